What follows belongs to an exercise in optimizing a design on an open flow for small area and a short achievable clock period; a production flow would make more cautious choices. The RTL was checked by simulation tests, not by an equivalence proof against the original design. Order is by start time. A run may have started before the one above it ended, and the first run may already hold edits. The series may have gaps, and a smaller design here may also do less where the tests do not look. Power and IR drop assume default switching activity.

--- flow/run.sh ---
#!/bin/bash
# synth_recipe.tcl (not shown) runs the flow's synth.tcl, then flattens the netlist and writes it again
# the make line also repeats each setting of config.mk as NAME=value (left out here)
make -C /OpenROAD-flow-scripts/flow DESIGN_CONFIG=/design/flow/config.mk WORK_HOME=/design/flow/orfs CLKGATE_MAP_FILE= SYNTH_SCRIPT=/design/flow/synth_recipe.tcl finish
--- flow/config.mk ---
export PLATFORM = sky130hd
export DESIGN_NAME = xfold_engine
export DESIGN_NICKNAME = xfold_engine
export VERILOG_FILES = /design/flow/design.v
export SDC_FILE = /design/flow/constraint.sdc
export NUM_CORES = 4
export LEC_CHECK = 0
export CAP_MARGIN = 20
export CORE_MARGIN = 2
export CORE_UTILIZATION = 40
export SLEW_MARGIN = 20
--- flow/constraint.sdc ---
create_clock -name core_clock -period 10.0 [get_ports {clk}]
set_input_delay 2.0000 -clock core_clock [delete_from_list [all_inputs] [get_ports {clk}]]
set_output_delay 2.0000 -clock core_clock [all_outputs]
set_load 0.01 [all_outputs]
--- flow/design.v ---
module xfold_engine #(
    parameter [7:0]  STX           = 8'h02,
    parameter [7:0]  ETX           = 8'h03,
    parameter [7:0]  ACK           = 8'h06,
    parameter [7:0]  NAK           = 8'h15,
    parameter [7:0]  MAX_PAYLOAD   = 8'd64,
    parameter        RX_AUTO_RESET = 1'b0,
    parameter [7:0]  RETRY_BUDGET  = 8'd3,
    parameter [15:0] ACK_TIMEOUT   = 16'd0
) (
    input             clk,
    input             rst,
    input             cmd_valid,
    input      [31:0] cmd,
    input             sink_ready,
    output reg        resp_valid,
    output reg        resp_ill,
    output reg [31:0] resp,
    output reg        txo_valid,
    output reg [7:0]  txo_data,
    output reg        txo_final
);
    localparam [3:0] OP_NOP = 4'h0, OP_CHK_SEED = 4'h1, OP_CHK_FOLD = 4'h2,
                     OP_RX_FEED = 4'h3, OP_RX_RESET = 4'h4, OP_RX_READ = 4'h5,
                     OP_TX_LOAD = 4'h6, OP_TX_BEGIN = 4'h7, OP_TX_NEXT = 4'h8,
                     OP_TX_RESET = 4'h9, OP_ARQ_SEND = 4'hA, OP_ACK = 4'hB,
                     OP_ARQ_ABORT = 4'hC, OP_READ = 4'hD, OP_CLR_ILL = 4'hE;
    localparam [2:0] RX_WAIT_STX = 3'd0, RX_WAIT_LEN = 3'd1, RX_READ_DATA = 3'd2,
                     RX_CHECK_CHK = 3'd3, RX_WAIT_ETX = 3'd4, RX_DONE = 3'd5,
                     RX_ERROR = 3'd6;
    localparam [1:0] RXE_NONE = 2'd0, RXE_OVERFLOW = 2'd1, RXE_CHK = 2'd2,
                     RXE_FRAMING = 2'd3;
    localparam [2:0] TX_IDLE = 3'd0, TX_SEND_STX = 3'd1, TX_SEND_LEN = 3'd2,
                     TX_SEND_DATA = 3'd3, TX_SEND_CHK = 3'd4, TX_SEND_ETX = 3'd5,
                     TX_DONE = 3'd6, TX_ERROR = 3'd7;
    localparam [1:0] TXE_NONE = 2'd0, TXE_OVERFLOW = 2'd1;
    localparam [2:0] ARQ_IDLE = 3'd0, ARQ_SENDING = 3'd1, ARQ_WAIT_ACK = 3'd2,
                     ARQ_ACKED = 3'd3, ARQ_EXHAUSTED = 3'd4, ARQ_OVERFLOW = 3'd5;
    reg [7:0]  chk_acc;
    reg        ill;
    reg [2:0]  rx_state;
    reg [1:0]  rx_err;
    reg [7:0]  rx_len;
    reg [7:0]  rx_count;
    reg [7:0]  rx_chk;
    reg [7:0]  rx_buf [0:MAX_PAYLOAD-1];
    reg [2:0]  tx_state;
    reg [1:0]  tx_err;
    reg [7:0]  tx_len;
    reg [7:0]  tx_cursor;
    reg [7:0]  tx_chk;
    reg [7:0]  tx_buf [0:MAX_PAYLOAD-1];
    reg [2:0]  arq_state;
    reg [7:0]  arq_attempts;
    reg [15:0] arq_timer;
    wire [3:0]  op  = cmd[31:28];
    wire [10:0] rsv = cmd[27:17];
    wire [8:0]  a   = cmd[16:8];
    wire [7:0]  d   = cmd[7:0];
    wire uses_a = (op == OP_RX_READ) || (op == OP_TX_LOAD) ||
                  (op == OP_TX_BEGIN) || (op == OP_ARQ_SEND);
    wire uses_d = (op == OP_CHK_SEED) || (op == OP_CHK_FOLD) || (op == OP_RX_FEED) ||
                  (op == OP_TX_LOAD) || (op == OP_ACK) || (op == OP_READ);
    wire decode_ill = (rsv != 11'd0) || (op == 4'hF) ||
                      (!uses_a && a != 9'd0) || (!uses_d && d != 8'd0) ||
                      (op == OP_READ && d > 8'd7);
    wire arq_busy   = (arq_state == ARQ_SENDING) || (arq_state == ARQ_WAIT_ACK);
    wire tx_sending = (tx_state >= TX_SEND_STX) && (tx_state <= TX_SEND_ETX);
    wire state_ill = ((op == OP_TX_LOAD) &&
                      (arq_busy || tx_sending || a >= {1'b0, MAX_PAYLOAD})) ||
                     ((op == OP_TX_BEGIN || op == OP_TX_NEXT ||
                       op == OP_TX_RESET || op == OP_ARQ_SEND) && arq_busy);
    wire cmd_ill = decode_ill || state_ill;
    reg [7:0] begin_chk;
    integer i;
    always @* begin
        begin_chk = STX ^ a[7:0];
        for (i = 0; i < MAX_PAYLOAD; i = i + 1)
            if (i < a)
                begin_chk = begin_chk ^ tx_buf[i];
    end
    function [31:0] rxstat;
        input [2:0] st; input [1:0] er; input [7:0] ln, cnt, ck;
        begin
            rxstat = {ck, cnt, ln, 1'b0, st, er,
                      (st == RX_DONE) ? 2'd1 : (st == RX_ERROR) ? 2'd2 : 2'd0};
        end
    endfunction
    function [1:0] tx_status;
        input [2:0] st;
        begin
            case (st)
                TX_IDLE:  tx_status = 2'd0;
                TX_DONE:  tx_status = 2'd2;
                TX_ERROR: tx_status = 2'd3;
                default:  tx_status = 2'd1;
            endcase
        end
    endfunction
    function [31:0] txstat;
        input [2:0] st; input [1:0] er; input [7:0] ln, cur, ck;
        begin
            txstat = {ck, cur, ln, 1'b0, st, er, tx_status(st)};
        end
    endfunction
    reg [7:0]  n_chk_acc;
    reg        n_ill;
    reg [2:0]  n_rx_state;
    reg [1:0]  n_rx_err;
    reg [7:0]  n_rx_len, n_rx_count, n_rx_chk;
    reg [2:0]  n_tx_state;
    reg [1:0]  n_tx_err;
    reg [7:0]  n_tx_len, n_tx_cursor, n_tx_chk;
    reg [2:0]  n_arq_state;
    reg [7:0]  n_arq_attempts;
    reg [15:0] n_arq_timer;
    reg        rx_we;
    reg [7:0]  rx_waddr, rx_wdata;
    reg        tx_we;
    reg [7:0]  tx_waddr, tx_wdata;
    reg        emit;
    reg [7:0]  emit_byte;
    reg        emit_final;
    reg [31:0] cmd_resp;
    always @* begin
        n_chk_acc      = chk_acc;
        n_ill          = ill;
        n_rx_state     = rx_state;
        n_rx_err       = rx_err;
        n_rx_len       = rx_len;
        n_rx_count     = rx_count;
        n_rx_chk       = rx_chk;
        n_tx_state     = tx_state;
        n_tx_err       = tx_err;
        n_tx_len       = tx_len;
        n_tx_cursor    = tx_cursor;
        n_tx_chk       = tx_chk;
        n_arq_state    = arq_state;
        n_arq_attempts = arq_attempts;
        n_arq_timer    = arq_timer;
        rx_we = 1'b0; rx_waddr = rx_count; rx_wdata = d;
        tx_we = 1'b0; tx_waddr = a[7:0];   tx_wdata = d;
        emit = 1'b0; emit_byte = 8'h00; emit_final = 1'b0;
        cmd_resp = 32'h0;
        if (cmd_valid && !cmd_ill) begin
            case (op)
                OP_CHK_SEED: begin
                    n_chk_acc = d;
                    cmd_resp  = {24'h0, n_chk_acc};
                end
                OP_CHK_FOLD: begin
                    n_chk_acc = chk_acc ^ d;
                    cmd_resp  = {24'h0, n_chk_acc};
                end
                OP_RX_FEED: begin
                    if ((rx_state == RX_DONE || rx_state == RX_ERROR) && RX_AUTO_RESET) begin
                        n_rx_state = RX_WAIT_STX; n_rx_err = RXE_NONE;
                        n_rx_len = 8'h00; n_rx_count = 8'h00; n_rx_chk = 8'h00;
                    end
                    case (n_rx_state)
                        RX_WAIT_STX: begin
                            if (d == STX) begin
                                n_rx_chk   = STX;
                                n_rx_len   = 8'h00;
                                n_rx_count = 8'h00;
                                n_rx_state = RX_WAIT_LEN;
                            end
                        end
                        RX_WAIT_LEN: begin
                            n_rx_len = d;
                            n_rx_chk = n_rx_chk ^ d;
                            if (d > MAX_PAYLOAD) begin
                                n_rx_state = RX_ERROR; n_rx_err = RXE_OVERFLOW;
                            end else if (d == 8'h00)
                                n_rx_state = RX_CHECK_CHK;
                            else
                                n_rx_state = RX_READ_DATA;
                        end
                        RX_READ_DATA: begin
                            if (n_rx_count >= n_rx_len || n_rx_count >= MAX_PAYLOAD) begin
                                n_rx_state = RX_ERROR; n_rx_err = RXE_OVERFLOW;
                            end else begin
                                rx_we      = 1'b1;
                                rx_waddr   = n_rx_count;
                                n_rx_chk   = n_rx_chk ^ d;
                                n_rx_count = n_rx_count + 8'd1;
                                if (n_rx_count == n_rx_len)
                                    n_rx_state = RX_CHECK_CHK;
                            end
                        end
                        RX_CHECK_CHK: begin
                            if (d == n_rx_chk)
                                n_rx_state = RX_WAIT_ETX;
                            else begin
                                n_rx_state = RX_ERROR; n_rx_err = RXE_CHK;
                            end
                        end
                        RX_WAIT_ETX: begin
                            if (d == ETX)
                                n_rx_state = RX_DONE;
                            else begin
                                n_rx_state = RX_ERROR; n_rx_err = RXE_FRAMING;
                            end
                        end
                        default: ;  
                    endcase
                    cmd_resp = rxstat(n_rx_state, n_rx_err, n_rx_len, n_rx_count, n_rx_chk);
                end
                OP_RX_RESET: begin
                    n_rx_state = RX_WAIT_STX; n_rx_err = RXE_NONE;
                    n_rx_len = 8'h00; n_rx_count = 8'h00; n_rx_chk = 8'h00;
                    cmd_resp = 32'h0;
                end
                OP_RX_READ: begin
                    if (rx_state == RX_DONE && a < {1'b0, rx_len})
                        cmd_resp = {24'h0, rx_buf[a[7:0]]};
                    else
                        cmd_resp = 32'h0;
                end
                OP_TX_LOAD: begin
                    tx_we    = 1'b1;
                    cmd_resp = txstat(tx_state, tx_err, tx_len, tx_cursor, tx_chk);
                end
                OP_TX_BEGIN, OP_ARQ_SEND: begin
                    n_tx_state = TX_IDLE; n_tx_err = TXE_NONE;
                    n_tx_len = 8'h00; n_tx_cursor = 8'h00; n_tx_chk = 8'h00;
                    if (a > {1'b0, MAX_PAYLOAD}) begin
                        n_tx_state = TX_ERROR; n_tx_err = TXE_OVERFLOW;
                    end else begin
                        n_tx_len   = a[7:0];
                        n_tx_chk   = begin_chk;
                        n_tx_state = TX_SEND_STX;
                    end
                    if (op == OP_ARQ_SEND) begin
                        n_arq_attempts = 8'h00;
                        n_arq_timer    = 16'h0;
                        n_arq_state    = (n_tx_state == TX_ERROR) ? ARQ_OVERFLOW : ARQ_SENDING;
                        cmd_resp = {n_arq_timer, n_arq_attempts, 5'b0, n_arq_state};
                    end else
                        cmd_resp = txstat(n_tx_state, n_tx_err, n_tx_len, n_tx_cursor, n_tx_chk);
                end
                OP_TX_NEXT: begin
                    case (tx_state)
                        TX_SEND_STX: begin
                            emit = 1'b1; emit_byte = STX;
                            n_tx_state = TX_SEND_LEN;
                        end
                        TX_SEND_LEN: begin
                            emit = 1'b1; emit_byte = tx_len;
                            n_tx_state = (tx_len == 8'h00) ? TX_SEND_CHK : TX_SEND_DATA;
                        end
                        TX_SEND_DATA: begin
                            emit = 1'b1; emit_byte = tx_buf[tx_cursor];
                            n_tx_cursor = tx_cursor + 8'd1;
                            if (n_tx_cursor == tx_len) n_tx_state = TX_SEND_CHK;
                        end
                        TX_SEND_CHK: begin
                            emit = 1'b1; emit_byte = tx_chk;
                            n_tx_state = TX_SEND_ETX;
                        end
                        TX_SEND_ETX: begin
                            emit = 1'b1; emit_byte = ETX; emit_final = 1'b1;
                            n_tx_state = TX_DONE;
                        end
                        default: ;  
                    endcase
                    cmd_resp = {18'h0, n_tx_err, tx_status(n_tx_state), emit_final, emit, emit_byte};
                end
                OP_TX_RESET: begin
                    n_tx_state = TX_IDLE; n_tx_err = TXE_NONE;
                    n_tx_len = 8'h00; n_tx_cursor = 8'h00; n_tx_chk = 8'h00;
                    cmd_resp = 32'h0;
                end
                OP_ACK: begin
                    if (arq_state == ARQ_WAIT_ACK) begin
                        if (d == ACK)
                            n_arq_state = ARQ_ACKED;
                        else if (d == NAK) begin
                            n_arq_attempts = arq_attempts + 8'd1;
                            if (n_arq_attempts < RETRY_BUDGET) begin
                                n_tx_state  = TX_SEND_STX;
                                n_tx_err    = TXE_NONE;
                                n_tx_cursor = 8'h00;
                                n_arq_state = ARQ_SENDING;
                            end else
                                n_arq_state = ARQ_EXHAUSTED;
                        end
                    end
                    cmd_resp = {n_arq_timer, n_arq_attempts, 5'b0, n_arq_state};
                end
                OP_ARQ_ABORT: begin
                    if (arq_busy) begin
                        n_tx_state = TX_IDLE; n_tx_err = TXE_NONE;
                        n_tx_len = 8'h00; n_tx_cursor = 8'h00; n_tx_chk = 8'h00;
                    end
                    n_arq_state = ARQ_IDLE; n_arq_attempts = 8'h00; n_arq_timer = 16'h0;
                    cmd_resp = 32'h0;
                end
                OP_READ: begin
                    case (d[2:0])
                        3'd0: cmd_resp = {30'h0, arq_busy, ill};
                        3'd1: cmd_resp = rxstat(rx_state, rx_err, rx_len, rx_count, rx_chk);
                        3'd2: cmd_resp = txstat(tx_state, tx_err, tx_len, tx_cursor, tx_chk);
                        3'd3: cmd_resp = {arq_timer, arq_attempts, 5'b0, arq_state};
                        3'd4: cmd_resp = {24'h0, chk_acc};
                        3'd5: cmd_resp = {NAK, ACK, ETX, STX};
                        3'd6: cmd_resp = {15'h0, RX_AUTO_RESET, RETRY_BUDGET, MAX_PAYLOAD};
                        default: cmd_resp = {16'h0, ACK_TIMEOUT};
                    endcase
                end
                OP_CLR_ILL: begin
                    n_ill    = 1'b0;
                    cmd_resp = 32'h0;
                end
                default: cmd_resp = 32'h0;  
            endcase
        end else if (cmd_valid) begin
            n_ill = 1'b1;  
        end
        if (n_arq_state == ARQ_SENDING) begin
            if (sink_ready) begin
                case (n_tx_state)
                    TX_SEND_STX: begin
                        emit = 1'b1; emit_byte = STX;
                        n_tx_state = TX_SEND_LEN;
                    end
                    TX_SEND_LEN: begin
                        emit = 1'b1; emit_byte = n_tx_len;
                        n_tx_state = (n_tx_len == 8'h00) ? TX_SEND_CHK : TX_SEND_DATA;
                    end
                    TX_SEND_DATA: begin
                        emit = 1'b1; emit_byte = tx_buf[n_tx_cursor];
                        n_tx_cursor = n_tx_cursor + 8'd1;
                        if (n_tx_cursor == n_tx_len) n_tx_state = TX_SEND_CHK;
                    end
                    TX_SEND_CHK: begin
                        emit = 1'b1; emit_byte = n_tx_chk;
                        n_tx_state = TX_SEND_ETX;
                    end
                    TX_SEND_ETX: begin
                        emit = 1'b1; emit_byte = ETX; emit_final = 1'b1;
                        n_tx_state = TX_DONE;
                    end
                    default: ;
                endcase
                if (emit_final) begin
                    n_arq_state = ARQ_WAIT_ACK;
                    n_arq_timer = 16'h0;
                end
            end
        end else if (n_arq_state == ARQ_WAIT_ACK && ACK_TIMEOUT != 16'd0) begin
            n_arq_timer = n_arq_timer + 16'd1;
            if (n_arq_timer == ACK_TIMEOUT) begin
                n_arq_attempts = n_arq_attempts + 8'd1;
                if (n_arq_attempts < RETRY_BUDGET) begin
                    n_tx_state  = TX_SEND_STX;
                    n_tx_err    = TXE_NONE;
                    n_tx_cursor = 8'h00;
                    n_arq_state = ARQ_SENDING;
                end else
                    n_arq_state = ARQ_EXHAUSTED;
            end
        end
    end
    always @* begin
        resp_valid = !rst && cmd_valid;
        resp_ill   = !rst && cmd_valid && cmd_ill;
        resp       = (!rst && cmd_valid && !cmd_ill) ? cmd_resp : 32'h0;
        txo_valid  = !rst && emit;
        txo_data   = (!rst && emit) ? emit_byte : 8'h00;
        txo_final  = !rst && emit && emit_final;
    end
    always @(posedge clk) begin
        if (rst) begin
            chk_acc      <= 8'h00;
            ill          <= 1'b0;
            rx_state     <= RX_WAIT_STX;
            rx_err       <= RXE_NONE;
            rx_len       <= 8'h00;
            rx_count     <= 8'h00;
            rx_chk       <= 8'h00;
            tx_state     <= TX_IDLE;
            tx_err       <= TXE_NONE;
            tx_len       <= 8'h00;
            tx_cursor    <= 8'h00;
            tx_chk       <= 8'h00;
            arq_state    <= ARQ_IDLE;
            arq_attempts <= 8'h00;
            arq_timer    <= 16'h0;
        end else begin
            chk_acc      <= n_chk_acc;
            ill          <= n_ill;
            rx_state     <= n_rx_state;
            rx_err       <= n_rx_err;
            rx_len       <= n_rx_len;
            rx_count     <= n_rx_count;
            rx_chk       <= n_rx_chk;
            tx_state     <= n_tx_state;
            tx_err       <= n_tx_err;
            tx_len       <= n_tx_len;
            tx_cursor    <= n_tx_cursor;
            tx_chk       <= n_tx_chk;
            arq_state    <= n_arq_state;
            arq_attempts <= n_arq_attempts;
            arq_timer    <= n_arq_timer;
        end
    end
    always @(posedge clk) begin
        if (!rst && rx_we) rx_buf[rx_waddr] <= rx_wdata;
        if (!rst && tx_we) tx_buf[tx_waddr] <= tx_wdata;
    end
endmodule
==> results.toml, run 1 <==
[status]
outcome = "timing/DRC/antenna clean"

[timing]
whs_ns = 0.457
rsz0062_at_grt = "no"
skew_ns = 0.0584
slew_headroom = 0.160
max_freq_ghz = 0.102
period_needed_ns = 9.79
finalSetupViolations = 0
period_share = 0.979
fin_tns_setup_ns = 0
slew_viol_final = 0
tightest_slew_ns = 1.26
finalHoldViolCount = 0

[synthesis]
yosys_warnings = 1
synth-async-reset-ratio = 0
syn-mean-instance-area_um2 = 11.3
synth_ff_type = "edfxtp_1"
synth_top_area_share = 0.506
yosys.area.top_type = "edfxtp_1"
synth_cell_types = 108
synth-edff-count = 1024
yosys-top-cells-area = "edfxtp_1 (51%), mux4_2 (7.0%), nand2_1 (5.9%), xnor2_1 (5.3%), dfxtp_1 (3.1%)"
synth_cells = 5375
syn-cell-area_mm2 = 0.0608
ys_seq_area_frac = 0.537
yosysMostFrequentCell = "edfxtp_1"
synth_common_cells = "edfxtp_1 (1024), nand2_1 (961), nor2_1 (387)"
synth-seq-cells = 1117

[floorplan]
coreArea_mm2 = 0.151
num_rows = 143
die_w_um = 394
initial_utilization = 0.402
dieArea_mm2 = 0.155
die_h_um = 394
io-pin-count = 80

[clock_tree]
clk_pin_slew_ns = 0.06
clock-sinks = 1117
numCtsBuffers = 130
ctsHoldBuffers = 0
cts_root_buf = "clkbuf_16"
cts.htree.levels = 4
clk_latency_ns = 0.81
cts_buffer_depth = 3
cts_tree = "built"

[place]
port_buffers = 79
gp_congestion = 1.06
dp_hpwl_mm = 244

[cells_and_area]
seqCellArea_mm2 = 0.0326
drive_gt1_frac = 0.165
num-nets-final = 5724
area_growth_pct = 16.5
n_fill_cell = 14000
multi_input_area_mm2 = 0.0267

[global_routing]
grt_pass1_wl_mm = 434
grt_pass1_vias = 47600
grtUsageTotal = 0.412
grt_max_degree = 115
grt-ovfl-total = 0
antenna_found_initial = 28

[worst_setup_path]
slowest_delay_ns = 0.66
crit_top_cell = "buf_4"
worstSetupStartpointType = "input pin"
path_cells = "clkdlybuf4s50_1 > buf_4 > nand2b_1 > a32oi_1 > a222oi_1 > buf_4 > and3_1 > nand4_1 > nand2_4 > inv_6 > buf_12 > buf_12 > nand2_1 > o22ai_1 > o21ai_0 > a21oi_1 > o22ai_1 > buf_4 > a21oi_1 > nor3_2 > buf_4 > clkdlybuf4s50_1"
crit_type = "in -> out"
cp-end-kind = "primary output"
path_max_fanout = 31
required_ns = 8.00
crit_slowest_cell = "clkdlybuf4s50_1"
arrival_ns = 7.79

[routing]
drt_iter0_markers = 9378
avgRoutedWirePerCell_um = 41.9
drt-total-wl_mm = 327
vias = 51900
ant_nets = 0
dr.pass1.iters = 7
drt-vias-per-instance = 6.63
drt_drc_violations_left = 0

[pwr]
ir_drop_mv = 0.174
p_leak_nw = 24.0
power_density_mw_per_mm2 = 155

[hold_path]
min_path_type = "reg -> reg"

[run]
maxCapViolations = 0
[layer usage]
layer | GRT usage | vias to the layer above | share of wire | wire length, um
li1 | - | 20700 | - | -
met1 | 0.580 | 26400 | 0.40 | 132000
met2 | 0.580 | 4094 | 0.41 | 135000
met3 | 0.133 | 666 | 0.13 | 43400
met4 | 0.175 | 16 | 0.051 | 16600
met5 | 0 | - | 0.00034 | 112
[critical path, delay by kind of cell]
family | cells | cell delay [ns]
buf+inv | 9 | 2.62
simple gates | 6 | 1.58
compound gates | 7 | 1.51
[per-stage QoR]
| stage | total power, mW | cells | area [um2] | util | setup WS, ns |
|---|---|---|---|---|---|
| after floorplan | 5.56 | 5375 | 60800 | - | 2.66 |
| after global placement | 6.10 | 7565 | 66300 | 0.438 | 0.0543 |
| after detailed placement | 6.11 | 7566 | 66400 | 0.438 | 0.00146 |
| after CTS | 10.9 | 7803 | 70700 | 0.467 | 0.201 |
| after global routing | 11.1 | 7804 | 70800 | 0.468 | 0.0480 |
| final | 10.9 | 7816 | 70800 | 0.468 | 0.214 |
[sequential cells by signal (all words and copies together), names as in the netlist]
name          count
tx_cursor         8
tx_len            8
tx_state          3
tx_err            1
rx_count          8
tx_buf          512
tx_chk            8
rx_buf          512
arq_attempts      8
rx_len            8
arq_state         3
rx_chk            8
rx_state          3
ill               1
chk_acc           8
rx_err            2
arq_timer        16
[power breakdown]
| part | internal [mW] | switching, mW |
|---|---|---|
| clock | 2.74 | 2.16 |
| sequential | 5.09 | 0.000220 |
| combinational | 0.293 | 0.655 |
| total | 8.12 | 2.82 |
[layout by cell type (no fill, tap or decap), types with 38 or more instances in the layout]
| cell type | netlist | layout |
|---|---|---|
| mux2i_1 | 181 | 181 |
| xnor2_1 | 371 | 370 |
| dfxtp_1 | 93 | 90 |
| o22ai_1 | 109 | 109 |
| nand2b_1 | 38 | 38 |
| nand2_1 | 961 | 959 |
| o21ai_0 | 269 | 265 |
| a31oi_1 | 55 | 53 |
| clkbuf_16 | 0 | 130 |
| edfxtp_1 | 1024 | 1024 |
| mux2_2 | 64 | 64 |
| buf_4 | 14 | 400 |
| clkdlybuf4s50_1 | 0 | 62 |
| nor2_1 | 387 | 380 |
| clkbuf_1 | 207 | 38 |
| nor3_1 | 63 | 60 |
| o221ai_1 | 73 | 73 |
| o211ai_1 | 47 | 47 |
| a21oi_1 | 193 | 192 |
| mux4_2 | 188 | 188 |
| xor2_1 | 137 | 137 |
| nand3_1 | 176 | 174 |
| and3_1 | 40 | 40 |
| a22oi_1 | 44 | 44 |
[logic make-up after synthesis]
logic type               Yosys count  share of synthesized area
AO/OA/AOI/OAI                   1051                      0.113
XOR/XNOR                         509                     0.0736
adder cells (fa/ha/maj)           27                    0.00527
buffers and inverters            383                     0.0263
flip-flops                      1117                      0.537
multiplexers                     433                      0.111
AND/OR/NAND/NOR                 1855                      0.134
[path summary, 6_finish.rpt]
kind / startpoint / cells after the start / slack, ns / end
max reg2reg: tx_state[2] / 11 / 4.10 / rx_buf[36][2]
min: arq_timer[13] / 1 / 0.46 / arq_timer[13]
min reg2reg: arq_timer[13] / 1 / 0.46 / arq_timer[13]
max: cmd[28] / 22 / 0.21 / txo_data[6]
[what timing repair did]
item | in CTS | in global routing
setup buffers | 0 | 0
endpoints found under the setup margin | 1 | 4
resized for setup | 2 | 6
pin swaps | 0 | 0
gates cloned | 0 | 0
[area by class of cell]
cell class / count / share of cell area
Sequential cell: 1117 / 0.461
Inverter: 37 / 0.00203
Clock buffer: 170 / 0.0483
Tap cell: 2030 / 0.0359
Timing Repair Buffer: 507 / 0.0616
Multi-Input combinational cell: 3875 / 0.377
Clock inverter: 67 / 0.0135
Antenna cell: 13 / 0.000459
==> run 2: changes to the inputs <==
==> flow/design.v (replaced) <==
module xfold_engine (
    input             clk,
    input             rst,
    input             cmd_valid,
    input      [31:0] cmd,
    input             sink_ready,
    output            resp_valid,
    output            resp_ill,
    output     [31:0] resp,
    output            txo_valid,
    output     [7:0]  txo_data,
    output            txo_final
);
    localparam [7:0] STX = 8'h02, ETX = 8'h03, ACK = 8'h06, NAK = 8'h15;
    localparam [2:0] RX_WAIT_STX = 3'd0, RX_WAIT_LEN = 3'd1, RX_READ_DATA = 3'd2,
                     RX_CHECK_CHK = 3'd3, RX_WAIT_ETX = 3'd4, RX_DONE = 3'd5,
                     RX_ERROR = 3'd6;
    localparam [2:0] TX_IDLE = 3'd0, TX_SEND_STX = 3'd1, TX_SEND_LEN = 3'd2,
                     TX_SEND_DATA = 3'd3, TX_SEND_CHK = 3'd4, TX_SEND_ETX = 3'd5,
                     TX_DONE = 3'd6, TX_ERROR = 3'd7;
    localparam [2:0] ARQ_IDLE = 3'd0, ARQ_SENDING = 3'd1, ARQ_WAIT_ACK = 3'd2,
                     ARQ_ACKED = 3'd3, ARQ_EXHAUSTED = 3'd4, ARQ_OVERFLOW = 3'd5;
    reg [7:0]   chk_acc;
    reg         ill;
    reg [2:0]   rx_state;
    reg [1:0]   rx_err;
    reg [7:0]   rx_len;
    reg [6:0]   rx_count;
    reg [7:0]   rx_chk;
    reg [7:0]   rx_buf [0:63];
    reg [2:0]   tx_state;
    reg [6:0]   tx_len;
    reg [6:0]   tx_cursor;
    reg [7:0]   tx_chk;
    reg [511:0] tx_pf;
    reg [7:0]   tx_nbyte;
    reg [7:0]   tx_pcur;
    reg [2:0]   arq_state;
    reg [1:0]   arq_attempts;
    wire [3:0]  op  = cmd[31:28];
    wire [8:0]  a   = cmd[16:8];
    wire [7:0]  d   = cmd[7:0];
    wire rsv_z = (cmd[27:17] == 11'd0);
    wire a_z   = (a == 9'd0);
    wire d_z   = (d == 8'd0);
    wire arq_busy   = (arq_state == ARQ_SENDING) || (arq_state == ARQ_WAIT_ACK);
    wire arq_send_s = (arq_state == ARQ_SENDING);
    wire arq_wait_s = (arq_state == ARQ_WAIT_ACK);
    wire tx_sending = (tx_state != TX_IDLE) && (tx_state != TX_DONE) && (tx_state != TX_ERROR);
    wire a_big      = a[8] | a[7] | (a[6] & (a[5:0] != 6'd0));    
    reg ok;    
    always @* begin
        case (op)
            4'h0, 4'h4, 4'hC, 4'hE: ok = a_z && d_z;
            4'h1, 4'h2, 4'h3, 4'hB: ok = a_z;
            4'h5:                   ok = d_z;
            4'h6:                   ok = !arq_busy && !tx_sending && (a[8:6] == 3'd0);
            4'h7, 4'hA:             ok = d_z && !arq_busy;
            4'h8, 4'h9:             ok = a_z && d_z && !arq_busy;
            4'hD:                   ok = a_z && (d[7:3] == 5'd0);
            default:                ok = 1'b0;
        endcase
        ok = ok && rsv_z;
    end
    wire go   = cmd_valid && ok;
    wire go_seed  = go && op == 4'h1;
    wire go_fold  = go && op == 4'h2;
    wire go_feed  = go && op == 4'h3;
    wire go_rxrst = go && op == 4'h4;
    wire go_rxrd  = go && op == 4'h5;
    wire go_load  = go && op == 4'h6;
    wire go_begin = go && op == 4'h7;
    wire go_next  = go && op == 4'h8;
    wire go_txrst = go && op == 4'h9;
    wire go_send  = go && op == 4'hA;
    wire go_ack   = go && op == 4'hB;
    wire go_abort = go && op == 4'hC;
    wire go_read  = go && op == 4'hD;
    wire go_clr   = go && op == 4'hE;
    wire [7:0] pf [0:63];
    genvar g;
    generate
        for (g = 0; g < 64; g = g + 1) begin : g_pf
            assign pf[g] = tx_pf[8*g +: 8];
        end
    endgenerate
    wire [7:0] pf_below = a[6] ? pf[63] : (a[5:0] == 6'd0) ? 8'h00 : pf[a[5:0] - 6'd1];
    wire       is_data = (tx_state == TX_SEND_DATA);
    wire [5:0] rd2_idx = tx_sending ? (is_data ? tx_cursor[5:0] + 6'd1 : 6'd0) : a[5:0];
    wire [7:0] pf_rd2  = pf[rd2_idx];
    wire [7:0] begin_chk = STX ^ a[7:0] ^ pf_below;
    wire [7:0] load_delta = pf_rd2 ^ pf_below ^ d;
    reg [2:0] n_rx_state;
    reg [1:0] n_rx_err;
    reg [7:0] n_rx_len, n_rx_chk;
    reg [6:0] n_rx_count;
    reg       rx_we;
    always @* begin
        n_rx_state = rx_state; n_rx_err = rx_err; n_rx_len = rx_len;
        n_rx_count = rx_count; n_rx_chk = rx_chk; rx_we = 1'b0;
        if (go_feed) begin
            case (rx_state)
                RX_WAIT_STX: if (d == STX) begin
                    n_rx_chk = STX; n_rx_len = 8'h00; n_rx_count = 7'h00;
                    n_rx_state = RX_WAIT_LEN;
                end
                RX_WAIT_LEN: begin
                    n_rx_len = d;
                    n_rx_chk = rx_chk ^ d;
                    if (d > 8'd64) begin
                        n_rx_state = RX_ERROR; n_rx_err = 2'd1;
                    end else if (d == 8'h00)
                        n_rx_state = RX_CHECK_CHK;
                    else
                        n_rx_state = RX_READ_DATA;
                end
                RX_READ_DATA: begin
                    rx_we      = 1'b1;
                    n_rx_chk   = rx_chk ^ d;
                    n_rx_count = rx_count + 7'd1;
                    if ({1'b0, n_rx_count} == rx_len) n_rx_state = RX_CHECK_CHK;
                end
                RX_CHECK_CHK: begin
                    if (d == rx_chk) n_rx_state = RX_WAIT_ETX;
                    else begin n_rx_state = RX_ERROR; n_rx_err = 2'd2; end
                end
                RX_WAIT_ETX: begin
                    if (d == ETX) n_rx_state = RX_DONE;
                    else begin n_rx_state = RX_ERROR; n_rx_err = 2'd3; end
                end
                default: ;
            endcase
        end
        if (go_rxrst) begin
            n_rx_state = RX_WAIT_STX; n_rx_err = 2'd0; n_rx_len = 8'h00;
            n_rx_count = 7'h00; n_rx_chk = 8'h00;
        end
    end
    function [31:0] rxstat;
        input [2:0] st; input [1:0] er; input [7:0] ln; input [6:0] cnt; input [7:0] ck;
        begin
            rxstat = {ck, 1'b0, cnt, ln, 1'b0, st, er,
                      (st == RX_DONE) ? 2'd1 : (st == RX_ERROR) ? 2'd2 : 2'd0};
        end
    endfunction
    function [1:0] tx_status;
        input [2:0] st;
        begin
            case (st)
                TX_IDLE:  tx_status = 2'd0;
                TX_DONE:  tx_status = 2'd2;
                TX_ERROR: tx_status = 2'd3;
                default:  tx_status = 2'd1;
            endcase
        end
    endfunction
    function [31:0] txstat;
        input [2:0] st; input [6:0] ln, cur; input [7:0] ck;
        begin
            txstat = {ck, 1'b0, cur, 1'b0, ln, 1'b0, st, 1'b0, (st == TX_ERROR), tx_status(st)};
        end
    endfunction
    reg [7:0] cur_byte;
    always @* begin
        case (tx_state)
            TX_SEND_STX:  cur_byte = STX;
            TX_SEND_LEN:  cur_byte = {1'b0, tx_len};
            TX_SEND_DATA: cur_byte = tx_nbyte;
            TX_SEND_CHK:  cur_byte = tx_chk;
            TX_SEND_ETX:  cur_byte = ETX;
            default:      cur_byte = 8'h00;
        endcase
    end
    wire ack_ack  = go_ack && arq_wait_s && (d == ACK);
    wire ack_nak  = go_ack && arq_wait_s && (d == NAK);
    wire nak_retry = ack_nak && (arq_attempts != 2'd2);
    wire nak_exh   = ack_nak && (arq_attempts == 2'd2);
    wire send_ok   = go_send && !a_big;
    wire restart   = send_ok || nak_retry;
    wire cont      = arq_send_s && !go_abort;
    wire tick      = sink_ready && (restart || cont);
    wire step_cur  = (go_next || (cont && sink_ready)) && tx_sending;
    wire       last_data = (tx_cursor + 7'd1 == tx_len);
    reg  [2:0] stepped;
    always @* begin
        case (tx_state)
            TX_SEND_STX:  stepped = TX_SEND_LEN;
            TX_SEND_LEN:  stepped = (tx_len == 7'd0) ? TX_SEND_CHK : TX_SEND_DATA;
            TX_SEND_DATA: stepped = last_data ? TX_SEND_CHK : TX_SEND_DATA;
            TX_SEND_CHK:  stepped = TX_SEND_ETX;
            TX_SEND_ETX:  stepped = TX_DONE;
            default:      stepped = tx_state;
        endcase
    end
    reg [2:0] n_tx_state;
    reg [6:0] n_tx_len, n_tx_cursor;
    reg [7:0] n_tx_chk, n_tx_nbyte, n_tx_pcur;
    reg [2:0] n_arq_state;
    reg [1:0] n_arq_attempts;
    always @* begin
        n_tx_state = tx_state; n_tx_len = tx_len; n_tx_cursor = tx_cursor;
        n_tx_chk = tx_chk; n_tx_nbyte = tx_nbyte; n_tx_pcur = tx_pcur;
        n_arq_state = arq_state; n_arq_attempts = arq_attempts;
        if (go_begin || go_send) begin
            n_tx_cursor = 7'd0;
            if (a_big) begin
                n_tx_state = TX_ERROR; n_tx_len = 7'd0; n_tx_chk = 8'h00;
            end else begin
                n_tx_state = TX_SEND_STX; n_tx_len = a[6:0]; n_tx_chk = begin_chk;
            end
        end
        if (go_txrst || (go_abort && arq_busy)) begin
            n_tx_state = TX_IDLE; n_tx_len = 7'd0; n_tx_cursor = 7'd0; n_tx_chk = 8'h00;
        end
        if (go_send) begin
            n_arq_attempts = 2'd0;
            n_arq_state = a_big ? ARQ_OVERFLOW : ARQ_SENDING;
        end
        if (ack_ack) n_arq_state = ARQ_ACKED;
        if (ack_nak) begin
            n_arq_attempts = arq_attempts + 2'd1;
            if (nak_retry) begin
                n_tx_state = TX_SEND_STX; n_tx_cursor = 7'd0; n_arq_state = ARQ_SENDING;
            end else
                n_arq_state = ARQ_EXHAUSTED;
        end
        if (go_abort) begin
            n_arq_state = ARQ_IDLE; n_arq_attempts = 2'd0;
        end
        if (restart && sink_ready) n_tx_state = TX_SEND_LEN;
        if (step_cur) begin
            n_tx_state = stepped;
            case (tx_state)
                TX_SEND_LEN: begin
                    n_tx_nbyte = pf_rd2;
                    n_tx_pcur  = pf_rd2;
                end
                TX_SEND_DATA: begin
                    n_tx_cursor = tx_cursor + 7'd1;
                    n_tx_nbyte = pf_rd2 ^ tx_pcur;
                    n_tx_pcur  = pf_rd2;
                end
                TX_SEND_ETX: if (cont) n_arq_state = ARQ_WAIT_ACK;
                default: ;
            endcase
        end
    end
    wire live = !rst && cmd_valid;
    wire emit_cur = !rst && step_cur;
    wire emit_stx = !rst && restart && sink_ready;
    assign txo_valid = emit_cur || emit_stx;
    assign txo_data  = ({8{emit_cur}} & cur_byte) | ({8{emit_stx}} & STX);
    assign txo_final = emit_cur && (tx_state == TX_SEND_ETX);
    assign resp_valid = live;
    assign resp_ill   = live && !ok;
    wire [31:0] txstat_cur  = txstat(tx_state, tx_len, tx_cursor, tx_chk);
    wire [31:0] rxstat_cur  = rxstat(rx_state, rx_err, rx_len, rx_count, rx_chk);
    wire [31:0] arqstat_cur = {22'h0, arq_attempts, 5'b0, arq_state};
    wire [31:0] begin_word = a_big ? {24'h0, 1'b0, TX_ERROR, 2'd1, 2'd3}
                                   : {begin_chk, 8'h00, 1'b0, a[6:0], 1'b0, TX_SEND_STX, 2'd0, 2'd1};
    wire [31:0] next_word = {18'h0, 1'b0, (tx_state == TX_ERROR), tx_status(stepped),
                             tx_sending && (tx_state == TX_SEND_ETX), tx_sending,
                             tx_sending ? cur_byte : 8'h00};
    reg [2:0] ack_st;
    always @* begin
        if (!arq_wait_s)     ack_st = arq_state;
        else if (d == ACK)   ack_st = ARQ_ACKED;
        else if (d == NAK)   ack_st = (arq_attempts == 2'd2) ? ARQ_EXHAUSTED : ARQ_SENDING;
        else                 ack_st = ARQ_WAIT_ACK;
    end
    wire [1:0]  ack_att  = (arq_wait_s && d == NAK) ? arq_attempts + 2'd1 : arq_attempts;
    wire [31:0] arq_word = op[0] ? {22'h0, ack_att, 5'b0, ack_st}
                                 : {29'h0, a_big ? ARQ_OVERFLOW : ARQ_SENDING};
    wire rx_hit = (rx_state == RX_DONE) && (a < {1'b0, rx_len});
    reg [31:0] read_word;
    always @* begin
        case (d[2:0])
            3'd0: read_word = {30'h0, arq_busy, ill};
            3'd1: read_word = rxstat_cur;
            3'd2: read_word = txstat_cur;
            3'd3: read_word = arqstat_cur;
            3'd4: read_word = {24'h0, chk_acc};
            3'd5: read_word = {NAK, ACK, ETX, STX};
            3'd6: read_word = 32'h00000340;
            default: read_word = 32'h0;
        endcase
    end
    wire [7:0] chk_word = go_seed ? d : (chk_acc ^ d);
    reg [31:0] r;
    always @* begin
        r = 32'h0;
        case (op)
            4'h1, 4'h2: r = {24'h0, chk_word};
            4'h3:       r = rxstat(n_rx_state, n_rx_err, n_rx_len, n_rx_count, n_rx_chk);
            4'h5:       r = rx_hit ? {24'h0, rx_buf[a[5:0]]} : 32'h0;
            4'h6:       r = txstat_cur;
            4'h7:       r = begin_word;
            4'h8:       r = next_word;
            4'hA, 4'hB: r = arq_word;
            4'hD:       r = read_word;
            default:    r = 32'h0;
        endcase
    end
    assign resp = (live && ok) ? r : 32'h0;
    always @(posedge clk) begin
        if (rst) begin
            chk_acc      <= 8'h00;
            ill          <= 1'b0;
            rx_state     <= RX_WAIT_STX;
            rx_err       <= 2'd0;
            rx_len       <= 8'h00;
            rx_count     <= 7'h00;
            rx_chk       <= 8'h00;
            tx_state     <= TX_IDLE;
            tx_len       <= 7'd0;
            tx_cursor    <= 7'd0;
            tx_chk       <= 8'h00;
            arq_state    <= ARQ_IDLE;
            arq_attempts <= 2'd0;
        end else begin
            if (go_seed || go_fold) chk_acc <= chk_word;
            if (cmd_valid && !ok) ill <= 1'b1;
            else if (go_clr)      ill <= 1'b0;
            rx_state     <= n_rx_state;
            rx_err       <= n_rx_err;
            rx_len       <= n_rx_len;
            rx_count     <= n_rx_count;
            rx_chk       <= n_rx_chk;
            tx_state     <= n_tx_state;
            tx_len       <= n_tx_len;
            tx_cursor    <= n_tx_cursor;
            tx_chk       <= n_tx_chk;
            arq_state    <= n_arq_state;
            arq_attempts <= n_arq_attempts;
        end
    end
    always @(posedge clk) begin
        tx_nbyte <= n_tx_nbyte;
        tx_pcur  <= n_tx_pcur;
    end
    always @(posedge clk)
        if (!rst && rx_we) rx_buf[rx_count[5:0]] <= d;
    wire [7:0] load_x = (go_load && !rst) ? load_delta : 8'h00;
    generate
        for (g = 0; g < 64; g = g + 1) begin : g_load
            wire upd = (a[5:0] <= g);
            always @(posedge clk)
                tx_pf[8*g +: 8] <= tx_pf[8*g +: 8] ^ (load_x & {8{upd}});
        end
    endgenerate
endmodule
==> results.toml, run 2 <==
[cells_and_area]
design_area_mm2 = 0.0615
area_growth_pct = 15.7
final_common_cell = "dfxtp_1"
drive_gt1_frac = 0.161
num-nets-final = 4996
final_cell_mix = "dfxtp_1 (579), nor2_1 (544), edfxtp_1 (528)"

[timing]
whs_ns = 0.474
tightest_slew_ns = 1.35
fin_tns_setup_ns = 0
fin_ws_ns = 0.482
skew_ns = 0.109
rsz0062_at_grt = "no"
period_share = 0.952
slew_headroom = 0.0981
slew_viol_final = 0
max_freq_ghz = 0.105
period_needed_ns = 9.52
finalSetupViolations = 0
finalHoldViolCount = 0

[pwr]
p_sw_frac = 0.259
ir_drop_mv = 0.197
finalPower_mw = 10.2
p_int_mw = 7.53
power_density_mw_per_mm2 = 165
p_comb_frac = 0.078
pwr-share-clk = 0.455
p_seq_frac = 0.467
p_sw_mw = 2.63
p_leak_nw = 23.2

[global_routing]
grt_pass1_vias = 43400
grt-ovfl-total = 0
grt_max_degree = 85
grt_pass1_wl_mm = 419
antenna_found_initial = 52
grtUsageTotal = 0.466

[place]
dp_hpwl_mm = 231
gp_congestion = 1.14
pre_cts_ws_ns = 1.05
port_buffers = 78
placed_cell_area_mm2 = 0.0572

[run]
maxCapViolations = 0

[floorplan]
num_rows = 133
initial_utilization = 0.404
die_h_um = 368
die_w_um = 368
coreArea_mm2 = 0.132
dieArea_mm2 = 0.136
io-pin-count = 80

[clock_tree]
cts.htree.levels = 3
clk_pin_slew_ns = 0.06
clk_latency_ns = 0.82
cts_root_buf = "clkbuf_16"
cts_tree = "built"
numCtsBuffers = 118
ctsHoldBuffers = 0
cts_buffer_depth = 3
clock-sinks = 1107
cts.repair.resized = 0
cts_setup_buffers = 0

[worst_setup_path]
crit_slowest_cell = "a22oi_1"
cp_num_buf_inv = 4
cp_top_family = "compound AO/OA/AOI/OAI gates"
path_max_fanout = 20
required_ns = 8.00
crit_type = "in -> out"
path_cells = "buf_2 > buf_4 > nand4bb_1 > nor2_1 > buf_4 > a22oi_1 > nand3_1 > nor4_1 > nand3_1 > a22oi_1 > xor2_1 > nor2_1 > a221oi_1 > nor2_1 > clkdlybuf4s50_1"
crit_top_cell = "nor2_1"
cp-end-kind = "primary output"
slowest_delay_ns = 1.04
arrival_ns = 7.52
worstSetupStartpointType = "input pin"

[synthesis]
ys_seq_area_frac = 0.517
synth_top_area_share = 0.298
yosys.area.top_type = "edfxtp_1"
synth_cells = 4802
synth-edff-count = 528
synth_ff_type = "dfxtp_1"
synth_cell_types = 111
yosys_warnings = 1
synth-seq-cells = 1107
yosysMostFrequentCell = "nor2_1"
synth-async-reset-ratio = 0
yosys-top-cells-area = "edfxtp_1 (30%), dfxtp_1 (22%), xor2_1 (7.1%), mux4_2 (7.1%), nor2_1 (4.2%)"
syn-mean-instance-area_um2 = 11.1
synth_common_cells = "nor2_1 (600), dfxtp_1 (579), edfxtp_1 (528)"
syn-cell-area_mm2 = 0.0531

[routing]
drt-total-wl_mm = 319
drt_drc_violations_left = 0
ant_nets = 0
drt_iter0_markers = 7901
vias = 47000
dr.pass1.iters = 16
avgRoutedWirePerCell_um = 46.6
drt-vias-per-instance = 6.86

[hold_path]
min_path_type = "reg -> reg"

[status]
outcome = "timing/DRC/antenna clean"
run 2: final cells by class:
type	instances	area (um2)
fillers	12100	70100
flip-flops and latches	1107	27400
multi-input cells	3337	24600
clock buffers	149	3180
repair buffers	341	2990
well taps	1755	2200
clock inverters	73	885
inverters	41	154
diodes	38	95.1
run 2: power groups by stage:
stage	logic (mW)	clock network (mW)	registers [mW]
3_3_place_gp	0.749	0	4.84
4_1_cts	0.749	4.64	4.74
5_1_grt	0.783	4.81	4.74
2_1_floorplan	0.355	0	4.84
6_report	0.792	4.62	4.74
3_5_place_dp	0.749	0	4.84
run 2: cells by family after synthesis:
kind of cell,count (synthesis),share of synthesized area
AOI/OAI and AO/OA,1001,0.134
muxes,223,0.0821
and+or+nand+nor,1523,0.138
other,1,0.0000706
xor gates and xnor gates,575,0.0960
adders and majority gates,14,0.00330
buffers and inverters,358,0.0303
DFF,1107,0.517
run 2: worst paths after layout:
| check | start | to | slack, ns | cells past startpoint |
|---|---|---|---|---|
| max | cmd[13] | resp[28] | 0.48 | 15 |
| max reg2reg | tx_cursor[0] | tx_pf[195] | 2.25 | 16 |
| min reg2reg | tx_pf[0] | tx_pf[0] | 0.47 | 1 |
| min | tx_pf[0] | tx_pf[0] | 0.47 | 1 |
run 2: stage by stage:
step,std cells,util
2_1_floorplan,4802,-
3_3_place_gp,6576,0.434
3_5_place_dp,6577,0.435
4_1_cts,6799,0.465
5_1_grt,6807,0.467
6_report,6841,0.467
run 2: routing by layer:
metal | vias up | GRT usage | routed length, um
li1 | 18300 | - | -
met1 | 23600 | 0.530 | 113000
met2 | 3645 | 0.694 | 138000
met3 | 1466 | 0.164 | 31800
met4 | 32 | 0.407 | 36300
met5 | - | 0 | 228
==> run 3: changes to the inputs <==
--- a/flow/design.v
+++ b/flow/design.v
@@ -27,7 +27,7 @@
     reg [7:0]   rx_len;
     reg [6:0]   rx_count;
     reg [7:0]   rx_chk;
-    reg [7:0]   rx_buf [0:63];
+    reg [511:0] rx_buf;
     reg [2:0]   tx_state;
     reg [6:0]   tx_len;
     reg [6:0]   tx_cursor;
@@ -77,17 +77,18 @@
     wire go_abort = go && op == 4'hC;
     wire go_read  = go && op == 4'hD;
     wire go_clr   = go && op == 4'hE;
-    wire [7:0] pf [0:63];
     genvar g;
-    generate
-        for (g = 0; g < 64; g = g + 1) begin : g_pf
-            assign pf[g] = tx_pf[8*g +: 8];
-        end
-    endgenerate
-    wire [7:0] pf_below = a[6] ? pf[63] : (a[5:0] == 6'd0) ? 8'h00 : pf[a[5:0] - 6'd1];
+    wire [63:0] a_oh;
+    xf_dec64 u_adec (.s(a[5:0]), .oh(a_oh));
+    wire [7:0] pfb_rd;
+    xf_aomux u_pfb (.in({tx_pf[503:0], 8'h00}), .oh(a_oh), .out(pfb_rd));
+    wire [7:0] pf_below = a[6] ? tx_pf[511:504] : pfb_rd;
     wire       is_data = (tx_state == TX_SEND_DATA);
     wire [5:0] rd2_idx = tx_sending ? (is_data ? tx_cursor[5:0] + 6'd1 : 6'd0) : a[5:0];
-    wire [7:0] pf_rd2  = pf[rd2_idx];
+    wire [7:0] pf_rd2;
+    wire [63:0] rd2_oh;
+    xf_dec64 u_rd2dec (.s(rd2_idx), .oh(rd2_oh));
+    xf_aomux u_pf2 (.in(tx_pf), .oh(rd2_oh), .out(pf_rd2));
     wire [7:0] begin_chk = STX ^ a[7:0] ^ pf_below;
     wire [7:0] load_delta = pf_rd2 ^ pf_below ^ d;
     reg [2:0] n_rx_state;
@@ -271,6 +272,8 @@
     wire [1:0]  ack_att  = (arq_wait_s && d == NAK) ? arq_attempts + 2'd1 : arq_attempts;
     wire [31:0] arq_word = op[0] ? {22'h0, ack_att, 5'b0, ack_st}
                                  : {29'h0, a_big ? ARQ_OVERFLOW : ARQ_SENDING};
+    wire [7:0] rx_rd;
+    xf_aomux u_rxrd (.in(rx_buf), .oh(a_oh), .out(rx_rd));
     wire rx_hit = (rx_state == RX_DONE) && (a < {1'b0, rx_len});
     reg [31:0] read_word;
     always @* begin
@@ -292,7 +295,7 @@
         case (op)
             4'h1, 4'h2: r = {24'h0, chk_word};
             4'h3:       r = rxstat(n_rx_state, n_rx_err, n_rx_len, n_rx_count, n_rx_chk);
-            4'h5:       r = rx_hit ? {24'h0, rx_buf[a[5:0]]} : 32'h0;
+            4'h5:       r = rx_hit ? {24'h0, rx_rd} : 32'h0;
             4'h6:       r = txstat_cur;
             4'h7:       r = begin_word;
             4'h8:       r = next_word;
@@ -338,8 +341,12 @@
         tx_nbyte <= n_tx_nbyte;
         tx_pcur  <= n_tx_pcur;
     end
-    always @(posedge clk)
-        if (!rst && rx_we) rx_buf[rx_count[5:0]] <= d;
+    generate
+        for (g = 0; g < 64; g = g + 1) begin : g_rxw
+            always @(posedge clk)
+                if (!rst && rx_we && rx_count[5:0] == g) rx_buf[8*g +: 8] <= d;
+        end
+    endgenerate
     wire [7:0] load_x = (go_load && !rst) ? load_delta : 8'h00;
     generate
         for (g = 0; g < 64; g = g + 1) begin : g_load
@@ -349,3 +356,28 @@
         end
     endgenerate
 endmodule
+module xf_dec64 (
+    input  [5:0]  s,
+    output [63:0] oh
+);
+    genvar k;
+    generate
+        for (k = 0; k < 64; k = k + 1) begin : g_k
+            assign oh[k] = (s == k);
+        end
+    endgenerate
+endmodule
+module xf_aomux (
+    input  [511:0] in,
+    input  [63:0]  oh,
+    output [7:0]   out
+);
+    reg [7:0] o;
+    integer k;
+    always @* begin
+        o = 8'h00;
+        for (k = 0; k < 64; k = k + 1)
+            o = o | (in[8*k +: 8] & {8{oh[k]}});
+    end
+    assign out = o;
+endmodule
--- a/flow/config.mk
+++ b/flow/config.mk
@@ -8,4 +8,6 @@
 export CAP_MARGIN = 20
 export CORE_MARGIN = 2
 export CORE_UTILIZATION = 40
+export SETUP_SLACK_MARGIN = 4
 export SLEW_MARGIN = 20
+export SYNTH_HIERARCHICAL = 1
==> results.toml, run 3 <==
[status]
outcome = "timing/DRC/antenna clean"

[timing]
max_freq_ghz = 0.137
skew_ns = 0.0514
slew_headroom = 0.223
finalHoldViolCount = 0
rsz0062_at_grt = "yes"
period_needed_ns = 7.29
slew_viol_final = 0
fin_tns_setup_ns = 0
finalSetupViolations = 0
tightest_slew_ns = 1.16
period_share = 0.729

[routing]
drt-total-wl_mm = 253
ant_nets = 0
dr.pass1.iters = 5
vias = 41900
drt_drc_violations_left = 0
avgRoutedWirePerCell_um = 38.4
drt_iter0_markers = 5771
drt-vias-per-instance = 6.36

[pwr]
p_leak_nw = 20.3
ir_drop_mv = 0.154
power_density_mw_per_mm2 = 155

[clock_tree]
cts_root_buf = "clkbuf_16"
cts_tree = "built"
cts_buffer_depth = 3
clk_pin_slew_ns = 0.07
clock-sinks = 1107
cts.htree.levels = 3
ctsHoldBuffers = 0
numCtsBuffers = 117
clk_latency_ns = 0.79

[cells_and_area]
n_fill_cell = 11100
final_common_cell = "dfxtp_1"
final_cell_mix = "dfxtp_1 (579), nand2_1 (575), edfxtp_1 (528)"
num-nets-final = 4885
fin_cells = 6590
design_area_mm2 = 0.0622
area_growth_pct = 23.6
drive_gt1_frac = 0.218

[worst_setup_path]
worstSetupStartpointType = "input pin"
crit_type = "in -> out"
path_max_fanout = 8
cp-end-kind = "primary output"
required_ns = 8.00
arrival_ns = 5.29

[global_routing]
grt_pass1_wl_mm = 339
grtUsageTotal = 0.386
grt_pass1_vias = 38700
grt_max_degree = 70
grt-ovfl-total = 0
antenna_found_initial = 15

[synthesis]
synth_common_cells = "nand2_1 (584), dfxtp_1 (579), xnor2_1 (530)"
yosys.area.top_type = "edfxtp_1"
synth_top_area_share = 0.315
syn-mean-instance-area_um2 = 10.9
synth-async-reset-ratio = 0
synth-edff-count = 528
yosys-top-cells-area = "edfxtp_1 (32%), dfxtp_1 (23%), xnor2_1 (9.2%), a22o_1 (6.8%), a221oi_1 (6.8%)"
synth_cells = 4605
yosys_warnings = 8
synth-seq-cells = 1107
yosysMostFrequentCell = "nand2_1"
syn-cell-area_mm2 = 0.0503
synth_ff_type = "dfxtp_1"
ys_seq_area_frac = 0.546
synth_cell_types = 87

[floorplan]
die_h_um = 359
num_rows = 130
io-pin-count = 80
die_w_um = 359
initial_utilization = 0.402
dieArea_mm2 = 0.129
coreArea_mm2 = 0.125

[place]
dp_cells = 6164
placed_cell_area_mm2 = 0.0537
gp_congestion = 1.05
port_buffers = 78
dp_hpwl_mm = 190

[run]
maxCapViolations = 0

[hold_path]
min_path_type = "reg -> reg"
## run 3: worst paths after layout
kind	startpoint	end	slack (ns)	cells after the start
setup / recovery	cmd[11]	resp[28]	2.71	14
hold reg to reg	tx_chk[7]	tx_chk[7]	0.48	2
hold / removal	tx_chk[7]	tx_chk[7]	0.48	2
setup reg to reg	tx_state[1]	tx_pf[127]	4.04	16
## run 3: final cells by class
| type | count | area (um2) | area share |
|---|---|---|---|
| timing repair buffer | 470 | 4490 | 0.0722 |
| inverter | 25 | 93.8 | 0.00151 |
| clock buffer | 164 | 3240 | 0.0520 |
| antenna | 6 | 15.0 | 0.000242 |
| tap | 1650 | 2060 | 0.0332 |
| multi-input combinational | 3115 | 24100 | 0.388 |
| sequential | 1107 | 27400 | 0.442 |
| clock inverter | 53 | 682 | 0.0110 |
## run 3: layer usage
layer,GRT usage,vias up,share of wire
li1,-,17700,-
met1,0.510,21200,0.40
met2,0.586,2410,0.43
met3,0.0757,605,0.084
met4,0.234,10,0.077
met5,0.000370,-,0.00026
## run 3: report_power, final
group / internal (mW) / switching, mW
clock: 2.53 / 1.95
sequential: 4.74 / 0.000383
combinational: 0.123 / 0.319
total: 7.39 / 2.27
## run 3: critical path, stage by stage
cell and delay, ns:
buf_16 0.11, buf_4 0.18, or4b_4 0.25, nor2_4 0.10, a22o_1 0.27, a221oi_2 0.27
buf_4 0.19, nand4_1 0.33, or4_4 0.68, mux2i_4 0.21, xnor2_2 0.11, a221oi_2 0.30
a31oi_2 0.12, buf_2 0.16
## run 3: per-module statistics from Yosys (local to each module, per instance)
module	flops+latches	times used	cells	cell area, um2
xfold_engine	1107	1	3335	40700
xf_aomux	0	3	360	2870
xf_dec64	0	2	95	465
## run 3: through the flow
stage | hold WS (ns) | total power, mW | utilization | setup slack (ns)
2_1_floorplan | 0.442 | 5.00 | - | 3.62
3_3_place_gp | 0.454 | 5.20 | 0.428 | 0.984
3_5_place_dp | 0.465 | 5.20 | 0.428 | 1.05
4_1_cts | 0.476 | 9.67 | 0.488 | 2.72
5_1_grt | 0.496 | 9.88 | 0.496 | 2.69
6_report | 0.479 | 9.66 | 0.496 | 2.71
## run 3: logic make-up after synthesis
family          count (synthesis)  synth area share
other cells                     1         0.0000746
simple gates                 1377             0.130
mux                            19           0.00386
xor+xnor                      572            0.0999
flops                        1107             0.546
buf+inv                       394            0.0383
compound gates               1121             0.179
fa+ha+maj                      14           0.00343
## run 3: what timing repair did
item,in CTS,in global routing
gates cloned,12,1
endpoints found under the setup margin,567,536
gates resized for setup,627,144
pin swaps,118,104
setup buffers,143,47
==> run 4: changes to the inputs <==
--- a/flow/design.v
+++ b/flow/design.v
@@ -82,14 +82,15 @@
     xf_dec64 u_adec (.s(a[5:0]), .oh(a_oh));
     wire [7:0] pfb_rd;
     xf_aomux u_pfb (.in({tx_pf[503:0], 8'h00}), .oh(a_oh), .out(pfb_rd));
-    wire [7:0] pf_below = a[6] ? tx_pf[511:504] : pfb_rd;
+    wire [7:0] pf_below = pfb_rd | (tx_pf[511:504] & {8{a[6]}});   
+    wire [7:0] begin_x  = STX ^ a[7:0] ^ (tx_pf[511:504] & {8{a[6]}});
     wire       is_data = (tx_state == TX_SEND_DATA);
     wire [5:0] rd2_idx = tx_sending ? (is_data ? tx_cursor[5:0] + 6'd1 : 6'd0) : a[5:0];
     wire [7:0] pf_rd2;
     wire [63:0] rd2_oh;
     xf_dec64 u_rd2dec (.s(rd2_idx), .oh(rd2_oh));
     xf_aomux u_pf2 (.in(tx_pf), .oh(rd2_oh), .out(pf_rd2));
-    wire [7:0] begin_chk = STX ^ a[7:0] ^ pf_below;
+    wire [7:0] begin_chk = pfb_rd ^ begin_x;
     wire [7:0] load_delta = pf_rd2 ^ pf_below ^ d;
     reg [2:0] n_rx_state;
     reg [1:0] n_rx_err;
@@ -258,7 +259,7 @@
     wire [31:0] rxstat_cur  = rxstat(rx_state, rx_err, rx_len, rx_count, rx_chk);
     wire [31:0] arqstat_cur = {22'h0, arq_attempts, 5'b0, arq_state};
     wire [31:0] begin_word = a_big ? {24'h0, 1'b0, TX_ERROR, 2'd1, 2'd3}
-                                   : {begin_chk, 8'h00, 1'b0, a[6:0], 1'b0, TX_SEND_STX, 2'd0, 2'd1};
+                                   : {8'h00, 8'h00, 1'b0, a[6:0], 1'b0, TX_SEND_STX, 2'd0, 2'd1};
     wire [31:0] next_word = {18'h0, 1'b0, (tx_state == TX_ERROR), tx_status(stepped),
                              tx_sending && (tx_state == TX_SEND_ETX), tx_sending,
                              tx_sending ? cur_byte : 8'h00};
@@ -295,7 +296,7 @@
         case (op)
             4'h1, 4'h2: r = {24'h0, chk_word};
             4'h3:       r = rxstat(n_rx_state, n_rx_err, n_rx_len, n_rx_count, n_rx_chk);
-            4'h5:       r = rx_hit ? {24'h0, rx_rd} : 32'h0;
+            4'h5:       r = 32'h0;
             4'h6:       r = txstat_cur;
             4'h7:       r = begin_word;
             4'h8:       r = next_word;
@@ -304,7 +305,13 @@
             default:    r = 32'h0;
         endcase
     end
-    assign resp = (live && ok) ? r : 32'h0;
+    wire [31:0] resp_e = (live && ok) ? r : 32'h0;
+    wire s_rx = live && ok && (op == 4'h5) && rx_hit;
+    wire s_bg = live && ok && (op == 4'h7) && !a_big;
+    wire [7:0] resp_lo, resp_hi;
+    xf_late u_late (.e_lo(resp_e[7:0]), .e_hi(resp_e[31:24]), .s_rx(s_rx), .s_bg(s_bg),
+                    .rx_rd(rx_rd), .pfb_rd(pfb_rd), .bx(begin_x), .lo(resp_lo), .hi(resp_hi));
+    assign resp = {resp_hi, resp_e[23:8], resp_lo};
     always @(posedge clk) begin
         if (rst) begin
             chk_acc      <= 8'h00;
@@ -356,6 +363,20 @@
         end
     endgenerate
 endmodule
+module xf_late (
+    input  [7:0] e_lo,
+    input  [7:0] e_hi,
+    input        s_rx,
+    input        s_bg,
+    input  [7:0] rx_rd,
+    input  [7:0] pfb_rd,
+    input  [7:0] bx,
+    output [7:0] lo,
+    output [7:0] hi
+);
+    assign lo = e_lo | (rx_rd & {8{s_rx}});
+    assign hi = e_hi | ((pfb_rd ^ bx) & {8{s_bg}});
+endmodule
 module xf_dec64 (
     input  [5:0]  s,
     output [63:0] oh
==> results.toml, run 4 <==
[timing]
period_share = 0.692
fin_tns_setup_ns = 0
max_freq_ghz = 0.145
tightest_slew_ns = 1.37
skew_ns = 0.0350
finalSetupViolations = 0
slew_headroom = 0.0839
slew_viol_final = 0
rsz0062_at_grt = "yes"
finalHoldViolCount = 0
period_needed_ns = 6.92
fin_ws_ns = 3.08

[floorplan]
die_w_um = 360
die_h_um = 360
coreArea_mm2 = 0.126
io-pin-count = 80
initial_utilization = 0.403
num_rows = 130
dieArea_mm2 = 0.130

[clock_tree]
cts.htree.levels = 3
clk_pin_slew_ns = 0.06
cts_tree = "built"
clock-sinks = 1107
cts_buffer_depth = 3
clk_latency_ns = 0.79
ctsHoldBuffers = 0
cts_root_buf = "clkbuf_16"
numCtsBuffers = 120

[synthesis]
yosysMostFrequentCell = "nor2_1"
synth-edff-count = 528
synth-async-reset-ratio = 0
synth_cell_types = 94
synth_ff_type = "dfxtp_1"
yosys-top-cells-area = "edfxtp_1 (31%), dfxtp_1 (23%), a221oi_1 (6.7%), a22o_1 (6.7%), xor2_1 (5.8%)"
synth_top_area_share = 0.313
synthMuxAreaShare = 0.00321
synth_comb_area_leader = "compound AO/OA/AOI/OAI gates"
yosys_warnings = 8
synth-adder-area-share = 0.00341
syn-cell-area_mm2 = 0.0507
synth_cells = 4654
synth-seq-cells = 1107
yosys.area.top_type = "edfxtp_1"
synth_common_cells = "nor2_1 (589), dfxtp_1 (579), edfxtp_1 (528)"
syn-mean-instance-area_um2 = 10.9
synth-xor-area-share = 0.103
synthSimpleGateAreaFrac = 0.124
ys_seq_area_frac = 0.542
synth_compound_area_frac = 0.185

[global_routing]
grt-ovfl-total = 0
antenna_found_initial = 11
grt_max_degree = 70
grtUsageTotal = 0.399
grt_pass1_vias = 41200
grt_pass1_wl_mm = 358

[cells_and_area]
final_cell_mix = "dfxtp_1 (579), edfxtp_1 (528), nor2_1 (522)"
final_common_cell = "dfxtp_1"
drive_gt1_frac = 0.242
num-nets-final = 5012
area_growth_pct = 25.6

[worst_setup_path]
worstSetupStartpointType = "input pin"
crit_type = "in -> out"
path_max_fanout = 8
cp-end-kind = "primary output"
arrival_ns = 4.92
required_ns = 8.00

[place]
gp_congestion = 1.13
port_buffers = 78
pre_cts_ws_ns = 0.385
dp_hpwl_mm = 191

[hold_path]
min_path_type = "reg -> reg"

[pwr]
p_comb_frac = 0.051
ir_drop_mv = 0.180
p_sw_mw = 2.34
pwr-share-clk = 0.466
p_sw_frac = 0.238
p_int_mw = 7.47
p_seq_frac = 0.484
power_density_mw_per_mm2 = 154
p_leak_nw = 23.8

[routing]
dr.pass1.iters = 9
drt-total-wl_mm = 269
avgRoutedWirePerCell_um = 40.0
drt_drc_violations_left = 0
vias = 44800
ant_nets = 0
drt-vias-per-instance = 6.66
drt_iter0_markers = 7165

[run]
maxCapViolations = 0

[status]
outcome = "timing/DRC/antenna clean"
-- run 4: cell types whose count changed after synthesis, sizes merged, moves of 12 or more --
| cell | previous run | this run |
|---|---|---|
| xor2 | 41 | 335 |
| xnor2 | 530 | 258 |
| nor2 | 323 | 594 |
| nand2 | 584 | 327 |
| nand2b | 80 | 23 |
| a21o | 7 | 31 |
| buf | 167 | 189 |
| and2 | 15 | 28 |
| a22oi | 9 | 21 |
| o31ai | 0 | 12 |
-- run 4: power by group through the flow --
| stage | combinational, mW | sequential [mW] | clock [mW] |
|---|---|---|---|
| finish | 0.497 | 4.74 | 4.56 |
| global route | 0.497 | 4.74 | 4.76 |
| detailed placement | 0.354 | 4.84 | 0 |
| CTS | 0.443 | 4.74 | 4.58 |
| floorplan | 0.157 | 4.84 | 0 |
| global placement | 0.353 | 4.84 | 0 |
-- run 4: path summary, 6_finish.rpt --
check / start / endpoint / slack (ns) / depth (start not counted)
hold reg to reg: tx_chk[2] / tx_chk[2] / 0.48 / 2
hold / removal: tx_chk[2] / tx_chk[2] / 0.48 / 2
setup reg to reg: tx_state[1] / rx_err[1] / 3.79 / 41
setup / recovery: cmd[10] / resp[28] / 3.08 / 13
-- run 4: area by class of cell --
| type | instances | area (um2) |
|---|---|---|
| Clock inverter | 66 | 706 |
| Antenna cell | 5 | 12.5 |
| Inverter | 32 | 136 |
| Tap cell | 1650 | 2060 |
| Sequential cell | 1107 | 27400 |
| Fill cell | 11000 | 61900 |
| Timing Repair Buffer | 553 | 5440 |
| Clock buffer | 157 | 3280 |
| Multi-Input combinational cell | 3149 | 24500 |
-- run 4: kinds of logic after synthesis --
family / count (synthesis)
AO/OA/AOI/OAI: 1160
XOR/XNOR: 593
adder cells (fa/ha/maj): 14
buffers and inverters: 413
flip-flops: 1107
multiplexers: 16
other: 1
AND/OR/NAND/NOR: 1350
-- run 4: critical path, stage by stage --
cell and delay (ns):
buf_16 0.12, buf_12 0.13, buf_4 0.13, nand4bb_4 0.12
nor2_4 0.07, buf_6 0.14, a22o_1 0.21, a221oi_4 0.25
nand4_1 0.52, or4_4 0.68, xor2_2 0.18, a21o_1 0.22
buf_6 0.13
-- run 4: routing by layer --
| layer | wire length (um) | GRT usage | vias to the layer above |
|---|---|---|---|
| met5 | 154 | 0 | - |
| met4 | 22500 | 0.264 | 8 |
| met3 | 30900 | 0.103 | 895 |
| met2 | 112000 | 0.580 | 3359 |
| met1 | 103000 | 0.524 | 22500 |
| li1 | - | - | 18000 |
-- run 4: per-module statistics from Yosys (local to each module, per instance) --
module | cells inside | cell area [um2] | times used | flops+latches
xf_late | 26 | 200 | 1 | 0
xfold_engine | 3358 | 40900 | 1 | 1107
xf_dec64 | 95 | 465 | 2 | 0
xf_aomux | 360 | 2870 | 3 | 0
-- run 4: metrics by stage --
step,hold WS (ns),std cells,total power [mW],utilization,cell area (um2)
after detailed placement,0.468,6172,5.19,0.422,53000
after global routing,0.503,6715,10.0,0.507,63600
final,0.477,6719,9.80,0.507,63600
after CTS,0.478,6638,9.76,0.495,62100
after floorplan,0.442,4662,5.00,-,50900
after global placement,0.457,6172,5.19,0.422,53000
-- run 4: timing repair --
action / CTS / global route
gates cloned: 15 / 5
pin swaps: 201 / 103
setup buffers: 228 / 70
resized for setup: 816 / 165
setup endpoints to repair: 1059 / 477
==> run 5: changes to the inputs <==
--- a/flow/config.mk
+++ b/flow/config.mk
@@ -7,7 +7,7 @@
 export LEC_CHECK = 0
 export CAP_MARGIN = 20
 export CORE_MARGIN = 2
-export CORE_UTILIZATION = 40
+export CORE_UTILIZATION = 55
 export SETUP_SLACK_MARGIN = 4
 export SLEW_MARGIN = 20
 export SYNTH_HIERARCHICAL = 1
==> results.toml, run 5 <==
[cells_and_area]
num-nets-final = 4933
area_growth_pct = 23.1
final_cell_mix = "dfxtp_1 (576), edfxtp_1 (528), nor2_1 (522)"
multi_input_area_mm2 = 0.0247
n_fill_cell = 6393
drive_gt1_frac = 0.226
final_common_cell = "dfxtp_1"
fin_cells = 6181
seqCellArea_mm2 = 0.0275

[floorplan]
dieArea_mm2 = 0.0945
initial_utilization = 0.553
num_rows = 111
die_w_um = 307
io-pin-count = 80
coreArea_mm2 = 0.0915
die_h_um = 307

[place]
dp_hpwl_mm = 175
port_buffers = 78
dp_cells = 5687
gp_congestion = 1.20

[timing]
period_share = 0.704
max_freq_ghz = 0.142
rsz0062_at_grt = "yes"
tightest_slew_ns = 1.30
skew_ns = 0.0565
slew_viol_final = 0
fin_tns_setup_ns = 0
finalSetupViolations = 0
slew_headroom = 0.136
period_needed_ns = 7.04
finalHoldViolCount = 0

[synthesis]
synth_cell_types = 94
synth_common_cells = "nor2_1 (589), dfxtp_1 (579), edfxtp_1 (528)"
yosys.area.top_type = "edfxtp_1"
synth-edff-count = 528
synthMuxAreaShare = 0.00321
synth_compound_area_frac = 0.185
synth-seq-cells = 1107
ys_seq_area_frac = 0.542
synth_cells = 4654
synth-async-reset-ratio = 0
synth_ff_type = "dfxtp_1"
synth-xor-area-share = 0.103
synth_comb_area_leader = "compound AO/OA/AOI/OAI gates"
syn-mean-instance-area_um2 = 10.9
syn-cell-area_mm2 = 0.0507
synth_top_area_share = 0.313
yosys_warnings = 8
yosysMostFrequentCell = "nor2_1"
yosys-top-cells-area = "edfxtp_1 (31%), dfxtp_1 (23%), a221oi_1 (6.7%), a22o_1 (6.7%), xor2_1 (5.8%)"
synthSimpleGateAreaFrac = 0.124
synth-adder-area-share = 0.00341

[clock_tree]
cts_root_buf = "clkbuf_16"
clk_pin_slew_ns = 0.06
clock-sinks = 1107
cts.htree.levels = 3
ctsHoldBuffers = 0
clk_latency_ns = 0.78
cts_buffer_depth = 3
cts_tree = "built"
numCtsBuffers = 112

[worst_setup_path]
crit_type = "in -> out"
worstSetupStartpointType = "input pin"
cp-end-kind = "primary output"
path_max_fanout = 16
crit_path_start = "cmd[8]"
timing.rr.start = "tx_cursor[2]"
required_ns = 8.00
arrival_ns = 5.04

[global_routing]
grt_max_degree = 45
grt-ovfl-total = 0
grt_pass1_vias = 41200
antenna_found_initial = 23
grt_pass1_wl_mm = 338
grtUsageTotal = 0.517

[pwr]
p_leak_nw = 23.3
ir_drop_mv = 0.227
power_density_mw_per_mm2 = 154
finalPower_mw = 9.62

[routing]
drt-vias-per-instance = 7.45
ant_nets = 0
vias = 46000
dr.pass1.iters = 13
drt_iter0_markers = 8595
drt_drc_violations_left = 0
drt-total-wl_mm = 254
avgRoutedWirePerCell_um = 41.2

[run]
maxCapViolations = 0

[status]
outcome = "timing/DRC/antenna clean"

[hold_path]
min_from = "tx_pf[433]"
min_path_type = "reg -> reg"
==> run 5: cell count changes in the layout (fill, tap and decap cells not counted), moves of 7 or more <==
cell,before,now
a221oi_4,27,45
or2_4,11,4
a22o_1,381,372
nor2_4,26,35
nor2_2,46,37
clkdlybuf4s50_1,9,16
buf_12,41,34
diode_2,5,17
buf_4,330,279
a221oi_1,234,211
buf_6,108,86
==> run 5: final cells by class <==
type                            instances  share of cell area
Timing Repair Buffer                  483              0.0763
Sequential cell                      1107               0.440
Clock buffer                          153              0.0503
Tap cell                             1186              0.0238
Antenna cell                           17            0.000682
Inverter                               32             0.00199
Multi-Input combinational cell       3148               0.396
Clock inverter                         55              0.0104
==> run 5: critical path, cell delays in order <==
cell and delay [ns]:
buf_8 0.07, buf_12 0.15, nand2b_4 0.24, buf_4 0.17, buf_4 0.11, nor2_1 0.03
buf_4 0.25, a221oi_2 0.39, nand4_1 0.34, or4_4 0.69, xor2_1 0.18, a21o_1 0.21
buf_2 0.15
==> run 5: report_power, final <==
part           switching (mW)  total [mW]  leakage, nW  internal, mW
Combinational           0.351       0.490         12.0         0.139
Clock                    1.92        4.39         1.84          2.47
Sequential           0.000173        4.74         9.41          4.74
Total                    2.28        9.62         23.3          7.34
==> run 5: kinds of logic (layout without fill, tap and decap cells) <==
group | count (synthesis) | in the layout
AND/OR/NAND/NOR | 1350 | 1355
AO/OA/AOI/OAI | 1160 | 1161
flip-flops | 1107 | 1107
XOR/XNOR | 593 | 593
buffers and inverters | 413 | 723
multiplexers | 16 | 16
adder cells (fa/ha/maj) | 14 | 14
other | 1 | 26
==> run 5: metrics by stage <==
| stage | area [um2] | util | setup WS (ns) | hold WS, ns |
|---|---|---|---|---|
| 4_1_cts | 60700 | 0.663 | 3.21 | 0.484 |
| 5_1_grt | 62300 | 0.681 | 3.03 | 0.493 |
| 3_3_place_gp | 52200 | 0.571 | 1.43 | 0.468 |
| 3_5_place_dp | 52300 | 0.571 | 1.37 | 0.473 |
| 6_report | 62400 | 0.681 | 2.96 | 0.489 |
| 2_1_floorplan | 50900 | - | 3.84 | 0.442 |
==> run 5: path summary, 6_finish.rpt <==
check	to	slack, ns	cells after the start
min reg2reg	tx_pf[433]	0.49	1
max	resp[29]	2.96	13
max reg2reg	tx_pf[393]	3.86	19
min	tx_pf[433]	0.49	1
==> run 5: modules after synthesis, one instance, submodules excluded <==
module	cell area, um2	flip-flops and latches	times used
xf_late	200	0	1
xf_aomux	2870	0	3
xfold_engine	40900	1107	1
xf_dec64	465	0	2
==> run 5: repair_timing <==
item	CTS	global route
gates cloned	16	5
setup buffers	164	83
setup endpoints to repair	778	538
pin swaps	155	104
hold endpoints to repair	0	0
resized for setup	796	154
==> run 5: metal layers <==
layer	routed length [um]	vias up	track usage
met5	345	-	0.00517
li1	-	17900	-
met1	89300	22200	0.661
met2	99800	4592	0.722
met3	41000	1317	0.211
met4	24100	28	0.327
==> run 6: changes to the inputs <==
--- a/flow/config.mk
+++ b/flow/config.mk
@@ -7,7 +7,8 @@
 export LEC_CHECK = 0
 export CAP_MARGIN = 20
 export CORE_MARGIN = 2
-export CORE_UTILIZATION = 55
+export CORE_UTILIZATION = 40
 export SETUP_SLACK_MARGIN = 4
 export SLEW_MARGIN = 20
 export SYNTH_HIERARCHICAL = 1
+export TNS_END_PERCENT = 0
==> results.toml, run 6 <==
[status]
outcome = "timing/DRC/antenna clean"

[pwr]
p_leak_nw = 22.9
power_density_mw_per_mm2 = 159
pwr-share-clk = 0.467
finalPower_mw = 9.73
p_int_mw = 7.40
ir_drop_mv = 0.169
p_comb_frac = 0.046
p_seq_frac = 0.487
p_sw_frac = 0.239
p_sw_mw = 2.33

[routing]
avgRoutedWirePerCell_um = 39.9
ant_nets = 0
drt-vias-per-instance = 6.54
dr.pass1.iters = 7
vias = 43200
drt_iter0_markers = 6890
drt-total-wl_mm = 263
drt_drc_violations_left = 0

[floorplan]
num_rows = 130
die_h_um = 360
coreArea_mm2 = 0.126
die_w_um = 360
io-pin-count = 80
dieArea_mm2 = 0.130
initial_utilization = 0.403

[timing]
finalHoldViolCount = 0
period_share = 0.708
skew_ns = 0.0723
rsz0062_at_grt = "yes"
slew_headroom = 0.173
max_freq_ghz = 0.141
period_needed_ns = 7.08
fin_tns_setup_ns = 0
slew_viol_final = 0
finalSetupViolations = 0
tightest_slew_ns = 1.23

[worst_setup_path]
r2r_cells = 16
crit_slowest_cell = "or4_1"
timing.rr.start = "tx_cursor[0]"
r2r_slack_ns = 3.01
crit_type = "in -> reg"
slowest_delay_ns = 0.83
arrival_ns = 7.72
cp-end-kind = "register"
reg2reg_to = "tx_pf[351]"
path_max_fanout = 24
crit_top_cell = "buf_4"
worstSetupStartpointType = "input pin"
path_cells = "buf_16 > buf_12 > buf_4 > a22oi_1 > o21ai_1 > buf_4 > or4b_1 > nor2_1 > a22o_1 > a221oi_1 > nand4_1 > or4_1 > xnor2_1 > xnor2_1 > or2_2 > buf_4 > nor2_1 > xor2_1"
required_ns = 10.64

[clock_tree]
clock-sinks = 1107
cts_tree = "built"
cts.htree.levels = 3
cts_buffer_depth = 3
clk_latency_ns = 0.82
clk_pin_slew_ns = 0.06
cts_root_buf = "clkbuf_16"
numCtsBuffers = 119

[synthesis]
ys_seq_area_frac = 0.542
synth-edff-count = 528
synth-seq-cells = 1107
syn-cell-area_mm2 = 0.0507
yosys_warnings = 8
synth_top_area_share = 0.313
synth_cell_types = 94
syn-mean-instance-area_um2 = 10.9
synth_ff_type = "dfxtp_1"
yosysMostFrequentCell = "nor2_1"
synth_cells = 4654
synth-async-reset-ratio = 0
yosys.area.top_type = "edfxtp_1"
synth_common_cells = "nor2_1 (589), dfxtp_1 (579), edfxtp_1 (528)"
yosys-top-cells-area = "edfxtp_1 (31%), dfxtp_1 (23%), a221oi_1 (6.7%), a22o_1 (6.7%), xor2_1 (5.8%)"

[global_routing]
grtUsageTotal = 0.396
antenna_found_initial = 9
grt_max_degree = 71
grt-ovfl-total = 0
grt_pass1_vias = 40400
grt_pass1_wl_mm = 354

[run]
maxCapViolations = 0

[hold_path]
min_to = "tx_chk[4]"
min_path_type = "reg -> reg"
min_from = "tx_chk[4]"
min_path_cells = 2

[place]
dp_cells = 6200
placed_cell_area_mm2 = 0.0532
dp_hpwl_mm = 197
gp_congestion = 1.09
port_buffers = 78

[cells_and_area]
area_growth_pct = 21.2
num-nets-final = 4890
design_area_mm2 = 0.0614
n_fill_cell = 11300
final_cell_mix = "dfxtp_1 (579), nor2_1 (545), edfxtp_1 (528)"
drive_gt1_frac = 0.196
fin_cells = 6598
final_common_cell = "dfxtp_1"
[run 6: cell counts after synthesis]
Identical to the previous run, type by type.
[run 6: power groups by stage]
stage,logic [mW],clock network [mW],registers [mW]
after floorplan,0.157,0,4.84
after global placement,0.362,0,4.84
after detailed placement,0.361,0,4.84
after CTS,0.422,4.57,4.74
final,0.448,4.54,4.74
after global routing,0.449,4.74,4.74
[run 6: cell type report]
class / instances / area (um2) / area share
flip-flops and latches: 1107 / 27400 / 0.447
multi-input cells: 3146 / 23800 / 0.388
repair buffers: 435 / 3920 / 0.0638
clock buffers: 156 / 3260 / 0.0532
well taps: 1650 / 2060 / 0.0336
clock inverters: 69 / 739 / 0.0120
inverters: 32 / 124 / 0.00202
diodes: 3 / 7.51 / 0.000122
[run 6: critical path: cells and delay by family]
| family | cells | cell delay (ns) |
|---|---|---|
| simple gates | 6 | 2.54 |
| compound gates | 4 | 1.37 |
| xor+xnor | 3 | 0.63 |
| buf+inv | 5 | 1.08 |
[run 6: stage by stage]
step	hold slack [ns]	utilization	setup slack (ns)
finish	0.486	0.489	2.92
global route	0.502	0.489	3.09
CTS	0.481	0.484	3.14
detailed placement	0.471	0.424	1.25
global placement	0.465	0.424	1.20
floorplan	0.442	-	3.84
[run 6: kinds of logic (layout without fill, tap and decap cells)]
| logic type | count (synthesis) | after routing | share of synthesized area |
|---|---|---|---|
| other cells | 1 | 12 | 0.0000740 |
| buf+inv | 413 | 692 | 0.0404 |
| mux | 16 | 16 | 0.00321 |
| compound gates | 1160 | 1160 | 0.185 |
| flops | 1107 | 1107 | 0.542 |
| fa+ha+maj | 14 | 14 | 0.00341 |
| simple gates | 1350 | 1354 | 0.124 |
| xor+xnor | 593 | 593 | 0.103 |
[run 6: worst max path at each step]
stage,startpoint,endpoint,slack (ns),depth (start not counted)
after floorplan,cmd[5],resp[24],3.84,10
after global placement,cmd[9],resp[25],1.20,11
after detailed placement,cmd[9],resp[25],1.25,11
after CTS,cmd[8],resp[24],3.14,13
after global routing,cmd[17],resp[0],3.09,13
final,cmd[10],tx_pf[351],2.92,18
[run 6: routing by layer]
layer / vias to the layer above / global-route usage / part of all wire
met3: 764 / 0.0871 / 0.10
met1: 21600 / 0.534 / 0.40
met2: 3016 / 0.577 / 0.42
li1: 17800 / - / -
met5: - / 0 / 0.00033
met4: 8 / 0.250 / 0.082
[run 6: per-module statistics from Yosys (local to each module, per instance)]
module	flops+latches	times used	cells inside	cell area, um2
xf_aomux	0	3	360	2870
xf_dec64	0	2	95	465
xf_late	0	1	26	200
xfold_engine	1107	1	3358	40900
[run 6: repair_timing]
action,CTS,global route
endpoints found under the setup margin,902,554
setup buffers,127,26
gates cloned,11,0
gates resized for setup,529,79
pin swaps,107,40
hold buffers,0,0
==> run 7: changes to the inputs <==
==> flow/design.v (replaced) <==
module xfold_engine (
    input             clk,
    input             rst,
    input             cmd_valid,
    input      [31:0] cmd,
    input             sink_ready,
    output            resp_valid,
    output            resp_ill,
    output     [31:0] resp,
    output            txo_valid,
    output     [7:0]  txo_data,
    output            txo_final
);
    localparam [7:0] STX = 8'h02, ETX = 8'h03, ACK = 8'h06, NAK = 8'h15;
    localparam [2:0] RX_WAIT_STX = 3'd0, RX_WAIT_LEN = 3'd1, RX_READ_DATA = 3'd2,
                     RX_CHECK_CHK = 3'd3, RX_WAIT_ETX = 3'd4, RX_DONE = 3'd5,
                     RX_ERROR = 3'd6;
    localparam [2:0] TX_IDLE = 3'd0, TX_SEND_STX = 3'd1, TX_SEND_LEN = 3'd2,
                     TX_SEND_DATA = 3'd3, TX_SEND_CHK = 3'd4, TX_SEND_ETX = 3'd5,
                     TX_DONE = 3'd6, TX_ERROR = 3'd7;
    localparam [2:0] ARQ_IDLE = 3'd0, ARQ_SENDING = 3'd1, ARQ_WAIT_ACK = 3'd2,
                     ARQ_ACKED = 3'd3, ARQ_EXHAUSTED = 3'd4, ARQ_OVERFLOW = 3'd5;
    reg [7:0]   chk_acc;
    reg         ill;
    reg [2:0]   rx_state;
    reg [1:0]   rx_err;
    reg [7:0]   rx_len;
    reg [6:0]   rx_count;
    reg [7:0]   rx_chk;
    reg [511:0] rx_buf;
    reg [2:0]   tx_state;
    reg [6:0]   tx_len;
    reg [6:0]   tx_cursor;
    reg [7:0]   tx_chk;
    reg [511:0] tx_pf;
    reg [7:0]   tx_nbyte;
    reg [7:0]   tx_pcur;
    reg [2:0]   arq_state;
    reg [1:0]   arq_attempts;
    wire [3:0]  op  = cmd[31:28];
    wire [8:0]  a   = cmd[16:8];
    wire [7:0]  d   = cmd[7:0];
    wire arq_busy   = (arq_state == ARQ_SENDING) || (arq_state == ARQ_WAIT_ACK);
    wire arq_send_s = (arq_state == ARQ_SENDING);
    wire arq_wait_s = (arq_state == ARQ_WAIT_ACK);
    wire tx_sending = (tx_state != TX_IDLE) && (tx_state != TX_DONE) && (tx_state != TX_ERROR);
    wire a_big      = a[8] | a[7] | (a[6] & (a[5:0] != 6'd0));    
    wire bad, go_seed, go_fold, go_feed, go_rxrst, go_load, go_begin, go_next, go_txrst,
         go_send, go_ack, go_abort, go_clr;
    wire g_rx, g_bg, g_bgo, g_txs, g_sendok, g_sendbig, g_r0, g_r1, g_r3, g_r4, g_r5, g_r6;
    wire ack_ack, ack_nak, nak_retry, restart, cont, step_cur, emit_cur, emit_stx;
    xf_gate u_gate (
        .cmd(cmd), .cmd_valid(cmd_valid), .rst(rst), .sink_ready(sink_ready),
        .arq_busy(arq_busy), .arq_send_s(arq_send_s), .arq_wait_s(arq_wait_s),
        .att2(arq_attempts == 2'd2), .tx_etx(tx_state == TX_SEND_ETX),
        .tx_sending(tx_sending), .rx_done(rx_state == RX_DONE), .rx_len(rx_len),
        .resp_valid(resp_valid), .resp_ill(resp_ill), .bad(bad),
        .go_seed(go_seed), .go_fold(go_fold), .go_feed(go_feed), .go_rxrst(go_rxrst),
        .go_load(go_load), .go_begin(go_begin), .go_next(go_next), .go_txrst(go_txrst),
        .go_send(go_send), .go_ack(go_ack), .go_abort(go_abort), .go_clr(go_clr),
        .g_rx(g_rx), .g_bg(g_bg), .g_bgo(g_bgo), .g_txs(g_txs), .g_sendok(g_sendok),
        .g_sendbig(g_sendbig), .g_r0(g_r0), .g_r1(g_r1), .g_r3(g_r3), .g_r4(g_r4),
        .g_r5(g_r5), .g_r6(g_r6),
        .ack_ack(ack_ack), .ack_nak(ack_nak), .nak_retry(nak_retry), .restart(restart),
        .cont(cont), .step_cur(step_cur), .emit_cur(emit_cur), .emit_stx(emit_stx),
        .txo_valid(txo_valid), .txo_final(txo_final)
    );
    genvar g;
    wire [63:0] a_oh;
    xf_dec64 u_adec (.s(a[5:0]), .oh(a_oh));
    wire [7:0] pfb_rd;
    xf_aomux u_pfb (.in({tx_pf[503:0], 8'h00}), .oh(a_oh), .out(pfb_rd));
    wire [7:0] top_pf   = tx_pf[511:504] & {8{a[6]}};
    wire [7:0] pf_below = pfb_rd | top_pf;
    wire [7:0] begin_x  = STX ^ a[7:0] ^ top_pf;
    wire [7:0] begin_chk = pfb_rd ^ begin_x;
    wire       is_data = (tx_state == TX_SEND_DATA);
    wire [5:0] rd2_idx = tx_sending ? (is_data ? tx_cursor[5:0] + 6'd1 : 6'd0) : a[5:0];
    wire [7:0] pf_rd2;
    wire [63:0] rd2_oh;
    xf_dec64 u_rd2dec (.s(rd2_idx), .oh(rd2_oh));
    xf_aomux u_pf2 (.in(tx_pf), .oh(rd2_oh), .out(pf_rd2));
    wire [7:0] load_delta = pf_rd2 ^ pf_below ^ d;
    wire [7:0] rx_rd;
    xf_aomux u_rxrd (.in(rx_buf), .oh(a_oh), .out(rx_rd));
    reg [2:0] f_rx_state;
    reg [1:0] f_rx_err;
    reg [7:0] f_rx_len, f_rx_chk;
    reg [6:0] f_rx_count;
    always @* begin
        f_rx_state = rx_state; f_rx_err = rx_err; f_rx_len = rx_len;
        f_rx_count = rx_count; f_rx_chk = rx_chk;
        case (rx_state)
            RX_WAIT_STX: if (d == STX) begin
                f_rx_chk = STX; f_rx_len = 8'h00; f_rx_count = 7'h00;
                f_rx_state = RX_WAIT_LEN;
            end
            RX_WAIT_LEN: begin
                f_rx_len = d;
                f_rx_chk = rx_chk ^ d;
                if (d > 8'd64) begin
                    f_rx_state = RX_ERROR; f_rx_err = 2'd1;
                end else if (d == 8'h00)
                    f_rx_state = RX_CHECK_CHK;
                else
                    f_rx_state = RX_READ_DATA;
            end
            RX_READ_DATA: begin
                f_rx_chk   = rx_chk ^ d;
                f_rx_count = rx_count + 7'd1;
                if ({1'b0, f_rx_count} == rx_len) f_rx_state = RX_CHECK_CHK;
            end
            RX_CHECK_CHK: begin
                if (d == rx_chk) f_rx_state = RX_WAIT_ETX;
                else begin f_rx_state = RX_ERROR; f_rx_err = 2'd2; end
            end
            RX_WAIT_ETX: begin
                if (d == ETX) f_rx_state = RX_DONE;
                else begin f_rx_state = RX_ERROR; f_rx_err = 2'd3; end
            end
            default: ;
        endcase
    end
    wire rx_we = go_feed && (rx_state == RX_READ_DATA);
    wire       rx_clr     = go_rxrst;
    wire [2:0] n_rx_state = go_feed ? f_rx_state : rx_clr ? RX_WAIT_STX : rx_state;
    wire [1:0] n_rx_err   = go_feed ? f_rx_err   : rx_clr ? 2'd0 : rx_err;
    wire [7:0] n_rx_len   = go_feed ? f_rx_len   : rx_clr ? 8'h00 : rx_len;
    wire [6:0] n_rx_count = go_feed ? f_rx_count : rx_clr ? 7'h00 : rx_count;
    wire [7:0] n_rx_chk   = go_feed ? f_rx_chk   : rx_clr ? 8'h00 : rx_chk;
    function [31:0] rxstat;
        input [2:0] st; input [1:0] er; input [7:0] ln; input [6:0] cnt; input [7:0] ck;
        begin
            rxstat = {ck, 1'b0, cnt, ln, 1'b0, st, er,
                      (st == RX_DONE) ? 2'd1 : (st == RX_ERROR) ? 2'd2 : 2'd0};
        end
    endfunction
    function [1:0] tx_status;
        input [2:0] st;
        begin
            case (st)
                TX_IDLE:  tx_status = 2'd0;
                TX_DONE:  tx_status = 2'd2;
                TX_ERROR: tx_status = 2'd3;
                default:  tx_status = 2'd1;
            endcase
        end
    endfunction
    function [31:0] txstat;
        input [2:0] st; input [6:0] ln, cur; input [7:0] ck;
        begin
            txstat = {ck, 1'b0, cur, 1'b0, ln, 1'b0, st, 1'b0, (st == TX_ERROR), tx_status(st)};
        end
    endfunction
    reg [7:0] cur_byte;
    always @* begin
        case (tx_state)
            TX_SEND_STX:  cur_byte = STX;
            TX_SEND_LEN:  cur_byte = {1'b0, tx_len};
            TX_SEND_DATA: cur_byte = tx_nbyte;
            TX_SEND_CHK:  cur_byte = tx_chk;
            TX_SEND_ETX:  cur_byte = ETX;
            default:      cur_byte = 8'h00;
        endcase
    end
    wire       last_data = (tx_cursor + 7'd1 == tx_len);
    reg  [2:0] stepped;
    always @* begin
        case (tx_state)
            TX_SEND_STX:  stepped = TX_SEND_LEN;
            TX_SEND_LEN:  stepped = (tx_len == 7'd0) ? TX_SEND_CHK : TX_SEND_DATA;
            TX_SEND_DATA: stepped = last_data ? TX_SEND_CHK : TX_SEND_DATA;
            TX_SEND_CHK:  stepped = TX_SEND_ETX;
            TX_SEND_ETX:  stepped = TX_DONE;
            default:      stepped = tx_state;
        endcase
    end
    reg [2:0] n_tx_state;
    reg [6:0] n_tx_len, n_tx_cursor;
    reg [7:0] n_tx_chk, n_tx_nbyte, n_tx_pcur;
    reg [2:0] n_arq_state;
    reg [1:0] n_arq_attempts;
    always @* begin
        n_tx_state = tx_state; n_tx_len = tx_len; n_tx_cursor = tx_cursor;
        n_tx_chk = tx_chk; n_tx_nbyte = tx_nbyte; n_tx_pcur = tx_pcur;
        n_arq_state = arq_state; n_arq_attempts = arq_attempts;
        if (go_begin || go_send) begin
            n_tx_cursor = 7'd0;
            if (a_big) begin
                n_tx_state = TX_ERROR; n_tx_len = 7'd0; n_tx_chk = 8'h00;
            end else begin
                n_tx_state = TX_SEND_STX; n_tx_len = a[6:0]; n_tx_chk = begin_chk;
            end
        end
        if (go_txrst || (go_abort && arq_busy)) begin
            n_tx_state = TX_IDLE; n_tx_len = 7'd0; n_tx_cursor = 7'd0; n_tx_chk = 8'h00;
        end
        if (go_send) begin
            n_arq_attempts = 2'd0;
            n_arq_state = a_big ? ARQ_OVERFLOW : ARQ_SENDING;
        end
        if (ack_ack) n_arq_state = ARQ_ACKED;
        if (ack_nak) begin
            n_arq_attempts = arq_attempts + 2'd1;
            if (nak_retry) begin
                n_tx_state = TX_SEND_STX; n_tx_cursor = 7'd0; n_arq_state = ARQ_SENDING;
            end else
                n_arq_state = ARQ_EXHAUSTED;
        end
        if (go_abort) begin
            n_arq_state = ARQ_IDLE; n_arq_attempts = 2'd0;
        end
        if (restart && sink_ready) n_tx_state = TX_SEND_LEN;
        if (step_cur) begin
            n_tx_state = stepped;
            case (tx_state)
                TX_SEND_LEN: begin
                    n_tx_nbyte = pf_rd2;
                    n_tx_pcur  = pf_rd2;
                end
                TX_SEND_DATA: begin
                    n_tx_cursor = tx_cursor + 7'd1;
                    n_tx_nbyte = pf_rd2 ^ tx_pcur;
                    n_tx_pcur  = pf_rd2;
                end
                TX_SEND_ETX: if (cont) n_arq_state = ARQ_WAIT_ACK;
                default: ;
            endcase
        end
    end
    assign txo_data  = ({8{emit_cur}} & cur_byte) | ({8{emit_stx}} & STX);
    wire [31:0] txstat_cur  = txstat(tx_state, tx_len, tx_cursor, tx_chk);
    wire [31:0] rxstat_cur  = rxstat(rx_state, rx_err, rx_len, rx_count, rx_chk);
    wire [9:0]  arqstat_cur = {arq_attempts, 5'b0, arq_state};
    wire [13:0] next_word = {1'b0, (tx_state == TX_ERROR), tx_status(stepped),
                             tx_sending && (tx_state == TX_SEND_ETX), tx_sending,
                             tx_sending ? cur_byte : 8'h00};
    reg [2:0] ack_st;
    always @* begin
        if (!arq_wait_s)     ack_st = arq_state;
        else if (d == ACK)   ack_st = ARQ_ACKED;
        else if (d == NAK)   ack_st = (arq_attempts == 2'd2) ? ARQ_EXHAUSTED : ARQ_SENDING;
        else                 ack_st = ARQ_WAIT_ACK;
    end
    wire [1:0] ack_att  = (arq_wait_s && d == NAK) ? arq_attempts + 2'd1 : arq_attempts;
    wire [9:0] ack_word = {ack_att, 5'b0, ack_st};
    wire [7:0] chk_word = go_seed ? d : (chk_acc ^ d);
    wire [31:0] feed_word = rxstat(f_rx_state, f_rx_err, f_rx_len, f_rx_count, f_rx_chk);
    xf_out u_out (
        .g_chk(go_seed | go_fold), .w_chk(op[1] ? (chk_acc ^ d) : d),
        .g_feed(go_feed), .w_feed(feed_word),
        .g_rx(g_rx), .w_rx(rx_rd),
        .g_txs(g_txs), .w_txs(txstat_cur),
        .g_bg(g_bg), .w_bg({a[6:0], 8'h11}), .bg_pf(pfb_rd), .bg_x(begin_x),
        .g_bgo(g_bgo),
        .g_next(go_next), .w_next(next_word),
        .g_sendok(g_sendok), .g_sendbig(g_sendbig),
        .g_ack(go_ack), .w_ack(ack_word),
        .g_r0(g_r0), .w_r0({arq_busy, ill}),
        .g_r1(g_r1), .w_r1(rxstat_cur),
        .g_r3(g_r3), .w_r3(arqstat_cur),
        .g_r4(g_r4), .w_r4(chk_acc),
        .g_r5(g_r5), .g_r6(g_r6),
        .resp(resp)
    );
    always @(posedge clk) begin
        if (rst) begin
            chk_acc      <= 8'h00;
            ill          <= 1'b0;
            rx_state     <= RX_WAIT_STX;
            rx_err       <= 2'd0;
            rx_len       <= 8'h00;
            rx_count     <= 7'h00;
            rx_chk       <= 8'h00;
            tx_state     <= TX_IDLE;
            tx_len       <= 7'd0;
            tx_cursor    <= 7'd0;
            tx_chk       <= 8'h00;
            arq_state    <= ARQ_IDLE;
            arq_attempts <= 2'd0;
        end else begin
            if (go_seed || go_fold) chk_acc <= chk_word;
            if (bad) ill <= 1'b1;
            else if (go_clr)      ill <= 1'b0;
            rx_state     <= n_rx_state;
            rx_err       <= n_rx_err;
            rx_len       <= n_rx_len;
            rx_count     <= n_rx_count;
            rx_chk       <= n_rx_chk;
            tx_state     <= n_tx_state;
            tx_len       <= n_tx_len;
            tx_cursor    <= n_tx_cursor;
            tx_chk       <= n_tx_chk;
            arq_state    <= n_arq_state;
            arq_attempts <= n_arq_attempts;
        end
    end
    always @(posedge clk) begin
        tx_nbyte <= n_tx_nbyte;
        tx_pcur  <= n_tx_pcur;
    end
    generate
        for (g = 0; g < 64; g = g + 1) begin : g_rxw
            always @(posedge clk)
                if (!rst && rx_we && rx_count[5:0] == g) rx_buf[8*g +: 8] <= d;
        end
    endgenerate
    wire [7:0] load_x = (go_load && !rst) ? load_delta : 8'h00;
    generate
        for (g = 0; g < 64; g = g + 1) begin : g_load
            wire upd = (a[5:0] <= g);
            always @(posedge clk)
                tx_pf[8*g +: 8] <= tx_pf[8*g +: 8] ^ (load_x & {8{upd}});
        end
    endgenerate
endmodule
module xf_gate (
    input  [31:0] cmd,
    input         cmd_valid,
    input         rst,
    input         sink_ready,
    input         arq_busy,
    input         arq_send_s,
    input         arq_wait_s,
    input         att2,
    input         tx_etx,
    input         tx_sending,
    input         rx_done,
    input  [7:0]  rx_len,
    output        resp_valid,
    output        resp_ill,
    output        bad,
    output        go_seed, go_fold, go_feed, go_rxrst, go_load, go_begin, go_next,
    output        go_txrst, go_send, go_ack, go_abort, go_clr,
    output        g_rx, g_bg, g_bgo, g_txs, g_sendok, g_sendbig,
    output        g_r0, g_r1, g_r3, g_r4, g_r5, g_r6,
    output        ack_ack, ack_nak, nak_retry, restart, cont, step_cur, emit_cur, emit_stx,
    output        txo_valid, txo_final
);
    wire [3:0] op = cmd[31:28];
    wire [8:0] a  = cmd[16:8];
    wire [7:0] d  = cmd[7:0];
    wire rsv_z = (cmd[27:17] == 11'd0);
    wire a_z   = (a == 9'd0);
    wire d_z   = (d == 8'd0);
    wire a_big = a[8] | a[7] | (a[6] & (a[5:0] != 6'd0));
    wire live  = cmd_valid && !rst;
    wire lr    = live && rsv_z;
    wire o0 = op == 4'h0, o1 = op == 4'h1, o2 = op == 4'h2, o3 = op == 4'h3;
    wire o4 = op == 4'h4, o5 = op == 4'h5, o6 = op == 4'h6, o7 = op == 4'h7;
    wire o8 = op == 4'h8, o9 = op == 4'h9, oa = op == 4'hA, ob = op == 4'hB;
    wire oc = op == 4'hC, od = op == 4'hD, oe = op == 4'hE;
    wire ok = rsv_z && (
        ((o0 | o4 | oc | oe) && a_z && d_z) ||
        ((o1 | o2 | o3 | ob) && a_z) ||
        (o5 && d_z) ||
        (o6 && !arq_busy && !tx_sending && a[8:6] == 3'd0) ||
        ((o7 | oa) && d_z && !arq_busy) ||
        ((o8 | o9) && a_z && d_z && !arq_busy) ||
        (od && a_z && d[7:3] == 5'd0));
    assign resp_valid = live;
    assign resp_ill   = live && !ok;
    assign bad        = cmd_valid && !ok;
    assign go_seed  = lr && o1 && a_z;
    assign go_fold  = lr && o2 && a_z;
    assign go_feed  = lr && o3 && a_z;
    assign go_rxrst = lr && o4 && a_z && d_z;
    assign go_load  = lr && o6 && !arq_busy && !tx_sending && a[8:6] == 3'd0;
    assign go_begin = lr && o7 && d_z && !arq_busy;
    assign go_next  = lr && o8 && a_z && d_z && !arq_busy;
    assign go_txrst = lr && o9 && a_z && d_z && !arq_busy;
    assign go_send  = lr && oa && d_z && !arq_busy;
    assign go_ack   = lr && ob && a_z;
    assign go_abort = lr && oc && a_z && d_z;
    assign go_clr   = lr && oe && a_z && d_z;
    wire rd = lr && od && a_z && d[7:3] == 5'd0;
    assign g_rx      = lr && o5 && d_z && rx_done && (a < {1'b0, rx_len});
    assign g_bg      = go_begin && !a_big;
    assign g_bgo     = go_begin && a_big;
    assign g_sendok  = go_send && !a_big;
    assign g_sendbig = go_send && a_big;
    assign g_txs     = go_load || (rd && d[2:0] == 3'd2);
    assign g_r0      = rd && d[2:0] == 3'd0;
    assign g_r1      = rd && d[2:0] == 3'd1;
    assign g_r3      = rd && d[2:0] == 3'd3;
    assign g_r4      = rd && d[2:0] == 3'd4;
    assign g_r5      = rd && d[2:0] == 3'd5;
    assign g_r6      = rd && d[2:0] == 3'd6;
    assign ack_ack   = go_ack && arq_wait_s && d == 8'h06;
    assign ack_nak   = go_ack && arq_wait_s && d == 8'h15;
    assign nak_retry = ack_nak && !att2;
    assign restart   = g_sendok || nak_retry;
    assign cont      = arq_send_s && !go_abort;
    assign step_cur  = tx_sending && (go_next || (cont && sink_ready));
    assign emit_cur  = !rst && step_cur;
    assign emit_stx  = restart && sink_ready;
    assign txo_valid = emit_cur || emit_stx;
    assign txo_final = emit_cur && tx_etx;
endmodule
module xf_out (
    input         g_chk,  input [7:0]  w_chk,
    input         g_feed, input [31:0] w_feed,
    input         g_rx,   input [7:0]  w_rx,
    input         g_txs,  input [31:0] w_txs,
    input         g_bg,   input [14:0] w_bg, input [7:0] bg_pf, input [7:0] bg_x,
    input         g_bgo,
    input         g_next, input [13:0] w_next,
    input         g_sendok, g_sendbig,
    input         g_ack,  input [9:0]  w_ack,
    input         g_r0,   input [1:0]  w_r0,
    input         g_r1,   input [31:0] w_r1,
    input         g_r3,   input [9:0]  w_r3,
    input         g_r4,   input [7:0]  w_r4,
    input         g_r5,   g_r6,
    output [31:0] resp
);
    assign resp = ({24'h0, w_chk & {8{g_chk}}})
                | (w_feed & {32{g_feed}})
                | ({24'h0, w_rx & {8{g_rx}}})
                | (w_txs & {32{g_txs}})
                | ({(bg_pf ^ bg_x), 9'h0, w_bg} & {32{g_bg}})
                | ({24'h0, 8'h77} & {32{g_bgo}})
                | ({18'h0, w_next} & {32{g_next}})
                | ({31'h0, g_sendok}) | ({29'h0, g_sendbig, 1'b0, g_sendbig})
                | ({22'h0, w_ack} & {32{g_ack}})
                | ({30'h0, w_r0} & {32{g_r0}})
                | (w_r1 & {32{g_r1}})
                | ({22'h0, w_r3} & {32{g_r3}})
                | ({24'h0, w_r4} & {32{g_r4}})
                | (32'h15060302 & {32{g_r5}})
                | (32'h00000340 & {32{g_r6}});
endmodule
module xf_dec64 (
    input  [5:0]  s,
    output [63:0] oh
);
    genvar k;
    generate
        for (k = 0; k < 64; k = k + 1) begin : g_k
            assign oh[k] = (s == k);
        end
    endgenerate
endmodule
module xf_aomux (
    input  [511:0] in,
    input  [63:0]  oh,
    output [7:0]   out
);
    reg [7:0] o;
    integer k;
    always @* begin
        o = 8'h00;
        for (k = 0; k < 64; k = k + 1)
            o = o | (in[8*k +: 8] & {8{oh[k]}});
    end
    assign out = o;
endmodule
==> results.toml, run 7 <==
[status]
outcome = "timing/DRC/antenna clean"

[routing]
drt_drc_violations_left = 0
ant_nets = 0
drt_iter0_markers = 6425
drt-vias-per-instance = 6.52
dr.pass1.iters = 9
avgRoutedWirePerCell_um = 37.9
vias = 41800
drt-total-wl_mm = 243

[worst_setup_path]
cp-end-kind = "register"
path_max_fanout = 21
crit_type = "in -> reg"
required_ns = 10.61
worstSetupStartpointType = "input pin"
arrival_ns = 7.78

[timing]
finalSetupViolations = 0
slew_viol_final = 0
max_freq_ghz = 0.139
tightest_slew_ns = 1.22
fin_tns_setup_ns = 0
rsz0062_at_grt = "yes"
slew_headroom = 0.187
finalHoldViolCount = 0
period_needed_ns = 7.17
skew_ns = 0.0636
period_share = 0.717

[synthesis]
synth-async-reset-ratio = 0
syn-mean-instance-area_um2 = 10.9
ys_seq_area_frac = 0.546
syn-cell-area_mm2 = 0.0502
synth_common_cells = "dfxtp_1 (579), edfxtp_1 (528), nand2_1 (498)"
synth-seq-cells = 1107
yosys-top-cells-area = "edfxtp_1 (32%), dfxtp_1 (23%), a22o_1 (7.5%), a221oi_1 (6.8%), xnor2_1 (6.7%)"
synth_ff_type = "dfxtp_1"
synth_cell_types = 83
synth_top_area_share = 0.316
synth-edff-count = 528
synth_cells = 4589
yosys_warnings = 8
yosysMostFrequentCell = "dfxtp_1"
yosys.area.top_type = "edfxtp_1"

[cells_and_area]
design_area_mm2 = 0.0594
area_growth_pct = 18.2
final_cell_mix = "dfxtp_1 (579), edfxtp_1 (528), nand2_1 (484)"
final_common_cell = "dfxtp_1"
num-nets-final = 4696
drive_gt1_frac = 0.156

[hold_path]
min_path_type = "reg -> reg"

[floorplan]
dieArea_mm2 = 0.128
die_w_um = 358
die_h_um = 358
io-pin-count = 80
initial_utilization = 0.402
coreArea_mm2 = 0.125
num_rows = 130

[clock_tree]
clk_latency_ns = 0.80
cts_tree = "built"
cts_root_buf = "clkbuf_16"
clk_pin_slew_ns = 0.06
cts_buffer_depth = 3
clock-sinks = 1107
cts.htree.levels = 3
numCtsBuffers = 117

[place]
gp_congestion = 1.14
placed_cell_area_mm2 = 0.0525
dp_hpwl_mm = 178
port_buffers = 78

[run]
maxCapViolations = 0

[global_routing]
grtUsageTotal = 0.370
grt_max_degree = 65
grt_pass1_wl_mm = 327
grt_pass1_vias = 38000
antenna_found_initial = 19
grt-ovfl-total = 0

[pwr]
p_leak_nw = 21.1
ir_drop_mv = 0.162
power_density_mw_per_mm2 = 164
run 7: critical path, cell delays in order:
cell and delay, ns:
buf_16 0.11, buf_4 0.14, buf_4 0.29, nand2_1 0.08
o21ai_1 0.09, buf_4 0.26, nand4bb_1 0.51, nor2_1 0.32
a22o_1 0.28, a221oi_1 0.94, nand4_1 0.27, or4_1 0.67
xor2_1 0.25, xnor2_1 0.61, and2_4 0.57, nand2_1 0.13
xnor2_1 0.15
run 7: Yosys stat by module, one instance, submodules excluded:
| module | flip-flops and latches | cell area, um2 |
|---|---|---|
| xf_aomux | 0 | 2870 |
| xf_dec64 | 0 | 465 |
| xf_gate | 0 | 875 |
| xf_out | 0 | 1040 |
| xfold_engine | 1107 | 38800 |
run 7: power breakdown:
group | switching, mW | internal [mW]
logic | 0.300 | 0.102
registers | 0.000567 | 4.74
clock network | 1.97 | 2.60
total | 2.27 | 7.44
run 7: timing repair:
item | CTS | global route
gates resized for setup | 384 | 71
endpoints found under the setup margin | 1073 | 597
hold buffers | 0 | 0
gates cloned | 6 | 3
pin swaps | 76 | 33
setup buffers | 71 | 5
hold endpoints to repair | 0 | 0
run 7: logic make-up (layout without fill, tap and decap cells):
kind of cell | after synthesis | in the layout | synth area share
flip-flops | 1107 | 1107 | 0.546
buffers and inverters | 407 | 526 | 0.0392
AND/OR/NAND/NOR | 1368 | 1373 | 0.126
XOR/XNOR | 597 | 597 | 0.104
multiplexers | 6 | 6 | 0.00120
AO/OA/AOI/OAI | 1089 | 1089 | 0.179
adder cells (fa/ha/maj) | 13 | 13 | 0.00324
other | 2 | 44 | 0.000149
run 7: through the flow:
| step | worst slack [ns] | total power [mW] | std cells | hold WS, ns | util |
|---|---|---|---|---|---|
| after floorplan | 3.95 | 4.98 | 4622 | 0.445 | - |
| after global placement | 1.01 | 5.17 | 6093 | 0.465 | 0.420 |
| after detailed placement | 1.22 | 5.17 | 6093 | 0.470 | 0.420 |
| after CTS | 3.10 | 9.72 | 6388 | 0.481 | 0.471 |
| after global routing | 3.05 | 9.93 | 6396 | 0.506 | 0.475 |
| final | 2.83 | 9.71 | 6405 | 0.485 | 0.475 |
run 7: final cells by class:
cell class,count,area [um2]
clock buffers,145,3120
diodes,9,22.5
repair buffers,272,2570
fillers,11200,65700
well taps,1650,2060
clock inverters,73,913
inverters,36,135
flip-flops and latches,1107,27400
multi-input cells,3113,23100
run 7: routing by layer:
| metal | track usage | routed length (um) | vias up |
|---|---|---|---|
| li1 | - | - | 17200 |
| met1 | 0.501 | 97400 | 20800 |
| met2 | 0.537 | 101000 | 2985 |
| met3 | 0.101 | 27400 | 734 |
| met4 | 0.195 | 16400 | 18 |
| met5 | 0 | 139 | - |
run 7: path summary, 6_finish.rpt:
check                   start    endpoint  slack, ns  depth (start not counted)
setup / recovery      cmd[13]   tx_pf[61]       2.83                         17
hold / removal     tx_pf[438]  tx_pf[438]       0.48                          1
setup reg to reg  tx_state[2]   tx_pf[94]       2.89                         16
hold reg to reg    tx_pf[438]  tx_pf[438]       0.48                          1
==> run 8: changes to the inputs <==
--- a/flow/design.v
+++ b/flow/design.v
@@ -66,21 +66,28 @@
         .txo_valid(txo_valid), .txo_final(txo_final)
     );
     genvar g;
-    wire [63:0] a_oh;
-    xf_dec64 u_adec (.s(a[5:0]), .oh(a_oh));
+    wire [63:0] a_oh;    
+    xf_dec64e u_adec (.s(a[6:0]), .oh(a_oh));
     wire [7:0] pfb_rd;
-    xf_aomux u_pfb (.in({tx_pf[503:0], 8'h00}), .oh(a_oh), .out(pfb_rd));
-    wire [7:0] top_pf   = tx_pf[511:504] & {8{a[6]}};
-    wire [7:0] pf_below = pfb_rd | top_pf;
-    wire [7:0] begin_x  = STX ^ a[7:0] ^ top_pf;
-    wire [7:0] begin_chk = pfb_rd ^ begin_x;
+    xf_aomux u_pfb (.in({tx_pf[503:0], STX}), .oh(a_oh), .out(pfb_rd));
+    wire [7:0] top_pf    = tx_pf[511:504] & {8{a[6]}};
+    wire [7:0] begin_chk = pfb_rd | top_pf;
+    function [7:0] step_x;
+        input [6:0] k;
+        integer j;
+        begin
+            step_x = 8'h01;
+            for (j = 1; j < 8; j = j + 1)
+                step_x[j] = step_x[j-1] & k[j-1];
+        end
+    endfunction
     wire       is_data = (tx_state == TX_SEND_DATA);
     wire [5:0] rd2_idx = tx_sending ? (is_data ? tx_cursor[5:0] + 6'd1 : 6'd0) : a[5:0];
     wire [7:0] pf_rd2;
     wire [63:0] rd2_oh;
     xf_dec64 u_rd2dec (.s(rd2_idx), .oh(rd2_oh));
     xf_aomux u_pf2 (.in(tx_pf), .oh(rd2_oh), .out(pf_rd2));
-    wire [7:0] load_delta = pf_rd2 ^ pf_below ^ d;
+    wire [7:0] load_delta = pf_rd2 ^ pfb_rd ^ step_x(a[6:0]) ^ d;
     wire [7:0] rx_rd;
     xf_aomux u_rxrd (.in(rx_buf), .oh(a_oh), .out(rx_rd));
     reg [2:0] f_rx_state;
@@ -215,12 +222,12 @@
             n_tx_state = stepped;
             case (tx_state)
                 TX_SEND_LEN: begin
-                    n_tx_nbyte = pf_rd2;
+                    n_tx_nbyte = pf_rd2 ^ STX ^ 8'h01;
                     n_tx_pcur  = pf_rd2;
                 end
                 TX_SEND_DATA: begin
                     n_tx_cursor = tx_cursor + 7'd1;
-                    n_tx_nbyte = pf_rd2 ^ tx_pcur;
+                    n_tx_nbyte = pf_rd2 ^ tx_pcur ^ step_x(tx_cursor + 7'd1);
                     n_tx_pcur  = pf_rd2;
                 end
                 TX_SEND_ETX: if (cont) n_arq_state = ARQ_WAIT_ACK;
@@ -251,7 +258,7 @@
         .g_feed(go_feed), .w_feed(feed_word),
         .g_rx(g_rx), .w_rx(rx_rd),
         .g_txs(g_txs), .w_txs(txstat_cur),
-        .g_bg(g_bg), .w_bg({a[6:0], 8'h11}), .bg_pf(pfb_rd), .bg_x(begin_x),
+        .g_bg(g_bg), .w_bg({a[6:0], 8'h11}), .bg_pf(pfb_rd), .bg_top(top_pf),
         .g_bgo(g_bgo),
         .g_next(go_next), .w_next(next_word),
         .g_sendok(g_sendok), .g_sendbig(g_sendbig),
@@ -402,7 +409,7 @@
     input         g_feed, input [31:0] w_feed,
     input         g_rx,   input [7:0]  w_rx,
     input         g_txs,  input [31:0] w_txs,
-    input         g_bg,   input [14:0] w_bg, input [7:0] bg_pf, input [7:0] bg_x,
+    input         g_bg,   input [14:0] w_bg, input [7:0] bg_pf, input [7:0] bg_top,
     input         g_bgo,
     input         g_next, input [13:0] w_next,
     input         g_sendok, g_sendbig,
@@ -418,7 +425,7 @@
                 | (w_feed & {32{g_feed}})
                 | ({24'h0, w_rx & {8{g_rx}}})
                 | (w_txs & {32{g_txs}})
-                | ({(bg_pf ^ bg_x), 9'h0, w_bg} & {32{g_bg}})
+                | ({(bg_pf | bg_top), 9'h0, w_bg} & {32{g_bg}})
                 | ({24'h0, 8'h77} & {32{g_bgo}})
                 | ({18'h0, w_next} & {32{g_next}})
                 | ({31'h0, g_sendok}) | ({29'h0, g_sendbig, 1'b0, g_sendbig})
@@ -435,6 +442,17 @@
     output [63:0] oh
 );
     genvar k;
+    generate
+        for (k = 0; k < 64; k = k + 1) begin : g_k
+            assign oh[k] = (s == k);
+        end
+    endgenerate
+endmodule
+module xf_dec64e (
+    input  [6:0]  s,
+    output [63:0] oh
+);
+    genvar k;
     generate
         for (k = 0; k < 64; k = k + 1) begin : g_k
             assign oh[k] = (s == k);
==> results.toml, run 8 <==
[status]
outcome = "timing/DRC/antenna clean"

[worst_setup_path]
required_ns = 8.00
worstSetupStartpointType = "input pin"
timing.rr.start = "tx_cursor[4]"
path_cells = "buf_16 > or3b_4 > nor2_1 > buf_6 > a22o_2 > a221oi_4 > nand4_1 > or4_4 > o21ai_2 > nand2_1 > clkdlybuf4s15_1"
cp_num_buf_inv = 3
reg2reg_to = "tx_pf[103]"
crit_type = "in -> out"
r2r_cells = 18
path_max_fanout = 16
r2r_slack_ns = 2.92
slowest_delay_ns = 0.76
cp_top_family = "simple AND/OR/NAND/NOR gates"
cp-end-kind = "primary output"
crit_slowest_cell = "or4_4"
arrival_ns = 5.28

[cells_and_area]
fin_cells = 6453
seqCellArea_mm2 = 0.0274
area_growth_pct = 18.0
final_common_cell = "dfxtp_1"
num-nets-final = 4751
design_area_mm2 = 0.0598
multi_input_area_mm2 = 0.0230
n_fill_cell = 11300
drive_gt1_frac = 0.159
final_cell_mix = "dfxtp_1 (579), edfxtp_1 (528), nand2_1 (501)"

[timing]
max_freq_ghz = 0.137
skew_ns = 0.0854
finalSetupViolations = 0
finalHoldViolCount = 0
fin_tns_setup_ns = 0
slew_headroom = 0.160
slew_viol_final = 0
period_share = 0.728
rsz0062_at_grt = "yes"
period_needed_ns = 7.28
tightest_slew_ns = 1.26

[global_routing]
antenna_found_initial = 12
grt_pass1_vias = 38500
grt-ovfl-total = 0
grt_pass1_wl_mm = 334
grtUsageTotal = 0.371
grt_max_degree = 69

[synthesis]
ys_seq_area_frac = 0.542
synth_cell_types = 96
syn-mean-instance-area_um2 = 11.0
synth_common_cells = "dfxtp_1 (579), edfxtp_1 (528), nand2_1 (502)"
yosys_warnings = 8
synth_top_area_share = 0.313
synth-edff-count = 528
synth_ff_type = "dfxtp_1"
syn-cell-area_mm2 = 0.0507
synth-seq-cells = 1107
yosys.area.top_type = "edfxtp_1"
yosys-top-cells-area = "edfxtp_1 (31%), dfxtp_1 (23%), xnor2_1 (8.5%), a22o_1 (7.4%), a221oi_1 (6.8%)"
synth_cells = 4601
yosysMostFrequentCell = "dfxtp_1"
synth-async-reset-ratio = 0

[place]
gp_congestion = 1.11
placed_cell_area_mm2 = 0.0534
port_buffers = 78
dp_cells = 6159
dp_hpwl_mm = 185

[pwr]
power_density_mw_per_mm2 = 164
finalPower_mw = 9.81
ir_drop_mv = 0.169
p_leak_nw = 20.5

[floorplan]
io-pin-count = 80
num_rows = 130
initial_utilization = 0.403
dieArea_mm2 = 0.130
die_w_um = 360
coreArea_mm2 = 0.126
die_h_um = 360

[clock_tree]
cts_buffer_depth = 3
clk_pin_slew_ns = 0.06
cts_root_buf = "clkbuf_16"
cts_tree = "built"
numCtsBuffers = 119
clock-sinks = 1107
clk_latency_ns = 0.80
cts.htree.levels = 3

[routing]
drt-total-wl_mm = 248
drt_iter0_markers = 6632
vias = 42000
drt-vias-per-instance = 6.51
avgRoutedWirePerCell_um = 38.4
ant_nets = 0
drt_drc_violations_left = 0
dr.pass1.iters = 10

[run]
maxCapViolations = 0

[hold_path]
min_to = "tx_pf[303]"
min_path_cells = 1
min_from = "tx_pf[303]"
min_path_type = "reg -> reg"
## run 8: cell types whose count changed in the layout (fill, tap and decap cells not counted), sizes merged, moves of 7 or more
cell / previous run / this run
nand3: 36 / 84
clkinvlp: 16 / 5
nand4: 107 / 115
nor2: 466 / 371
dlygate4sd2: 21 / 9
a22oi: 26 / 33
clkdlybuf4s50: 23 / 33
inv: 37 / 48
xnor2: 386 / 490
or2: 19 / 12
o21ai: 64 / 84
xor2: 211 / 103
buf: 213 / 256
clkinv: 42 / 50
## run 8: cell families after synthesis
logic type               Yosys count  synth area share
buffers and inverters            416            0.0418
multiplexers                       9           0.00183
AND/OR/NAND/NOR                 1347             0.127
AO/OA/AOI/OAI                   1109             0.180
other                              2          0.000148
adder cells (fa/ha/maj)           17           0.00420
flip-flops                      1107             0.542
XOR/XNOR                         594             0.103
## run 8: how the worst max path moves through the flow
stage | end | cells after the start | slack, ns | from
after floorplan | resp[1] | 11 | 3.93 | cmd[13]
after global placement | resp[29] | 10 | 1.06 | cmd[14]
after detailed placement | resp[29] | 10 | 1.04 | cmd[14]
after CTS | resp[5] | 12 | 2.90 | cmd[12]
after global routing | resp[18] | 10 | 2.79 | cmd[27]
final | resp[29] | 11 | 2.72 | cmd[13]
## run 8: area by class of cell
type	count	area share
sequential	1107	0.459
multi-input combinational	3113	0.385
clock buffer	142	0.0527
timing repair buffer	316	0.0490
tap	1650	0.0345
clock inverter	80	0.0172
inverter	41	0.00257
antenna	4	0.000167
## run 8: per-layer routing
layer,GRT usage,routed length (um),vias up
li1,-,-,17500
met1,0.504,100000,21100
met2,0.543,104000,2800
met3,0.0829,25500,644
met4,0.215,17800,10
met5,0.00481,173,-
## run 8: metrics by stage
stage	setup slack [ns]	util	hold slack, ns
2_1_floorplan	3.93	-	0.442
6_report	2.72	0.476	0.489
3_3_place_gp	1.06	0.424	0.472
4_1_cts	2.90	0.472	0.487
5_1_grt	2.79	0.476	0.507
3_5_place_dp	1.04	0.425	0.473
## run 8: repair_timing
action	4_1_cts	5_1_grt
setup buffers	47	12
resized for setup	322	65
cloned	8	1
hold buffers	0	0
endpoints found under the setup margin	1092	605
pin swaps	60	33
## run 8: per-module statistics from Yosys (local to each module, per instance)
module / copies in the design / flip-flops and latches / cells / area [um2]
xf_aomux: 3 / 0 / 360 / 2870
xf_dec64: 1 / 0 / 95 / 465
xf_dec64e: 1 / 0 / 95 / 482
xf_gate: 1 / 0 / 135 / 875
xf_out: 1 / 0 / 141 / 971
xfold_engine: 1 / 1107 / 3055 / 39300
## run 8: where the power goes
| part | switching [mW] | internal, mW | total, mW | leakage (nW) |
|---|---|---|---|---|
| registers | 0.000393 | 4.74 | 4.74 | 9.42 |
| clock network | 1.98 | 2.73 | 4.72 | 2.04 |
| logic | 0.270 | 0.0834 | 0.354 | 9.05 |
| total | 2.25 | 7.56 | 9.81 | 20.5 |
==> run 9: changes to the inputs <==
--- a/flow/design.v
+++ b/flow/design.v
@@ -66,8 +66,12 @@
         .txo_valid(txo_valid), .txo_final(txo_final)
     );
     genvar g;
-    wire [63:0] a_oh;    
-    xf_dec64e u_adec (.s(a[6:0]), .oh(a_oh));
+    wire [3:0] a_np0, a_np1, a_np2;
+    xf_pre2  u_apre0 (.s(a[1:0]), .np(a_np0));
+    xf_pre2  u_apre1 (.s(a[3:2]), .np(a_np1));
+    xf_pre2e u_apre2 (.s(a[5:4]), .off(a[6]), .np(a_np2));
+    wire [63:0] a_oh;
+    xf_dec64 u_adec (.np0(a_np0), .np1(a_np1), .np2(a_np2), .oh(a_oh));
     wire [7:0] pfb_rd;
     xf_aomux u_pfb (.in({tx_pf[503:0], STX}), .oh(a_oh), .out(pfb_rd));
     wire [7:0] top_pf    = tx_pf[511:504] & {8{a[6]}};
@@ -82,10 +86,15 @@
         end
     endfunction
     wire       is_data = (tx_state == TX_SEND_DATA);
-    wire [5:0] rd2_idx = tx_sending ? (is_data ? tx_cursor[5:0] + 6'd1 : 6'd0) : a[5:0];
+    wire [5:0] pre_idx = is_data ? tx_cursor[5:0] + 6'd1 : 6'd0;
+    wire [3:0] p_np0, p_np1, p_np2;
+    xf_pre2  u_ppre0 (.s(pre_idx[1:0]), .np(p_np0));
+    xf_pre2  u_ppre1 (.s(pre_idx[3:2]), .np(p_np1));
+    xf_pre2  u_ppre2 (.s(pre_idx[5:4]), .np(p_np2));
     wire [7:0] pf_rd2;
     wire [63:0] rd2_oh;
-    xf_dec64 u_rd2dec (.s(rd2_idx), .oh(rd2_oh));
+    xf_dec64 u_rd2dec (.np0(tx_sending ? p_np0 : a_np0), .np1(tx_sending ? p_np1 : a_np1),
+                       .np2(tx_sending ? p_np2 : a_np2), .oh(rd2_oh));
     xf_aomux u_pf2 (.in(tx_pf), .oh(rd2_oh), .out(pf_rd2));
     wire [7:0] load_delta = pf_rd2 ^ pfb_rd ^ step_x(a[6:0]) ^ d;
     wire [7:0] rx_rd;
@@ -312,10 +321,10 @@
                 if (!rst && rx_we && rx_count[5:0] == g) rx_buf[8*g +: 8] <= d;
         end
     endgenerate
-    wire [7:0] load_x = (go_load && !rst) ? load_delta : 8'h00;
+    wire [7:0] load_x = load_delta;
     generate
         for (g = 0; g < 64; g = g + 1) begin : g_load
-            wire upd = (a[5:0] <= g);
+            wire upd = go_load && (a[5:0] <= g);
             always @(posedge clk)
                 tx_pf[8*g +: 8] <= tx_pf[8*g +: 8] ^ (load_x & {8{upd}});
         end
@@ -437,39 +446,80 @@
                 | (32'h15060302 & {32{g_r5}})
                 | (32'h00000340 & {32{g_r6}});
 endmodule
+module xf_pre2 (
+    input  [1:0] s,
+    output [3:0] np
+);
+    assign np[0] = ~(~s[1] & ~s[0]);
+    assign np[1] = ~(~s[1] &  s[0]);
+    assign np[2] = ~( s[1] & ~s[0]);
+    assign np[3] = ~( s[1] &  s[0]);
+endmodule
+module xf_pre2e (
+    input  [1:0] s,
+    input        off,
+    output [3:0] np
+);
+    assign np[0] = ~(~off & ~s[1] & ~s[0]);
+    assign np[1] = ~(~off & ~s[1] &  s[0]);
+    assign np[2] = ~(~off &  s[1] & ~s[0]);
+    assign np[3] = ~(~off &  s[1] &  s[0]);
+endmodule
+module xf_nor3 (input a, input b, input c, output y);
+    assign y = ~(a | b | c);
+endmodule
+module xf_a22oi (input a1, input a2, input b1, input b2, output y);
+    assign y = ~((a1 & a2) | (b1 & b2));
+endmodule
+module xf_nand4 (input a, input b, input c, input d, output y);
+    assign y = ~(a & b & c & d);
+endmodule
+module xf_nor2 (input a, input b, output y);
+    assign y = ~(a | b);
+endmodule
 module xf_dec64 (
-    input  [5:0]  s,
+    input  [3:0]  np0,
+    input  [3:0]  np1,
+    input  [3:0]  np2,
     output [63:0] oh
 );
     genvar k;
     generate
         for (k = 0; k < 64; k = k + 1) begin : g_k
-            assign oh[k] = (s == k);
+            xf_nor3 u (.a(np0[k % 4]), .b(np1[(k / 4) % 4]), .c(np2[k / 16]), .y(oh[k]));
         end
     endgenerate
 endmodule
-module xf_dec64e (
-    input  [6:0]  s,
-    output [63:0] oh
+module xf_ao8 (
+    input  [7:0] d,
+    input  [7:0] s,
+    output       y
 );
-    genvar k;
-    generate
-        for (k = 0; k < 64; k = k + 1) begin : g_k
-            assign oh[k] = (s == k);
-        end
-    endgenerate
+    assign y = |(d & s);
+endmodule
+module xf_or8 (
+    input  [7:0] p,
+    output       y
+);
+    assign y = |p;
 endmodule
 module xf_aomux (
     input  [511:0] in,
     input  [63:0]  oh,
     output [7:0]   out
 );
-    reg [7:0] o;
-    integer k;
-    always @* begin
-        o = 8'h00;
-        for (k = 0; k < 64; k = k + 1)
-            o = o | (in[8*k +: 8] & {8{oh[k]}});
-    end
-    assign out = o;
+    genvar b, i, j;
+    generate
+        for (b = 0; b < 8; b = b + 1) begin : g_b
+            wire [7:0] p;
+            for (i = 0; i < 8; i = i + 1) begin : g_1
+                wire [7:0] dv;
+                for (j = 0; j < 8; j = j + 1) begin : g_j
+                    assign dv[j] = in[8*(8*i+j) + b];
+                end
+                xf_ao8 u (.d(dv), .s(oh[8*i +: 8]), .y(p[i]));
+            end
+            xf_or8 u_o (.p(p), .y(out[b]));
+        end
+    endgenerate
 endmodule
==> results.toml, run 9 <==
[timing]
slew_viol_final = 0
period_share = 0.701
max_freq_ghz = 0.143
finalSetupViolations = 0
finalHoldViolCount = 0
tightest_slew_ns = 1.29
whs_ns = 0.482
rsz0062_at_grt = "yes"
skew_ns = 0.0656
period_needed_ns = 7.01
fin_tns_setup_ns = 0
fin_ws_ns = 2.99
slew_headroom = 0.137

[clock_tree]
cts_buffer_depth = 3
cts_tree = "built"
clk_latency_ns = 0.79
ctsHoldBuffers = 0
clk_pin_slew_ns = 0.06
cts_root_buf = "clkbuf_16"
cts.htree.levels = 3
clock-sinks = 1107
numCtsBuffers = 117

[pwr]
p_leak_nw = 22.7
finalPower_mw = 9.81
pwr-share-clk = 0.471
p_seq_frac = 0.483
p_comb_frac = 0.046
p_sw_frac = 0.234
power_density_mw_per_mm2 = 162
p_sw_mw = 2.30
ir_drop_mv = 0.153
p_int_mw = 7.51

[synthesis]
synth-seq-cells = 1107
synth_cells = 4570
yosys-top-cells-area = "edfxtp_1 (32%), dfxtp_1 (23%), a22oi_1 (12%), xor2_1 (6.6%), xnor2_1 (3.8%)"
syn-cell-area_mm2 = 0.0501
syn-mean-instance-area_um2 = 11.0
ys_seq_area_frac = 0.547
yosys.area.top_type = "edfxtp_1"
yosysMostFrequentCell = "a22oi_1"
synth_top_area_share = 0.316
synth_common_cells = "a22oi_1 (799), dfxtp_1 (579), edfxtp_1 (528)"
synth-async-reset-ratio = 0
synth_ff_type = "dfxtp_1"
synth-edff-count = 528
synth_cell_types = 89
yosys_warnings = 7

[routing]
avgRoutedWirePerCell_um = 30.3
drt-total-wl_mm = 201
ant_nets = 0
drt_drc_violations_left = 0
vias = 41700
drt-vias-per-instance = 6.28
drt_iter0_markers = 5652
dr.pass1.iters = 9

[worst_setup_path]
cp_num_buf_inv = 7
cp_top_family = "simple AND/OR/NAND/NOR gates"
cp-end-kind = "primary output"
required_ns = 8.00
slowest_delay_ns = 0.57
worstSetupStartpointType = "input pin"
path_cells = "buf_8 > buf_12 > nand3b_1 > buf_12 > buf_6 > nor3_2 > buf_6 > buf_4 > a22oi_2 > nand4_1 > nor4_4 > nand2_2 > a22oi_2 > nand4_1 > clkdlybuf4s15_1"
arrival_ns = 5.01
crit_type = "in -> out"
crit_slowest_cell = "nor4_4"
path_max_fanout = 8

[place]
dp_hpwl_mm = 141
port_buffers = 78
placed_cell_area_mm2 = 0.0537
pre_cts_ws_ns = 0.529
dp_cells = 6288
gp_congestion = 1.01

[cells_and_area]
final_cell_mix = "a22oi_1 (760), dfxtp_1 (578), edfxtp_1 (528)"
final_common_cell = "a22oi_1"
design_area_mm2 = 0.0605
num-nets-final = 4949
area_growth_pct = 20.6
fin_cells = 6634
post-route-util = 0.488
drive_gt1_frac = 0.161

[global_routing]
grt_pass1_wl_mm = 284
grt_pass1_vias = 38800
antenna_found_initial = 6
grtUsageTotal = 0.305
grt_max_degree = 64
grt-ovfl-total = 0

[floorplan]
io-pin-count = 80
die_h_um = 358
initial_utilization = 0.404
coreArea_mm2 = 0.124
die_w_um = 358
dieArea_mm2 = 0.128
num_rows = 129

[status]
outcome = "timing/DRC/antenna clean"

[run]
maxCapViolations = 0

[hold_path]
min_path_type = "reg -> reg"
run 9: cell count changes after synthesis, sizes merged, moves of 133 or more:
cell,previous run,this run
a221oi,397,12
nor2,371,504
a22oi,33,799
a22o,426,47
xor2,103,376
xnor2,490,220
nand2,503,337
buf,205,46
run 9: repair_timing:
action                                  in CTS  in global routing
resized for setup                          329                 43
hold endpoints to repair                     0                  0
setup buffers                              103                 17
endpoints found under the setup margin    1091                684
pin swaps                                  123                 40
gates cloned                                 6                  0
run 9: kinds of logic after synthesis:
family          share of synthesized area
mux                               0.00469
flops                               0.547
xor+xnor                            0.105
other cells                      0.000150
buf+inv                            0.0164
fa+ha+maj                         0.00424
simple gates                        0.156
compound gates                      0.166
run 9: modules after synthesis, one instance, submodules excluded, a selection:
module / flops+latches / times used / area, um2
xf_ao8: 0 / 192 / 36.3
xf_gate: 0 / 1 / 875
xf_nor3: 0 / 128 / 10.0
xf_or8: 0 / 24 / 16.3
xf_out: 0 / 1 / 971
xf_pre2: 0 / 5 / 22.5
xf_pre2e: 0 / 1 / 31.3
xfold_engine: 1107 / 1 / 39500
run 9: cell type report:
| type | count | area (um2) |
|---|---|---|
| clock inverter | 68 | 857 |
| fill | 11200 | 63500 |
| inverter | 38 | 143 |
| timing repair buffer | 335 | 3270 |
| multi-input combinational | 3297 | 23500 |
| antenna | 1 | 2.50 |
| clock buffer | 151 | 3250 |
| sequential | 1107 | 27400 |
| tap | 1637 | 2050 |
run 9: power by group through the flow:
stage	clock network [mW]	logic [mW]	registers, mW
global route	4.85	0.451	4.74
finish	4.62	0.448	4.74
CTS	4.66	0.423	4.74
floorplan	0	0.143	4.84
global placement	0	0.371	4.84
detailed placement	0	0.373	4.84
run 9: metal layers:
| metal | global-route usage | share of wire |
|---|---|---|
| met3 | 0.0554 | 0.097 |
| met5 | 0 | 0.00011 |
| met2 | 0.463 | 0.44 |
| met4 | 0.159 | 0.060 |
| met1 | 0.416 | 0.40 |
run 9: worst paths after layout:
kind,start,endpoint,slack [ns],cells past startpoint
worst max-delay path,cmd[13],resp[3],2.99,15
worst min-delay path,tx_pf[300],tx_pf[300],0.48,1
worst max register to register,tx_cursor[0],tx_pf[491],3.04,15
worst min register to register,tx_pf[300],tx_pf[300],0.48,1
==> run 10: changes to the inputs <==
--- a/flow/design.v
+++ b/flow/design.v
@@ -40,10 +40,11 @@
     wire [3:0]  op  = cmd[31:28];
     wire [8:0]  a   = cmd[16:8];
     wire [7:0]  d   = cmd[7:0];
-    wire arq_busy   = (arq_state == ARQ_SENDING) || (arq_state == ARQ_WAIT_ACK);
-    wire arq_send_s = (arq_state == ARQ_SENDING);
-    wire arq_wait_s = (arq_state == ARQ_WAIT_ACK);
-    wire tx_sending = (tx_state != TX_IDLE) && (tx_state != TX_DONE) && (tx_state != TX_ERROR);
+    reg  arq_send_s;     
+    reg  arq_wait_s;     
+    reg  tx_sending;     
+    reg  tx_is_data;     
+    wire arq_busy   = arq_send_s | arq_wait_s;
     wire a_big      = a[8] | a[7] | (a[6] & (a[5:0] != 6'd0));    
     wire bad, go_seed, go_fold, go_feed, go_rxrst, go_load, go_begin, go_next, go_txrst,
          go_send, go_ack, go_abort, go_clr;
@@ -85,7 +86,7 @@
                 step_x[j] = step_x[j-1] & k[j-1];
         end
     endfunction
-    wire       is_data = (tx_state == TX_SEND_DATA);
+    wire       is_data = tx_is_data;
     wire [5:0] pre_idx = is_data ? tx_cursor[5:0] + 6'd1 : 6'd0;
     wire [3:0] p_np0, p_np1, p_np2;
     xf_pre2  u_ppre0 (.s(pre_idx[1:0]), .np(p_np0));
@@ -289,10 +290,14 @@
             rx_count     <= 7'h00;
             rx_chk       <= 8'h00;
             tx_state     <= TX_IDLE;
+            tx_sending   <= 1'b0;
+            tx_is_data   <= 1'b0;
             tx_len       <= 7'd0;
             tx_cursor    <= 7'd0;
             tx_chk       <= 8'h00;
             arq_state    <= ARQ_IDLE;
+            arq_send_s   <= 1'b0;
+            arq_wait_s   <= 1'b0;
             arq_attempts <= 2'd0;
         end else begin
             if (go_seed || go_fold) chk_acc <= chk_word;
@@ -304,10 +309,14 @@
             rx_count     <= n_rx_count;
             rx_chk       <= n_rx_chk;
             tx_state     <= n_tx_state;
+            tx_sending   <= (n_tx_state != TX_IDLE) && (n_tx_state != TX_DONE) && (n_tx_state != TX_ERROR);
+            tx_is_data   <= (n_tx_state == TX_SEND_DATA);
             tx_len       <= n_tx_len;
             tx_cursor    <= n_tx_cursor;
             tx_chk       <= n_tx_chk;
             arq_state    <= n_arq_state;
+            arq_send_s   <= (n_arq_state == ARQ_SENDING);
+            arq_wait_s   <= (n_arq_state == ARQ_WAIT_ACK);
             arq_attempts <= n_arq_attempts;
         end
     end
==> results.toml, run 10 <==
[cells_and_area]
final_cell_mix = "a22oi_1 (764), dfxtp_1 (583), edfxtp_1 (528)"
num_antenna_cells = 0
drive_gt1_frac = 0.175
area_growth_pct = 21.8
n_fill_cell = 11100
final_common_cell = "a22oi_1"
num-nets-final = 5020

[floorplan]
dieArea_mm2 = 0.128
io-pin-count = 80
initial_utilization = 0.404
die_h_um = 358
num_rows = 129
coreArea_mm2 = 0.124
die_w_um = 358

[clock_tree]
clk_pin_slew_ns = 0.06
clk_latency_ns = 0.79
cts_tree = "built"
clock-sinks = 1111
cts_root_buf = "clkbuf_16"
ctsHoldBuffers = 0
numCtsBuffers = 118
cts.htree.levels = 3
cts_buffer_depth = 3

[worst_setup_path]
worstSetupStartpointType = "register"
arrival_ns = 7.55
slowest_delay_ns = 0.97
crit_path_start = "tx_cursor[0]"
required_ns = 10.62
path_cells = "and4_1 > nand2_1 > xnor2_1 > and2_1 > or2_1 > mux2_2 > nor3_2 > a22oi_1 > nand4_1 > nor4_1 > nand2_1 > xor2_1 > xnor2_2 > xnor2_4 > nand3_1 > xnor2_1"
timing.rr.start = "tx_cursor[0]"
crit_type = "reg -> reg"
r2r_slack_ns = 3.06
path_max_fanout = 18
r2r_cells = 16
crit_slowest_cell = "xnor2_4"
reg2reg_to = "tx_pf[63]"
setup.worst_path.end = "tx_pf[63]"
cp-end-kind = "register"

[global_routing]
grt-ovfl-total = 0
grt_pass1_vias = 39000
grtUsageTotal = 0.306
grt_pass1_wl_mm = 284
antenna_found_initial = 3
grt_max_degree = 71

[synthesis]
synth-edff-count = 528
yosysMostFrequentCell = "a22oi_1"
synth-seq-cells = 1111
synth-async-reset-ratio = 0
yosys_warnings = 7
synth_top_area_share = 0.317
synth_compound_area_frac = 0.163
synthMuxAreaShare = 0.00515
synth_cells = 4554
synth_comb_area_leader = "compound AO/OA/AOI/OAI gates"
synth_ff_type = "dfxtp_1"
yosys-top-cells-area = "edfxtp_1 (32%), dfxtp_1 (23%), a22oi_1 (12%), xor2_1 (6.2%), xnor2_1 (4.1%)"
ys_seq_area_frac = 0.550
synth-xor-area-share = 0.106
synth-adder-area-share = 0.00350
synthSimpleGateAreaFrac = 0.157
syn-mean-instance-area_um2 = 11.0
syn-cell-area_mm2 = 0.0501
yosys.area.top_type = "edfxtp_1"
synth_common_cells = "a22oi_1 (791), dfxtp_1 (583), edfxtp_1 (528)"
synth_cell_types = 87

[timing]
whs_ns = 0.482
period_needed_ns = 6.94
finalHoldViolCount = 0
skew_ns = 0.0561
max_freq_ghz = 0.144
finalSetupViolations = 0
slew_viol_final = 0
period_share = 0.694
fin_tns_setup_ns = 0
rsz0062_at_grt = "yes"
slew_headroom = 0.176
tightest_slew_ns = 1.23

[routing]
drt-total-wl_mm = 201
drt_drc_violations_left = 0
dr.pass1.iters = 9
drt_iter0_markers = 6327
avgRoutedWirePerCell_um = 30.0
drt-vias-per-instance = 6.26
vias = 42000
ant_nets = 0

[status]
outcome = "timing/DRC/antenna clean"

[place]
gp_congestion = 1.03
dp_hpwl_mm = 142
port_buffers = 78

[hold_path]
min_path_type = "reg -> reg"

[pwr]
ir_drop_mv = 0.174
power_density_mw_per_mm2 = 161
p_leak_nw = 23.1

[run]
maxCapViolations = 0
-- run 10: changes by cell type after synthesis, moves of 6 or more --
cell / previous run / this run
clkbuf_1: 117 / 83
a21oi_1: 59 / 71
xnor2_1: 219 / 235
nor2_1: 504 / 498
buf_2: 27 / 44
a22oi_1: 799 / 791
xor2_1: 375 / 352
a2bb2oi_1: 10 / 1
o21ai_1: 14 / 30
nand3_1: 35 / 49
o41ai_1: 7 / 0
or3_1: 13 / 7
-- run 10: cell families after synthesis --
kind of cell    count (synthesis)
buf+inv                       189
other cells                     2
fa+ha+maj                      14
simple gates                 1502
mux                            24
xor+xnor                      596
compound gates               1116
flops                        1111
-- run 10: per-module statistics from Yosys, one instance, submodules excluded, excerpt --
| module | cells | cell area, um2 |
|---|---|---|
| xf_or8 | 3 | 16.3 |
| xfold_engine | 3094 | 39400 |
| xf_gate | 135 | 875 |
| xf_pre2 | 4 | 22.5 |
| xf_ao8 | 5 | 36.3 |
| xf_out | 141 | 971 |
-- run 10: cell type report --
cell class                 instances  area [um2]  share of cell area
sequential                      1111       27500               0.452
inverter                          40         150             0.00246
clock buffer                     148        3190              0.0523
tap                             1637        2050              0.0336
multi-input combinational       3289       23400               0.384
clock inverter                    72         846              0.0139
timing repair buffer             410        3780              0.0620
-- run 10: power breakdown --
part	internal, mW	total [mW]	leakage [nW]	switching, mW
clock network	2.61	4.58	1.94	1.97
logic	0.112	0.450	11.7	0.338
registers	4.75	4.76	9.44	0.000314
-- run 10: worst min-delay path by stage --
| stage | start | endpoint | slack [ns] | depth (start not counted) |
|---|---|---|---|---|
| floorplan | tx_pf[504] | tx_pf[504] | 0.44 | 1 |
| global placement | tx_pf[213] | tx_pf[213] | 0.47 | 1 |
| detailed placement | tx_pf[431] | tx_pf[431] | 0.47 | 1 |
| CTS | tx_pf[371] | tx_pf[371] | 0.48 | 1 |
| global route | tx_pf[134] | tx_pf[134] | 0.49 | 1 |
| finish | tx_pf[20] | tx_pf[20] | 0.48 | 1 |
-- run 10: repair_timing --
item,4_1_cts,5_1_grt
hold endpoints to repair,0,0
pin swaps,114,61
endpoints found under the setup margin,1074,725
gates resized for setup,323,91
setup buffers,168,26
cloned,6,1
-- run 10: critical path, delay by kind of cell, from the launching register on --
family / cells / cell delay [ns]
simple gates: 9 / 2.99
xor+xnor: 5 / 2.17
flops: 1 / 0.71
mux: 1 / 0.59
compound gates: 1 / 0.29
-- run 10: stage by stage --
step	instance area (um2)	power [mW]	utilization	std cells	setup WS, ns
6_report	61000	9.79	0.492	6707	3.06
4_1_cts	60300	9.80	0.487	6680	3.19
5_1_grt	61000	10.0	0.492	6707	3.17
3_5_place_dp	53700	5.22	0.433	6286	1.02
2_1_floorplan	50200	5.00	-	4587	3.93
3_3_place_gp	53600	5.22	0.433	6285	0.941
-- run 10: metal layers --
metal,part of all wire,vias up,global-route usage
met5,0.00010,-,0
met4,0.061,4,0.161
met3,0.11,518,0.0646
met2,0.43,2739,0.448
met1,0.40,20600,0.424
li1,-,18100,-
==> run 11: changes to the inputs <==
--- a/flow/design.v
+++ b/flow/design.v
@@ -266,9 +266,8 @@
     xf_out u_out (
         .g_chk(go_seed | go_fold), .w_chk(op[1] ? (chk_acc ^ d) : d),
         .g_feed(go_feed), .w_feed(feed_word),
-        .g_rx(g_rx), .w_rx(rx_rd),
         .g_txs(g_txs), .w_txs(txstat_cur),
-        .g_bg(g_bg), .w_bg({a[6:0], 8'h11}), .bg_pf(pfb_rd), .bg_top(top_pf),
+        .g_bg(g_bg), .w_bg({a[6:0], 8'h11}),
         .g_bgo(g_bgo),
         .g_next(go_next), .w_next(next_word),
         .g_sendok(g_sendok), .g_sendbig(g_sendbig),
@@ -278,8 +277,13 @@
         .g_r3(g_r3), .w_r3(arqstat_cur),
         .g_r4(g_r4), .w_r4(chk_acc),
         .g_r5(g_r5), .g_r6(g_r6),
-        .resp(resp)
+        .resp(resp_e)
     );
+    wire [31:0] resp_e;
+    xf_late u_late (.e_lo(resp_e[7:0]), .e_hi(resp_e[31:24]), .g_rx(g_rx), .g_bg(g_bg),
+                    .rx_rd(rx_rd), .bg_pf(pfb_rd), .bg_top(top_pf),
+                    .lo(resp[7:0]), .hi(resp[31:24]));
+    assign resp[23:8] = resp_e[23:8];
     always @(posedge clk) begin
         if (rst) begin
             chk_acc      <= 8'h00;
@@ -425,9 +429,8 @@
 module xf_out (
     input         g_chk,  input [7:0]  w_chk,
     input         g_feed, input [31:0] w_feed,
-    input         g_rx,   input [7:0]  w_rx,
     input         g_txs,  input [31:0] w_txs,
-    input         g_bg,   input [14:0] w_bg, input [7:0] bg_pf, input [7:0] bg_top,
+    input         g_bg,   input [14:0] w_bg,
     input         g_bgo,
     input         g_next, input [13:0] w_next,
     input         g_sendok, g_sendbig,
@@ -441,9 +444,8 @@
 );
     assign resp = ({24'h0, w_chk & {8{g_chk}}})
                 | (w_feed & {32{g_feed}})
-                | ({24'h0, w_rx & {8{g_rx}}})
                 | (w_txs & {32{g_txs}})
-                | ({(bg_pf | bg_top), 9'h0, w_bg} & {32{g_bg}})
+                | ({17'h0, w_bg} & {32{g_bg}})
                 | ({24'h0, 8'h77} & {32{g_bgo}})
                 | ({18'h0, w_next} & {32{g_next}})
                 | ({31'h0, g_sendok}) | ({29'h0, g_sendbig, 1'b0, g_sendbig})
@@ -455,6 +457,20 @@
                 | (32'h15060302 & {32{g_r5}})
                 | (32'h00000340 & {32{g_r6}});
 endmodule
+module xf_late (
+    input  [7:0] e_lo,
+    input  [7:0] e_hi,
+    input        g_rx,
+    input        g_bg,
+    input  [7:0] rx_rd,
+    input  [7:0] bg_pf,
+    input  [7:0] bg_top,
+    output [7:0] lo,
+    output [7:0] hi
+);
+    assign lo = e_lo | (rx_rd & {8{g_rx}});
+    assign hi = e_hi | ((bg_pf | bg_top) & {8{g_bg}});
+endmodule
 module xf_pre2 (
     input  [1:0] s,
     output [3:0] np
@@ -506,12 +522,6 @@
 );
     assign y = |(d & s);
 endmodule
-module xf_or8 (
-    input  [7:0] p,
-    output       y
-);
-    assign y = |p;
-endmodule
 module xf_aomux (
     input  [511:0] in,
     input  [63:0]  oh,
@@ -528,7 +538,11 @@
                 end
                 xf_ao8 u (.d(dv), .s(oh[8*i +: 8]), .y(p[i]));
             end
-            xf_or8 u_o (.p(p), .y(out[b]));
+            wire [3:0] n;
+            for (i = 0; i < 4; i = i + 1) begin : g_2
+                xf_nor2 u (.a(p[2*i]), .b(p[2*i+1]), .y(n[i]));
+            end
+            xf_nand4 u_o (.a(n[0]), .b(n[1]), .c(n[2]), .d(n[3]), .y(out[b]));
         end
     endgenerate
 endmodule
==> results.toml, run 11 <==
[status]
outcome = "timing/DRC/antenna clean"

[pwr]
p_comb_frac = 0.044
ir_drop_mv = 0.196
pwr-share-clk = 0.489
p_int_mw = 7.90
p_sw_frac = 0.225
p_seq_frac = 0.467
p_leak_nw = 23.4
p_sw_mw = 2.29
power_density_mw_per_mm2 = 166

[floorplan]
coreArea_mm2 = 0.124
die_w_um = 358
initial_utilization = 0.404
io-pin-count = 80
die_h_um = 358
num_rows = 129
dieArea_mm2 = 0.128

[clock_tree]
cts_tree = "built"
clk_latency_ns = 0.78
clk_pin_slew_ns = 0.06
clock-sinks = 1111
cts_buffer_depth = 3
ctsHoldBuffers = 0
cts_root_buf = "clkbuf_16"
numCtsBuffers = 118
cts.htree.levels = 3

[global_routing]
grt_max_degree = 58
grtUsageTotal = 0.313
antenna_found_initial = 3
grt-ovfl-total = 0
grt_pass1_wl_mm = 290
grt_pass1_vias = 39400

[timing]
finalSetupViolations = 0
tightest_slew_ns = 1.16
period_share = 0.656
rsz0062_at_grt = "yes"
slew_headroom = 0.219
finalHoldViolCount = 0
skew_ns = 0.0597
max_freq_ghz = 0.152
period_needed_ns = 6.56
fin_tns_setup_ns = 0
slew_viol_final = 0

[worst_setup_path]
required_ns = 8.00
crit_slowest_cell = "a222oi_1"
cp_top_family = "buffers and inverters"
crit_type = "in -> out"
arrival_ns = 4.56
cp_num_buf_inv = 9
path_cells = "dlygate4sd2_1 > nor2_2 > and4_4 > buf_4 > buf_6 > and2_4 > buf_12 > o21bai_4 > buf_12 > buf_16 > buf_4 > a222oi_1 > inv_1 > buf_2"
worstSetupStartpointType = "input pin"
slowest_delay_ns = 0.55
cp-end-kind = "primary output"
path_max_fanout = 4

[routing]
ant_nets = 0
dr.pass1.iters = 10
drt-total-wl_mm = 205
drt_iter0_markers = 5848
drt-vias-per-instance = 6.20
drt_drc_violations_left = 0
vias = 41900
avgRoutedWirePerCell_um = 30.3

[synthesis]
synth_cells = 4610
yosys-top-cells-area = "edfxtp_1 (32%), dfxtp_1 (23%), a22oi_1 (12%), xor2_1 (6.5%), nor2_1 (4.5%)"
synth_common_cells = "a22oi_1 (796), nor2_1 (603), dfxtp_1 (583)"
yosys.area.top_type = "edfxtp_1"
syn-mean-instance-area_um2 = 10.9
yosys_warnings = 7
synth_ff_type = "dfxtp_1"
synth-edff-count = 528
yosysMostFrequentCell = "a22oi_1"
synth_cell_types = 82
synth_top_area_share = 0.316
ys_seq_area_frac = 0.549
synth-seq-cells = 1111
synth-async-reset-ratio = 0
syn-cell-area_mm2 = 0.0501

[cells_and_area]
area_growth_pct = 22.6
n_fill_cell = 11000
seqCellArea_mm2 = 0.0275
design_area_mm2 = 0.0615
drive_gt1_frac = 0.180
num-nets-final = 5068
final_cell_mix = "a22oi_1 (776), dfxtp_1 (582), nor2_1 (554)"
final_common_cell = "a22oi_1"
multi_input_area_mm2 = 0.0232

[place]
gp_congestion = 1.04
port_buffers = 78
dp_hpwl_mm = 142
placed_cell_area_mm2 = 0.0536

[run]
maxCapViolations = 0

[hold_path]
min_path_type = "reg -> reg"
-- run 11: changes by cell type after synthesis, moves of 10 or more --
cell,before,now
o21ai_1,30,18
nand2_1,336,313
xnor2_1,235,222
nand4_1,205,231
nor2_1,498,603
o21ai_0,62,72
nor4_1,62,18
xor2_1,352,375
-- run 11: kinds of logic (layout without fill, tap and decap cells) --
kind of cell / Yosys count / in the layout / synth area share
simple gates: 1567 / 1569 / 0.160
xor+xnor: 603 / 604 / 0.107
compound gates: 1095 / 1096 / 0.159
mux: 20 / 20 / 0.00432
buf+inv: 198 / 673 / 0.0174
flops: 1111 / 1111 / 0.549
fa+ha+maj: 14 / 14 / 0.00349
other cells: 2 / 38 / 0.000150
-- run 11: timing repair --
item | in CTS | in global routing
resized for setup | 448 | 82
gates cloned | 12 | 1
setup buffers | 161 | 28
endpoints found under the hold margin | 0 | 0
endpoints found under the setup margin | 1064 | 635
pin swaps | 113 | 69
-- run 11: area by class of cell --
cell class	instances	share of cell area
tap	1637	0.0333
multi-input combinational	3338	0.377
timing repair buffer	409	0.0668
sequential	1111	0.448
inverter	40	0.00244
clock inverter	68	0.0176
antenna	3	0.000122
clock buffer	156	0.0550
-- run 11: per-stage QoR --
stage / setup slack (ns) / cells / hold slack (ns) / power (mW) / utilization
floorplan: 3.97 / 4643 / 0.445 / 5.00 / -
global placement: 0.741 / 6332 / 0.466 / 5.21 / 0.432
detailed placement: 0.792 / 6333 / 0.467 / 5.21 / 0.432
CTS: 3.47 / 6730 / 0.479 / 10.2 / 0.491
global route: 3.39 / 6759 / 0.497 / 10.4 / 0.495
finish: 3.44 / 6762 / 0.478 / 10.2 / 0.495
-- run 11: modules after synthesis, one instance, submodules excluded, excerpt --
| module | flip-flops and latches | cell area (um2) | cells inside | copies in the design |
|---|---|---|---|---|
| xfold_engine | 1111 | 39300 | 3090 | 1 |
| xf_out | 0 | 895 | 128 | 1 |
| xf_gate | 0 | 875 | 135 | 1 |
| xf_late | 0 | 161 | 25 | 1 |
| xf_ao8 | 0 | 36.3 | 5 | 192 |
| xf_pre2e | 0 | 31.3 | 4 | 1 |
| xf_pre2 | 0 | 22.5 | 4 | 5 |
| xf_nor3 | 0 | 10.0 | 1 | 128 |
| xf_nand4 | 0 | 6.26 | 1 | 24 |
| xf_nor2 | 0 | 3.75 | 1 | 96 |
-- run 11: worst paths after layout --
| check | startpoint | endpoint | slack (ns) | cells after the start |
|---|---|---|---|---|
| hold / removal | tx_pf[483] | tx_pf[483] | 0.48 | 1 |
| hold reg to reg | tx_pf[483] | tx_pf[483] | 0.48 | 1 |
| setup reg to reg | tx_cursor[0] | tx_pf[23] | 3.51 | 17 |
| setup / recovery | cmd[18] | resp[19] | 3.44 | 14 |
-- run 11: power groups by stage --
stage	Sequential (mW)	Combinational (mW)	Clock, mW
3_3_place_gp	4.85	0.357	0
6_report	4.75	0.452	4.98
2_1_floorplan	4.85	0.144	0
5_1_grt	4.75	0.456	5.20
3_5_place_dp	4.85	0.359	0
4_1_cts	4.75	0.421	5.02
-- run 11: routing by layer --
layer | part of all wire | global-route usage | routed length, um | vias up
li1 | - | - | - | 18100
met4 | 0.066 | 0.174 | 13500 | 2
met3 | 0.10 | 0.0658 | 21000 | 607
met1 | 0.40 | 0.425 | 81600 | 20500
met5 | 0.000039 | 0 | 8 | -
met2 | 0.43 | 0.464 | 88500 | 2701
==> run 12: changes to the inputs <==
--- a/flow/design.v
+++ b/flow/design.v
@@ -35,6 +35,7 @@
     reg [511:0] tx_pf;
     reg [7:0]   tx_nbyte;
     reg [7:0]   tx_pcur;
+    reg [5:0]   tx_pidx;
     reg [2:0]   arq_state;
     reg [1:0]   arq_attempts;
     wire [3:0]  op  = cmd[31:28];
@@ -66,13 +67,18 @@
         .cont(cont), .step_cur(step_cur), .emit_cur(emit_cur), .emit_stx(emit_stx),
         .txo_valid(txo_valid), .txo_final(txo_final)
     );
-    genvar g;
-    wire [3:0] a_np0, a_np1, a_np2;
-    xf_pre2  u_apre0 (.s(a[1:0]), .np(a_np0));
-    xf_pre2  u_apre1 (.s(a[3:2]), .np(a_np1));
-    xf_pre2e u_apre2 (.s(a[5:4]), .off(a[6]), .np(a_np2));
+    wire [15:0] a_np16;
+    wire [3:0]  a_np4, a_np4s;
+    xf_pre4  u_apre0 (.s(a[3:0]), .np(a_np16));
+    xf_pre2e u_apre1 (.s(a[5:4]), .off(a[6]), .np(a_np4));
+    xf_pre2e u_apre2 (.s(a[5:4]), .off(tx_sending), .np(a_np4s));
     wire [63:0] a_oh;
-    xf_dec64 u_adec (.np0(a_np0), .np1(a_np1), .np2(a_np2), .oh(a_oh));
+    genvar g;
+    generate
+        for (g = 0; g < 64; g = g + 1) begin : g_aoh
+            xf_nor2 u (.a(a_np16[g % 16]), .b(a_np4[g / 16]), .y(a_oh[g]));
+        end
+    endgenerate
     wire [7:0] pfb_rd;
     xf_aomux u_pfb (.in({tx_pf[503:0], STX}), .oh(a_oh), .out(pfb_rd));
     wire [7:0] top_pf    = tx_pf[511:504] & {8{a[6]}};
@@ -86,16 +92,18 @@
                 step_x[j] = step_x[j-1] & k[j-1];
         end
     endfunction
-    wire       is_data = tx_is_data;
-    wire [5:0] pre_idx = is_data ? tx_cursor[5:0] + 6'd1 : 6'd0;
-    wire [3:0] p_np0, p_np1, p_np2;
-    xf_pre2  u_ppre0 (.s(pre_idx[1:0]), .np(p_np0));
-    xf_pre2  u_ppre1 (.s(pre_idx[3:2]), .np(p_np1));
-    xf_pre2  u_ppre2 (.s(pre_idx[5:4]), .np(p_np2));
+    wire [15:0] p_np16;
+    wire [3:0]  p_np4s;
+    xf_pre4  u_ppre0 (.s(tx_pidx[3:0]), .np(p_np16));
+    xf_pre2e u_ppre1 (.s(tx_pidx[5:4]), .off(!tx_sending), .np(p_np4s));
     wire [7:0] pf_rd2;
     wire [63:0] rd2_oh;
-    xf_dec64 u_rd2dec (.np0(tx_sending ? p_np0 : a_np0), .np1(tx_sending ? p_np1 : a_np1),
-                       .np2(tx_sending ? p_np2 : a_np2), .oh(rd2_oh));
+    generate
+        for (g = 0; g < 64; g = g + 1) begin : g_rd2oh
+            xf_o22ai u (.a1(a_np16[g % 16]), .a2(a_np4s[g / 16]),
+                        .b1(p_np16[g % 16]), .b2(p_np4s[g / 16]), .y(rd2_oh[g]));
+        end
+    endgenerate
     xf_aomux u_pf2 (.in(tx_pf), .oh(rd2_oh), .out(pf_rd2));
     wire [7:0] load_delta = pf_rd2 ^ pfb_rd ^ step_x(a[6:0]) ^ d;
     wire [7:0] rx_rd;
@@ -327,6 +335,7 @@
     always @(posedge clk) begin
         tx_nbyte <= n_tx_nbyte;
         tx_pcur  <= n_tx_pcur;
+        tx_pidx  <= (n_tx_state == TX_SEND_DATA) ? n_tx_cursor[5:0] + 6'd1 : 6'd0;
     end
     generate
         for (g = 0; g < 64; g = g + 1) begin : g_rxw
@@ -471,6 +480,20 @@
     assign lo = e_lo | (rx_rd & {8{g_rx}});
     assign hi = e_hi | ((bg_pf | bg_top) & {8{g_bg}});
 endmodule
+module xf_pre4 (
+    input  [3:0]  s,
+    output [15:0] np
+);
+    genvar k;
+    generate
+        for (k = 0; k < 16; k = k + 1) begin : g_k
+            assign np[k] = ~(s == k);
+        end
+    endgenerate
+endmodule
+module xf_o22ai (input a1, input a2, input b1, input b2, output y);
+    assign y = ~((a1 | a2) & (b1 | b2));
+endmodule
 module xf_pre2 (
     input  [1:0] s,
     output [3:0] np
==> results.toml, run 12 <==
[synthesis]
yosys-top-cells-area = "edfxtp_1 (32%), dfxtp_1 (24%), a22oi_1 (12%), xor2_1 (6.1%), nor2_1 (4.9%)"
yosys_warnings = 7
synth_common_cells = "a22oi_1 (801), nor2_1 (658), dfxtp_1 (588)"
syn-mean-instance-area_um2 = 10.7
synth_ff_type = "dfxtp_1"
synth-edff-count = 528
syn-cell-area_mm2 = 0.0501
synth_top_area_share = 0.317
synth-async-reset-ratio = 0
yosysMostFrequentCell = "a22oi_1"
yosys.area.top_type = "edfxtp_1"
synth_cells = 4685
synth_cell_types = 91
ys_seq_area_frac = 0.552
synth-seq-cells = 1116

[place]
dp_cells = 6435
pre_cts_ws_ns = 1.32
dp_hpwl_mm = 142
placed_cell_area_mm2 = 0.0538
gp_congestion = 1.10
port_buffers = 78

[floorplan]
num_rows = 129
coreArea_mm2 = 0.124
die_w_um = 358
dieArea_mm2 = 0.128
initial_utilization = 0.404
die_h_um = 358
io-pin-count = 80

[status]
outcome = "timing/DRC/antenna clean"

[hold_path]
min_from = "tx_pf[410]"
min_path_type = "reg -> reg"
min_path_cells = 1

[global_routing]
antenna_found_initial = 8
grt_max_degree = 59
grt-ovfl-total = 0
grtUsageTotal = 0.315
grt_pass1_vias = 39900
grt_pass1_wl_mm = 292

[pwr]
p_int_mw = 7.32
ir_drop_mv = 0.180
p_comb_frac = 0.044
p_sw_frac = 0.228
finalPower_mw = 9.49
p_sw_mw = 2.17
pwr-share-clk = 0.452
power_density_mw_per_mm2 = 158
p_seq_frac = 0.503
p_leak_nw = 22.4

[cells_and_area]
design_area_mm2 = 0.0602
num-nets-final = 5098
area_growth_pct = 20.1
final_common_cell = "a22oi_1"
final_cell_mix = "a22oi_1 (796), nor2_1 (593), dfxtp_1 (588)"
fin_cells = 6777
drive_gt1_frac = 0.139
post-route-util = 0.485
n_fill_cell = 11300

[worst_setup_path]
r2r_cells = 13
timing.rr.start = "tx_sending"
slowest_delay_ns = 0.97
arrival_ns = 7.32
required_ns = 10.61
cp-end-kind = "register"
crit_path_start = "cmd[12]"
crit_type = "in -> reg"
path_cells = "buf_4 > buf_12 > or3b_1 > o22ai_1 > a22oi_1 > nand4_1 > nor2_1 > nand4_1 > xor2_1 > xnor2_1 > xnor2_2 > nor2_1 > o21ai_0 > xnor2_1"
cp_num_buf_inv = 2
cp_top_family = "simple AND/OR/NAND/NOR gates"
r2r_slack_ns = 3.79
path_depth = 14
worstSetupStartpointType = "input pin"
crit_slowest_cell = "o22ai_1"
path_max_fanout = 36

[timing]
period_share = 0.671
tightest_slew_ns = 1.21
slew_headroom = 0.191
max_freq_ghz = 0.149
whs_ns = 0.480
fin_ws_ns = 3.29
period_needed_ns = 6.71
skew_ns = 0.0442
fin_tns_setup_ns = 0
finalHoldViolCount = 0
slew_viol_final = 0
rsz0062_at_grt = "yes"
finalSetupViolations = 0

[routing]
vias = 42800
drt-vias-per-instance = 6.31
ant_nets = 0
drt_iter0_markers = 6440
drt_drc_violations_left = 0
drt-total-wl_mm = 208
avgRoutedWirePerCell_um = 30.7
dr.pass1.iters = 9

[clock_tree]
clk_latency_ns = 0.77
cts_buffer_depth = 3
numCtsBuffers = 114
cts.htree.levels = 3
clk_pin_slew_ns = 0.06
cts_root_buf = "clkbuf_16"
clock-sinks = 1116
cts_tree = "built"
ctsHoldBuffers = 0

[run]
maxCapViolations = 0
[run 12: changes by cell type in the layout (fill, tap and decap cells not counted), sizes merged, moves of 28 or more]
| cell | change |
|---|---|
| xor2 | -28 |
| nor2 | +52 |
| buf | -59 |
| nor3 | -122 |
| o22ai | +62 |
| nand2 | +41 |
[run 12: cell type report]
type,count,area [um2],area share
well taps,1637,2050,0.0340
clock buffers,160,3150,0.0523
flip-flops and latches,1116,27600,0.459
inverters,51,191,0.00318
diodes,1,2.50,0.0000416
repair buffers,364,3690,0.0614
multi-input cells,3396,22900,0.381
clock inverters,52,552,0.00917
[run 12: per-layer routing]
| metal | wire (um) | global-route usage | vias to the layer above |
|---|---|---|---|
| met5 | 45 | 0 | - |
| met4 | 11000 | 0.140 | 6 |
| met3 | 25700 | 0.0984 | 588 |
| met2 | 89800 | 0.468 | 2784 |
| met1 | 81600 | 0.422 | 21100 |
| li1 | - | - | 18300 |
[run 12: worst register-to-register path, delay by kind of cell, from the launching register on]
family,cells,cell delay [ns]
compound gates,3,1.57
xor+xnor,4,1.24
buf+inv,1,0.30
flops,1,0.75
simple gates,5,2.22
[run 12: per-module statistics from Yosys (local to each module, per instance), excerpt]
module,area [um2],flops+latches
xf_gate,875,0
xf_nand4,6.26,0
xf_out,895,0
xf_o22ai,6.26,0
xf_late,161,0
xfold_engine,39600,1116
xf_nor2,3.75,0
xf_pre4,186,0
xf_pre2e,31.3,0
xf_ao8,36.3,0
[run 12: cell families after synthesis]
family,count (synthesis),share of synthesized area
AND/OR/NAND/NOR,1555,0.148
AO/OA/AOI/OAI,1182,0.172
flip-flops,1116,0.552
XOR/XNOR,600,0.106
buffers and inverters,211,0.0180
adder cells (fa/ha/maj),19,0.00475
other,2,0.000150
[run 12: final timing paths]
check                    end
hold reg to reg   tx_pf[410]
hold / removal    tx_pf[410]
setup / recovery  tx_pf[139]
setup reg to reg  tx_pf[139]
[run 12: what timing repair did]
action	CTS	global route
pin swaps	58	55
cloned	17	5
setup endpoints to repair	1063	476
gates resized for setup	395	103
setup buffers	82	25
[run 12: power by group through the flow]
stage	clock network [mW]	registers, mW	logic, mW
2_1_floorplan	0	4.88	0.125
3_3_place_gp	0	4.88	0.321
3_5_place_dp	0	4.88	0.326
4_1_cts	4.33	4.78	0.381
5_1_grt	4.51	4.77	0.424
6_report	4.29	4.78	0.420
==> run 13: changes to the inputs <==
==> flow/design.v: back to that of run 11 <==
--- a/flow/config.mk
+++ b/flow/config.mk
@@ -8,6 +8,7 @@
 export CAP_MARGIN = 20
 export CORE_MARGIN = 2
 export CORE_UTILIZATION = 40
+export CTS_BUF_LIST = sky130_fd_sc_hd__clkbuf_8
 export SETUP_SLACK_MARGIN = 4
 export SLEW_MARGIN = 20
 export SYNTH_HIERARCHICAL = 1
==> results.toml, run 13 <==
[status]
outcome = "timing/DRC/antenna clean"

[global_routing]
grt_pass1_vias = 39900
grt-ovfl-total = 0
grt_pass1_wl_mm = 291
grtUsageTotal = 0.315
antenna_found_initial = 3
grt_max_degree = 58

[cells_and_area]
n_fill_cell = 11200
final_cell_mix = "a22oi_1 (773), dfxtp_1 (582), nor2_1 (557)"
num-nets-final = 5131
drive_gt1_frac = 0.184
multi_input_area_mm2 = 0.0232
area_growth_pct = 21.2
final_common_cell = "a22oi_1"
fin_cells = 6880
seqCellArea_mm2 = 0.0275
design_area_mm2 = 0.0608
post-route-util = 0.490

[pwr]
p_int_mw = 7.05
p_seq_frac = 0.510
ir_drop_mv = 0.134
pwr-share-clk = 0.441
p_sw_mw = 2.27
p_leak_nw = 23.4
p_comb_frac = 0.049
p_sw_frac = 0.244
power_density_mw_per_mm2 = 153

[place]
gp_congestion = 1.04
placed_cell_area_mm2 = 0.0536
port_buffers = 78
dp_hpwl_mm = 142
dp_cells = 6333

[timing]
max_freq_ghz = 0.150
period_share = 0.665
fin_tns_setup_ns = 0
tightest_slew_ns = 1.19
period_needed_ns = 6.65
rsz0062_at_grt = "yes"
skew_ns = 0.0684
finalSetupViolations = 0
slew_viol_final = 0
slew_headroom = 0.204
finalHoldViolCount = 0

[synthesis]
syn-cell-area_mm2 = 0.0501
synth-async-reset-ratio = 0
synth_ff_type = "dfxtp_1"
yosys.area.top_type = "edfxtp_1"
yosys-top-cells-area = "edfxtp_1 (32%), dfxtp_1 (23%), a22oi_1 (12%), xor2_1 (6.5%), nor2_1 (4.5%)"
synth_common_cells = "a22oi_1 (796), nor2_1 (603), dfxtp_1 (583)"
synth-seq-cells = 1111
synth-edff-count = 528
synth_top_area_share = 0.316
synth_cells = 4610
synth_cell_types = 82
yosysMostFrequentCell = "a22oi_1"
syn-mean-instance-area_um2 = 10.9
ys_seq_area_frac = 0.549
yosys_warnings = 7

[floorplan]
die_h_um = 358
dieArea_mm2 = 0.128
coreArea_mm2 = 0.124
initial_utilization = 0.404
io-pin-count = 80
num_rows = 129
die_w_um = 358

[routing]
drt-vias-per-instance = 6.16
routedLengthMet1_mm = 81.7
met3_wirelength_mm = 22.7
drt_iter0_markers = 6187
ant_nets = 0
drt_drc_violations_left = 0
drt-total-wl_mm = 207
avgRoutedWirePerCell_um = 30.0
vias = 42400
met2_length_mm = 88.9
dr.pass1.iters = 8
highest_layer = "met4"

[worst_setup_path]
r2r_cells = 17
path_max_fanout = 16
crit_path_start = "cmd[9]"
required_ns = 8.00
reg2reg_to = "tx_pf[23]"
arrival_ns = 4.65
setup.worst_path.end = "resp[31]"
crit_type = "in -> out"
cp-end-kind = "primary output"
r2r_slack_ns = 3.53
timing.rr.start = "tx_cursor[0]"
worstSetupStartpointType = "input pin"

[hold_path]
min_path_cells = 1
min_path_type = "reg -> reg"

[clock_tree]
clk_latency_ns = 0.94
numCtsBuffers = 184
clock-sinks = 1111
cts_tree = "built"
cts_root_buf = "clkbuf_8"
cts.htree.levels = 4
cts_buffer_depth = 3
clk_pin_slew_ns = 0.06
ctsHoldBuffers = 0

[run]
maxCapViolations = 0
[run 13: per-stage QoR]
stage	worst slack (ns)	total power [mW]	hold slack, ns
final	3.35	9.32	0.481
after global routing	3.43	9.57	0.496
after CTS	3.50	9.34	0.479
after detailed placement	0.792	5.21	0.467
after global placement	0.741	5.21	0.466
after floorplan	3.97	5.00	0.445
[run 13: critical path: stages]
cell	delay [ns]
buf_6	0.18
nand2b_4	0.25
buf_4	0.17
buf_4	0.16
nor3_2	0.06
buf_4	0.21
a22oi_1	0.27
nand4_1	0.28
nor2_1	0.20
nand4_1	0.32
o21ai_2	0.28
nand2b_4	0.09
buf_2	0.14
[run 13: metal layers]
| metal | up-vias | GRT usage |
|---|---|---|
| li1 | 18300 | - |
| met1 | 20800 | 0.425 |
| met2 | 2776 | 0.464 |
| met3 | 568 | 0.0713 |
| met4 | 0 | 0.181 |
| met5 | - | 0 |
[run 13: timing repair]
item / CTS / global route
setup endpoints to repair: 1058 / 548
setup buffers: 167 / 15
resized for setup: 469 / 56
pin swaps: 118 / 50
cloned: 12 / 5
[run 13: modules after synthesis (local to each module, per instance), excerpt]
module	cells	area, um2
xf_pre2	4	22.5
xf_late	25	161
xf_nor2	1	3.75
xfold_engine	3090	39300
xf_nand4	1	6.26
xf_nor3	1	10.0
xf_out	128	895
xf_pre2e	4	31.3
xf_gate	135	875
xf_ao8	5	36.3
[run 13: cell families (layout without fill, tap and decap cells)]
kind of cell | count (synthesis) | count (layout) | share of synthesized area
buf+inv | 198 | 790 | 0.0174
xor+xnor | 603 | 604 | 0.107
fa+ha+maj | 14 | 14 | 0.00349
compound gates | 1095 | 1096 | 0.159
flops | 1111 | 1111 | 0.549
other cells | 2 | 39 | 0.000150
simple gates | 1567 | 1569 | 0.160
mux | 20 | 20 | 0.00432
[run 13: final cells by class]
cell class              instances  share of cell area
diodes                          4            0.000165
clock buffers                 215              0.0487
clock inverters               129              0.0132
inverters                      40             0.00247
multi-input cells            3338               0.381
flip-flops and latches       1111               0.453
well taps                    1637              0.0337
repair buffers                406              0.0675
[run 13: worst min path at each step]
stage,from,end,slack [ns]
floorplan,tx_pf[504],tx_pf[504],0.44
global placement,tx_pf[52],tx_pf[52],0.47
detailed placement,tx_pf[483],tx_pf[483],0.47
CTS,tx_pf[483],tx_pf[483],0.48
global route,tx_pf[309],tx_pf[309],0.50
finish,tx_pf[196],tx_pf[196],0.48
[run 13: power by group through the flow]
stage / Combinational [mW] / Sequential [mW] / Clock (mW)
2_1_floorplan: 0.144 / 4.85 / 0
3_3_place_gp: 0.357 / 4.85 / 0
3_5_place_dp: 0.359 / 4.85 / 0
4_1_cts: 0.423 / 4.76 / 4.16
5_1_grt: 0.458 / 4.75 / 4.36
6_report: 0.454 / 4.76 / 4.11
==> run 14: changes to the inputs <==
--- a/flow/design.v
+++ b/flow/design.v
@@ -35,6 +35,7 @@
     reg [511:0] tx_pf;
     reg [7:0]   tx_nbyte;
     reg [7:0]   tx_pcur;
+    reg [5:0]   tx_pidx;
     reg [2:0]   arq_state;
     reg [1:0]   arq_attempts;
     wire [3:0]  op  = cmd[31:28];
@@ -66,13 +67,18 @@
         .cont(cont), .step_cur(step_cur), .emit_cur(emit_cur), .emit_stx(emit_stx),
         .txo_valid(txo_valid), .txo_final(txo_final)
     );
-    genvar g;
-    wire [3:0] a_np0, a_np1, a_np2;
-    xf_pre2  u_apre0 (.s(a[1:0]), .np(a_np0));
-    xf_pre2  u_apre1 (.s(a[3:2]), .np(a_np1));
-    xf_pre2e u_apre2 (.s(a[5:4]), .off(a[6]), .np(a_np2));
+    wire [15:0] a_np16;
+    wire [3:0]  a_np4, a_np4s;
+    xf_pre4  u_apre0 (.s(a[3:0]), .np(a_np16));
+    xf_pre2e u_apre1 (.s(a[5:4]), .off(a[6]), .np(a_np4));
+    xf_pre2e u_apre2 (.s(a[5:4]), .off(tx_sending), .np(a_np4s));
     wire [63:0] a_oh;
-    xf_dec64 u_adec (.np0(a_np0), .np1(a_np1), .np2(a_np2), .oh(a_oh));
+    genvar g;
+    generate
+        for (g = 0; g < 64; g = g + 1) begin : g_aoh
+            xf_nor2 u (.a(a_np16[g % 16]), .b(a_np4[g / 16]), .y(a_oh[g]));
+        end
+    endgenerate
     wire [7:0] pfb_rd;
     xf_aomux u_pfb (.in({tx_pf[503:0], STX}), .oh(a_oh), .out(pfb_rd));
     wire [7:0] top_pf    = tx_pf[511:504] & {8{a[6]}};
@@ -86,18 +92,23 @@
                 step_x[j] = step_x[j-1] & k[j-1];
         end
     endfunction
-    wire       is_data = tx_is_data;
-    wire [5:0] pre_idx = is_data ? tx_cursor[5:0] + 6'd1 : 6'd0;
-    wire [3:0] p_np0, p_np1, p_np2;
-    xf_pre2  u_ppre0 (.s(pre_idx[1:0]), .np(p_np0));
-    xf_pre2  u_ppre1 (.s(pre_idx[3:2]), .np(p_np1));
-    xf_pre2  u_ppre2 (.s(pre_idx[5:4]), .np(p_np2));
+    wire [15:0] p_np16;
+    wire [3:0]  p_np4s;
+    xf_pre4  u_ppre0 (.s(tx_pidx[3:0]), .np(p_np16));
+    xf_pre2e u_ppre1 (.s(tx_pidx[5:4]), .off(!tx_sending), .np(p_np4s));
     wire [7:0] pf_rd2;
     wire [63:0] rd2_oh;
-    xf_dec64 u_rd2dec (.np0(tx_sending ? p_np0 : a_np0), .np1(tx_sending ? p_np1 : a_np1),
-                       .np2(tx_sending ? p_np2 : a_np2), .oh(rd2_oh));
+    generate
+        for (g = 0; g < 64; g = g + 1) begin : g_rd2oh
+            xf_o22ai u (.a1(a_np16[g % 16]), .a2(a_np4s[g / 16]),
+                        .b1(p_np16[g % 16]), .b2(p_np4s[g / 16]), .y(rd2_oh[g]));
+        end
+    endgenerate
     xf_aomux u_pf2 (.in(tx_pf), .oh(rd2_oh), .out(pf_rd2));
-    wire [7:0] load_delta = pf_rd2 ^ pfb_rd ^ step_x(a[6:0]) ^ d;
+    wire [7:0] load_rr, load_delta;
+    wire [7:0] load_k = step_x(a[6:0]) ^ d;
+    xf_xor8 u_dx0 (.a(pf_rd2), .b(pfb_rd), .y(load_rr));
+    xf_xor8 u_dx1 (.a(load_rr), .b(load_k), .y(load_delta));
     wire [7:0] rx_rd;
     xf_aomux u_rxrd (.in(rx_buf), .oh(a_oh), .out(rx_rd));
     reg [2:0] f_rx_state;
@@ -327,6 +338,7 @@
     always @(posedge clk) begin
         tx_nbyte <= n_tx_nbyte;
         tx_pcur  <= n_tx_pcur;
+        tx_pidx  <= (n_tx_state == TX_SEND_DATA) ? n_tx_cursor[5:0] + 6'd1 : 6'd0;
     end
     generate
         for (g = 0; g < 64; g = g + 1) begin : g_rxw
@@ -369,9 +381,29 @@
     wire [3:0] op = cmd[31:28];
     wire [8:0] a  = cmd[16:8];
     wire [7:0] d  = cmd[7:0];
-    wire rsv_z = (cmd[27:17] == 11'd0);
-    wire a_z   = (a == 9'd0);
-    wire d_z   = (d == 8'd0);
+    wire rsv_nz, a_nz, d_nz, dhi_nz;
+    wire [3:0] rz, az, dz;
+    xf_nor3 u_r0 (.a(cmd[17]), .b(cmd[18]), .c(cmd[19]), .y(rz[0]));
+    xf_nor3 u_r1 (.a(cmd[20]), .b(cmd[21]), .c(cmd[22]), .y(rz[1]));
+    xf_nor3 u_r2 (.a(cmd[23]), .b(cmd[24]), .c(cmd[25]), .y(rz[2]));
+    xf_nor2 u_r3 (.a(cmd[26]), .b(cmd[27]), .y(rz[3]));
+    xf_nand4 u_r4 (.a(rz[0]), .b(rz[1]), .c(rz[2]), .d(rz[3]), .y(rsv_nz));
+    xf_nor3 u_a0 (.a(a[0]), .b(a[1]), .c(a[2]), .y(az[0]));
+    xf_nor3 u_a1 (.a(a[3]), .b(a[4]), .c(a[5]), .y(az[1]));
+    xf_nor3 u_a2 (.a(a[6]), .b(a[7]), .c(a[8]), .y(az[2]));
+    xf_nand3 u_a4 (.a(az[0]), .b(az[1]), .c(az[2]), .y(a_nz));
+    xf_nor2 u_d0 (.a(d[0]), .b(d[1]), .y(dz[0]));
+    xf_nor2 u_d1 (.a(d[2]), .b(d[3]), .y(dz[1]));
+    xf_nor2 u_d2 (.a(d[4]), .b(d[5]), .y(dz[2]));
+    xf_nor2 u_d3 (.a(d[6]), .b(d[7]), .y(dz[3]));
+    xf_nand4 u_d4 (.a(dz[0]), .b(dz[1]), .c(dz[2]), .d(dz[3]), .y(d_nz));
+    wire dhz0, dhz1;
+    xf_nor3 u_h0 (.a(d[5]), .b(d[6]), .c(d[7]), .y(dhz0));
+    xf_nor2 u_h1 (.a(d[3]), .b(d[4]), .y(dhz1));
+    xf_nand2 u_h2 (.a(dhz0), .b(dhz1), .y(dhi_nz));
+    wire rsv_z = !rsv_nz;
+    wire a_z   = !a_nz;
+    wire d_z   = !d_nz;
     wire a_big = a[8] | a[7] | (a[6] & (a[5:0] != 6'd0));
     wire live  = cmd_valid && !rst;
     wire lr    = live && rsv_z;
@@ -386,7 +418,7 @@
         (o6 && !arq_busy && !tx_sending && a[8:6] == 3'd0) ||
         ((o7 | oa) && d_z && !arq_busy) ||
         ((o8 | o9) && a_z && d_z && !arq_busy) ||
-        (od && a_z && d[7:3] == 5'd0));
+        (od && a_z && !dhi_nz));
     assign resp_valid = live;
     assign resp_ill   = live && !ok;
     assign bad        = cmd_valid && !ok;
@@ -402,7 +434,7 @@
     assign go_ack   = lr && ob && a_z;
     assign go_abort = lr && oc && a_z && d_z;
     assign go_clr   = lr && oe && a_z && d_z;
-    wire rd = lr && od && a_z && d[7:3] == 5'd0;
+    wire rd = lr && od && a_z && !dhi_nz;
     assign g_rx      = lr && o5 && d_z && rx_done && (a < {1'b0, rx_len});
     assign g_bg      = go_begin && !a_big;
     assign g_bgo     = go_begin && a_big;
@@ -471,6 +503,29 @@
     assign lo = e_lo | (rx_rd & {8{g_rx}});
     assign hi = e_hi | ((bg_pf | bg_top) & {8{g_bg}});
 endmodule
+module xf_pre4 (
+    input  [3:0]  s,
+    output [15:0] np
+);
+    genvar k;
+    generate
+        for (k = 0; k < 16; k = k + 1) begin : g_k
+            assign np[k] = ~(s == k);
+        end
+    endgenerate
+endmodule
+module xf_nand3 (input a, input b, input c, output y);
+    assign y = ~(a & b & c);
+endmodule
+module xf_nand2 (input a, input b, output y);
+    assign y = ~(a & b);
+endmodule
+module xf_xor8 (input [7:0] a, input [7:0] b, output [7:0] y);
+    assign y = a ^ b;
+endmodule
+module xf_o22ai (input a1, input a2, input b1, input b2, output y);
+    assign y = ~((a1 | a2) & (b1 | b2));
+endmodule
 module xf_pre2 (
     input  [1:0] s,
     output [3:0] np
==> flow/flow/run.sh (new file) <==
#!/bin/bash
# The standard layout, with two changes to how it is made:
#  - the port buffers that placement inserts are sky130_fd_sc_hd__buf_4 cells
#    (every input and output port still gets its own buffer), and
#  - timing repair may swap a cell for one with a different footprint.
# Synthesis is the standard one, run unchanged.
set -euo pipefail
bash standard.sh synth > synth.log 2>&1
bash standard.sh BUFFER_PORTS_ARGS="-buffer_cell sky130_fd_sc_hd__buf_4" MATCH_CELL_FOOTPRINT=0 finish > layout.log 2>&1
==> flow/standard.sh (new file) <==
#!/bin/bash
# synth_recipe.tcl (not shown) runs the flow's synth.tcl, then flattens the netlist and writes it again
# the make line also repeats each setting of config.mk as NAME=value (left out here)
make -C /OpenROAD-flow-scripts/flow DESIGN_CONFIG=/design/flow/config.mk WORK_HOME=/design/flow/orfs CLKGATE_MAP_FILE= SYNTH_SCRIPT=/design/flow/synth_recipe.tcl "${@:-finish}"
--- a/flow/config.mk
+++ b/flow/config.mk
@@ -8,7 +8,6 @@
 export CAP_MARGIN = 20
 export CORE_MARGIN = 2
 export CORE_UTILIZATION = 40
-export CTS_BUF_LIST = sky130_fd_sc_hd__clkbuf_8
 export SETUP_SLACK_MARGIN = 4
 export SLEW_MARGIN = 20
 export SYNTH_HIERARCHICAL = 1
removed: flow/run.sh
==> results.toml, run 14 <==
[status]
outcome = "timing/DRC/antenna clean"

[place]
dp_cells = 6418
placed_cell_area_mm2 = 0.0535
gp_congestion = 1.05
dp_hpwl_mm = 140
port_buffers = 78

[worst_setup_path]
arrival_ns = 4.59
worstSetupStartpointType = "input pin"
crit_type = "in -> out"
path_max_fanout = 40
required_ns = 8.00
cp-end-kind = "primary output"

[cells_and_area]
n_fill_cell = 11300
design_area_mm2 = 0.0595
seqCellArea_mm2 = 0.0276
multi_input_area_mm2 = 0.0224
drive_gt1_frac = 0.140
num-nets-final = 5046
final_cell_mix = "a22oi_1 (782), dfxtp_1 (588), edfxtp_1 (528)"
fin_cells = 6734
area_growth_pct = 19.0
final_common_cell = "a22oi_1"

[timing]
tightest_slew_ns = 1.25
max_freq_ghz = 0.152
slew_viol_final = 0
slew_headroom = 0.166
whs_ns = 0.483
rsz0062_at_grt = "yes"
fin_tns_setup_ns = 0
finalSetupViolations = 0
finalHoldViolCount = 0
skew_ns = 0.0473
period_needed_ns = 6.59
period_share = 0.659

[clock_tree]
clock-sinks = 1116
cts.htree.levels = 3
ctsHoldBuffers = 0
cts_tree = "built"
cts_buffer_depth = 3
numCtsBuffers = 114
cts_root_buf = "clkbuf_16"
clk_pin_slew_ns = 0.06
clk_latency_ns = 0.77

[floorplan]
io-pin-count = 80
die_h_um = 358
coreArea_mm2 = 0.124
num_rows = 129
initial_utilization = 0.404
dieArea_mm2 = 0.128
die_w_um = 358

[routing]
ant_nets = 0
met3_wirelength_mm = 26.8
highest_layer = "met4"
drt_iter0_markers = 7302
dr.pass1.iters = 10
routedLengthMet1_mm = 81.4
drt-vias-per-instance = 6.39
met2_length_mm = 85.9
drt-total-wl_mm = 207
avgRoutedWirePerCell_um = 30.8
drt_drc_violations_left = 0
vias = 43000

[pwr]
ir_drop_mv = 0.186
finalPower_mw = 9.73
power_density_mw_per_mm2 = 163
p_leak_nw = 20.1

[synthesis]
syn-mean-instance-area_um2 = 10.7
synth_top_area_share = 0.317
yosys-top-cells-area = "edfxtp_1 (32%), dfxtp_1 (24%), a22oi_1 (12%), xnor2_1 (8.0%), nand2_1 (3.9%)"
yosysMostFrequentCell = "a22oi_1"
yosys_warnings = 7
ys_seq_area_frac = 0.552
synth_ff_type = "dfxtp_1"
synth_cells = 4653
syn-cell-area_mm2 = 0.0500
yosys.area.top_type = "edfxtp_1"
synth-async-reset-ratio = 0
synth_cell_types = 97
synth-seq-cells = 1116
synth-edff-count = 528
synth_common_cells = "a22oi_1 (795), dfxtp_1 (588), edfxtp_1 (528)"

[global_routing]
grt-ovfl-total = 0
grt_pass1_wl_mm = 292
grt_max_degree = 68
antenna_found_initial = 8
grt_pass1_vias = 40100
grtUsageTotal = 0.316

[run]
maxCapViolations = 0

[hold_path]
min_path_type = "reg -> reg"
run 14: cell types whose count changed after synthesis, sizes merged, moves of 16 or more:
cell,previous run,this run
nor2,606,459
o22ai,5,71
nor3,165,63
xor2,376,133
nand2,314,525
xnor2,225,454
nor3b,9,25
run 14: per-module statistics from Yosys (local to each module, per instance), excerpt:
module        area (um2)  copies in the design  cells
xf_out               895                     1    128
xf_nand4            6.26                    26      1
xf_ao8              36.3                   192      5
xf_o22ai            6.26                    64      1
xf_nor3             10.0                     7      1
xfold_engine       39300                     1   3089
xf_xor8             70.1                     2      8
xf_pre2e            31.3                     3      4
xf_nand2            3.75                     1      1
xf_nand3            5.00                     1      1
xf_pre4              186                     2     20
run 14: cells by family after synthesis:
family          count (synthesis)  synth area share
buf+inv                       211            0.0182
other cells                     2          0.000150
flops                        1116             0.552
compound gates               1179             0.172
simple gates                 1531             0.148
mux                             8           0.00163
xor+xnor                      587             0.103
fa+ha+maj                      19           0.00475
run 14: power breakdown:
part / switching (mW) / internal (mW) / total, mW
sequential: 0.000200 / 4.77 / 4.77
clock: 1.93 / 2.67 / 4.61
combinational: 0.263 / 0.0821 / 0.345
total: 2.20 / 7.53 / 9.73
run 14: cell type report:
cell class | instances | share of cell area
Antenna cell | 4 | 0.000168
Sequential cell | 1116 | 0.464
Clock buffer | 151 | 0.0542
Inverter | 50 | 0.00322
Timing Repair Buffer | 345 | 0.0533
Tap cell | 1637 | 0.0344
Multi-Input combinational cell | 3364 | 0.376
Clock inverter | 67 | 0.0143
run 14: path summary, 6_finish.rpt:
path                      to  slack, ns  cells past startpoint  startpoint
setup / recovery    resp[30]       3.41                     14      cmd[9]
hold / removal    tx_pf[113]       0.48                      1  tx_pf[113]
setup reg to reg    tx_pf[2]       3.56                     14  tx_sending
hold reg to reg   tx_pf[113]       0.48                      1  tx_pf[113]
run 14: per-stage QoR:
stage	util	setup slack (ns)
2_1_floorplan	-	4.00
3_3_place_gp	0.432	1.88
3_5_place_dp	0.433	1.87
4_1_cts	0.481	3.61
5_1_grt	0.481	3.38
6_report	0.481	3.41
run 14: repair_timing:
item                       4_1_cts  5_1_grt
setup buffers                   76        0
cloned                          18        0
gates resized for setup        227        4
setup endpoints to repair      745      447
hold endpoints to repair         0        0
pin swaps                       58        0
run 14: worst max-delay path, cell delays in order:
cell and delay (ns):
buf_12 0.21, nand4b_1 0.19, buf_4 0.17, buf_4 0.16
nor2_1 0.05, buf_4 0.25, a22oi_1 0.21, nand4_1 0.22
nor2_2 0.27, nand4_1 0.13, buf_4 0.18, o21ai_2 0.16
nand2b_1 0.14, buf_4 0.17
run 14: metal layers:
layer  vias up  global-route usage
met2      3056               0.452
met3       719              0.0987
met5         -                   0
met4         0               0.169
li1      18200                   -
met1     21100               0.426
==> run 15: changes to the inputs <==
==> flow/run.sh (new file) <==
#!/bin/bash
# synth_recipe.tcl (not shown) runs the flow's synth.tcl, then flattens the netlist and writes it again
# the make line also repeats each setting of config.mk as NAME=value (left out here)
make -C /OpenROAD-flow-scripts/flow DESIGN_CONFIG=/design/flow/config.mk WORK_HOME=/design/flow/orfs CLKGATE_MAP_FILE= SYNTH_SCRIPT=/design/flow/synth_recipe.tcl finish
--- a/flow/config.mk
+++ b/flow/config.mk
@@ -8,6 +8,7 @@
 export CAP_MARGIN = 20
 export CORE_MARGIN = 2
 export CORE_UTILIZATION = 40
+export CTS_BUF_LIST = sky130_fd_sc_hd__clkbuf_8
 export SETUP_SLACK_MARGIN = 4
 export SLEW_MARGIN = 20
 export SYNTH_HIERARCHICAL = 1
removed: flow/flow/run.sh
removed: flow/standard.sh
==> results.toml, run 15 <==
[status]
outcome = "timing/DRC/antenna clean"

[pwr]
p_seq_frac = 0.521
p_leak_nw = 20.2
p_sw_frac = 0.241
p_sw_mw = 2.21
pwr-share-clk = 0.444
p_int_mw = 6.96
p_comb_frac = 0.035
finalPower_mw = 9.17
power_density_mw_per_mm2 = 155
ir_drop_mv = 0.154

[timing]
slew_headroom = 0.240
fin_ws_ns = 3.26
skew_ns = 0.0552
whs_ns = 0.484
slew_viol_final = 0
period_needed_ns = 6.74
max_freq_ghz = 0.148
finalSetupViolations = 0
period_share = 0.674
tightest_slew_ns = 1.14
rsz0062_at_grt = "yes"
fin_tns_setup_ns = 0
finalHoldViolCount = 0

[synthesis]
synthMuxAreaShare = 0.00163
synth-adder-area-share = 0.00475
synth-async-reset-ratio = 0
synth_compound_area_frac = 0.172
synth_ff_type = "dfxtp_1"
synth-xor-area-share = 0.103
syn-cell-area_mm2 = 0.0500
yosys_warnings = 7
synth-edff-count = 528
synthSimpleGateAreaFrac = 0.148
synth-seq-cells = 1116
yosysMostFrequentCell = "a22oi_1"
yosys-top-cells-area = "edfxtp_1 (32%), dfxtp_1 (24%), a22oi_1 (12%), xnor2_1 (8.0%), nand2_1 (3.9%)"
syn-mean-instance-area_um2 = 10.7
synth_comb_area_leader = "compound AO/OA/AOI/OAI gates"
yosys.area.top_type = "edfxtp_1"
ys_seq_area_frac = 0.552
synth_cells = 4653
synth_cell_types = 97
synth_common_cells = "a22oi_1 (795), dfxtp_1 (588), edfxtp_1 (528)"
synth_top_area_share = 0.317

[worst_setup_path]
slowest_delay_ns = 0.70
cp-end-kind = "register"
crit_type = "in -> reg"
path_cells = "buf_8 > or3b_1 > o22ai_1 > a22oi_1 > nand4_1 > nor2_1 > nand4_1 > xor2_1 > xor2_4 > buf_4 > and2_1 > buf_4 > nand2_1 > xnor2_1"
path_max_fanout = 33
crit_slowest_cell = "xor2_1"
arrival_ns = 7.54
required_ns = 10.79
worstSetupStartpointType = "input pin"

[global_routing]
grt-ovfl-total = 0
grt_pass1_wl_mm = 283
antenna_found_initial = 8
grt_max_degree = 79
grtUsageTotal = 0.304
grt_pass1_vias = 40300

[place]
dp_hpwl_mm = 139
placed_cell_area_mm2 = 0.0535
gp_congestion = 1.07
pre_cts_ws_ns = 1.48
port_buffers = 78
dp_cells = 6394

[routing]
met3_wirelength_mm = 24.4
drt-vias-per-instance = 6.25
drt-total-wl_mm = 199
avgRoutedWirePerCell_um = 29.1
ant_nets = 0
dr.pass1.iters = 8
highest_layer = "met5"
drt_drc_violations_left = 0
met2_length_mm = 82.1
drt_iter0_markers = 6767
vias = 42800
routedLengthMet1_mm = 81.2

[cells_and_area]
final_common_cell = "a22oi_1"
design_area_mm2 = 0.0591
fin_cells = 6842
num-nets-final = 5118
drive_gt1_frac = 0.144
multi_input_area_mm2 = 0.0225
n_fill_cell = 11400
area_growth_pct = 18.1
post-route-util = 0.477
seqCellArea_mm2 = 0.0276
final_cell_mix = "a22oi_1 (793), dfxtp_1 (588), edfxtp_1 (528)"

[floorplan]
dieArea_mm2 = 0.128
num_rows = 129
die_w_um = 358
die_h_um = 358
initial_utilization = 0.404
io-pin-count = 80
coreArea_mm2 = 0.124

[run]
maxCapViolations = 0

[hold_path]
min_path_type = "reg -> reg"

[clock_tree]
numCtsBuffers = 179
clock-sinks = 1116
clk_latency_ns = 0.94
cts.htree.levels = 4
cts_tree = "built"
cts_root_buf = "clkbuf_8"
cts_buffer_depth = 3
clk_pin_slew_ns = 0.06
run 15: cell counts after synthesis:
No cell type changed its count.
run 15: final timing paths:
| kind | cells past startpoint | endpoint | start | slack [ns] |
|---|---|---|---|---|
| worst min-delay path | 1 | tx_pf[196] | tx_pf[196] | 0.48 |
| worst max register to register | 15 | tx_pf[289] | tx_sending | 3.52 |
| worst max-delay path | 14 | tx_pf[289] | cmd[12] | 3.26 |
| worst min register to register | 1 | tx_pf[196] | tx_pf[196] | 0.48 |
run 15: area by class of cell:
cell class / instances / share of cell area
clock buffer: 206 / 0.0480
timing repair buffer: 352 / 0.0516
sequential: 1116 / 0.468
multi-input combinational: 3364 / 0.381
clock inverter: 115 / 0.0140
inverter: 50 / 0.00318
tap: 1637 / 0.0347
antenna: 2 / 0.0000847
run 15: critical path, delay by kind of cell:
| kind | cells | cell delay, ns |
|---|---|---|
| xor gates and xnor gates | 3 | 1.39 |
| AOI/OAI and AO/OA | 2 | 0.76 |
| buffers and inverters | 3 | 1.13 |
| and+or+nand+nor | 6 | 2.18 |
run 15: repair_timing:
action / CTS / global route
gates cloned: 10 / 0
setup buffers: 109 / 5
setup endpoints to repair: 930 / 607
pin swaps: 70 / 13
resized for setup: 375 / 19
hold buffers: 0 / 0
run 15: Yosys stat by module, one instance, submodules excluded, excerpt:
module        times used  cells inside
xf_xor8                2             8
xf_ao8               192             5
xf_pre4                2            20
xf_o22ai              64             1
xf_nand2               1             1
xf_nand3               1             1
xfold_engine           1          3089
xf_nor2              166             1
xf_nor3                7             1
xf_gate                1           118
xf_late                1            25
run 15: power groups by stage:
stage	combinational, mW	sequential [mW]	clock (mW)
3_5_place_dp	0.288	4.87	0
6_report	0.323	4.78	4.07
4_1_cts	0.309	4.78	4.11
5_1_grt	0.328	4.77	4.31
2_1_floorplan	0.111	4.88	0
3_3_place_gp	0.286	4.87	0
run 15: cells by family after synthesis:
| family | count (synthesis) |
|---|---|
| AOI/OAI and AO/OA | 1179 |
| xor gates and xnor gates | 587 |
| adders and majority gates | 19 |
| buffers and inverters | 211 |
| DFF | 1116 |
| muxes | 8 |
| other | 2 |
| and+or+nand+nor | 1531 |
run 15: routing by layer:
layer  global-route usage  vias up
met2                0.428     2916
met3               0.0863      612
li1                     -    18400
met5                    0        -
met4                0.161        4
met1                0.422    20900
==> run 16: changes to the inputs <==
--- a/flow/design.v
+++ b/flow/design.v
@@ -73,7 +73,7 @@
     xf_pre2e u_apre1 (.s(a[5:4]), .off(a[6]), .np(a_np4));
     xf_pre2e u_apre2 (.s(a[5:4]), .off(tx_sending), .np(a_np4s));
     wire [63:0] a_oh;
-    genvar g;
+    genvar g, i;
     generate
         for (g = 0; g < 64; g = g + 1) begin : g_aoh
             xf_nor2 u (.a(a_np16[g % 16]), .b(a_np4[g / 16]), .y(a_oh[g]));
@@ -278,7 +278,7 @@
         .g_chk(go_seed | go_fold), .w_chk(op[1] ? (chk_acc ^ d) : d),
         .g_feed(go_feed), .w_feed(feed_word),
         .g_txs(g_txs), .w_txs(txstat_cur),
-        .g_bg(g_bg), .w_bg({a[6:0], 8'h11}),
+        .g_bg(g_bg), .w_bg({a[6:0], 8'h11}), .bg_top(top_pf),
         .g_bgo(g_bgo),
         .g_next(go_next), .w_next(next_word),
         .g_sendok(g_sendok), .g_sendbig(g_sendbig),
@@ -292,7 +292,7 @@
     );
     wire [31:0] resp_e;
     xf_late u_late (.e_lo(resp_e[7:0]), .e_hi(resp_e[31:24]), .g_rx(g_rx), .g_bg(g_bg),
-                    .rx_rd(rx_rd), .bg_pf(pfb_rd), .bg_top(top_pf),
+                    .rx_rd(rx_rd), .bg_pf(pfb_rd),
                     .lo(resp[7:0]), .hi(resp[31:24]));
     assign resp[23:8] = resp_e[23:8];
     always @(posedge clk) begin
@@ -350,8 +350,12 @@
     generate
         for (g = 0; g < 64; g = g + 1) begin : g_load
             wire upd = go_load && (a[5:0] <= g);
+            wire [7:0] nxt;
+            for (i = 0; i < 8; i = i + 1) begin : g_bit
+                xf_upd u (.q(tx_pf[8*g + i]), .m(upd), .x(load_x[i]), .y(nxt[i]));
+            end
             always @(posedge clk)
-                tx_pf[8*g +: 8] <= tx_pf[8*g +: 8] ^ (load_x & {8{upd}});
+                tx_pf[8*g +: 8] <= nxt;
         end
     endgenerate
 endmodule
@@ -462,7 +466,7 @@
     input         g_chk,  input [7:0]  w_chk,
     input         g_feed, input [31:0] w_feed,
     input         g_txs,  input [31:0] w_txs,
-    input         g_bg,   input [14:0] w_bg,
+    input         g_bg,   input [14:0] w_bg, input [7:0] bg_top,
     input         g_bgo,
     input         g_next, input [13:0] w_next,
     input         g_sendok, g_sendbig,
@@ -477,7 +481,7 @@
     assign resp = ({24'h0, w_chk & {8{g_chk}}})
                 | (w_feed & {32{g_feed}})
                 | (w_txs & {32{g_txs}})
-                | ({17'h0, w_bg} & {32{g_bg}})
+                | ({bg_top, 9'h0, w_bg} & {32{g_bg}})
                 | ({24'h0, 8'h77} & {32{g_bgo}})
                 | ({18'h0, w_next} & {32{g_next}})
                 | ({31'h0, g_sendok}) | ({29'h0, g_sendbig, 1'b0, g_sendbig})
@@ -496,12 +500,11 @@
     input        g_bg,
     input  [7:0] rx_rd,
     input  [7:0] bg_pf,
-    input  [7:0] bg_top,
     output [7:0] lo,
     output [7:0] hi
 );
     assign lo = e_lo | (rx_rd & {8{g_rx}});
-    assign hi = e_hi | ((bg_pf | bg_top) & {8{g_bg}});
+    assign hi = e_hi | (bg_pf & {8{g_bg}});
 endmodule
 module xf_pre4 (
     input  [3:0]  s,
@@ -520,6 +523,9 @@
 module xf_nand2 (input a, input b, output y);
     assign y = ~(a & b);
 endmodule
+module xf_upd (input q, input m, input x, output y);
+    assign y = q ^ (m & x);
+endmodule
 module xf_xor8 (input [7:0] a, input [7:0] b, output [7:0] y);
     assign y = a ^ b;
 endmodule
==> flow/flow/run.sh (new file) <==
#!/bin/bash
# The standard layout, with two changes to how it is made:
#  - the port buffers that placement inserts are sky130_fd_sc_hd__buf_4 cells
#    (every input and output port still gets its own buffer), and
#  - timing repair may swap a cell for one with a different footprint.
# Synthesis is the standard one, run unchanged.
set -euo pipefail
bash standard.sh synth > synth.log 2>&1
bash standard.sh BUFFER_PORTS_ARGS="-buffer_cell sky130_fd_sc_hd__buf_4" MATCH_CELL_FOOTPRINT=0 finish > layout.log 2>&1
==> flow/standard.sh (new file) <==
#!/bin/bash
# synth_recipe.tcl (not shown) runs the flow's synth.tcl, then flattens the netlist and writes it again
# the make line also repeats each setting of config.mk as NAME=value (left out here)
make -C /OpenROAD-flow-scripts/flow DESIGN_CONFIG=/design/flow/config.mk WORK_HOME=/design/flow/orfs CLKGATE_MAP_FILE= SYNTH_SCRIPT=/design/flow/synth_recipe.tcl "${@:-finish}"
--- a/flow/config.mk
+++ b/flow/config.mk
@@ -8,7 +8,6 @@
 export CAP_MARGIN = 20
 export CORE_MARGIN = 2
 export CORE_UTILIZATION = 40
-export CTS_BUF_LIST = sky130_fd_sc_hd__clkbuf_8
 export SETUP_SLACK_MARGIN = 4
 export SLEW_MARGIN = 20
 export SYNTH_HIERARCHICAL = 1
removed: flow/run.sh
==> results.toml, run 16 <==
[global_routing]
grt_pass1_vias = 38800
grt_pass1_wl_mm = 274
top_usage_layer = "met2"
grt-ovfl-total = 0
met1_usage = 0.406
grtUsageTotal = 0.294
grt_util_met3 = 0.0662
grt_max_degree = 78
use_met2 = 0.433
antenna_found_initial = 11

[floorplan]
io-pin-count = 80
coreArea_mm2 = 0.122
dieArea_mm2 = 0.126
num_rows = 128
die_h_um = 355
die_w_um = 355
initial_utilization = 0.404

[place]
gp_congestion = 1.02
dp_hpwl_mm = 132
pre_cts_ws_ns = 2.38
port_buffers = 78
placed_cell_area_mm2 = 0.0529

[timing]
period_needed_ns = 6.52
slew_viol_final = 0
fin_tns_setup_ns = 0
period_share = 0.652
skew_ns = 0.0864
finalHoldViolCount = 0
rsz0062_at_grt = "yes"
max_freq_ghz = 0.153
slew_headroom = 0.165
whs_ns = 0.486
tightest_slew_ns = 1.25
fin_ws_ns = 3.48
finalSetupViolations = 0

[routing]
drt_iter0_markers = 5911
drt-vias-per-instance = 6.17
drt_drc_violations_left = 0
dr.pass1.iters = 7
vias = 41100
ant_nets = 0
drt-total-wl_mm = 191
avgRoutedWirePerCell_um = 28.6

[worst_setup_path]
timing.rr.start = "tx_sending"
cp-end-kind = "primary output"
arrival_ns = 4.52
crit_slowest_cell = "nand4_1"
required_ns = 8.00
path_cells = "buf_16 > nand4b_1 > buf_4 > buf_4 > nor2_1 > buf_6 > a22oi_1 > nand4_1 > nor2_4 > nand4_1 > a21o_1 > buf_6"
r2r_slack_ns = 3.77
reg2reg_to = "tx_pf[155]"
slowest_delay_ns = 0.42
path_max_fanout = 45
worstSetupStartpointType = "input pin"
path_depth = 12
r2r_cells = 12
cp_num_buf_inv = 5
cp_top_family = "simple AND/OR/NAND/NOR gates"
crit_type = "in -> out"
crit_path_start = "cmd[11]"

[hold_path]
min_path_type = "reg -> reg"
min_path_cells = 1
min_from = "tx_pf[79]"
min_to = "tx_pf[79]"

[synthesis]
synth_comb_area_leader = "compound AO/OA/AOI/OAI gates"
synth_ff_type = "dfxtp_1"
synth-xor-area-share = 0.105
yosys.area.top_type = "edfxtp_1"
synth-edff-count = 528
synthMuxAreaShare = 0.000203
synth_cell_types = 80
synth_top_area_share = 0.321
ys_seq_area_frac = 0.559
syn-mean-instance-area_um2 = 10.8
synth_cells = 4562
syn-cell-area_mm2 = 0.0494
synth_common_cells = "a22oi_1 (807), nand2_1 (635), dfxtp_1 (588)"
yosys-top-cells-area = "edfxtp_1 (32%), dfxtp_1 (24%), a22oi_1 (12%), xnor2_1 (9.9%), nand2_1 (4.8%)"
synthSimpleGateAreaFrac = 0.146
yosysMostFrequentCell = "a22oi_1"
synth-adder-area-share = 0.00380
synth-async-reset-ratio = 0
yosys_warnings = 7
synth_compound_area_frac = 0.172
synth-seq-cells = 1116

[pwr]
power_density_mw_per_mm2 = 161
p_leak_nw = 19.2
ir_drop_mv = 0.171

[clock_tree]
numCtsBuffers = 116
clock-sinks = 1116
cts_buffer_depth = 3
cts_root_buf = "clkbuf_16"
cts.htree.levels = 3
clk_latency_ns = 0.79
ctsHoldBuffers = 0
clk_pin_slew_ns = 0.06
cts_tree = "built"

[cells_and_area]
final_common_cell = "a22oi_1"
design_area_mm2 = 0.0591
area_growth_pct = 19.6
num-nets-final = 4999
post-route-util = 0.484
drive_gt1_frac = 0.138
final_cell_mix = "a22oi_1 (798), nand2_1 (634), dfxtp_1 (588)"

[run]
maxCapViolations = 0

[status]
outcome = "timing/DRC/antenna clean"
[run 16: changes by cell type after synthesis, sizes merged, moves of 11 or more]
| cell | before | now |
|---|---|---|
| nand2 | 525 | 635 |
| xnor2 | 454 | 559 |
| xor2 | 133 | 34 |
| nor2 | 459 | 370 |
| buf | 63 | 26 |
| o21ai | 77 | 46 |
| nor3 | 63 | 39 |
| clkbuf | 98 | 81 |
| a22oi | 795 | 807 |
| a21o | 16 | 27 |
| nor3b | 25 | 14 |
[run 16: timing repair]
action                                  4_1_cts  5_1_grt
setup buffers                               109       13
pin swaps                                    69       18
endpoints found under the hold margin         0        0
gates resized for setup                     221       25
endpoints found under the setup margin      552      407
cloned                                       10        3
[run 16: logic make-up (layout without fill, tap and decap cells)]
| logic type | after synthesis | in the layout |
|---|---|---|
| compound gates | 1166 | 1166 |
| xor+xnor | 593 | 597 |
| fa+ha+maj | 15 | 15 |
| buf+inv | 151 | 595 |
| flops | 1116 | 1116 |
| mux | 1 | 1 |
| other cells | 2 | 36 |
| simple gates | 1518 | 1522 |
[run 16: layer usage]
layer	routed length (um)	share of wire
met5	34	0.00018
met1	78600	0.41
met2	81800	0.43
met3	19700	0.10
met4	11100	0.058
[run 16: through the flow]
| step | power, mW | instances |
|---|---|---|
| after floorplan | 4.99 | 4595 |
| after global placement | 5.16 | 6320 |
| after detailed placement | 5.16 | 6320 |
| after CTS | 9.55 | 6656 |
| after global routing | 9.75 | 6672 |
| final | 9.52 | 6673 |
[run 16: layout make-up]
| class | count | area, um2 |
|---|---|---|
| fillers | 11100 | 63100 |
| flip-flops and latches | 1116 | 27600 |
| multi-input cells | 3336 | 22400 |
| clock buffers | 150 | 3110 |
| repair buffers | 334 | 3010 |
| well taps | 1625 | 2030 |
| clock inverters | 67 | 764 |
| inverters | 44 | 165 |
| diodes | 1 | 2.50 |
[run 16: worst register-to-register path, delay by kind of cell, from the launching register on]
family | cells | cell delay, ns
and+or+nand+nor | 5 | 1.66
DFF | 1 | 0.83
xor gates and xnor gates | 3 | 1.40
buffers and inverters | 2 | 1.01
AOI/OAI and AO/OA | 2 | 1.17
[run 16: power by group]
part	internal [mW]	switching, mW
Clock	2.49	1.92
Combinational	0.0778	0.256
Sequential	4.78	0.000268
[run 16: worst max path at each step]
stage / end / slack, ns
after CTS: resp[5] / 3.62
after global placement: resp[27] / 2.20
after detailed placement: resp[29] / 2.38
after floorplan: tx_pf[105] / 3.48
after global routing: resp[5] / 3.51
final: resp[5] / 3.48
[run 16: modules after synthesis, one instance, submodules excluded, a selection]
module,cells inside,area [um2]
xf_out,134,921
xf_upd,2,12.5
xf_nand3,1,5.00
xf_nor2,1,3.75
xf_nand4,1,6.26
xf_nand2,1,3.75
xf_pre2e,4,31.3
xf_o22ai,1,6.26
xf_late,18,143
xf_gate,118,805
xfold_engine,1975,32300
xf_ao8,5,36.3
xf_xor8,8,70.1
==> run 17: changes to the inputs <==
--- a/flow/config.mk
+++ b/flow/config.mk
@@ -8,6 +8,9 @@
 export CAP_MARGIN = 20
 export CORE_MARGIN = 2
 export CORE_UTILIZATION = 40
+export CTS_BUF_LIST = sky130_fd_sc_hd__clkbuf_8
+export CTS_CLUSTER_DIAMETER = 50
+export CTS_CLUSTER_SIZE = 12
 export SETUP_SLACK_MARGIN = 4
 export SLEW_MARGIN = 20
 export SYNTH_HIERARCHICAL = 1
==> results.toml, run 17 <==
[status]
outcome = "timing/DRC/antenna clean"

[routing]
avgRoutedWirePerCell_um = 28.5
drt-vias-per-instance = 6.17
highest_layer = "met5"
drt_iter0_markers = 5575
ant_nets = 0
met2_length_mm = 80.7
drt_drc_violations_left = 0
vias = 41100
dr.pass1.iters = 6
drt-total-wl_mm = 190
routedLengthMet1_mm = 78.2
met3_wirelength_mm = 19.8

[timing]
rsz0062_at_grt = "yes"
finalSetupViolations = 0
fin_tns_setup_ns = 0
period_share = 0.655
skew_ns = 0.0431
whs_ns = 0.487
slew_headroom = 0.219
slew_viol_final = 0
tightest_slew_ns = 1.17
period_needed_ns = 6.55
finalHoldViolCount = 0
max_freq_ghz = 0.153

[pwr]
finalPower_mw = 8.35
power_density_mw_per_mm2 = 146
ir_drop_mv = 0.130
p_leak_nw = 18.6

[worst_setup_path]
crit_path_start = "cmd[25]"
arrival_ns = 4.55
setup.worst_path.end = "resp[26]"
slowest_delay_ns = 0.50
worstSetupStartpointType = "input pin"
crit_slowest_cell = "nor2_2"
path_cells = "buf_6 > nor3_4 > nand4_1 > nor3b_4 > nand3b_1 > nor4_2 > nand2_1 > nor2_2 > a21oi_1 > nand2_1 > a21o_1 > buf_6"
crit_type = "in -> out"
r2r_cells = 12
cp-end-kind = "primary output"
r2r_slack_ns = 3.74
required_ns = 8.00
path_max_fanout = 7
timing.rr.start = "tx_sending"
reg2reg_to = "tx_pf[69]"

[synthesis]
yosysMostFrequentCell = "a22oi_1"
synth-seq-cells = 1116
yosys-top-cells-area = "edfxtp_1 (32%), dfxtp_1 (24%), a22oi_1 (12%), xnor2_1 (9.9%), nand2_1 (4.8%)"
synth_compound_area_frac = 0.172
synth-adder-area-share = 0.00380
yosys_warnings = 7
syn-cell-area_mm2 = 0.0494
synth_cell_types = 80
synth-xor-area-share = 0.105
synth_cells = 4562
syn-mean-instance-area_um2 = 10.8
ys_seq_area_frac = 0.559
synth_common_cells = "a22oi_1 (807), nand2_1 (635), dfxtp_1 (588)"
synth_ff_type = "dfxtp_1"
synth-edff-count = 528
synth-async-reset-ratio = 0
synth_top_area_share = 0.321
synthSimpleGateAreaFrac = 0.146
yosys.area.top_type = "edfxtp_1"
synthMuxAreaShare = 0.000203
synth_comb_area_leader = "compound AO/OA/AOI/OAI gates"

[place]
dp_cells = 6320
port_buffers = 78
gp_congestion = 1.02
dp_hpwl_mm = 132

[clock_tree]
numCtsBuffers = 131
clock-sinks = 1116
ctsHoldBuffers = 0
clk_latency_ns = 0.91
cts_tree = "built"
clk_pin_slew_ns = 0.07
cts_buffer_depth = 3
cts_root_buf = "clkbuf_8"
cts.htree.levels = 4

[floorplan]
die_w_um = 355
io-pin-count = 80
initial_utilization = 0.404
dieArea_mm2 = 0.126
coreArea_mm2 = 0.122
num_rows = 128
die_h_um = 355

[cells_and_area]
drive_gt1_frac = 0.136
post-route-util = 0.470
num-nets-final = 4997
area_growth_pct = 16.2
fin_cells = 6660
n_fill_cell = 11200
final_cell_mix = "a22oi_1 (790), nand2_1 (634), dfxtp_1 (588)"
final_common_cell = "a22oi_1"

[hold_path]
min_from = "tx_pf[331]"
min_path_cells = 1
min_path_type = "reg -> reg"

[global_routing]
grt_pass1_vias = 38600
grt_pass1_wl_mm = 273
grt_max_degree = 78
grt-ovfl-total = 0
grtUsageTotal = 0.294
antenna_found_initial = 9

[run]
maxCapViolations = 0
==> run 17: cells by family (layout without fill, tap and decap cells) <==
| family | after synthesis | count (layout) |
|---|---|---|
| compound gates | 1166 | 1166 |
| xor+xnor | 593 | 594 |
| fa+ha+maj | 15 | 15 |
| buf+inv | 151 | 584 |
| flops | 1116 | 1116 |
| mux | 1 | 1 |
| other cells | 2 | 37 |
| simple gates | 1518 | 1522 |
==> run 17: how the worst min path moves through the flow <==
| stage | end | slack, ns |
|---|---|---|
| detailed placement | tx_pf[429] | 0.47 |
| finish | tx_pf[331] | 0.49 |
| global placement | tx_pf[12] | 0.47 |
| global route | tx_pf[156] | 0.50 |
| floorplan | tx_pf[504] | 0.45 |
| CTS | tx_pf[221] | 0.49 |
==> run 17: Yosys stat by module (local to each module, per instance), a selection <==
module	cell area, um2	cells inside	times used	flops+latches
xf_gate	805	118	1	0
xf_late	143	18	1	0
xf_nand3	5.00	1	1	0
xf_pre2e	31.3	4	3	0
xf_pre4	186	20	2	0
xfold_engine	32300	1975	1	1116
==> run 17: report_power, final <==
group | leakage, nW | switching, mW | internal [mW]
Combinational | 7.67 | 0.253 | 0.0738
Sequential | 9.48 | 0.000266 | 4.77
Clock | 1.40 | 1.80 | 1.46
==> run 17: through the flow <==
stage	area (um2)	worst slack [ns]
2_1_floorplan	49500	3.48
3_3_place_gp	52800	2.20
3_5_place_dp	52900	2.38
4_1_cts	57300	3.62
5_1_grt	57400	3.34
6_report	57400	3.45
==> run 17: timing repair <==
action	in CTS	in global routing
cloned	7	1
gates resized for setup	208	20
setup buffers	107	3
pin swaps	69	13
endpoints found under the setup margin	366	338
==> run 17: final cells by class <==
type	count	area, um2	share of cell area
antenna	2	5.00	0.0000872
timing repair buffer	320	2740	0.0478
inverter	44	165	0.00288
clock buffer	139	1910	0.0333
tap	1625	2030	0.0354
sequential	1116	27600	0.481
multi-input combinational	3333	22300	0.388
clock inverter	81	642	0.0112
==> run 17: worst max-delay path: cells and delay by family <==
family	cells	cell delay, ns
AO/OA/AOI/OAI	2	0.31
buffers and inverters	2	0.23
AND/OR/NAND/NOR	8	1.99
==> run 17: routing by layer <==
metal	up-vias	track usage
li1	17900	-
met1	20300	0.402
met2	2403	0.429
met3	483	0.0719
met4	8	0.156
met5	-	0
==> run 18: changes to the inputs <==
--- a/flow/config.mk
+++ b/flow/config.mk
@@ -8,10 +8,7 @@
 export CAP_MARGIN = 20
 export CORE_MARGIN = 2
 export CORE_UTILIZATION = 40
-export CTS_BUF_LIST = sky130_fd_sc_hd__clkbuf_8
-export CTS_CLUSTER_DIAMETER = 50
-export CTS_CLUSTER_SIZE = 12
-export SETUP_SLACK_MARGIN = 4
+export SETUP_SLACK_MARGIN = 5
 export SLEW_MARGIN = 20
 export SYNTH_HIERARCHICAL = 1
 export TNS_END_PERCENT = 0
==> results.toml, run 18 <==
[pwr]
p_leak_nw = 18.7
finalPower_mw = 9.43
power_density_mw_per_mm2 = 162
ir_drop_mv = 0.171

[synthesis]
synth-edff-count = 528
ys_seq_area_frac = 0.559
yosysMostFrequentCell = "a22oi_1"
synth_top_area_share = 0.321
synth_ff_type = "dfxtp_1"
synth_common_cells = "a22oi_1 (807), nand2_1 (635), dfxtp_1 (588)"
syn-cell-area_mm2 = 0.0494
yosys_warnings = 7
synth-seq-cells = 1116
synth-async-reset-ratio = 0
yosys-top-cells-area = "edfxtp_1 (32%), dfxtp_1 (24%), a22oi_1 (12%), xnor2_1 (9.9%), nand2_1 (4.8%)"
synth_cells = 4562
syn-mean-instance-area_um2 = 10.8
yosys.area.top_type = "edfxtp_1"
synth_cell_types = 80

[hold_path]
min_to = "tx_pf[323]"
min_path_cells = 1
min_from = "tx_pf[323]"
min_path_type = "reg -> reg"

[cells_and_area]
area_growth_pct = 17.8
num-nets-final = 4925
drive_gt1_frac = 0.122
final_common_cell = "a22oi_1"
n_fill_cell = 11100
final_cell_mix = "a22oi_1 (795), nand2_1 (635), dfxtp_1 (588)"

[routing]
drt-total-wl_mm = 191
ant_nets = 0
drt_drc_violations_left = 0
avgRoutedWirePerCell_um = 28.9
drt_iter0_markers = 5932
drt-vias-per-instance = 6.25
vias = 41300
dr.pass1.iters = 9

[timing]
tightest_slew_ns = 1.27
fin_tns_setup_ns = 0
period_share = 0.675
slew_headroom = 0.151
max_freq_ghz = 0.148
period_needed_ns = 6.75
finalSetupViolations = 0
slew_viol_final = 0
finalHoldViolCount = 0
rsz0062_at_grt = "yes"
skew_ns = 0.0437

[floorplan]
dieArea_mm2 = 0.126
die_h_um = 355
coreArea_mm2 = 0.122
initial_utilization = 0.404
die_w_um = 355
io-pin-count = 80
num_rows = 128

[clock_tree]
cts_root_buf = "clkbuf_16"
numCtsBuffers = 115
clk_pin_slew_ns = 0.06
clk_latency_ns = 0.78
clock-sinks = 1116
ctsHoldBuffers = 0
cts.htree.levels = 3
cts_buffer_depth = 3
cts_tree = "built"

[global_routing]
grt-ovfl-total = 0
grt_max_degree = 65
antenna_found_initial = 7
grt_pass1_vias = 38400
grt_pass1_wl_mm = 274
grtUsageTotal = 0.294

[worst_setup_path]
path_max_fanout = 27
reg2reg_to = "tx_pf[235]"
required_ns = 8.00
r2r_cells = 13
r2r_slack_ns = 4.27
crit_type = "in -> out"
arrival_ns = 4.75
cp-end-kind = "primary output"
timing.rr.start = "tx_sending"
worstSetupStartpointType = "input pin"

[status]
outcome = "timing/DRC/antenna clean"

[place]
gp_congestion = 1.08
port_buffers = 78
dp_hpwl_mm = 130

[run]
maxCapViolations = 0
==> run 18: cell families after synthesis <==
| family | Yosys count | share of synthesized area |
|---|---|---|
| multiplexers | 1 | 0.000203 |
| XOR/XNOR | 593 | 0.105 |
| AO/OA/AOI/OAI | 1166 | 0.172 |
| other | 2 | 0.000152 |
| AND/OR/NAND/NOR | 1518 | 0.146 |
| flip-flops | 1116 | 0.559 |
| adder cells (fa/ha/maj) | 15 | 0.00380 |
| buffers and inverters | 151 | 0.0134 |
==> run 18: worst max-delay path by stage <==
stage                        from          end  slack [ns]  cells after the start
after global routing      cmd[24]  txo_data[1]        3.30                     11
after CTS                 cmd[12]      resp[0]        3.45                     11
final                      cmd[8]     resp[27]        3.25                     11
after global placement    cmd[10]      resp[0]        2.04                      9
after detailed placement  cmd[13]      resp[0]        1.99                      9
after floorplan           cmd[24]      resp[0]        4.06                     12
==> run 18: power by group <==
group | total (mW) | internal (mW) | switching [mW]
Sequential | 4.78 | 4.77 | 0.000287
Combinational | 0.344 | 0.0791 | 0.265
Clock | 4.31 | 2.43 | 1.88
Total | 9.43 | 7.28 | 2.14
==> run 18: worst max-delay path, stage by stage <==
cell,delay (ns)
buf_8,0.15
or4b_4,0.64
nor2_2,0.26
buf_2,0.29
buf_4,0.18
a22oi_1,0.08
nand4_1,0.20
nor2_1,0.15
nand4_1,0.26
a21o_1,0.29
buf_4,0.16
==> run 18: per-module statistics from Yosys, one instance, submodules excluded, excerpt <==
module / times used / cell area [um2]
xf_nor3: 7 / 10.0
xf_xor8: 2 / 70.1
xf_pre4: 2 / 186
xf_gate: 1 / 805
xfold_engine: 1 / 32300
xf_o22ai: 64 / 6.26
xf_nand2: 1 / 3.75
xf_late: 1 / 143
xf_pre2e: 3 / 31.3
xf_nand4: 26 / 6.26
==> run 18: timing repair <==
action,CTS,global route
pin swaps,57,10
gates cloned,6,2
endpoints found under the setup margin,1072,1072
gates resized for setup,193,13
setup buffers,71,12
==> run 18: final cells by class <==
| class | count | area (um2) | area share |
|---|---|---|---|
| flip-flops and latches | 1116 | 27600 | 0.474 |
| inverters | 44 | 165 | 0.00284 |
| well taps | 1625 | 2030 | 0.0349 |
| diodes | 2 | 5.00 | 0.0000859 |
| repair buffers | 266 | 2460 | 0.0422 |
| clock buffers | 152 | 3120 | 0.0535 |
| clock inverters | 67 | 637 | 0.0109 |
| multi-input cells | 3331 | 22200 | 0.381 |
==> run 18: metrics by stage <==
stage,instance area [um2],util,setup WS [ns],cells,hold WS [ns]
floorplan,49600,-,4.06,4595,0.449
finish,58200,0.477,3.25,6603,0.483
global placement,52600,0.431,2.04,6286,0.467
detailed placement,52700,0.431,1.99,6288,0.472
CTS,57900,0.474,3.45,6584,0.485
global route,58200,0.476,3.30,6601,0.495
==> run 18: per-layer routing <==
layer,up-vias,global-route usage,wire (um)
li1,17900,-,-
met1,20300,0.404,77100
met2,2543,0.417,79000
met3,538,0.0850,22700
met4,14,0.152,11800
met5,-,0,92
==> run 19: changes to the inputs <==
--- a/flow/config.mk
+++ b/flow/config.mk
@@ -8,7 +8,10 @@
 export CAP_MARGIN = 20
 export CORE_MARGIN = 2
 export CORE_UTILIZATION = 40
-export SETUP_SLACK_MARGIN = 5
+export CTS_BUF_LIST = sky130_fd_sc_hd__clkbuf_8
+export CTS_CLUSTER_DIAMETER = 60
+export CTS_CLUSTER_SIZE = 16
+export SETUP_SLACK_MARGIN = 4
 export SLEW_MARGIN = 20
 export SYNTH_HIERARCHICAL = 1
 export TNS_END_PERCENT = 0
==> results.toml, run 19 <==
[synthesis]
synth_top_area_share = 0.321
synth_ff_type = "dfxtp_1"
synth-async-reset-ratio = 0
synth_cells = 4562
synth_common_cells = "a22oi_1 (807), nand2_1 (635), dfxtp_1 (588)"
yosys-top-cells-area = "edfxtp_1 (32%), dfxtp_1 (24%), a22oi_1 (12%), xnor2_1 (9.9%), nand2_1 (4.8%)"
synth-seq-cells = 1116
yosys.area.top_type = "edfxtp_1"
synth_cell_types = 80
yosysMostFrequentCell = "a22oi_1"
synth-edff-count = 528
yosys_warnings = 7
syn-mean-instance-area_um2 = 10.8
syn-cell-area_mm2 = 0.0494
ys_seq_area_frac = 0.559

[routing]
dr.pass1.iters = 10
ant_nets = 0
drt_iter0_markers = 5686
drt_drc_violations_left = 0
drt-total-wl_mm = 188
drt-vias-per-instance = 6.15
avgRoutedWirePerCell_um = 28.4
vias = 40700

[place]
placed_cell_area_mm2 = 0.0529
pre_cts_ws_ns = 2.38
port_buffers = 78
gp_congestion = 1.02
dp_hpwl_mm = 132
dp_cells = 6320

[clock_tree]
clk_latency_ns = 0.85
cts_buffer_depth = 3
cts_root_buf = "clkbuf_8"
clock-sinks = 1116
ctsHoldBuffers = 0
clk_pin_slew_ns = 0.10
cts.htree.levels = 3
cts_tree = "built"
numCtsBuffers = 101

[cells_and_area]
num-nets-final = 4968
multi_input_area_mm2 = 0.0222
area_growth_pct = 15.2
n_fill_cell = 11300
drive_gt1_frac = 0.130
post-route-util = 0.466
design_area_mm2 = 0.0569
fin_cells = 6615
seqCellArea_mm2 = 0.0276
final_cell_mix = "a22oi_1 (797), nand2_1 (634), dfxtp_1 (588)"
final_common_cell = "a22oi_1"

[timing]
rsz0062_at_grt = "yes"
max_freq_ghz = 0.151
period_share = 0.660
skew_ns = 0.0421
slew_headroom = 0.187
finalHoldViolCount = 0
fin_ws_ns = 3.40
slew_viol_final = 0
fin_tns_setup_ns = 0
period_needed_ns = 6.60
finalSetupViolations = 0
tightest_slew_ns = 1.21

[floorplan]
io-pin-count = 80
num_rows = 128
dieArea_mm2 = 0.126
die_h_um = 355
coreArea_mm2 = 0.122
initial_utilization = 0.404
die_w_um = 355

[worst_setup_path]
crit_type = "in -> out"
worstSetupStartpointType = "input pin"
crit_slowest_cell = "nor4_2"
cp-end-kind = "primary output"
path_cells = "buf_4 > nor3_4 > nand4_1 > nor3b_4 > nand3b_1 > nor4_2 > nand2b_1 > buf_6 > nor2_4 > buf_6 > a22oi_1 > nand2_1 > a21o_2 > buf_4"
arrival_ns = 4.60
path_max_fanout = 4
required_ns = 8.00
slowest_delay_ns = 0.36

[global_routing]
grt_pass1_vias = 38300
grt-ovfl-total = 0
grt_max_degree = 78
grtUsageTotal = 0.290
grt_pass1_wl_mm = 271
antenna_found_initial = 13

[pwr]
p_leak_nw = 18.2
ir_drop_mv = 0.135
power_density_mw_per_mm2 = 141

[hold_path]
min_path_type = "reg -> reg"

[run]
maxCapViolations = 0

[status]
outcome = "timing/DRC/antenna clean"
[run 19: cell counts after synthesis]
Identical to the previous run, type by type.
[run 19: power breakdown]
part / internal, mW / switching [mW] / leakage [nW]
Clock: 1.17 / 1.75 / 1.09
Combinational: 0.0764 / 0.250 / 7.67
Sequential: 4.77 / 0.000279 / 9.48
Total: 6.02 / 2.00 / 18.2
[run 19: cell families (layout without fill, tap and decap cells)]
kind of cell    Yosys count  count (layout)  share of synthesized area
simple gates           1518            1522                      0.146
compound gates         1166            1166                      0.172
flops                  1116            1116                      0.559
xor+xnor                593             593                      0.105
buf+inv                 151             536                     0.0134
fa+ha+maj                15              15                    0.00380
other cells               2              41                   0.000152
mux                       1               1                   0.000203
[run 19: metal layers]
layer | track usage | wire length [um] | up-vias
li1 | - | - | 17900
met1 | 0.404 | 78600 | 20100
met2 | 0.425 | 80300 | 2265
met3 | 0.0627 | 18100 | 474
met4 | 0.149 | 11000 | 8
met5 | 0 | 49 | -
[run 19: path summary, 6_finish.rpt]
| kind | from | end | slack [ns] | cells after the start |
|---|---|---|---|---|
| max | cmd[17] | resp[30] | 3.40 | 14 |
| min | tx_pf[331] | tx_pf[331] | 0.49 | 1 |
| min reg2reg | tx_pf[331] | tx_pf[331] | 0.49 | 1 |
| max reg2reg | tx_sending | tx_pf[205] | 3.75 | 12 |
[run 19: worst max-delay path: cells and delay by family]
| kind | cells | cell delay [ns] |
|---|---|---|
| AO/OA/AOI/OAI | 2 | 0.33 |
| AND/OR/NAND/NOR | 8 | 1.67 |
| buffers and inverters | 4 | 0.59 |
[run 19: Yosys stat by module, one instance, submodules excluded, a selection]
module / cell area [um2] / copies in the design
xf_nand4: 6.26 / 26
xf_pre2e: 31.3 / 3
xf_pre4: 186 / 2
xf_nand3: 5.00 / 1
xf_o22ai: 6.26 / 64
xf_out: 921 / 1
xf_upd: 12.5 / 512
[run 19: repair_timing]
item / CTS / global route
pin swaps: 60 / 12
resized for setup: 197 / 15
setup buffers: 108 / 3
endpoints found under the setup margin: 445 / 291
cloned: 7 / 0
[run 19: final cells by class]
type | instances | area share
Sequential cell | 1116 | 0.485
Multi-Input combinational cell | 3332 | 0.390
Timing Repair Buffer | 322 | 0.0487
Tap cell | 1625 | 0.0357
Clock buffer | 104 | 0.0251
Clock inverter | 66 | 0.0122
Inverter | 44 | 0.00290
Antenna cell | 6 | 0.000264
[run 19: through the flow]
stage,total power [mW],hold slack [ns]
2_1_floorplan,4.99,0.449
3_3_place_gp,5.16,0.468
3_5_place_dp,5.16,0.472
4_1_cts,8.05,0.488
5_1_grt,8.24,0.508
6_report,8.02,0.490
==> run 20: changes to the inputs <==
--- a/flow/design.v
+++ b/flow/design.v
@@ -68,15 +68,16 @@
         .txo_valid(txo_valid), .txo_final(txo_final)
     );
     wire [15:0] a_np16;
-    wire [3:0]  a_np4, a_np4s;
+    wire [3:0]  a_np4, a_np4b, a_np4s;
     xf_pre4  u_apre0 (.s(a[3:0]), .np(a_np16));
     xf_pre2e u_apre1 (.s(a[5:4]), .off(a[6]), .np(a_np4));
+    xf_pre2e u_apre1b (.s(a[5:4]), .off(a[6]), .np(a_np4b));
     xf_pre2e u_apre2 (.s(a[5:4]), .off(tx_sending), .np(a_np4s));
     wire [63:0] a_oh;
     genvar g, i;
     generate
         for (g = 0; g < 64; g = g + 1) begin : g_aoh
-            xf_nor2 u (.a(a_np16[g % 16]), .b(a_np4[g / 16]), .y(a_oh[g]));
+            xf_nor2 u (.a(a_np16[g % 16]), .b((g % 2) ? a_np4b[g / 16] : a_np4[g / 16]), .y(a_oh[g]));
         end
     endgenerate
     wire [7:0] pfb_rd;
@@ -105,10 +106,14 @@
         end
     endgenerate
     xf_aomux u_pf2 (.in(tx_pf), .oh(rd2_oh), .out(pf_rd2));
-    wire [7:0] load_rr, load_delta;
-    wire [7:0] load_k = step_x(a[6:0]) ^ d;
+    wire [7:0]  load_rr;
+    wire [31:0] load_dq;
+    wire [7:0]  load_k = step_x(a[6:0]) ^ d;
     xf_xor8 u_dx0 (.a(pf_rd2), .b(pfb_rd), .y(load_rr));
-    xf_xor8 u_dx1 (.a(load_rr), .b(load_k), .y(load_delta));
+    xf_xor8 u_dx1 (.a(load_rr), .b(load_k), .y(load_dq[7:0]));
+    xf_xor8 u_dx2 (.a(load_rr), .b(load_k), .y(load_dq[15:8]));
+    xf_xor8 u_dx3 (.a(load_rr), .b(load_k), .y(load_dq[23:16]));
+    xf_xor8 u_dx4 (.a(load_rr), .b(load_k), .y(load_dq[31:24]));
     wire [7:0] rx_rd;
     xf_aomux u_rxrd (.in(rx_buf), .oh(a_oh), .out(rx_rd));
     reg [2:0] f_rx_state;
@@ -346,13 +351,12 @@
                 if (!rst && rx_we && rx_count[5:0] == g) rx_buf[8*g +: 8] <= d;
         end
     endgenerate
-    wire [7:0] load_x = load_delta;
     generate
         for (g = 0; g < 64; g = g + 1) begin : g_load
             wire upd = go_load && (a[5:0] <= g);
             wire [7:0] nxt;
             for (i = 0; i < 8; i = i + 1) begin : g_bit
-                xf_upd u (.q(tx_pf[8*g + i]), .m(upd), .x(load_x[i]), .y(nxt[i]));
+                xf_upd u (.q(tx_pf[8*g + i]), .m(upd), .x(load_dq[8*(g / 16) + i]), .y(nxt[i]));
             end
             always @(posedge clk)
                 tx_pf[8*g +: 8] <= nxt;
--- a/flow/config.mk
+++ b/flow/config.mk
@@ -9,8 +9,8 @@
 export CORE_MARGIN = 2
 export CORE_UTILIZATION = 40
 export CTS_BUF_LIST = sky130_fd_sc_hd__clkbuf_8
-export CTS_CLUSTER_DIAMETER = 60
-export CTS_CLUSTER_SIZE = 16
+export CTS_CLUSTER_DIAMETER = 50
+export CTS_CLUSTER_SIZE = 12
 export SETUP_SLACK_MARGIN = 4
 export SLEW_MARGIN = 20
 export SYNTH_HIERARCHICAL = 1
==> results.toml, run 20 <==
[pwr]
power_density_mw_per_mm2 = 148
ir_drop_mv = 0.131
p_leak_nw = 18.8

[worst_setup_path]
path_cells = "buf_12 > or4b_4 > nor2_1 > buf_4 > a22oi_1 > nand4_1 > nor2_1 > nand4_1 > a21o_1 > buf_4"
r2r_cells = 13
r2r_slack_ns = 4.98
path_max_fanout = 45
required_ns = 8.00
cp_num_buf_inv = 3
arrival_ns = 4.69
cp_top_family = "simple AND/OR/NAND/NOR gates"
crit_path_start = "cmd[11]"
cp-end-kind = "primary output"
timing.rr.start = "tx_sending"
worstSetupStartpointType = "input pin"
crit_type = "in -> out"
reg2reg_to = "tx_pf[195]"
slowest_delay_ns = 0.42
crit_slowest_cell = "nor2_1"

[global_routing]
grt_pass1_vias = 38400
met1_usage = 0.418
grt-ovfl-total = 0
grtUsageTotal = 0.301
antenna_found_initial = 13
grt_pass1_wl_mm = 277
grt_util_met3 = 0.0948
use_met2 = 0.415
grt_max_degree = 52
top_usage_layer = "met1"

[synthesis]
synth_comb_area_leader = "compound AO/OA/AOI/OAI gates"
synth-edff-count = 528
synth_cell_types = 80
synth_cells = 4590
syn-cell-area_mm2 = 0.0497
synth-seq-cells = 1116
synthSimpleGateAreaFrac = 0.146
synth-adder-area-share = 0.00378
synthMuxAreaShare = 0.000202
yosysMostFrequentCell = "a22oi_1"
ys_seq_area_frac = 0.556
synth_compound_area_frac = 0.172
synth-xor-area-share = 0.109
synth_top_area_share = 0.319
syn-mean-instance-area_um2 = 10.8
synth_common_cells = "a22oi_1 (807), nand2_1 (635), dfxtp_1 (588)"
yosys_warnings = 7
yosys-top-cells-area = "edfxtp_1 (32%), dfxtp_1 (24%), a22oi_1 (12%), xnor2_1 (9.9%), nand2_1 (4.8%)"
synth_ff_type = "dfxtp_1"
synth-async-reset-ratio = 0
yosys.area.top_type = "edfxtp_1"

[hold_path]
min_to = "tx_pf[502]"
min_from = "tx_pf[502]"
min_path_cells = 1
min_path_type = "reg -> reg"

[clock_tree]
numCtsBuffers = 132
clock-sinks = 1116
cts_buffer_depth = 3
clk_latency_ns = 0.88
cts_root_buf = "clkbuf_8"
cts.htree.levels = 4
clk_pin_slew_ns = 0.08
ctsHoldBuffers = 0
cts_tree = "built"

[floorplan]
dieArea_mm2 = 0.127
die_h_um = 356
initial_utilization = 0.402
io-pin-count = 80
coreArea_mm2 = 0.123
num_rows = 129
die_w_um = 356

[routing]
dr.pass1.iters = 9
drt-vias-per-instance = 6.20
drt-total-wl_mm = 197
avgRoutedWirePerCell_um = 29.3
drt_drc_violations_left = 0
drt_iter0_markers = 6278
ant_nets = 0
vias = 41600

[cells_and_area]
num-nets-final = 5010
final_cell_mix = "a22oi_1 (797), nand2_1 (634), dfxtp_1 (588)"
seqCellArea_mm2 = 0.0276
post-route-util = 0.468
n_fill_cell = 11500
fin_cells = 6707
multi_input_area_mm2 = 0.0223
area_growth_pct = 16.3
design_area_mm2 = 0.0577
final_common_cell = "a22oi_1"
drive_gt1_frac = 0.132

[place]
gp_congestion = 1.06
port_buffers = 78
dp_hpwl_mm = 134
dp_cells = 6367
placed_cell_area_mm2 = 0.0531

[timing]
slew_viol_final = 0
period_needed_ns = 6.69
period_share = 0.669
slew_headroom = 0.112
rsz0062_at_grt = "yes"
fin_tns_setup_ns = 0
skew_ns = 0.0559
max_freq_ghz = 0.150
finalSetupViolations = 0
tightest_slew_ns = 1.33
finalHoldViolCount = 0

[status]
outcome = "timing/DRC/antenna clean"

[run]
maxCapViolations = 0
run 20: cell types whose count changed after synthesis, sizes merged:
cell and delta:
or3 +1, nand3b +1, xor2 +24, or3b +2
run 20: cell families after synthesis:
| group | count (synthesis) |
|---|---|
| and+or+nand+nor | 1522 |
| adders and majority gates | 15 |
| buffers and inverters | 151 |
| muxes | 1 |
| AOI/OAI and AO/OA | 1166 |
| xor gates and xnor gates | 617 |
| DFF | 1116 |
| other | 2 |
run 20: worst max-delay path by stage:
stage	to	slack [ns]	depth (start not counted)
after detailed placement	resp[6]	2.18	9
after global placement	resp[6]	2.20	9
after CTS	resp[6]	3.51	11
after global routing	resp[5]	3.33	15
after floorplan	resp[1]	3.95	11
final	resp[26]	3.31	10
run 20: area by class of cell:
cell class / instances / share of cell area
sequential: 1116 / 0.479
inverter: 44 / 0.00299
clock buffer: 152 / 0.0362
clock inverter: 82 / 0.0117
antenna: 11 / 0.000477
multi-input combinational: 3356 / 0.385
tap: 1637 / 0.0355
timing repair buffer: 309 / 0.0492
run 20: what timing repair did:
item | CTS | global route
pin swaps | 53 | 13
gates resized for setup | 177 | 26
setup buffers | 71 | 15
cloned | 6 | 1
setup endpoints to repair | 182 | 277
run 20: power by group:
group	internal [mW]	leakage [nW]	switching, mW
combinational	0.0890	7.77	0.273
clock	1.62	1.52	1.79
sequential	4.77	9.48	0.000203
run 20: routing by layer:
metal  vias to the layer above  share of wire
met1                     20200           0.41
met3                       539           0.13
met4                         4          0.059
met5                         -        0.00010
li1                      18000              -
met2                      2789           0.41
run 20: per-stage QoR:
stage                     hold WS (ns)  total power, mW  setup WS [ns]
after floorplan                  0.449             4.99           3.95
after global placement           0.468             5.18           2.20
after detailed placement         0.473             5.18           2.18
after CTS                        0.488             8.57           3.51
after global routing             0.500             8.77           3.33
final                            0.486             8.54           3.31
run 20: Yosys stat by module, one instance, submodules excluded, excerpt:
module	cells	copies in the design	cell area, um2
xf_pre4	20	2	186
xf_nand4	1	26	6.26
xf_ao8	5	192	36.3
xf_nor2	1	166	3.75
xf_pre2e	4	4	31.3
xf_upd	2	512	12.5
==> run 21: changes to the inputs <==
--- a/flow/design.v
+++ b/flow/design.v
@@ -430,31 +430,42 @@
     assign resp_valid = live;
     assign resp_ill   = live && !ok;
     assign bad        = cmd_valid && !ok;
-    assign go_seed  = lr && o1 && a_z;
-    assign go_fold  = lr && o2 && a_z;
-    assign go_feed  = lr && o3 && a_z;
-    assign go_rxrst = lr && o4 && a_z && d_z;
-    assign go_load  = lr && o6 && !arq_busy && !tx_sending && a[8:6] == 3'd0;
-    assign go_begin = lr && o7 && d_z && !arq_busy;
-    assign go_next  = lr && o8 && a_z && d_z && !arq_busy;
-    assign go_txrst = lr && o9 && a_z && d_z && !arq_busy;
-    assign go_send  = lr && oa && d_z && !arq_busy;
-    assign go_ack   = lr && ob && a_z;
-    assign go_abort = lr && oc && a_z && d_z;
-    assign go_clr   = lr && oe && a_z && d_z;
-    wire rd = lr && od && a_z && !dhi_nz;
-    assign g_rx      = lr && o5 && d_z && rx_done && (a < {1'b0, rx_len});
-    assign g_bg      = go_begin && !a_big;
-    assign g_bgo     = go_begin && a_big;
-    assign g_sendok  = go_send && !a_big;
-    assign g_sendbig = go_send && a_big;
-    assign g_txs     = go_load || (rd && d[2:0] == 3'd2);
-    assign g_r0      = rd && d[2:0] == 3'd0;
-    assign g_r1      = rd && d[2:0] == 3'd1;
-    assign g_r3      = rd && d[2:0] == 3'd3;
-    assign g_r4      = rd && d[2:0] == 3'd4;
-    assign g_r5      = rd && d[2:0] == 3'd5;
-    assign g_r6      = rd && d[2:0] == 3'd6;
+    wire ncv = !cmd_valid;
+    wire [15:0] nop;    
+    xf_opdec u_opdec (.op(op), .nop(nop));
+    wire busy  = arq_busy;
+    wire a86nz = a[8] | a[7] | a[6];
+    wire na_big = !a_big;
+    wire nhit  = !(rx_done && (a < {1'b0, rx_len}));
+    wire [2:0] dl = d[2:0];
+    wire rd_n0 = dl != 3'd0, rd_n1 = dl != 3'd1, rd_n2 = dl != 3'd2, rd_n3 = dl != 3'd3;
+    wire rd_n4 = dl != 3'd4, rd_n5 = dl != 3'd5, rd_n6 = dl != 3'd6;
+    wire rd2g;
+    xf_all5 u_g1 (.n({ncv, rst, rsv_nz, nop[1], a_nz}), .y(go_seed));
+    xf_all5 u_g2 (.n({ncv, rst, rsv_nz, nop[2], a_nz}), .y(go_fold));
+    xf_all5 u_g3 (.n({ncv, rst, rsv_nz, nop[3], a_nz}), .y(go_feed));
+    xf_all6 u_g4 (.n({ncv, rst, rsv_nz, nop[4], a_nz, d_nz}), .y(go_rxrst));
+    xf_all7 u_g6 (.n({ncv, rst, rsv_nz, nop[6], busy, tx_sending, a86nz}), .y(go_load));
+    xf_all6 u_g7 (.n({ncv, rst, rsv_nz, nop[7], d_nz, busy}), .y(go_begin));
+    xf_all7 u_g8 (.n({ncv, rst, rsv_nz, nop[8], a_nz, d_nz, busy}), .y(go_next));
+    xf_all7 u_g9 (.n({ncv, rst, rsv_nz, nop[9], a_nz, d_nz, busy}), .y(go_txrst));
+    xf_all6 u_ga (.n({ncv, rst, rsv_nz, nop[10], d_nz, busy}), .y(go_send));
+    xf_all5 u_gb (.n({ncv, rst, rsv_nz, nop[11], a_nz}), .y(go_ack));
+    xf_all6 u_gc (.n({ncv, rst, rsv_nz, nop[12], a_nz, d_nz}), .y(go_abort));
+    xf_all6 u_ge (.n({ncv, rst, rsv_nz, nop[14], a_nz, d_nz}), .y(go_clr));
+    xf_all6 u_grx (.n({ncv, rst, rsv_nz, nop[5], d_nz, nhit}), .y(g_rx));
+    xf_all7 u_gbg (.n({ncv, rst, rsv_nz, nop[7], d_nz, busy, a_big}), .y(g_bg));
+    xf_all7 u_gbo (.n({ncv, rst, rsv_nz, nop[7], d_nz, busy, na_big}), .y(g_bgo));
+    xf_all7 u_gso (.n({ncv, rst, rsv_nz, nop[10], d_nz, busy, a_big}), .y(g_sendok));
+    xf_all7 u_gsb (.n({ncv, rst, rsv_nz, nop[10], d_nz, busy, na_big}), .y(g_sendbig));
+    xf_all7 u_gr0 (.n({ncv, rst, rsv_nz, nop[13], a_nz, dhi_nz, rd_n0}), .y(g_r0));
+    xf_all7 u_gr1 (.n({ncv, rst, rsv_nz, nop[13], a_nz, dhi_nz, rd_n1}), .y(g_r1));
+    xf_all7 u_gr2 (.n({ncv, rst, rsv_nz, nop[13], a_nz, dhi_nz, rd_n2}), .y(rd2g));
+    xf_all7 u_gr3 (.n({ncv, rst, rsv_nz, nop[13], a_nz, dhi_nz, rd_n3}), .y(g_r3));
+    xf_all7 u_gr4 (.n({ncv, rst, rsv_nz, nop[13], a_nz, dhi_nz, rd_n4}), .y(g_r4));
+    xf_all7 u_gr5 (.n({ncv, rst, rsv_nz, nop[13], a_nz, dhi_nz, rd_n5}), .y(g_r5));
+    xf_all7 u_gr6 (.n({ncv, rst, rsv_nz, nop[13], a_nz, dhi_nz, rd_n6}), .y(g_r6));
+    assign g_txs = go_load || rd2g;
     assign ack_ack   = go_ack && arq_wait_s && d == 8'h06;
     assign ack_nak   = go_ack && arq_wait_s && d == 8'h15;
     assign nak_retry = ack_nak && !att2;
@@ -533,6 +544,39 @@
 module xf_xor8 (input [7:0] a, input [7:0] b, output [7:0] y);
     assign y = a ^ b;
 endmodule
+module xf_opdec (input [3:0] op, output [15:0] nop);
+    genvar k;
+    generate
+        for (k = 0; k < 16; k = k + 1) begin : g_k
+            assign nop[k] = ~(op == k);
+        end
+    endgenerate
+endmodule
+module xf_and2 (input a, input b, output y);
+    assign y = a & b;
+endmodule
+module xf_and3 (input a, input b, input c, output y);
+    assign y = a & b & c;
+endmodule
+module xf_all5 (input [4:0] n, output y);
+    wire p, q;
+    xf_nor2 u0 (.a(n[0]), .b(n[1]), .y(p));
+    xf_nor3 u1 (.a(n[2]), .b(n[3]), .c(n[4]), .y(q));
+    xf_and2 u2 (.a(p), .b(q), .y(y));
+endmodule
+module xf_all6 (input [5:0] n, output y);
+    wire p, q;
+    xf_nor3 u0 (.a(n[0]), .b(n[1]), .c(n[2]), .y(p));
+    xf_nor3 u1 (.a(n[3]), .b(n[4]), .c(n[5]), .y(q));
+    xf_and2 u2 (.a(p), .b(q), .y(y));
+endmodule
+module xf_all7 (input [6:0] n, output y);
+    wire p, q, r;
+    xf_nor2 u0 (.a(n[0]), .b(n[1]), .y(p));
+    xf_nor2 u1 (.a(n[2]), .b(n[3]), .y(q));
+    xf_nor3 u2 (.a(n[4]), .b(n[5]), .c(n[6]), .y(r));
+    xf_and3 u3 (.a(p), .b(q), .c(r), .y(y));
+endmodule
 module xf_o22ai (input a1, input a2, input b1, input b2, output y);
     assign y = ~((a1 | a2) & (b1 | b2));
 endmodule
==> results.toml, run 21 <==
[status]
outcome = "timing/DRC/antenna clean"

[clock_tree]
clk_latency_ns = 0.89
cts.htree.levels = 4
cts_root_buf = "clkbuf_8"
numCtsBuffers = 130
cts_buffer_depth = 3
clk_pin_slew_ns = 0.08
clock-sinks = 1116
cts_tree = "built"

[pwr]
ir_drop_mv = 0.107
p_leak_nw = 19.1
power_density_mw_per_mm2 = 145

[floorplan]
io-pin-count = 80
num_rows = 130
dieArea_mm2 = 0.129
initial_utilization = 0.402
die_h_um = 359
die_w_um = 359
coreArea_mm2 = 0.125

[cells_and_area]
final_common_cell = "a22oi_1"
final_cell_mix = "a22oi_1 (778), nand2_1 (629), dfxtp_1 (587)"
num-nets-final = 5139
drive_gt1_frac = 0.143
area_growth_pct = 16.9

[worst_setup_path]
path_cells = "buf_16 > nand4b_1 > buf_6 > nor2_4 > buf_6 > a22oi_2 > nand4_1 > nor2_4 > nand4_1 > a21o_1 > buf_4"
arrival_ns = 4.58
required_ns = 8.00
cp_top_family = "simple AND/OR/NAND/NOR gates"
crit_slowest_cell = "nand4_1"
path_max_fanout = 16
cp-end-kind = "primary output"
worstSetupStartpointType = "input pin"
cp_num_buf_inv = 4
crit_type = "in -> out"
slowest_delay_ns = 0.41

[routing]
drt_iter0_markers = 6665
ant_nets = 0
avgRoutedWirePerCell_um = 30.1
drt_drc_violations_left = 0
drt-total-wl_mm = 206
drt-vias-per-instance = 6.27
dr.pass1.iters = 7
vias = 42900

[timing]
skew_ns = 0.0488
whs_ns = 0.487
slew_viol_final = 0
period_needed_ns = 6.58
fin_tns_setup_ns = 0
finalHoldViolCount = 0
rsz0062_at_grt = "yes"
finalSetupViolations = 0
period_share = 0.658
tightest_slew_ns = 1.22
max_freq_ghz = 0.152
slew_headroom = 0.187

[hold_path]
min_path_type = "reg -> reg"

[global_routing]
grt_pass1_vias = 40100
grt-ovfl-total = 0
antenna_found_initial = 13
grtUsageTotal = 0.311
grt_max_degree = 54
grt_pass1_wl_mm = 292

[place]
port_buffers = 78
gp_congestion = 1.12
dp_hpwl_mm = 141

[synthesis]
yosys_warnings = 7
syn-mean-instance-area_um2 = 10.7
synth_cells = 4695
syn-cell-area_mm2 = 0.0504

[run]
maxCapViolations = 0
run 21: layout make-up:
cell class | count | area (um2)
diodes | 11 | 27.5
clock buffers | 141 | 1940
clock inverters | 90 | 738
fillers | 11600 | 66400
inverters | 45 | 176
multi-input cells | 3459 | 23100
flip-flops and latches | 1116 | 27600
well taps | 1650 | 2060
repair buffers | 332 | 3260
run 21: worst paths after layout:
kind / startpoint / to / slack, ns / cells past startpoint
worst min register to register: tx_pf[158] / tx_pf[158] / 0.49 / 1
worst max register to register: tx_sending / tx_pf[170] / 4.23 / 12
worst min-delay path: tx_pf[158] / tx_pf[158] / 0.49 / 1
worst max-delay path: cmd[9] / resp[0] / 3.42 / 11
run 21: through the flow:
step / utilization / instance area (um2) / power [mW] / worst slack, ns / std cells
2_1_floorplan: - / 50600 / 5.00 / 3.57 / 4728
3_3_place_gp: 0.430 / 53900 / 5.20 / 2.70 / 6492
3_5_place_dp: 0.430 / 53900 / 5.20 / 2.69 / 6492
4_1_cts: 0.468 / 58600 / 8.57 / 3.67 / 6822
5_1_grt: 0.470 / 58900 / 8.79 / 3.50 / 6834
6_report: 0.470 / 58900 / 8.55 / 3.42 / 6844
run 21: what timing repair did:
action                     in CTS  in global routing
setup buffers                  87                  7
hold buffers                    0                  0
pin swaps                      76                 27
gates cloned                   12                  2
setup endpoints to repair      42                 90
gates resized for setup       239                 19
run 21: layer usage:
layer  share of wire  vias up  track usage
met1            0.40    21000        0.406
met2            0.42     2763        0.456
li1                -    18500            -
met5         0.00064        -      0.00925
met3            0.11      642       0.0909
met4           0.066       10        0.181
run 21: power by group:
group / leakage (nW) / internal [mW] / switching (mW)
combinational: 8.09 / 0.111 / 0.301
clock: 1.48 / 1.57 / 1.79
sequential: 9.49 / 4.77 / 0.00165
run 21: worst reg2reg max path, stage by stage (launching register included):
cell and delay (ns):
dfxtp_1 0.86, inv_2 0.35, or3b_1 0.75, o22ai_1 1.03, a22oi_1 0.24, nand4_1 0.28, nor2_1 0.21, nand4_1 0.36
xor2_1 0.54, xor2_1 0.45, buf_4 0.33, nand2_1 0.12, xnor2_1 0.17
==> run 22: changes to the inputs <==
==> flow/design.v: back to that of run 20 <==
--- a/flow/config.mk
+++ b/flow/config.mk
@@ -7,7 +7,7 @@
 export LEC_CHECK = 0
 export CAP_MARGIN = 20
 export CORE_MARGIN = 2
-export CORE_UTILIZATION = 40
+export CORE_UTILIZATION = 50
 export CTS_BUF_LIST = sky130_fd_sc_hd__clkbuf_8
 export CTS_CLUSTER_DIAMETER = 50
 export CTS_CLUSTER_SIZE = 12
==> results.toml, run 22 <==
[clock_tree]
numCtsBuffers = 137
cts_tree = "built"
clock-sinks = 1116
cts_root_buf = "clkbuf_8"
clk_pin_slew_ns = 0.06
cts_buffer_depth = 3
cts.htree.levels = 4
clk_latency_ns = 0.87

[global_routing]
grtUsageTotal = 0.385
grt_pass1_wl_mm = 283
antenna_found_initial = 14
grt_pass1_vias = 38900
grt-ovfl-total = 0
grt_max_degree = 62

[synthesis]
syn-cell-area_mm2 = 0.0497
synth-async-reset-ratio = 0
synth_ff_type = "dfxtp_1"
yosys-top-cells-area = "edfxtp_1 (32%), dfxtp_1 (24%), a22oi_1 (12%), xnor2_1 (9.9%), nand2_1 (4.8%)"
yosys_warnings = 7
yosys.area.top_type = "edfxtp_1"
synth-edff-count = 528
synth_cells = 4590
yosysMostFrequentCell = "a22oi_1"
synth-seq-cells = 1116
synth_cell_types = 80
synth_top_area_share = 0.319
syn-mean-instance-area_um2 = 10.8
ys_seq_area_frac = 0.556
synth_common_cells = "a22oi_1 (807), nand2_1 (635), dfxtp_1 (588)"

[worst_setup_path]
crit_slowest_cell = "nor2_4"
path_max_fanout = 44
slowest_delay_ns = 0.40
crit_top_cell = "buf_4"
cp-end-kind = "primary output"
required_ns = 8.00
worstSetupStartpointType = "input pin"
path_cells = "buf_12 > or3b_4 > buf_4 > nor2_2 > buf_4 > a22oi_1 > nand4_1 > nor2_4 > nand4_1 > a21o_1 > buf_4"
crit_type = "in -> out"
arrival_ns = 4.61

[pwr]
finalPower_mw = 8.65
pwr-share-clk = 0.406
p_comb_frac = 0.043
p_seq_frac = 0.552
p_sw_frac = 0.242
p_int_mw = 6.55
power_density_mw_per_mm2 = 149
ir_drop_mv = 0.169
p_leak_nw = 19.1
p_sw_mw = 2.09

[cells_and_area]
area_growth_pct = 16.8
num-nets-final = 5050
final_cell_mix = "a22oi_1 (794), nand2_1 (635), dfxtp_1 (588)"
drive_gt1_frac = 0.140
final_common_cell = "a22oi_1"
n_fill_cell = 8345

[timing]
finalSetupViolations = 0
period_needed_ns = 6.61
skew_ns = 0.0419
max_freq_ghz = 0.151
rsz0062_at_grt = "yes"
slew_headroom = 0.118
fin_tns_setup_ns = 0
slew_viol_final = 0
tightest_slew_ns = 1.32
period_share = 0.661
finalHoldViolCount = 0

[status]
outcome = "timing/DRC/antenna clean"

[place]
port_buffers = 78
dp_hpwl_mm = 136
gp_congestion = 1.03

[routing]
dr.pass1.iters = 7
drt-total-wl_mm = 201
vias = 42100
avgRoutedWirePerCell_um = 31.4
drt_drc_violations_left = 0
drt-vias-per-instance = 6.59
drt_iter0_markers = 6287
ant_nets = 0

[floorplan]
die_h_um = 319
dieArea_mm2 = 0.102
coreArea_mm2 = 0.0984
die_w_um = 319
initial_utilization = 0.505
io-pin-count = 80
num_rows = 115

[run]
maxCapViolations = 0

[hold_path]
min_path_type = "reg -> reg"
## run 22: what timing repair did
action	CTS	global route
resized for setup	211	9
pin swaps	84	2
hold buffers	0	0
gates cloned	11	1
setup buffers	139	5
setup endpoints to repair	151	232
## run 22: power by group through the flow
stage / Sequential [mW] / Clock, mW / Combinational [mW]
5_1_grt: 4.77 / 3.72 / 0.377
3_3_place_gp: 4.87 / 0 / 0.299
3_5_place_dp: 4.87 / 0 / 0.300
6_report: 4.77 / 3.51 / 0.370
2_1_floorplan: 4.88 / 0 / 0.119
4_1_cts: 4.77 / 3.54 / 0.353
## run 22: per-layer routing
| layer | GRT usage | part of all wire | vias to the layer above |
|---|---|---|---|
| met2 | 0.568 | 0.43 | 2685 |
| met3 | 0.109 | 0.12 | 577 |
| li1 | - | - | 18100 |
| met4 | 0.206 | 0.062 | 14 |
| met1 | 0.513 | 0.39 | 20700 |
| met5 | 0 | 0.00049 | - |
## run 22: per-stage QoR
step / std cells / setup slack [ns] / cell area, um2 / hold WS, ns / utilization
2_1_floorplan: 4623 / 3.95 / 49800 / 0.449 / -
3_3_place_gp: 5989 / 2.45 / 52400 / 0.467 / 0.532
3_5_place_dp: 5989 / 2.48 / 52400 / 0.471 / 0.533
4_1_cts: 6371 / 3.63 / 57800 / 0.483 / 0.587
5_1_grt: 6383 / 3.48 / 58000 / 0.494 / 0.589
6_report: 6387 / 3.39 / 58000 / 0.485 / 0.589
## run 22: per-module statistics from Yosys (local to each module, per instance), excerpt
| module | flops+latches | cells | area (um2) |
|---|---|---|---|
| xf_ao8 | 0 | 5 | 36.3 |
| xf_gate | 0 | 118 | 805 |
| xf_late | 0 | 18 | 143 |
| xf_nand2 | 0 | 1 | 3.75 |
| xf_nand3 | 0 | 1 | 5.00 |
| xf_nand4 | 0 | 1 | 6.26 |
| xf_nor2 | 0 | 1 | 3.75 |
| xf_nor3 | 0 | 1 | 10.0 |
| xf_o22ai | 0 | 1 | 6.26 |
| xf_out | 0 | 134 | 921 |
| xf_pre2e | 0 | 4 | 31.3 |
| xf_pre4 | 0 | 20 | 186 |
| xf_upd | 0 | 2 | 12.5 |
| xfold_engine | 1116 | 1975 | 32300 |
## run 22: critical path, delay by kind of cell
family          cells  cell delay [ns]
compound gates      2             0.51
buf+inv             4             0.65
simple gates        5             1.37
## run 22: logic make-up after synthesis
group           Yosys count  synth area share
simple gates           1522             0.146
compound gates         1166             0.172
flops                  1116             0.556
xor+xnor                617             0.109
buf+inv                 151            0.0133
fa+ha+maj                15           0.00378
other cells               2          0.000151
mux                       1          0.000202
## run 22: final timing paths
check,startpoint,end,slack (ns),depth (start not counted)
min reg2reg,tx_pf[500],tx_pf[500],0.49,1
min,tx_pf[500],tx_pf[500],0.49,1
max,cmd[12],resp[4],3.39,11
max reg2reg,tx_sending,tx_pf[100],4.70,13
## run 22: layout make-up
type | count | area [um2] | share of cell area
timing repair buffer | 344 | 3440 | 0.0593
clock buffer | 148 | 2040 | 0.0351
tap | 1287 | 1610 | 0.0278
antenna | 8 | 20.0 | 0.000345
sequential | 1116 | 27600 | 0.476
inverter | 44 | 173 | 0.00298
multi-input combinational | 3356 | 22300 | 0.385
clock inverter | 84 | 778 | 0.0134
==> run 23: changes to the inputs <==
--- a/flow/design.v
+++ b/flow/design.v
@@ -68,16 +68,15 @@
         .txo_valid(txo_valid), .txo_final(txo_final)
     );
     wire [15:0] a_np16;
-    wire [3:0]  a_np4, a_np4b, a_np4s;
+    wire [3:0]  a_np4, a_np4s;
     xf_pre4  u_apre0 (.s(a[3:0]), .np(a_np16));
     xf_pre2e u_apre1 (.s(a[5:4]), .off(a[6]), .np(a_np4));
-    xf_pre2e u_apre1b (.s(a[5:4]), .off(a[6]), .np(a_np4b));
     xf_pre2e u_apre2 (.s(a[5:4]), .off(tx_sending), .np(a_np4s));
     wire [63:0] a_oh;
     genvar g, i;
     generate
         for (g = 0; g < 64; g = g + 1) begin : g_aoh
-            xf_nor2 u (.a(a_np16[g % 16]), .b((g % 2) ? a_np4b[g / 16] : a_np4[g / 16]), .y(a_oh[g]));
+            xf_nor2 u (.a(a_np16[g % 16]), .b(a_np4[g / 16]), .y(a_oh[g]));
         end
     endgenerate
     wire [7:0] pfb_rd;
@@ -106,14 +105,10 @@
         end
     endgenerate
     xf_aomux u_pf2 (.in(tx_pf), .oh(rd2_oh), .out(pf_rd2));
-    wire [7:0]  load_rr;
-    wire [31:0] load_dq;
-    wire [7:0]  load_k = step_x(a[6:0]) ^ d;
+    wire [7:0] load_rr, load_delta;
+    wire [7:0] load_k = step_x(a[6:0]) ^ d;
     xf_xor8 u_dx0 (.a(pf_rd2), .b(pfb_rd), .y(load_rr));
-    xf_xor8 u_dx1 (.a(load_rr), .b(load_k), .y(load_dq[7:0]));
-    xf_xor8 u_dx2 (.a(load_rr), .b(load_k), .y(load_dq[15:8]));
-    xf_xor8 u_dx3 (.a(load_rr), .b(load_k), .y(load_dq[23:16]));
-    xf_xor8 u_dx4 (.a(load_rr), .b(load_k), .y(load_dq[31:24]));
+    xf_xor8 u_dx1 (.a(load_rr), .b(load_k), .y(load_delta));
     wire [7:0] rx_rd;
     xf_aomux u_rxrd (.in(rx_buf), .oh(a_oh), .out(rx_rd));
     reg [2:0] f_rx_state;
@@ -351,12 +346,13 @@
                 if (!rst && rx_we && rx_count[5:0] == g) rx_buf[8*g +: 8] <= d;
         end
     endgenerate
+    wire [7:0] load_x = load_delta;
     generate
         for (g = 0; g < 64; g = g + 1) begin : g_load
             wire upd = go_load && (a[5:0] <= g);
             wire [7:0] nxt;
             for (i = 0; i < 8; i = i + 1) begin : g_bit
-                xf_upd u (.q(tx_pf[8*g + i]), .m(upd), .x(load_dq[8*(g / 16) + i]), .y(nxt[i]));
+                xf_upd u (.q(tx_pf[8*g + i]), .m(upd), .x(load_x[i]), .y(nxt[i]));
             end
             always @(posedge clk)
                 tx_pf[8*g +: 8] <= nxt;
==> results.toml, run 23 <==
[status]
outcome = "timing/DRC/antenna clean"

[worst_setup_path]
r2r_slack_ns = 4.25
required_ns = 8.00
cp-end-kind = "primary output"
timing.rr.start = "tx_sending"
crit_type = "in -> out"
crit_path_start = "cmd[14]"
path_max_fanout = 23
reg2reg_to = "tx_pf[166]"
arrival_ns = 4.51
setup.worst_path.end = "resp[27]"
worstSetupStartpointType = "input pin"
r2r_cells = 12

[synthesis]
ys_seq_area_frac = 0.559
synth-seq-cells = 1116
synth-edff-count = 528
yosys.area.top_type = "edfxtp_1"
synth_top_area_share = 0.321
synth-adder-area-share = 0.00380
yosysMostFrequentCell = "a22oi_1"
synth_cells = 4562
yosys-top-cells-area = "edfxtp_1 (32%), dfxtp_1 (24%), a22oi_1 (12%), xnor2_1 (9.9%), nand2_1 (4.8%)"
synth_compound_area_frac = 0.172
synth_comb_area_leader = "compound AO/OA/AOI/OAI gates"
synthSimpleGateAreaFrac = 0.146
synth-xor-area-share = 0.105
synthMuxAreaShare = 0.000203
syn-mean-instance-area_um2 = 10.8
synth_common_cells = "a22oi_1 (807), nand2_1 (635), dfxtp_1 (588)"
synth-async-reset-ratio = 0
yosys_warnings = 7
synth_ff_type = "dfxtp_1"
synth_cell_types = 80
syn-cell-area_mm2 = 0.0494

[cells_and_area]
fin_cells = 6262
drive_gt1_frac = 0.120
num-nets-final = 4939
post-route-util = 0.575
area_growth_pct = 14.2
final_common_cell = "a22oi_1"
multi_input_area_mm2 = 0.0221
n_fill_cell = 8409
design_area_mm2 = 0.0564
seqCellArea_mm2 = 0.0276
final_cell_mix = "a22oi_1 (801), nand2_1 (634), dfxtp_1 (588)"

[pwr]
p_sw_frac = 0.238
pwr-share-clk = 0.397
p_comb_frac = 0.037
p_seq_frac = 0.565
finalPower_mw = 8.43
p_sw_mw = 2.01
ir_drop_mv = 0.124
p_leak_nw = 18.3
power_density_mw_per_mm2 = 149
p_int_mw = 6.43

[global_routing]
grt_pass1_vias = 37700
grt-ovfl-total = 0
grtUsageTotal = 0.361
grt_max_degree = 81
grt_pass1_wl_mm = 268
antenna_found_initial = 7

[routing]
dr.pass1.iters = 9
drt_drc_violations_left = 0
vias = 40900
ant_nets = 0
drt_iter0_markers = 6685
drt-total-wl_mm = 187
drt-vias-per-instance = 6.53
avgRoutedWirePerCell_um = 29.8

[clock_tree]
cts_tree = "built"
numCtsBuffers = 132
clock-sinks = 1116
cts.htree.levels = 4
clk_latency_ns = 0.85
clk_pin_slew_ns = 0.07
cts_buffer_depth = 3
cts_root_buf = "clkbuf_8"

[timing]
tightest_slew_ns = 1.19
slew_headroom = 0.207
finalHoldViolCount = 0
fin_ws_ns = 3.49
max_freq_ghz = 0.154
skew_ns = 0.0424
finalSetupViolations = 0
fin_tns_setup_ns = 0
rsz0062_at_grt = "yes"
whs_ns = 0.485
period_needed_ns = 6.51
slew_viol_final = 0
period_share = 0.651

[run]
maxCapViolations = 0

[floorplan]
coreArea_mm2 = 0.0981
io-pin-count = 80
die_w_um = 318
num_rows = 115
dieArea_mm2 = 0.101
initial_utilization = 0.504
die_h_um = 318

[place]
gp_congestion = 1.06
port_buffers = 78
pre_cts_ws_ns = 2.61
dp_cells = 5974
placed_cell_area_mm2 = 0.0524
dp_hpwl_mm = 128

[hold_path]
min_path_type = "reg -> reg"
[run 23: changes by cell type after synthesis]
| cell | before | now |
|---|---|---|
| or3b_1 | 8 | 6 |
| or3_1 | 16 | 15 |
| xor2_1 | 58 | 34 |
| nand3b_1 | 16 | 15 |
[run 23: worst max-delay path: stages]
cell      delay (ns)
buf_6           0.25
nand3b_1        0.15
buf_4           0.15
buf_4           0.16
nor2_1          0.06
buf_4           0.25
a22oi_1         0.21
nand4_1         0.26
nor2_1          0.30
nand4_1         0.21
a21o_1          0.29
buf_4           0.16
[run 23: worst min path at each step]
stage / slack, ns / cells after the start / end / startpoint
CTS: 0.49 / 1 / tx_pf[439] / tx_pf[439]
floorplan: 0.45 / 1 / tx_pf[504] / tx_pf[504]
detailed placement: 0.47 / 1 / tx_pf[352] / tx_pf[352]
finish: 0.48 / 1 / tx_pf[439] / tx_pf[439]
global route: 0.50 / 1 / tx_pf[330] / tx_pf[330]
global placement: 0.47 / 1 / tx_pf[194] / tx_pf[194]
[run 23: cells by family (layout without fill, tap and decap cells)]
| family | count (synthesis) | in the layout |
|---|---|---|
| multiplexers | 1 | 1 |
| other | 2 | 38 |
| flip-flops | 1116 | 1116 |
| AND/OR/NAND/NOR | 1518 | 1522 |
| XOR/XNOR | 593 | 593 |
| adder cells (fa/ha/maj) | 15 | 15 |
| AO/OA/AOI/OAI | 1166 | 1166 |
| buffers and inverters | 151 | 524 |
[run 23: repair_timing]
item                                    CTS  global route
endpoints found under the setup margin  611           284
pin swaps                                32            10
gates resized for setup                 184            14
setup buffers                            51             9
hold buffers                              0             0
cloned                                    5             2
[run 23: modules after synthesis, one instance, submodules excluded, a selection]
module	flip-flops and latches	copies in the design
xf_xor8	0	2
xfold_engine	1116	1
xf_gate	0	1
xf_nor3	0	7
xf_nand2	0	1
xf_nor2	0	166
xf_ao8	0	192
xf_pre4	0	2
xf_late	0	1
[run 23: layout make-up]
| class | count | area share |
|---|---|---|
| flip-flops and latches | 1116 | 0.489 |
| diodes | 3 | 0.000133 |
| repair buffers | 262 | 0.0408 |
| inverters | 44 | 0.00293 |
| clock inverters | 74 | 0.0119 |
| multi-input cells | 3332 | 0.391 |
| well taps | 1287 | 0.0285 |
| clock buffers | 144 | 0.0351 |
[run 23: metal layers]
layer  track usage  vias up  wire length, um
li1              -    17900                -
met1         0.494    20000            74900
met2         0.520     2516            78400
met3        0.0923      547            20700
met4         0.209        6            12600
met5             0        -               42
[run 23: power by group through the flow]
stage	Combinational, mW	Sequential (mW)	Clock, mW
after floorplan	0.113	4.88	0
after global routing	0.326	4.77	3.58
after CTS	0.305	4.77	3.39
after global placement	0.276	4.87	0
after detailed placement	0.280	4.87	0
final	0.316	4.77	3.35
==> run 24: changes to the inputs <==
--- a/flow/config.mk
+++ b/flow/config.mk
@@ -7,7 +7,7 @@
 export LEC_CHECK = 0
 export CAP_MARGIN = 20
 export CORE_MARGIN = 2
-export CORE_UTILIZATION = 50
+export CORE_UTILIZATION = 55
 export CTS_BUF_LIST = sky130_fd_sc_hd__clkbuf_8
 export CTS_CLUSTER_DIAMETER = 50
 export CTS_CLUSTER_SIZE = 12
==> results.toml, run 24 <==
[clock_tree]
clock-sinks = 1116
ctsHoldBuffers = 0
cts.htree.levels = 4
cts_buffer_depth = 3
numCtsBuffers = 131
cts_tree = "built"
clk_latency_ns = 0.88
clk_pin_slew_ns = 0.08
cts_root_buf = "clkbuf_8"

[cells_and_area]
area_growth_pct = 14.0
final_cell_mix = "a22oi_1 (807), nand2_1 (634), dfxtp_1 (588)"
drive_gt1_frac = 0.122
final_common_cell = "a22oi_1"
fin_cells = 6175
post-route-util = 0.636
num-nets-final = 4967

[place]
dp_hpwl_mm = 125
dp_cells = 5868
gp_congestion = 1.05
port_buffers = 78

[routing]
drt_drc_violations_left = 0
drt-vias-per-instance = 6.62
vias = 40900
ant_nets = 0
dr.pass1.iters = 8
drt_iter0_markers = 5991
avgRoutedWirePerCell_um = 29.3
drt-total-wl_mm = 181

[synthesis]
yosys.area.top_type = "edfxtp_1"
ys_seq_area_frac = 0.559
synth-edff-count = 528
yosysMostFrequentCell = "a22oi_1"
synth-async-reset-ratio = 0
synth_cells = 4562
yosys_warnings = 7
syn-mean-instance-area_um2 = 10.8
synth_ff_type = "dfxtp_1"
synth_common_cells = "a22oi_1 (807), nand2_1 (635), dfxtp_1 (588)"
synth-seq-cells = 1116
synth_cell_types = 80
yosys-top-cells-area = "edfxtp_1 (32%), dfxtp_1 (24%), a22oi_1 (12%), xnor2_1 (9.9%), nand2_1 (4.8%)"
syn-cell-area_mm2 = 0.0494
synth_top_area_share = 0.321

[worst_setup_path]
cp-end-kind = "register"
worstSetupStartpointType = "input pin"
crit_type = "in -> reg"
required_ns = 10.72
path_max_fanout = 43
arrival_ns = 7.25

[global_routing]
grt_pass1_wl_mm = 262
grt_pass1_vias = 37900
grtUsageTotal = 0.384
grt-ovfl-total = 0
antenna_found_initial = 7
grt_max_degree = 69

[pwr]
p_int_mw = 6.42
pwr-share-clk = 0.397
p_sw_frac = 0.238
ir_drop_mv = 0.141
p_seq_frac = 0.566
p_leak_nw = 18.4
p_comb_frac = 0.036
p_sw_mw = 2.00
power_density_mw_per_mm2 = 149
finalPower_mw = 8.42

[timing]
fin_tns_setup_ns = 0
finalSetupViolations = 0
period_share = 0.653
finalHoldViolCount = 0
period_needed_ns = 6.53
slew_headroom = 0.198
tightest_slew_ns = 1.20
max_freq_ghz = 0.153
slew_viol_final = 0
rsz0062_at_grt = "yes"
skew_ns = 0.0495

[floorplan]
initial_utilization = 0.557
coreArea_mm2 = 0.0886
die_h_um = 304
die_w_um = 304
dieArea_mm2 = 0.0923
num_rows = 109
io-pin-count = 80

[hold_path]
min_path_type = "reg -> reg"

[status]
outcome = "timing/DRC/antenna clean"

[run]
maxCapViolations = 0
[run 24: cell counts after synthesis]
Identical to the previous run, type by type.
[run 24: cell type report]
class	instances	area, um2
Sequential cell	1116	27600
Antenna cell	6	15.0
Clock inverter	83	776
Timing Repair Buffer	294	2480
Tap cell	1165	1460
Fill cell	7232	32300
Clock buffer	138	1900
Multi-Input combinational cell	3329	21900
Inverter	44	173
[run 24: timing repair]
action                     CTS  global route
pin swaps                   38             2
gates resized for setup    148             3
setup buffers               72             1
setup endpoints to repair  160           213
gates cloned                 6             0
[run 24: final timing paths]
| check | startpoint | to | slack [ns] | depth (start not counted) |
|---|---|---|---|---|
| worst max-delay path | cmd[13] | tx_pf[319] | 3.47 | 12 |
| worst min-delay path | tx_pf[11] | tx_pf[11] | 0.49 | 1 |
| worst max register to register | tx_sending | tx_pf[319] | 3.91 | 13 |
| worst min register to register | tx_pf[11] | tx_pf[11] | 0.49 | 1 |
[run 24: power by group through the flow]
stage / clock network (mW) / registers (mW) / logic, mW
5_1_grt: 3.56 / 4.77 / 0.316
2_1_floorplan: 0 / 4.88 / 0.113
6_report: 3.34 / 4.77 / 0.307
3_3_place_gp: 0 / 4.87 / 0.270
3_5_place_dp: 0 / 4.87 / 0.272
4_1_cts: 3.38 / 4.77 / 0.298
[run 24: cells by family after synthesis]
kind of cell,Yosys count,share of synthesized area
fa+ha+maj,15,0.00380
compound gates,1166,0.172
buf+inv,151,0.0134
other cells,2,0.000152
mux,1,0.000203
xor+xnor,593,0.105
simple gates,1518,0.146
flops,1116,0.559
[run 24: layer usage]
metal | wire length [um] | GRT usage | vias to the layer above
li1 | - | - | 17900
met3 | 22000 | 0.115 | 541
met4 | 10700 | 0.205 | 10
met5 | 172 | 0.00930 | -
met1 | 71400 | 0.521 | 19800
met2 | 76800 | 0.552 | 2633
[run 24: worst max-delay path, stage by stage]
cell and delay [ns]:
buf_8 0.28, or3b_1 0.53, o22ai_1 0.47, a22oi_1 0.32
nand4_1 0.29, nor2_1 0.33, nand4_1 0.61, xor2_1 0.56
xor2_4 0.80, buf_4 0.67, nand2_1 0.14, xnor2_1 0.16
[run 24: metrics by stage]
step	hold WS [ns]	area (um2)	setup WS, ns
6_report	0.489	56400	3.47
5_1_grt	0.501	56400	3.46
4_1_cts	0.488	56300	3.64
3_5_place_dp	0.473	52300	2.75
3_3_place_gp	0.469	52300	2.70
2_1_floorplan	0.449	49500	3.48
[run 24: per-module statistics from Yosys (local to each module, per instance), excerpt]
module	cells	times used	area [um2]	flip-flops and latches
xf_gate	118	1	805	0
xf_nand2	1	1	3.75	0
xf_nand3	1	1	5.00	0
xf_nand4	1	26	6.26	0
xf_nor3	1	7	10.0	0
xf_out	134	1	921	0
xf_upd	2	512	12.5	0
xf_xor8	8	2	70.1	0
xfold_engine	1975	1	32300	1116

## afterwards: timing with drivers on the ports
How much do the figures lean on ideal ports? The routed layouts below were timed once more, with nothing changed but the port constraints. Step 1 assumes that a clkbuf_16 drives the clock port and a buf_2 every other input. Step 2 also shifts input and output timing later by t, the mid clock arrival at the registers, as if the neighbouring blocks saw the same clock. Three values: ideal, step 1, step 2; two values: the first two.
run	shift t [ns]	setup slack, ns	worst hold slack (ns)	latest minus earliest clock arrival (ns)	worst register clock-pin slew, ns
run 1	0.871	0.214 / 0.187 / 0.187	0.457 / 0.457 / 0.457	0.071 / 0.071	0.07 / 0.07
run 2	0.861	0.482 / 0.457 / 0.457	0.474 / 0.474 / 0.474	0.136 / 0.136	0.07 / 0.07
run 3	0.839	2.707 / 2.521 / 2.521	0.479 / 0.479 / 0.479	0.052 / 0.052	0.08 / 0.08
run 4	0.847	3.083 / 2.816 / 2.039	0.477 / 0.477 / 0.477	0.037 / 0.037	0.08 / 0.08
run 5	0.843	2.962 / 2.674 / 2.674	0.489 / 0.489 / 0.489	0.068 / 0.069	0.08 / 0.08
run 6	0.857	2.917 / 2.803 / 1.946	0.486 / 0.486 / 0.486	0.073 / 0.073	0.07 / 0.07
run 7	0.848	2.827 / 2.720 / 1.872	0.485 / 0.485 / 0.485	0.074 / 0.074	0.07 / 0.07
run 8	0.848	2.717 / 2.476 / 1.917	0.489 / 0.489 / 0.489	0.087 / 0.086	0.07 / 0.07
run 9	0.842	2.987 / 2.902 / 2.228	0.482 / 0.482 / 0.482	0.065 / 0.065	0.07 / 0.07
run 10	0.830	3.064 / 3.064 / 2.240	0.482 / 0.482 / 0.482	0.056 / 0.056	0.07 / 0.07
run 11	0.825	3.437 / 3.353 / 2.639	0.478 / 0.478 / 0.478	0.061 / 0.061	0.07 / 0.07
run 12	0.820	3.286 / 3.163 / 2.514	0.480 / 0.480 / 0.480	0.046 / 0.046	0.08 / 0.08
run 13	0.976	3.347 / 3.301 / 2.498	0.481 / 0.481 / 0.481	0.073 / 0.073	0.08 / 0.08
run 14	0.817	3.410 / 3.145 / 2.525	0.483 / 0.483 / 0.483	0.049 / 0.050	0.07 / 0.07
run 15	0.982	3.256 / 3.248 / 2.289	0.484 / 0.484 / 0.484	0.055 / 0.056	0.08 / 0.08
run 16	0.830	3.481 / 3.395 / 2.717	0.486 / 0.486 / 0.486	0.099 / 0.099	0.07 / 0.07
run 17	0.965	3.454 / 3.416 / 2.654	0.487 / 0.487 / 0.487	0.046 / 0.046	0.09 / 0.09
run 18	0.831	3.252 / 3.030 / 2.725	0.483 / 0.483 / 0.483	0.045 / 0.045	0.07 / 0.07
run 19	0.896	3.398 / 3.369 / 2.673	0.490 / 0.490 / 0.490	0.051 / 0.050	0.11 / 0.11
run 20	0.935	3.312 / 3.161 / 2.797	0.486 / 0.486 / 0.486	0.061 / 0.061	0.09 / 0.09
run 21	0.948	3.420 / 3.144 / 3.042	0.487 / 0.487 / 0.487	0.053 / 0.053	0.09 / 0.09
run 22	0.918	3.391 / 3.287 / 3.063	0.485 / 0.485 / 0.485	0.043 / 0.043	0.09 / 0.09
run 23	0.901	3.489 / 3.306 / 2.698	0.485 / 0.485 / 0.485	0.043 / 0.042	0.09 / 0.09
run 24	0.929	3.467 / 3.428 / 2.557	0.489 / 0.489 / 0.489	0.050 / 0.050	0.09 / 0.09
After both steps setup and hold are still met in every run listed. The setup slack of run 4, which loses most, moves by -0.267 ns with the drivers and by -1.044 ns with both steps.
